Context: an optimization exercise on an open-source flow, tuned for small area. The choices shown serve that exercise and are no tape-out recipe.
RTL that was checked went through simulation tests only; none was proved equivalent to the original.
Runs are listed by start time; runs that overlapped did not see each other's results, and the first one shown may already differ from the original design.
Not every run is shown, and edits may drop behaviour that the tests do not exercise.
Function not checked in runs 4 and 5: the RTL went through the layout flow alone.
No driver is modelled on the clock port, so clocking that relies on it looks cheaper here than on a real chip.
Power is estimated from default activity; no workload was simulated.

`design/flow/run.sh`:
```
#!/bin/bash
# synth_recipe.tcl (not shown) runs the flow's synth.tcl, then flattens the netlist and writes it again
# the make line also repeats each setting of config.mk as NAME=value (left out here)
make -C /OpenROAD-flow-scripts/flow DESIGN_CONFIG=/design/flow/config.mk WORK_HOME=/design/flow/orfs CLKGATE_MAP_FILE= SYNTH_SCRIPT=/design/flow/synth_recipe.tcl finish
```
`design/flow/config.mk`:
```
export PLATFORM = sky130hd
export DESIGN_NAME = hdu_top
export DESIGN_NICKNAME = hdu_top
export VERILOG_FILES = /design/flow/design.v
export SDC_FILE = /design/flow/constraint.sdc
export NUM_CORES = 4
export LEC_CHECK = 0
export CAP_MARGIN = 20
export CORE_MARGIN = 2
export CORE_UTILIZATION = 40
export SLEW_MARGIN = 20
```
`design/flow/constraint.sdc`:
```
create_clock -name core_clock -period 44.0 [get_ports {clk}]
set_input_delay 8.8000 -clock core_clock [delete_from_list [all_inputs] [get_ports {clk}]]
set_output_delay 8.8000 -clock core_clock [all_outputs]
set_load 0.01 [all_outputs]
```
`design/flow/design.v`:
```
module hdu_popcount32 (
    input  wire [31:0] v,
    output reg  [5:0]  count
);
    integer i;
    always @* begin
        count = 6'd0;
        for (i = 0; i < 32; i = i + 1)
            count = count + {5'd0, v[i]};
    end
endmodule
module hdu_top (
    input  wire        clk,
    input  wire        rst,         
    input  wire        in_valid,
    output reg         in_ready,
    input  wire [31:0] in_cmd,
    input  wire [31:0] in_opa,
    input  wire [31:0] in_opb,
    output reg         out_valid,
    output wire [31:0] out_result,
    output wire [31:0] out_status
);
    localparam [31:0] E_OQ = 32'he077ae6c;    
    localparam [31:0] E_B0 = 32'h000009af;
    localparam [31:0] E_B1 = 32'h00007650;
    reg        cfg_valid;
    reg        cfg_mod;
    reg [5:0]  cfg_thresh;
    reg        tag;           
    reg [5:0]  val;           
    reg        hit;
    reg [2:0]  cause;
    wire       fault = |cause;
    reg [7:0]  cnt;           
    reg [4:0]  acc;           
    reg [5:0]  best;          
    wire [4:0] j  = cnt[4:0];
    wire [2:0] pi = cnt[7:5];
    function [31:0] chip_of;
        input       m;
        input [3:0] s;
        begin
            if (!m) chip_of = s[0] ? E_B1 : E_B0;
            else    chip_of = ({E_OQ, E_OQ} >> {s[2:0], 2'b00}) & 32'h7fffffff
                              ^ (s[3] ? 32'h7fffffff : 32'd0);
        end
    endfunction
    assign out_result = tag ? chip_of(cfg_mod, val[3:0]) : {26'd0, val};
    assign out_status = {fault, 11'd0, 1'b0, cause, 2'd0, cfg_thresh, 5'd0,
                         cfg_mod, cfg_valid, hit};
    wire [3:0] op     = in_cmd[3:0];
    wire       rsv_ok = ~|in_cmd[31:4];
    wire       is_hd  = rsv_ok && op == 4'h1;
    wire       is_cfg = rsv_ok && op == 4'h2;
    wire       is_enc = rsv_ok && op == 4'h3;
    wire       is_dec = rsv_ok && op == 4'h4;
    wire       a_hi   = |in_opa[31:4];
    wire       a_gt1  = a_hi | (|in_opa[3:1]);
    wire       b_gt15 = |in_opb[31:4];
    wire       b_gt32 = (|in_opb[31:6]) | (in_opb[5] & (|in_opb[4:0]));
    reg  [2:0] code;
    always @* begin
        code = 3'd0;
        if (!(is_hd | is_cfg | is_enc | is_dec))     code = 3'd1;
        else if (is_cfg && a_gt1)                    code = 3'd2;
        else if (is_cfg && (in_opa[0] ? b_gt32 : b_gt15)) code = 3'd3;
        else if ((is_enc | is_dec) && !cfg_valid)    code = 3'd4;
        else if (is_enc && (cfg_mod ? a_hi : a_gt1)) code = 3'd5;
    end
    wire       live   = !fault && code == 3'd0;    
    wire       go     = in_valid & ~in_ready;      
    wire       accept = in_valid & in_ready;
    wire       cbit   = cfg_mod ? E_OQ[{j[4:2] + pi, j[1:0]}]
                                : (cnt[5] ? E_B1[j] : E_B0[j]);
    wire       x      = in_opa[j] ^ (is_hd ? in_opb[j] : cbit);
    wire       hd_run  = go && live && is_hd;
    wire       dec_run = go && live && is_dec;
    wire       lo_cmp  = dec_run && j == 5'd31;
    wire       hi_cmp  = cfg_mod && live && is_dec &&
                         ((go && j == 5'd0 && pi != 3'd0) || accept);
    wire [4:0] d       = acc ^ {5{hi_cmp}};
    wire       cin     = hit ? (hi_cmp | ~val[3]) : in_opa[31];
    wire       better  = ({1'b0, d} + {5'd0, cin}) <= best;
    wire [2:0] pprev   = pi - 3'd1;
    wire [2:0] lastp   = is_dec ? (cfg_mod ? 3'd7 : 3'd1) : 3'd0;
    wire       quick   = !live || is_cfg || is_enc;
    always @(posedge clk) begin
        if (dec_run && j != 5'd31)
            acc <= (j == 5'd0 ? 5'd0 : acc) + {4'd0, x};
        if (dec_run && cnt == 8'd0)
            best <= cfg_thresh;
        else if ((lo_cmp || hi_cmp) && better)
            best <= {1'b0, d};
        if (rst) begin
            cfg_valid  <= 1'b0;
            cfg_mod    <= 1'b0;
            cfg_thresh <= 6'd0;
            tag        <= 1'b0;
            val        <= 6'd0;
            hit        <= 1'b0;
            cause      <= 3'd0;
            cnt        <= 8'd0;
            in_ready   <= 1'b0;
            out_valid  <= 1'b0;
        end else begin
            out_valid <= accept;
            cnt       <= in_ready ? 8'd0 : cnt + {7'd0, go};
            if (go && (quick || (j == 5'd31 && pi == lastp)))
                in_ready <= 1'b1;
            if (accept)
                in_ready <= 1'b0;
            if (hd_run && cnt[7:5] == 3'd0) begin
                tag <= 1'b0;
                hit <= 1'b0;
                val <= (j == 5'd0 ? 6'd0 : val) + {5'd0, x};
            end
            if (dec_run && cnt == 8'd0) begin
                tag <= 1'b0;
                hit <= 1'b0;
                val <= 6'd0;
            end else if ((lo_cmp || hi_cmp) && better) begin
                hit <= 1'b1;
                val <= {2'b00, hi_cmp, hi_cmp ? pprev : pi};
            end
            if (accept) begin
                if (!fault && code != 3'd0)
                    cause <= code;
                if (live && is_cfg) begin
                    cfg_valid  <= 1'b1;
                    cfg_mod    <= in_opa[0];
                    cfg_thresh <= in_opb[5:0];
                    tag        <= 1'b0;
                    val        <= 6'd0;
                    hit        <= 1'b0;
                end
                if (live && is_enc) begin
                    tag <= 1'b1;
                    val <= {2'b00, in_opa[3:0]};
                    hit <= 1'b0;
                end
            end
        end
    end
endmodule
```
==> key figures, run 1 <==
Global route
  • Largest net degree at the start of global routing: 40
  • GRT overflow: 0
  • Initial antenna violation count: 0
  • Gr usage total: 21.7%
  • Number of global-route vias before repair: 4392
  • First-pass GRT wire length: 22.1 mm

Placement
  • Placed insts: 819
  • Port Buffers: 144
  • Post-DP HPWL: 10.8 mm
  • Placer congestion estimate: around 0.90
  • Dpl cell area: 5950 um2

Yosys
  • Mean post-synth cell area: about 8 um2
  • Post-synthesis cell count: 570
  • Leading area contributor after synthesis: dfxtp_1
  • Largest cells by area after synthesis: dfxtp_1, mux4_2, xnor2_1
  • Async set or reset register ratio after synthesis: 0%
  • Yosys cell types: slightly below 60
  • Area share of the largest cell type after synthesis: 12.7%
  • Register area share after synthesis: 19.9%
  • Register bit count reported by yosys: 40
  • Number of synthesized flops with an enable pin: 11
  • Ys flop type: dfxtp_1
  • Syn. warnings: 1
  • Synth Cell Area: 4580 um2

Cells and area
  • Post-Layout Cell Count: between 800 and 900
  • Inserted Diodes: 0
  • Fraction of layout cells with a size suffix above 1: 7.16%
  • Layout Nets: between 800 and 900
  • Commonest non-fill, non-tap cell in the layout: clkdlybuf4s50_1
  • Most frequent cells in the layout: clkdlybuf4s50_1, nor2_1, a21oi_1, xnor2_1, nand2_1
  • Design area: roughly 6100 um2
  • Area Growth Syn to Fin: 34.1%

Hold path
  • HP Class: reg2reg
  • WHS Path Cells: 2

Pwr
  • NetSw: approximately 27 uW
  • Seq pwr share: 36.8%
  • Worst vdd ir: between 0.01 and 0.015 mV
  • Int Pwr: 79.3 uW
  • Cell area power density: between 15 and 20 nW/um2
  • Combinational Power Share: between 20% and 30%
  • Final total power: between 100 and 150 uW
  • Sw frac: 25.6%
  • Clock power share: 41.1%
  • Leakage: 2.23 nW

Run
  • Max-cap violations: 0

Die
  • Die Ht: between 100 and 150 um
  • Ports: 165
  • Die width: roughly 110 um
  • # rows: 39
  • Die Footprint: 12300 um2
  • Core Area: between 10000 and 15000 um2
  • Initial Util: roughly 40%

Clock tree
  • Clock Pin Slew Worst Setup and Hold Paths: 0.06 ns
  • CTS root buf: clkbuf_16
  • Clk latency of the worst-skew pair: 0.29 ns
  • TritonCTS clock tree: done
  • CTS HTree Levels: 2
  • Num CTS Buffers: 5
  • Hold buffer count at cts: 0
  • Max clock buf depth: 2
  • Sink Count: 40
  • Post-CTS setup buffers: 0
  • PostCTS Resize Cnt: 0

Timing
  • Worst slew margin: 40.7%
  • Least-Margin Pin Slew: 0.881 ns
  • RSZ-0062 raised after global routing: no
  • Skew final: 0.0101 ns
  • Fin Setup TNS: 0 ns
  • Setup violators final: 0
  • WHS: 0.493 ns
  • Period utilization: 31.4%
  • Final Hold Violating Endpoints: 0
  • Final min period: 13.80 ns
  • Final Max Tran Viols: 0
  • F_max: 72.5 MHz

Drt
  • Total number of vias: about 4.6k
  • Routed Antenna Nets: 0
  • Starting DRT DRC Count: 295
  • Wire per inst: 16.4 um
  • Vias per Instance: 5.56
  • DRC viols: 0
  • WL final: 13.5 mm
  • Pre-antenna DRT Iters: 4

Setup path
  • Crit end category: flop
  • WS Path Type: in2reg
  • Crit path DAT: 13.76 ns
  • CP required: ~44 ns
  • Crit path launch type: primary input
  • Reg2Reg Depth: 17
  • Crit path max fanout: 15

Run status
  • Run status: finished clean
synthesized netlist by cell type, types with 2 or more instances:
library cell / number
a21oi_1: 42
and3_1: 10
edfxtp_1: 11
mux2_2: 7
buf_1: 9
mux2i_1: 15
nand4_1: 5
xnor2_2: 2
nor3_1: 10
o22ai_1: 2
a211oi_1: 6
mux4_2: 20
xor2_1: 10
and2_1: 3
a21o_1: 4
o21ai_1: 2
nand2_1: 31
o21ai_0: 24
buf_6: 3
nor2b_1: 12
o21a_1: 3
dfxtp_1: 29
nand3b_1: 3
buf_4: 24
a31oi_1: 8
or3_1: 9
or4_1: 6
nand3_1: 24
clkbuf_1: 24
nor2_1: 74
nor3b_1: 2
nand2b_1: 2
a311oi_1: 2
o211ai_1: 2
inv_1: 21
ha_1: 27
xnor2_1: 39
nor4_1: 23
critical path, stage by stage:
cell and delay (ns):
clkdlybuf4s50_1 0.64, nor3b_1 0.67, nand3_1 0.15, or3_1 0.63, xnor2_1 0.33, ha_1 0.29
ha_1 0.24, a21oi_1 0.08, o21ai_0 0.23, xnor2_1 0.15, ha_1 0.28, a211oi_1 0.25
a31oi_1 0.20, nor4b_4 0.42, inv_1 0.15, nand2_1 0.25
worst paths after layout:
check	start	end	slack, ns
setup reg to reg	cnt[0]	best[2]	38.10
hold / removal	val[5]	val[5]	0.49
setup / recovery	in_cmd[0]	best[2]	30.20
hold reg to reg	val[5]	val[5]	0.49
per-layer routing:
layer	up-vias	GRT usage, %	part of all wire (%)
met4	0	6.42	1.6
met1	2181	27.4	43
met5	-	0	0
met3	20	4.48	6.7
met2	158	37.4	49
li1	2235	-	-
cell families after synthesis:
group                      share of synthesized area [%]
AOI/OAI and AO/OA                                   13.0
xor gates and xnor gates                            10.1
adders and majority gates                           7.82
buffers and inverters                               9.30
DFF                                                 19.9
muxes                                               14.8
other                                             0.0820
and+or+nand+nor                                     25.0
metrics by stage:
step                utilization, %  worst slack [ns]
floorplan                        -             31.05
global placement              52.8             30.16
detailed placement            52.8             29.98
CTS                           54.3             30.25
global route                  54.4             29.73
finish                        54.4             30.20
power groups by stage:
stage / clock network [mW] / registers [mW] / logic [mW]
final: 0.0438 / 0.0393 / 0.0236
after detailed placement: 0 / 0.0402 / 0.0234
after global routing: 0.0454 / 0.0394 / 0.0257
after floorplan: 0 / 0.0393 / 0.0126
after CTS: 0.0439 / 0.0393 / 0.0235
after global placement: 0 / 0.0401 / 0.0231
layout make-up:
class	count	area, um2
fill	1089	5140
multi-input combinational	466	3320
tap	143	179
inverter	22	82.6
sequential	40	912
clock inverter	3	46.3
timing repair buffer	148	1470
clock buffer	5	125
state kept, by name, indices dropped and copies added (netlist names):
signal and count:
cnt 8, best 6, cfg_thresh 6, val 6, acc 5, cause 3, cfg_mod 1, cfg_valid 1
hit 1, in_ready 1, out_valid 1, tag 1
==> run 2, diff against run 1 <==
--- a/design/flow/design.v
+++ b/design/flow/design.v
@@ -35,4 +35,4 @@
     reg [7:0]  cnt;           
-    reg [4:0]  acc;           
-    reg [5:0]  best;          
+    reg [3:0]  best;          
+    reg [3:0]  bidx;          
     wire [4:0] j  = cnt[4:0];
@@ -78,9 +78,9 @@
     wire       dec_run = go && live && is_dec;
-    wire       lo_cmp  = dec_run && j == 5'd31;
-    wire       hi_cmp  = cfg_mod && live && is_dec &&
-                         ((go && j == 5'd0 && pi != 3'd0) || accept);
-    wire [4:0] d       = acc ^ {5{hi_cmp}};
-    wire       cin     = hit ? (hi_cmp | ~val[3]) : in_opa[31];
-    wire       better  = ({1'b0, d} + {5'd0, cin}) <= best;
-    wire [2:0] pprev   = pi - 3'd1;
+    wire       dec_beg = dec_run && cnt == 8'd0;
+    wire       thr_big = cfg_thresh[5] | cfg_thresh[4];
+    wire       h       = val[4];
+    wire [3:0] dd      = val[3:0] ^ {4{h}};
+    wire       cin     = hit ? (h | ~bidx[3]) : (in_opa[31] & ~thr_big);
+    wire       better  = ({1'b0, dd} + {4'd0, cin}) <= {1'b0, best};
+    wire       upd     = dec_run && j == 5'd31 && better && (cfg_mod || !h);
     wire [2:0] lastp   = is_dec ? (cfg_mod ? 3'd7 : 3'd1) : 3'd0;
@@ -88,8 +88,9 @@
     always @(posedge clk) begin
-        if (dec_run && j != 5'd31)
-            acc <= (j == 5'd0 ? 5'd0 : acc) + {4'd0, x};
-        if (dec_run && cnt == 8'd0)
-            best <= cfg_thresh;
-        else if ((lo_cmp || hi_cmp) && better)
-            best <= {1'b0, d};
+        if (dec_beg) begin
+            best <= thr_big ? 4'hf : cfg_thresh[3:0];
+            bidx <= 4'd0;
+        end else if (upd) begin
+            best <= dd;
+            bidx <= {h, pi};
+        end
         if (rst) begin
@@ -112,15 +113,12 @@
                 in_ready <= 1'b0;
-            if (hd_run && cnt[7:5] == 3'd0) begin
+            if (hd_run || (dec_run && j != 5'd31))
+                val <= (j == 5'd0 ? 6'd0 : val) + {5'd0, x};
+            if (dec_beg)
+                hit <= 1'b0;
+            else if (upd)
+                hit <= 1'b1;
+            if (hd_run)
+                hit <= 1'b0;
+            if (hd_run || dec_run)
                 tag <= 1'b0;
-                hit <= 1'b0;
-                val <= (j == 5'd0 ? 6'd0 : val) + {5'd0, x};
-            end
-            if (dec_run && cnt == 8'd0) begin
-                tag <= 1'b0;
-                hit <= 1'b0;
-                val <= 6'd0;
-            end else if ((lo_cmp || hi_cmp) && better) begin
-                hit <= 1'b1;
-                val <= {2'b00, hi_cmp, hi_cmp ? pprev : pi};
-            end
             if (accept) begin
@@ -128,2 +126,4 @@
                     cause <= code;
+                if (live && is_dec)
+                    val <= {2'b00, bidx};
                 if (live && is_cfg) begin
==> design/flow/flow/run.sh (new file) <==
#!/bin/bash
# Standard ORFS layout with smaller port buffers and a small clock tree.
set -euo pipefail
export BUFFER_PORTS_ARGS="-buffer_cell sky130_fd_sc_hd__buf_1"
export REMOVE_ABC_BUFFERS=1
export SKIP_REPAIR_TIE_FANOUT=1
export CTS_ARGS="-sink_clustering_enable -repair_clock_nets -buf_list {sky130_fd_sc_hd__clkbuf_8} -dont_use_dummy_load -sink_clustering_size 8"
bash standard.sh > make_flow.log 2>&1
==> design/flow/standard.sh (new file) <==
#!/bin/bash
# synth_recipe.tcl (not shown) runs the flow's synth.tcl, then flattens the netlist and writes it again
# the make line also repeats each setting of config.mk as NAME=value (left out here)
make -C /OpenROAD-flow-scripts/flow DESIGN_CONFIG=/design/flow/config.mk WORK_HOME=/design/flow/orfs CLKGATE_MAP_FILE= SYNTH_SCRIPT=/design/flow/synth_recipe.tcl "${@:-finish}"
--- a/design/flow/config.mk
+++ b/design/flow/config.mk
@@ -10,2 +10,3 @@
 export CORE_UTILIZATION = 40
+export GPL_TIMING_DRIVEN = 0
 export SLEW_MARGIN = 20
removed: design/flow/run.sh
==> run 2 against run 1 <==
Effect of this change:
- clock power is 51% lower
- total power fell by 33%
- first-iteration DRC count shrank 32%
- hold slack is essentially flat
- highest routed layer unchanged
- critical endpoint is now val[4]
- synthesized cell count is 9.6% lower
- combinational power shrank about 40%
- still clean
- area after synthesis down 8.8%
==> key figures, run 2 <==
Die
  • Initial Util: 40.8% (was 40.6%)
  • Core Area: 10200 um2 (was 11300 um2)
  • Die width: 106 um (was 111 um)
  • Die Ht: 106 um (was 111 um)
  • Die Footprint: 11300 um2 (was 12300 um2)
  • # rows: 37 (was 39)
  • Ports: 165 (unchanged)

Setup path
  • CP required: 44.22 ns (was 43.97 ns)
  • Crit path to: val[4] (was best[2])
  • Worst r2r src: cnt[0] (unchanged)
  • Crit end category: flop (unchanged)
  • Reg2Reg Depth: 13 (was 17)
  • Reg-to-reg endpoint: val[4] (was best[2])
  • Critical path startpoint: in_cmd[5] (was in_cmd[0])
  • Crit path DAT: 11.73 ns (was 13.76 ns)
  • Crit path max fanout: 7 (was 15)
  • Crit path launch type: primary input (unchanged)
  • WS Path Type: in2reg (unchanged)
  • Reg-to-reg slack, setup: 40.10 ns (was 38.10 ns)

Timing
  • Fin Setup TNS: 0 ns (unchanged)
  • Final Hold Violating Endpoints: 0 (unchanged)
  • Final min period: 11.52 ns (was 13.80 ns)
  • RSZ-0062 raised after global routing: no (unchanged)
  • Setup violators final: 0 (unchanged)
  • Worst slew margin: 32.9% (was 40.7%)
  • Period utilization: 26.2% (was 31.4%)
  • Least-Margin Pin Slew: 1.01 ns (was 0.881 ns)
  • Skew final: 0.0158 ns (was 0.0101 ns)
  • Final Max Tran Viols: 0 (unchanged)
  • F_max: 86.8 MHz (was 72.5 MHz)

Pwr
  • Worst vdd ir: 0.00892 mV (was 0.0133 mV)
  • Clock power share: 30.3% (was 41.1%)
  • Cell area power density: 15.4 nW/um2 (was 17.4 nW/um2)
  • NetSw: 19.9 uW (was 27.4 uW)
  • Seq pwr share: 49.9% (was 36.8%)
  • Combinational Power Share: 19.8% (was 22.1%)
  • Leakage: 1.68 nW (was 2.23 nW)
  • Sw frac: 27.9% (was 25.6%)
  • Int Pwr: 51.3 uW (was 79.3 uW)

Global route
  • First-pass GRT wire length: 18.4 mm (was 22.1 mm)
  • Number of global-route vias before repair: 3881 (was 4392)
  • Gr usage total: 19.6% (was 21.7%)
  • Initial antenna violation count: 0 (unchanged)
  • Largest net degree at the start of global routing: 43 (was 40)
  • GRT overflow: 0 (unchanged)

Clock tree
  • PostCTS Resize Cnt: 0 (unchanged)
  • Clock Pin Slew Worst Setup and Hold Paths: 0.07 ns (was 0.06 ns)
  • TritonCTS clock tree: done (unchanged)
  • Max clock buf depth: 2 (unchanged)
  • CTS root buf: clkbuf_8 (was clkbuf_16)
  • Clk latency of the worst-skew pair: 0.29 ns (about the same)
  • Hold buffer count at cts: 0 (unchanged)
  • Sink Count: 37 (was 40)
  • CTS HTree Levels: 2 (unchanged)
  • Post-CTS setup buffers: 0 (unchanged)
  • Num CTS Buffers: 5 (unchanged)

Cells and area
  • Commonest non-fill, non-tap cell in the layout: buf_1 (was clkdlybuf4s50_1)
  • Inserted Diodes: 0 (unchanged)
  • Layout Nets: 727 (was 810)
  • Area Growth Syn to Fin: 11.1% (was 34.1%)
  • Max FFs per register: 8 (unchanged)
  • Reg with most FFs: cnt (unchanged)
  • Biggest regs: cnt (8), cfg_thresh (6), val (6)
  • Most frequent cells in the layout: buf_1, nor2_1, a21oi_1, xnor2_1, dfxtp_1 (was clkdlybuf4s50_1, nor2_1, a21oi_1, xnor2_1, nand2_1)
  • Fraction of layout cells with a size suffix above 1: 7.27% (was 7.16%)
  • Design area: 4640 um2 (was 6140 um2)

Placement
  • Dpl cell area: 4570 um2 (was 5950 um2)
  • Port Buffers: 144 (unchanged)
  • Placer congestion estimate: 0.843 (was 0.903)
  • Post-DP HPWL: 8.75 mm (was 10.8 mm)

Drt
  • Vias per Instance: 5.47 (was 5.56)
  • Routed Antenna Nets: 0 (unchanged)
  • Total number of vias: 4050 (was 4594)
  • Wire per inst: 15.1 um (was 16.4 um)
  • WL final: 11.2 mm (was 13.5 mm)
  • DRC viols: 0 (unchanged)
  • Pre-antenna DRT Iters: 5 (was 4)
  • Starting DRT DRC Count: 200 (was 295)

Run
  • Max-cap violations: 0 (unchanged)

Yosys
  • Register area share after synthesis: 18.7% (was 19.9%)
  • Yosys cell types: 64 (was 58)
  • Number of synthesized flops with an enable pin: 4 (was 11)
  • Syn. warnings: 1 (unchanged)
  • Area share of the largest cell type after synthesis: 15.8% (was 12.7%)
  • Count leader, synth: nor2_1 (unchanged)
  • Leading area contributor after synthesis: dfxtp_1 (unchanged)
  • Most frequent cells after synthesis: nor2_1, a21oi_1, dfxtp_1, xnor2_1, clkbuf_1 (was nor2_1, a21oi_1, xnor2_1, nand2_1, dfxtp_1)
  • Synth Cell Area: 4170 um2 (was 4580 um2)
  • Post-synthesis cell count: 515 (was 570)
  • Register bit count reported by yosys: 37 (was 40)
  • Mean post-synth cell area: 8.10 um2 (was 8.03 um2)
  • Ys flop type: dfxtp_1 (unchanged)
  • Async set or reset register ratio after synthesis: 0% (unchanged)
  • Largest cells by area after synthesis: dfxtp_1, mux4_2, xnor2_1 (unchanged)

Hold path
  • WHS Path Cells: 2 (unchanged)
  • HP Class: reg2reg (unchanged)

Run status
  • Run status: finished clean (unchanged)
==> run 2: power groups by stage <==
stage               sequential, mW  clock (mW)  combinational, mW
finish                      0.0355      0.0216             0.0141
global route                0.0356      0.0233             0.0155
floorplan                   0.0360           0            0.00762
global placement            0.0363           0             0.0136
CTS                         0.0355      0.0223             0.0141
detailed placement          0.0363           0             0.0140
==> run 2: logic make-up after synthesis <==
| logic type | share of synthesized area [%] |
|---|---|
| AO/OA/AOI/OAI | 16.8 |
| AND/OR/NAND/NOR | 23.5 |
| adder cells (fa/ha/maj) | 6.48 |
| buffers and inverters | 9.89 |
| multiplexers | 15.9 |
| flip-flops | 18.7 |
| other | 0.0899 |
| XOR/XNOR | 8.61 |
==> run 2: worst min-delay path by stage <==
| stage | startpoint | end | slack, ns |
|---|---|---|---|
| after global placement | val[5] | val[5] | 0.47 |
| after floorplan | bidx[0] | val[0] | 0.46 |
| after global routing | bidx[1] | val[1] | 0.52 |
| after CTS | bidx[0] | val[0] | 0.50 |
| after detailed placement | bidx[0] | val[0] | 0.49 |
| final | val[5] | val[5] | 0.49 |
==> run 2: per-layer routing <==
metal / GRT usage, % / wire (um) / vias up
met5: 0 / 0 / -
met4: 5.64 / 190 / 0
met3: 2.39 / 659 / 17
met2: 34.4 / 5440 / 146
met1: 25.2 / 4890 / 1848
li1: - / - / 2039
==> run 2: layout make-up <==
cell class              instances  area (um2)
well taps                     136         170
repair buffers                145         546
fillers                      1058        5590
clock buffers                   5        68.8
flip-flops and latches         37         785
inverters                      22        82.6
multi-input cells             396        2990
==> run 2: worst max-delay path, stage by stage <==
cell,delay [ns]
buf_1,0.07
nor4_1,0.26
nand4_1,0.18
or2_1,0.36
nor2_1,0.21
and2_1,0.22
a211oi_1,0.07
a21oi_1,0.20
xnor2_1,0.18
ha_1,0.22
ha_1,0.20
nand3_1,0.10
or4_1,0.50
a21oi_1,0.15
==> run 2: through the flow <==
stage | setup slack, ns | util (%) | hold slack (ns) | instances | total power [mW]
after global routing | 32.20 | 45.3 | 0.522 | 741 | 0.0745
after global placement | 32.23 | 44.5 | 0.469 | 735 | 0.0499
after CTS | 32.51 | 45.3 | 0.503 | 741 | 0.0719
after detailed placement | 32.21 | 44.6 | 0.487 | 736 | 0.0504
after floorplan | 32.70 | - | 0.456 | 455 | 0.0436
final | 32.48 | 45.3 | 0.492 | 741 | 0.0712
==> run 3, diff against run 2 <==
==> design/flow/flow/run.sh (replaced) <==
#!/bin/bash
# Layout flow: the standard ORFS flow, with
#  - synthesis: the standard synthesis script, but with no adder cells and an
#    area-oriented abc step (flow/abc_area.tcl); registers are unchanged;
#  - buf_1 port buffers, synthesis buffers removed, a small clock tree.
set -euo pipefail
W=$PWD
export FLOW_WORK=$W
export ABC_SEEDS="1 2 3"
{ head -n 1 synth_recipe.tcl
  cat flow/abc_area.tcl
  tail -n +2 synth_recipe.tcl; } > flow_synth.tcl
export BUFFER_PORTS_ARGS="-buffer_cell sky130_fd_sc_hd__buf_1"
export REMOVE_ABC_BUFFERS=1
export SKIP_REPAIR_TIE_FANOUT=1
export CTS_ARGS="-sink_clustering_enable -repair_clock_nets -buf_list {sky130_fd_sc_hd__clkbuf_8} -dont_use_dummy_load -sink_clustering_size 8"
bash standard.sh SYNTH_SCRIPT=$W/flow_synth.tcl ADDER_MAP_FILE= > make_flow.log 2>&1
==> design/flow/flow/abc_area.tcl (new file) <==
# Replaces the abc step of the standard synthesis: the same cells and registers,
# but an area-oriented script (SAT-based resynthesis, area mapping) tried with a
# few seeds; the smallest result is kept.
proc abc {args} {
  set i [lsearch -exact $args -D]
  if {$i >= 0} { set args [lreplace $args $i [expr {$i + 1}]] }
  set i [lsearch -exact $args -script]
  set libs {}
  foreach {k v} $args { if {$k eq "-liberty"} { lappend libs -liberty $v } }
  yosys design -save pre_abc
  set best_area 1e18
  set best_seed -1
  foreach seed $::env(ABC_SEEDS) {
    yosys design -load pre_abc
    set script $::env(FLOW_WORK)/area_$seed.abc
    set f [open $::env(FLOW_WORK)/flow/area.abc.in r]
    set text [string map [list @SEED@ $seed] [read $f]]
    close $f
    set f [open $script w]; puts -nonewline $f $text; close $f
    yosys abc {*}[lreplace $args [expr {$i + 1}] [expr {$i + 1}] $script]
    yosys tee -q -o $::env(FLOW_WORK)/area_$seed.txt stat {*}$libs
    set f [open $::env(FLOW_WORK)/area_$seed.txt r]; set rep [read $f]; close $f
    regexp {Chip area for (?:top )?module[^:]*:\s*([0-9.]+)} $rep -> area
    puts "abc seed $seed: area $area"
    if {$area < $best_area} { set best_area $area; set best_seed $seed; yosys design -save best_abc }
  }
  puts "abc: kept seed $best_seed, area $best_area"
  yosys design -load best_abc
}
==> design/flow/flow/area.abc.in (new file) <==
&get -n
&st
&deepsyn -T 60 -S @SEED@
&dch -f
&nf -a
&put
==> run 3 against run 2 <==
Effect of this change:
- still clean
- clock power decreased by 2%
- global-route usage increased by 5.4 points
- first-iteration DRC count increased by 53%
==> key figures, run 3 <==
Pwr
  • Sw frac: 28.6% (was 27.9%)
  • NetSw: 19.8 uW (was 19.9 uW)
  • Int Pwr: 49.4 uW (was 51.3 uW)
  • Seq pwr share: 50.5% (was 49.9%)
  • Clock power share: 30.6% (was 30.3%)
  • Combinational Power Share: 18.8% (was 19.8%)
  • Cell area power density: 18.6 nW/um2 (was 15.4 nW/um2)
  • Worst vdd ir: 0.0153 mV (was 0.00892 mV)
  • Final total power: 69.2 uW (was 71.2 uW)
  • Leakage: 1.24 nW (was 1.68 nW)

Timing
  • Worst slew margin: 33.8% (was 32.9%)
  • Least-Margin Pin Slew: 0.984 ns (was 1.01 ns)
  • Fin Setup TNS: 0 ns (unchanged)
  • Skew final: 0.0311 ns (was 0.0158 ns)
  • RSZ-0062 raised after global routing: no (unchanged)
  • Setup violators final: 0 (unchanged)
  • Period utilization: 27.4% (was 26.2%)
  • Final Hold Violating Endpoints: 0 (unchanged)
  • Final min period: 12.04 ns (was 11.52 ns)
  • Final Max Tran Viols: 0 (unchanged)
  • F_max: 83.0 MHz (was 86.8 MHz)
  • WHS: 0.475 ns (was 0.492 ns)
  • Setup ws final: 31.96 ns (was 32.48 ns)

Cells and area
  • Reg with most FFs: cnt (unchanged)
  • Max FFs per register: 8 (unchanged)
  • Design area: 3710 um2 (was 4640 um2)
  • Area of the multi-input gates: 2140 um2 (was 2990 um2)
  • Most frequent cells in the layout: buf_1, nor2_1, nand2_1, dfxtp_1, a21oi_1 (was buf_1, nor2_1, a21oi_1, xnor2_1, dfxtp_1)
  • Biggest regs: cnt (8), cfg_thresh (6), val (6) (unchanged)
  • Inserted Diodes: 0 (unchanged)
  • Post-Layout Cell Count: 663 (was 741)
  • FF/Latch Area: 781 um2 (was 785 um2)
  • Fraction of layout cells with a size suffix above 1: 1.07% (was 7.27%)
  • Fin util: 48.3% (was 45.3%)
  • Fillers: 826 (was 1058)
  • Commonest non-fill, non-tap cell in the layout: buf_1 (unchanged)
  • Layout Nets: 662 (was 727)
  • Area Growth Syn to Fin: 17.6% (was 11.1%)

Clock tree
  • Max clock buf depth: 2 (unchanged)
  • Clk latency of the worst-skew pair: 0.30 ns (was 0.29 ns)
  • Sink Count: 37 (unchanged)
  • Num CTS Buffers: 5 (unchanged)
  • Post-CTS setup buffers: 0 (unchanged)
  • Hold buffer count at cts: 0 (unchanged)
  • TritonCTS clock tree: done (unchanged)
  • CTS HTree Levels: 2 (unchanged)
  • Clock Pin Slew Worst Setup and Hold Paths: 0.09 ns (was 0.07 ns)
  • CTS root buf: clkbuf_8 (unchanged)
  • PostCTS Resize Cnt: 0 (unchanged)

Die
  • Core Area: 7690 um2 (was 10200 um2)
  • Ports: 165 (unchanged)
  • Initial Util: 41.1% (was 40.8%)
  • # rows: 32 (was 37)
  • Die Ht: 92.8 um (was 106 um)
  • Die Footprint: 8620 um2 (was 11300 um2)
  • Die width: 92.8 um (was 106 um)

Setup path
  • CP required: 35.20 ns (was 44.22 ns)
  • Crit end category: output port (was flop)
  • Crit path launch type: flop (was primary input)
  • Crit path max fanout: 20 (was 7)
  • WS Path Type: reg2out (was in2reg)
  • Crit path DAT: 3.24 ns (was 11.73 ns)

Yosys
  • Mean post-synth cell area: 7.24 um2 (was 8.10 um2)
  • Post-synthesis cell count: 436 (was 515)
  • Count leader, synth: nor2_1 (unchanged)
  • Yosys cell types: 51 (was 64)
  • Area share of the largest cell type after synthesis: 20.9% (was 15.8%)
  • Async set or reset register ratio after synthesis: 0% (unchanged)
  • Most frequent cells after synthesis: nor2_1, nand2_1, dfxtp_1, a21oi_1 (was nor2_1, a21oi_1, dfxtp_1, xnor2_1, clkbuf_1)
  • Number of synthesized flops with an enable pin: 4 (unchanged)
  • Register area share after synthesis: 24.7% (was 18.7%)
  • Synth Cell Area: 3160 um2 (was 4170 um2)
  • Largest cells by area after synthesis: dfxtp_1, buf_4, nor2_1 (was dfxtp_1, mux4_2, xnor2_1)
  • Register bit count reported by yosys: 37 (unchanged)
  • Ys flop type: dfxtp_1 (unchanged)
  • Syn. warnings: 1 (unchanged)
  • Leading area contributor after synthesis: dfxtp_1 (unchanged)

Drt
  • Total number of vias: 3939 (was 4050)
  • Routed Antenna Nets: 0 (unchanged)
  • Starting DRT DRC Count: 305 (was 200)
  • DRC viols: 0 (unchanged)
  • Wire per inst: 16.5 um (was 15.1 um)
  • Pre-antenna DRT Iters: 5 (unchanged)
  • WL final: 10.9 mm (was 11.2 mm)
  • Vias per Instance: 5.94 (was 5.47)

Placement
  • DP Worst Slack: 31.81 ns (was 32.21 ns)
  • Post-DP HPWL: 8.62 mm (was 8.75 mm)
  • Placer congestion estimate: 0.893 (was 0.843)
  • Dpl cell area: 3640 um2 (was 4570 um2)
  • Placed insts: 658 (was 736)
  • Port Buffers: 144 (unchanged)

Global route
  • GRT overflow: 0 (unchanged)
  • Number of global-route vias before repair: 3734 (was 3881)
  • Initial antenna violation count: 0 (unchanged)
  • Gr usage total: 25.0% (was 19.6%)
  • First-pass GRT wire length: 17.7 mm (was 18.4 mm)
  • Largest net degree at the start of global routing: 21 (was 43)

Run
  • Max-cap violations: 0 (unchanged)

Run status
  • Run status: finished clean (unchanged)

Hold path
  • HP Class: reg2reg (unchanged)
==> run 3: cell types whose count changed after synthesis, moves of 21 or more <==
| cell | delta |
|---|---|
| xnor2_1 | -22 |
| o22ai_1 | +21 |
| nor2_1 | -24 |
| nand2_1 | +24 |
| inv_1 | -21 |
| clkbuf_1 | -26 |
==> run 3: final timing paths <==
kind	end	cells after the start	slack, ns	start
min reg2reg	bidx[2]	1	0.47	bidx[2]
max	out_result[29]	10	31.96	cfg_mod
max reg2reg	best[0]	7	40.34	cfg_mod
min	bidx[2]	1	0.47	bidx[2]
==> run 3: final cells by class <==
class                           count  area share [%]
Tap cell                          102            3.44
Inverter                           14            1.42
Clock buffer                        5            1.85
Multi-Input combinational cell    361            57.7
Sequential cell                    37            21.0
Timing Repair Buffer              144            14.6
==> run 3: routing by layer <==
metal,GRT usage [%],wire length [um],vias to the layer above
li1,-,-,1933
met1,34.0,4870,1835
met2,42.3,5170,162
met3,4.23,835,9
met4,4.17,63,0
met5,0,0,-
==> run 3: cell families (layout without fill, tap and decap cells) <==
logic type             Yosys count  after routing  synth area share [%]
flip-flops                      37             37                  24.7
AND/OR/NAND/NOR                189            189                  29.3
AO/OA/AOI/OAI                  156            156                  33.9
XOR/XNOR                        14             14                  3.88
other                            1              1                 0.119
buffers and inverters           38            163                  7.37
multiplexers                     1              1                 0.713
==> run 3: critical path, cell delays in order (launching register included) <==
cell and delay (ns):
dfxtp_1 0.85, nand2_1 0.35, nor2_1 0.41, a21oi_1 0.17, o22ai_1 0.38, o21a_1 0.18
nand2_1 0.07, o21ai_0 0.18, nand2_1 0.08, o21ai_0 0.10, buf_1 0.17
==> run 3: power by group through the flow <==
stage	Sequential [mW]	Clock, mW	Combinational [mW]
final	0.0350	0.0212	0.0130
after global routing	0.0350	0.0229	0.0145
after CTS	0.0349	0.0216	0.0129
after detailed placement	0.0357	0	0.0128
after global placement	0.0357	0	0.0127
after floorplan	0.0356	0	0.00637
==> run 4, diff against run 3 <==
--- a/design/flow/design.v
+++ b/design/flow/design.v
@@ -29,4 +29,4 @@
     reg [5:0]  cfg_thresh;
-    reg        tag;           
     reg [5:0]  val;           
+    wire       tag = val[5] & val[4];
     reg        hit;
@@ -34,7 +34,10 @@
     wire       fault = |cause;
-    reg [7:0]  cnt;           
+    reg [4:0]  js;            
+    reg [2:0]  pi;            
     reg [3:0]  best;          
     reg [3:0]  bidx;          
-    wire [4:0] j  = cnt[4:0];
-    wire [2:0] pi = cnt[7:5];
+    wire [4:0] j      = js ^ 5'b01111;
+    wire       jfirst = js == 5'b00000;
+    wire       jlast  = js == 5'b10000;
+    wire [4:0] js_nx  = {js[3:0], js[4] ^ js[2] ^ (js[3:0] == 4'd0)};
     function [31:0] chip_of;
@@ -74,3 +77,3 @@
     wire       cbit   = cfg_mod ? E_OQ[{j[4:2] + pi, j[1:0]}]
-                                : (cnt[5] ? E_B1[j] : E_B0[j]);
+                                : (pi[0] ? E_B1[j] : E_B0[j]);
     wire       x      = in_opa[j] ^ (is_hd ? in_opb[j] : cbit);
@@ -78,3 +81,3 @@
     wire       dec_run = go && live && is_dec;
-    wire       dec_beg = dec_run && cnt == 8'd0;
+    wire       dec_beg = dec_run && jfirst && pi == 3'd0;
     wire       thr_big = cfg_thresh[5] | cfg_thresh[4];
@@ -84,3 +87,3 @@
     wire       better  = ({1'b0, dd} + {4'd0, cin}) <= {1'b0, best};
-    wire       upd     = dec_run && j == 5'd31 && better && (cfg_mod || !h);
+    wire       upd     = dec_run && jlast && better && (cfg_mod || !h);
     wire [2:0] lastp   = is_dec ? (cfg_mod ? 3'd7 : 3'd1) : 3'd0;
@@ -99,3 +102,2 @@
             cfg_thresh <= 6'd0;
-            tag        <= 1'b0;
             val        <= 6'd0;
@@ -103,3 +105,4 @@
             cause      <= 3'd0;
-            cnt        <= 8'd0;
+            js         <= 5'd0;
+            pi         <= 3'd0;
             in_ready   <= 1'b0;
@@ -108,4 +111,11 @@
             out_valid <= accept;
-            cnt       <= in_ready ? 8'd0 : cnt + {7'd0, go};
-            if (go && (quick || (j == 5'd31 && pi == lastp)))
+            if (in_ready) begin
+                js <= 5'd0;
+                pi <= 3'd0;
+            end else if (go) begin
+                js <= js_nx;
+                if (jlast)
+                    pi <= pi + 3'd1;
+            end
+            if (go && (quick || (jlast && pi == lastp)))
                 in_ready <= 1'b1;
@@ -113,4 +123,4 @@
                 in_ready <= 1'b0;
-            if (hd_run || (dec_run && j != 5'd31))
-                val <= (j == 5'd0 ? 6'd0 : val) + {5'd0, x};
+            if (hd_run || (dec_run && !jlast))
+                val <= (jfirst ? 6'd0 : val) + {5'd0, x};
             if (dec_beg)
@@ -121,4 +131,2 @@
                 hit <= 1'b0;
-            if (hd_run || dec_run)
-                tag <= 1'b0;
             if (accept) begin
@@ -132,3 +140,2 @@
                     cfg_thresh <= in_opb[5:0];
-                    tag        <= 1'b0;
                     val        <= 6'd0;
@@ -137,4 +144,3 @@
                 if (live && is_enc) begin
-                    tag <= 1'b1;
-                    val <= {2'b00, in_opa[3:0]};
+                    val <= {2'b11, in_opa[3:0]};
                     hit <= 1'b0;
--- a/design/flow/flow/run.sh
+++ b/design/flow/flow/run.sh
@@ -8,3 +8,3 @@
 export FLOW_WORK=$W
-export ABC_SEEDS="1 2 3"
+export ABC_SEEDS="1 2 3 4 5 6"
 { head -n 1 synth_recipe.tcl
==> design/flow/flow/area.abc.in (replaced) <==
&get -n
&st
&deepsyn -T 30 -S @SEED@
&dch -f
&nf -a -R 1000
&put
==> run 4 against run 3 <==
Effect of this change:
- clock power is essentially flat
- hold slack lost 0.011 ns
- first-iteration DRC count shrank 17%
- synthesized cell count is the same
- design area shrank 2.3%
- cell count shrank 0.30%
- combinational power grew 14%
- fmax grew 3.0%
- largest cell class unchanged
- global-route usage shrank 1.1 points
==> key figures, run 4 <==
Drt
  • Pre-antenna DRT Iters: 9 (was 5)
  • Routed Antenna Nets: 0 (unchanged)
  • Vias per Instance: 5.81 (was 5.94)
  • Total number of vias: 3839 (was 3939)
  • WL final: 10.3 mm (was 10.9 mm)
  • DRC viols: 0 (unchanged)
  • Wire per inst: 15.5 um (was 16.5 um)
  • Starting DRT DRC Count: 252 (was 305)

Clock tree
  • Post-CTS setup buffers: 0 (unchanged)
  • Hold buffer count at cts: 0 (unchanged)
  • Num CTS Buffers: 5 (unchanged)
  • TritonCTS clock tree: done (unchanged)
  • Sink Count: 36 (was 37)
  • PostCTS Resize Cnt: 0 (unchanged)
  • CTS HTree Levels: 2 (unchanged)
  • Clock Pin Slew Worst Setup and Hold Paths: 0.07 ns (was 0.09 ns)
  • CTS root buf: clkbuf_8 (unchanged)
  • Max clock buf depth: 2 (unchanged)
  • Clk latency of the worst-skew pair: 0.29 ns (was 0.30 ns)

Pwr
  • Sw frac: 29.3% (was 28.6%)
  • Combinational Power Share: 21.1% (was 18.8%)
  • Clock power share: 30.0% (was 30.6%)
  • Worst vdd ir: 0.00886 mV (was 0.0153 mV)
  • Final total power: 70.1 uW (was 69.2 uW)
  • Leakage: 1.20 nW (was 1.24 nW)
  • Cell area power density: 19.3 nW/um2 (was 18.6 nW/um2)
  • Seq pwr share: 48.9% (was 50.5%)
  • NetSw: 20.5 uW (was 19.8 uW)
  • Int Pwr: 49.5 uW (was 49.4 uW)

Timing
  • Skew final: 0.0300 ns (was 0.0311 ns)
  • Worst slew margin: 33.5% (was 33.8%)
  • F_max: 85.5 MHz (was 83.0 MHz)
  • Final Hold Violating Endpoints: 0 (unchanged)
  • Setup violators final: 0 (unchanged)
  • Final min period: 11.70 ns (was 12.04 ns)
  • Final Max Tran Viols: 0 (unchanged)
  • Period utilization: 26.6% (was 27.4%)
  • WHS: 0.464 ns (was 0.475 ns)
  • Least-Margin Pin Slew: 0.997 ns (was 0.984 ns)
  • RSZ-0062 raised after global routing: no (unchanged)
  • Fin Setup TNS: 0 ns (unchanged)

Placement
  • Placer congestion estimate: 0.903 (was 0.893)
  • Placed insts: 656 (was 658)
  • Dpl cell area: 3560 um2 (was 3640 um2)
  • Port Buffers: 144 (unchanged)
  • Post-DP HPWL: 7.98 mm (was 8.62 mm)

Setup path
  • Crit end category: output port (unchanged)
  • CP Cell Sequence: clkinv_1 > nand3_1 > o221ai_1 > xor2_1 > nand3_1 > nand2_1 > nand2_1 > o21ai_0 > buf_1 (was nand2_1 > nor2_1 > a21oi_1 > o22ai_1 > o21a_1 > nand2_1 > o21ai_0 > nand2_1 > o21ai_0 > buf_1)
  • Slowest cell on crit path: dfxtp_1 (unchanged)
  • WS Path Type: reg2out (unchanged)
  • CP top delay family: simple AND/OR/NAND/NOR gates (was compound AO/OA/AOI/OAI gates)
  • Worst stage delay on the critical path: 0.70 ns (was 0.85 ns)
  • Buf+Inv Stages, Crit Path: 2 (was 1)
  • Crit path max fanout: 16 (was 20)
  • CP required: 35.20 ns (about the same)
  • Crit path launch type: flop (unchanged)
  • Crit path DAT: 2.90 ns (was 3.24 ns)

Cells and area
  • Layout Nets: 663 (was 662)
  • Biggest regs: cfg_thresh (6), val (6), js (5) (was cnt (8), cfg_thresh (6), val (6))
  • Fillers: 801 (was 826)
  • Design area: 3630 um2 (was 3710 um2)
  • Area Growth Syn to Fin: 18.5% (was 17.6%)
  • Fraction of layout cells with a size suffix above 1: 1.42% (was 1.07%)
  • Most frequent cells in the layout: buf_1, nand2_1, a21oi_1, nor2_1, dfxtp_1 (was buf_1, nor2_1, nand2_1, dfxtp_1, a21oi_1)
  • Commonest non-fill, non-tap cell in the layout: buf_1 (unchanged)
  • Post-Layout Cell Count: 661 (was 663)
  • Inserted Diodes: 0 (unchanged)

Yosys
  • Leading area contributor after synthesis: dfxtp_1 (unchanged)
  • Area share of the largest cell type after synthesis: 20.9% (about the same)
  • Async set or reset register ratio after synthesis: 0% (unchanged)
  • Most frequent cells after synthesis: nand2_1, a21oi_1, nor2_1, dfxtp_1 (was nor2_1, nand2_1, dfxtp_1, a21oi_1)
  • Number of synthesized flops with an enable pin: 4 (unchanged)
  • Ys flop type: dfxtp_1 (unchanged)
  • Largest cells by area after synthesis: dfxtp_1, a21oi_1, nand2_1 (was dfxtp_1, buf_4, nor2_1)
  • Yosys cell types: 45 (was 51)
  • Register bit count reported by yosys: 36 (was 37)
  • Register area share after synthesis: 24.8% (was 24.7%)
  • Post-synthesis cell count: 436 (unchanged)
  • Count leader, synth: nand2_1 (was nor2_1)
  • Synth Cell Area: 3060 um2 (was 3160 um2)
  • Mean post-synth cell area: 7.03 um2 (was 7.24 um2)
  • Syn. warnings: 1 (unchanged)

Die
  • # rows: 31 (was 32)
  • Die width: 91.5 um (was 92.8 um)
  • Die Ht: 91.5 um (was 92.8 um)
  • Ports: 165 (unchanged)
  • Core Area: 7330 um2 (was 7690 um2)
  • Die Footprint: 8370 um2 (was 8620 um2)
  • Initial Util: 41.8% (was 41.1%)

Run status
  • Run status: finished clean (unchanged)

Global route
  • Largest net degree at the start of global routing: 23 (was 21)
  • Number of global-route vias before repair: 3565 (was 3734)
  • Gr usage total: 23.9% (was 25.0%)
  • First-pass GRT wire length: 16.6 mm (was 17.7 mm)
  • GRT overflow: 0 (unchanged)
  • Initial antenna violation count: 0 (unchanged)

Hold path
  • HP Class: reg2reg (unchanged)

Run
  • Max-cap violations: 0 (unchanged)
[run 4: cell types whose count changed after synthesis, sizes merged, moves of 6 or more]
cell	delta
a22oi	-7
nand2	+15
nand3	+6
a2bb2oi	-6
o211ai	-6
a211oi	-6
nand2b	+6
o22ai	-13
a222oi	+10
a21oi	+21
[run 4: path summary, 6_finish.rpt]
check / start / to / slack (ns) / cells after the start
max: val[0] / out_result[29] / 32.30 / 9
min: bidx[1] / bidx[1] / 0.46 / 2
min reg2reg: bidx[1] / bidx[1] / 0.46 / 2
max reg2reg: js[0] / val[5] / 40.49 / 13
[run 4: layer usage]
| layer | wire length, um | vias to the layer above | part of all wire (%) | track usage [%] |
|---|---|---|---|---|
| li1 | - | 1897 | - | - |
| met3 | 680 | 9 | 6.6 | 3.07 |
| met2 | 4910 | 167 | 48 | 40.4 |
| met1 | 4540 | 1766 | 44 | 31.7 |
| met5 | 0 | - | 0 | 0 |
| met4 | 126 | 0 | 1.2 | 6.69 |
[run 4: power groups by stage]
stage	logic [mW]	clock network (mW)	registers, mW
final	0.0148	0.0210	0.0343
after global routing	0.0164	0.0226	0.0344
after CTS	0.0146	0.0214	0.0343
after detailed placement	0.0145	0	0.0350
after global placement	0.0143	0	0.0350
after floorplan	0.00791	0	0.0349
[run 4: kinds of logic (layout without fill, tap and decap cells)]
| logic type | after synthesis | after routing | share of synthesized area (%) |
|---|---|---|---|
| AOI/OAI and AO/OA | 140 | 140 | 30.1 |
| adders and majority gates | 1 | 1 | 0.327 |
| xor gates and xnor gates | 15 | 15 | 4.29 |
| buffers and inverters | 40 | 166 | 7.84 |
| muxes | 3 | 3 | 1.10 |
| and+or+nand+nor | 200 | 200 | 31.4 |
| other | 1 | 1 | 0.122 |
| DFF | 36 | 36 | 24.8 |
[run 4: cell type report]
type	instances	area (um2)	area share (%)
Clock buffer	5	68.8	1.90
Sequential cell	36	761	21.0
Tap cell	99	124	3.41
Multi-Input combinational cell	360	2070	57.0
Inverter	16	60.1	1.66
Timing Repair Buffer	145	548	15.1
[run 4: metrics by stage]
step	utilization, %	worst slack, ns
floorplan	-	32.69
global placement	48.4	32.18
detailed placement	48.5	32.13
CTS	49.5	32.32
global route	49.5	31.92
finish	49.5	32.30
[run 4: tightest hold or removal path: cells and delay by family (launching register included)]
family          cells  cell delay [ns]
flops               1             0.33
simple gates        1             0.05
compound gates      1             0.06
==> run 5, diff against run 4 <==
--- a/design/flow/flow/run.sh
+++ b/design/flow/flow/run.sh
@@ -4,3 +4,4 @@
 #    area-oriented abc step (flow/abc_area.tcl); registers are unchanged;
-#  - buf_1 port buffers, synthesis buffers removed, a small clock tree.
+#  - buf_1 port buffers, synthesis buffers removed, a small clock tree
+#    (flow/post_cts.tcl).
 set -euo pipefail
@@ -15,3 +16,7 @@
 export SKIP_REPAIR_TIE_FANOUT=1
-export CTS_ARGS="-sink_clustering_enable -repair_clock_nets -buf_list {sky130_fd_sc_hd__clkbuf_8} -dont_use_dummy_load -sink_clustering_size 8"
+export CTS_ARGS="-sink_clustering_enable -repair_clock_nets -buf_list {sky130_fd_sc_hd__clkbuf_8} -dont_use_dummy_load"
+# after CTS, each clock buffer is downsized while the clock-pin slew stays low
+export POST_CTS_TCL=$W/flow/post_cts.tcl
+export CLOCK_BUF_CELLS="sky130_fd_sc_hd__clkbuf_2 sky130_fd_sc_hd__clkbuf_4 sky130_fd_sc_hd__clkbuf_8"
+export CLOCK_SLEW_LIMIT=0.110
 bash standard.sh SYNTH_SCRIPT=$W/flow_synth.tcl ADDER_MAP_FILE= > make_flow.log 2>&1
==> design/flow/flow/post_cts.tcl (new file) <==
# Downsize the clock tree's buffers: each buffer takes the smallest of
# CLOCK_BUF_CELLS (smallest first) that keeps the slew at every clock pin it
# drives under CLOCK_SLEW_LIMIT (ns), as estimated from the placement.
proc clk_tree_max_slew { } {
  estimate_parasitics -placement
  set mx 0
  foreach p [get_pins -hierarchical */CLK] {
    set s [get_property $p slew_max]
    if {$s > $mx} { set mx $s }
  }
  return $mx
}
set limit $::env(CLOCK_SLEW_LIMIT)
set block [ord::get_db_block]
set bufs {}
foreach inst [$block getInsts] {
  if {[string match "clkbuf_*" [$inst getName]]} { lappend bufs [$inst getName] }
}
# leaves first, the root last
set bufs [lsort -decreasing $bufs]
foreach name $bufs {
  set inst [$block findInst $name]
  set orig [[$inst getMaster] getName]
  foreach cell $::env(CLOCK_BUF_CELLS) {
    if {$cell eq $orig} { break }
    replace_cell $name $cell
    if {[clk_tree_max_slew] <= $limit} { break }
    replace_cell $name $orig
  }
  puts "clock buffer $name: [[[$block findInst $name] getMaster] getName]"
}
detailed_placement
puts "clock tree max clock-pin slew: [clk_tree_max_slew]"
==> run 5 against run 4 <==
Effect of this change:
- sequential share of layout area grew 0.12 points
- first-iteration DRC count grew 3.6%
- total power shrank 5.8%
- clock skew grew 0.0034 ns
- largest power group unchanged
- synthesized cell count is the same
- clock-buffer cell count is the same
- design area shrank 0.59%
==> key figures, run 5 <==
Cells and area
  • Fillers: 802 (was 801)
  • Fraction of layout cells with a size suffix above 1: 1.42% (unchanged)
  • Post-Layout Cell Count: 662 (was 661)
  • Fin util: 49.2% (was 49.5%)
  • Commonest non-fill, non-tap cell in the layout: buf_1 (unchanged)
  • Area Growth Syn to Fin: 17.8% (was 18.5%)
  • Most frequent cells in the layout: buf_1, nand2_1, a21oi_1, nor2_1, dfxtp_1 (unchanged)
  • Biggest regs: cfg_thresh (6), val (6), js (5) (unchanged)
  • Layout Nets: 663 (unchanged)

Yosys
  • Mean post-synth cell area: 7.03 um2 (unchanged)
  • Largest cells by area after synthesis: dfxtp_1, a21oi_1, nand2_1 (unchanged)
  • Yosys cell types: 45 (unchanged)
  • Async set or reset register ratio after synthesis: 0% (unchanged)
  • Most frequent cells after synthesis: nand2_1, a21oi_1, nor2_1, dfxtp_1 (unchanged)
  • Count leader, synth: nand2_1 (unchanged)
  • Leading area contributor after synthesis: dfxtp_1 (unchanged)
  • Area share of the largest cell type after synthesis: 20.9% (unchanged)
  • Register bit count reported by yosys: 36 (unchanged)
  • Register area share after synthesis: 24.8% (unchanged)
  • Post-synthesis cell count: 436 (unchanged)
  • Number of synthesized flops with an enable pin: 4 (unchanged)
  • Synth Cell Area: 3060 um2 (unchanged)
  • Ys flop type: dfxtp_1 (unchanged)
  • Syn. warnings: 1 (unchanged)

Timing
  • Skew final: 0.0334 ns (was 0.0300 ns)
  • Final min period: 11.78 ns (was 11.70 ns)
  • F_max: 84.9 MHz (was 85.5 MHz)
  • Final Max Tran Viols: 0 (unchanged)
  • Least-Margin Pin Slew: 0.986 ns (was 0.997 ns)
  • Fin Setup TNS: 0 ns (unchanged)
  • Worst slew margin: 34.3% (was 33.5%)
  • Setup violators final: 0 (unchanged)
  • Final Hold Violating Endpoints: 0 (unchanged)
  • Period utilization: 26.8% (was 26.6%)
  • RSZ-0062 raised after global routing: no (unchanged)

Global route
  • GRT overflow: 0 (unchanged)
  • First-pass GRT wire length: 16.5 mm (was 16.6 mm)
  • Number of global-route vias before repair: 3564 (was 3565)
  • Gr usage total: 23.9% (about the same)
  • Initial antenna violation count: 1 (was 0)
  • Largest net degree at the start of global routing: 23 (unchanged)

Setup path
  • CP top delay family: simple AND/OR/NAND/NOR gates (unchanged)
  • Buf+Inv Stages, Crit Path: 2 (unchanged)
  • Worst stage delay on the critical path: 0.71 ns (was 0.70 ns)
  • Crit path max fanout: 16 (unchanged)
  • CP required: 35.20 ns (about the same)
  • CP Cell Sequence: clkinv_1 > nand3_1 > o221ai_1 > xor2_1 > nand3_1 > nand2_1 > nand2_1 > o21ai_0 > buf_1 (unchanged)
  • Crit path DAT: 2.98 ns (was 2.90 ns)
  • Crit end category: output port (unchanged)
  • Crit path launch type: flop (unchanged)
  • Slowest cell on crit path: dfxtp_1 (unchanged)
  • WS Path Type: reg2out (unchanged)

Drt
  • WL final: 10.2 mm (was 10.3 mm)
  • Starting DRT DRC Count: 261 (was 252)
  • Routed Antenna Nets: 0 (unchanged)
  • Total number of vias: 3837 (was 3839)
  • Vias per Instance: 5.80 (was 5.81)
  • DRC viols: 0 (unchanged)
  • Pre-antenna DRT Iters: 7 (was 9)
  • Wire per inst: 15.5 um (about the same)

Die
  • # rows: 31 (unchanged)
  • Die Footprint: 8370 um2 (unchanged)
  • Core Area: 7330 um2 (unchanged)
  • Die width: 91.5 um (unchanged)
  • Ports: 165 (unchanged)
  • Die Ht: 91.5 um (unchanged)
  • Initial Util: 41.8% (unchanged)

Clock tree
  • Clk latency of the worst-skew pair: 0.37 ns (was 0.29 ns)
  • TritonCTS clock tree: done (unchanged)
  • Sink Count: 36 (unchanged)
  • Clock Pin Slew Worst Setup and Hold Paths: 0.10 ns (was 0.07 ns)

Placement
  • Placer congestion estimate: 0.903 (unchanged)
  • Post-DP HPWL: 7.98 mm (unchanged)
  • Port Buffers: 144 (unchanged)
  • Placed insts: 656 (unchanged)

Pwr
  • Cell area power density: 18.3 nW/um2 (was 19.3 nW/um2)
  • Int Pwr: 45.7 uW (was 49.5 uW)
  • NetSw: 20.3 uW (was 20.5 uW)
  • Final total power: 66.0 uW (was 70.1 uW)
  • Worst vdd ir: 0.00778 mV (was 0.00886 mV)
  • Sw frac: 30.8% (was 29.3%)
  • Seq pwr share: 51.9% (was 48.9%)
  • Leakage: 1.19 nW (was 1.20 nW)
  • Clock power share: 25.7% (was 30.0%)
  • Combinational Power Share: 22.3% (was 21.1%)

Run
  • Max-cap violations: 0 (unchanged)

Hold path
  • HP Class: reg2reg (unchanged)

Run status
  • Run status: finished clean (unchanged)
==> run 5: power groups by stage <==
stage               sequential (mW)  combinational [mW]  clock [mW]
finish                       0.0343              0.0147      0.0170
global route                 0.0344              0.0164      0.0183
detailed placement           0.0350              0.0145           0
global placement             0.0350              0.0143           0
floorplan                    0.0349             0.00791           0
==> run 5: kinds of logic (layout without fill, tap and decap cells) <==
logic type      count (synthesis)  count (layout)  share of synthesized area [%]
xor+xnor                       15              15                           4.29
simple gates                  200             200                           31.4
other cells                     1               2                          0.122
fa+ha+maj                       1               1                          0.327
buf+inv                        40             166                           7.84
flops                          36              36                           24.8
mux                             3               3                           1.10
compound gates                140             140                           30.1
==> run 5: layout make-up <==
class	instances	area [um2]	area share, %
multi-input combinational	360	2070	57.3
inverter	16	60.1	1.66
antenna	1	2.50	0.0694
timing repair buffer	145	548	15.2
tap	99	124	3.43
sequential	36	761	21.1
clock buffer	5	45.0	1.25
==> run 5: worst reg2reg max path, cell delays in order, from the launching register on <==
cell	delay, ns
dfxtp_1	0.47
and2_0	0.82
a22oi_1	0.15
nand3_1	0.14
a21oi_1	0.05
a2111oi_0	0.42
a41oi_1	0.12
xnor2_1	0.22
nand3_1	0.14
nor3_1	0.33
and3_1	0.31
o21a_1	0.13
nor2_1	0.03
a21oi_1	0.13
==> run 5: per-stage QoR <==
step	setup slack (ns)	instance area, um2	hold slack, ns
finish	32.22	3610	0.472
global route	31.91	3610	0.507
detailed placement	32.13	3560	0.449
global placement	32.18	3550	0.441
floorplan	32.69	2880	0.426
==> run 5: layer usage <==
metal  global-route usage (%)  part of all wire, %
met1                     31.6                   44
met2                     40.4                   48
met3                     3.07                  6.6
met4                     6.69                  1.2
met5                        0                    0
==> run 5: worst paths after layout <==
| kind | from | end | slack [ns] | depth (start not counted) |
|---|---|---|---|---|
| worst min register to register | bidx[1] | bidx[1] | 0.47 | 2 |
| worst max register to register | js[0] | val[5] | 40.46 | 13 |
| worst max-delay path | val[0] | out_result[29] | 32.22 | 9 |
| worst min-delay path | bidx[1] | bidx[1] | 0.47 | 2 |
==> run 6, diff against run 5 <==
--- a/design/flow/design.v
+++ b/design/flow/design.v
@@ -79,4 +79,4 @@
     wire       x      = in_opa[j] ^ (is_hd ? in_opb[j] : cbit);
-    wire       hd_run  = go && live && is_hd;
-    wire       dec_run = go && live && is_dec;
+    wire       hd_run  = go && !fault && is_hd;
+    wire       dec_run = go && !fault && is_dec && cfg_valid;
     wire       dec_beg = dec_run && jfirst && pi == 3'd0;
--- a/design/flow/flow/run.sh
+++ b/design/flow/flow/run.sh
@@ -9,3 +9,3 @@
 export FLOW_WORK=$W
-export ABC_SEEDS="1 2 3 4 5 6"
+export ABC_SEEDS="1 2 3 4 5 6 7 8 9 10"
 { head -n 1 synth_recipe.tcl
==> run 6 against run 5 <==
Effect of this change:
- clock-buffer cell count is the same
- critical path type unchanged
- global-route usage grew 1.3 points
- total power shrank 2.9%
- sequential power is essentially flat
- still clean
- die area shrank 0.89%
- synthesized cell count shrank 2.1%
- wire length grew 1.2%
- clock skew shrank 0.011 ns
==> key figures, run 6 <==
Setup path
  • Crit end category: output port (unchanged)
  • CP top delay family: simple AND/OR/NAND/NOR gates (unchanged)
  • Crit path launch type: flop (unchanged)
  • Crit path DAT: 3.46 ns (was 2.98 ns)
  • CP required: 35.20 ns (about the same)
  • Reg-to-reg endpoint: val[5] (unchanged)
  • CP Cell Sequence: clkinv_1 > nor2_1 > nand2_1 > nor2_1 > xor2_1 > nand2b_1 > nand2_1 > nand2_1 > a21oi_1 > a41oi_1 > a22oi_1 > o2bb2ai_1 > buf_1 (was clkinv_1 > nand3_1 > o221ai_1 > xor2_1 > nand3_1 > nand2_1 > nand2_1 > o21ai_0 > buf_1)
  • Reg2Reg Depth: 12 (was 13)
  • Worst stage delay on the critical path: 0.58 ns (was 0.71 ns)
  • Buf+Inv Stages, Crit Path: 2 (unchanged)
  • WP depth: 13 (was 9)
  • Slowest cell on crit path: dfxtp_1 (unchanged)
  • Crit path max fanout: 10 (was 16)
  • Reg-to-reg slack, setup: 40.36 ns (was 40.46 ns)
  • WS Path Type: reg2out (unchanged)
  • CP most frequent cell: nand2_1
  • Worst r2r src: js[1] (was js[0])

Pwr
  • Sw frac: 30.4% (was 30.8%)
  • NetSw: 19.5 uW (was 20.3 uW)
  • Cell area power density: 18.0 nW/um2 (was 18.3 nW/um2)
  • Leakage: 1.20 nW (was 1.19 nW)
  • Seq pwr share: 53.5% (was 51.9%)
  • Clock power share: 25.3% (was 25.7%)
  • Combinational Power Share: 21.2% (was 22.3%)
  • Int Pwr: 44.6 uW (was 45.7 uW)
  • Worst vdd ir: 0.0109 mV (was 0.00778 mV)

Yosys
  • Async set or reset register ratio after synthesis: 0% (unchanged)
  • Most frequent cells after synthesis: nor2_1, nand2_1, dfxtp_1, o21ai_0, a21oi_1 (was nand2_1, a21oi_1, nor2_1, dfxtp_1)
  • Synth Cell Area: 3030 um2 (was 3060 um2)
  • Register area share after synthesis: 25.1% (was 24.8%)
  • Leading area contributor after synthesis: dfxtp_1 (unchanged)
  • Number of synthesized flops with an enable pin: 4 (unchanged)
  • Register bit count reported by yosys: 36 (unchanged)
  • Post-synthesis cell count: 427 (was 436)
  • Ys flop type: dfxtp_1 (unchanged)
  • Mean post-synth cell area: 7.11 um2 (was 7.03 um2)
  • Syn. warnings: 1 (unchanged)
  • Count leader, synth: nor2_1 (was nand2_1)
  • Yosys cell types: 52 (was 45)
  • Area share of the largest cell type after synthesis: 21.1% (was 20.9%)
  • Largest cells by area after synthesis: dfxtp_1, nor2_1, buf_4 (was dfxtp_1, a21oi_1, nand2_1)

Global route
  • Met2 global-route usage: 42.3% (was 40.4%)
  • GRT overflow: 0 (unchanged)
  • GR peak layer: met2 (unchanged)
  • Initial antenna violation count: 0 (was 1)
  • Gr usage total: 25.2% (was 23.9%)
  • M3 GR Usage: 4.56% (was 3.07%)
  • Number of global-route vias before repair: 3669 (was 3564)
  • Largest net degree at the start of global routing: 21 (was 23)
  • First-pass GRT wire length: 17.3 mm (was 16.5 mm)
  • GR met1 Demand/Resource: 32.9% (was 31.6%)

Placement
  • Port Buffers: 144 (unchanged)
  • Post-DP HPWL: 8.20 mm (was 7.98 mm)
  • Placer congestion estimate: 0.880 (was 0.903)
  • DP Worst Slack: 32.19 ns (was 32.13 ns)

Die
  • Ports: 165 (unchanged)
  • Die Footprint: 8300 um2 (was 8370 um2)
  • Initial Util: 41.6% (was 41.8%)
  • Die width: 91.1 um (was 91.5 um)
  • Core Area: 7290 um2 (was 7330 um2)
  • # rows: 31 (unchanged)
  • Die Ht: 91.1 um (was 91.5 um)

Drt
  • DRC viols: 0 (unchanged)
  • WL final: 10.4 mm (was 10.2 mm)
  • Pre-antenna DRT Iters: 5 (was 7)
  • Routed Antenna Nets: 0 (unchanged)
  • Wire per inst: 15.9 um (was 15.5 um)
  • Total number of vias: 3854 (was 3837)
  • Starting DRT DRC Count: 312 (was 261)
  • Vias per Instance: 5.92 (was 5.80)

Clock tree
  • Clk latency of the worst-skew pair: 0.37 ns (about the same)
  • Clock Pin Slew Worst Setup and Hold Paths: 0.08 ns (was 0.10 ns)
  • TritonCTS clock tree: done (unchanged)
  • Sink Count: 36 (unchanged)

Cells and area
  • Area Growth Syn to Fin: 17.3% (was 17.8%)
  • Most frequent cells in the layout: buf_1, nor2_1, nand2_1, dfxtp_1, o21ai_0 (was buf_1, nand2_1, a21oi_1, nor2_1, dfxtp_1)
  • Layout Nets: 653 (was 663)
  • Biggest regs: cfg_thresh (6), val (6), js (5) (unchanged)
  • Commonest non-fill, non-tap cell in the layout: buf_1 (unchanged)
  • Fraction of layout cells with a size suffix above 1: 0.906% (was 1.42%)
  • Inserted Diodes: 0 (was 1)

Timing
  • Period utilization: 27.9% (was 26.8%)
  • Fin Setup TNS: 0 ns (unchanged)
  • Final Hold Violating Endpoints: 0 (unchanged)
  • F_max: 81.6 MHz (was 84.9 MHz)
  • Final min period: 12.26 ns (was 11.78 ns)
  • Final Max Tran Viols: 0 (unchanged)
  • Worst slew margin: 45.0% (was 34.3%)
  • Setup violators final: 0 (unchanged)
  • Skew final: 0.0226 ns (was 0.0334 ns)
  • Least-Margin Pin Slew: 0.825 ns (was 0.986 ns)
  • RSZ-0062 raised after global routing: no (unchanged)
  • Setup ws final: 31.74 ns (was 32.22 ns)

Hold path
  • Min-Delay Startpoint: bidx[0] (was bidx[1])
  • HP Class: reg2reg (unchanged)
  • WHS Path Cells: 1 (was 2)
  • WHS Endpoint: bidx[0] (was bidx[1])

Run status
  • Run status: finished clean (unchanged)

Run
  • Max-cap violations: 0 (unchanged)
## run 6: cell types whose count changed in the layout (fill, tap and decap cells not counted), sizes merged, moves of 4 or more
| cell | previous run | this run |
|---|---|---|
| a21oi | 49 | 28 |
| o22ai | 8 | 23 |
| nand2 | 57 | 45 |
| a222oi | 14 | 5 |
| nand3 | 19 | 11 |
| nor2 | 44 | 52 |
| or3 | 2 | 8 |
| o21ai | 24 | 29 |
| xnor2 | 11 | 6 |
| o2111ai | 0 | 4 |
## run 6: cell families (layout without fill, tap and decap cells)
kind of cell               Yosys count  in the layout  share of synthesized area, %
DFF                                 36             36                          25.1
adders and majority gates            1              1                         0.330
muxes                                1              1                         0.371
xor gates and xnor gates            12             12                          3.46
other                                1              1                         0.124
AOI/OAI and AO/OA                  141            141                          31.3
and+or+nand+nor                    196            196                          31.5
buffers and inverters               39            164                          7.79
## run 6: worst max-delay path by stage
stage	from	end
2_1_floorplan	val[4]	out_result[6]
3_3_place_gp	val[4]	out_result[6]
3_5_place_dp	val[4]	out_result[6]
5_1_grt	val[4]	out_result[6]
6_report	val[4]	out_result[6]
## run 6: per-stage QoR
stage / power, mW / hold WS, ns / utilization [%] / instance area (um2) / instances
floorplan: 0.0418 / 0.441 / - / 2850 / 403
global placement: 0.0483 / 0.452 / 48.2 / 3520 / 646
detailed placement: 0.0484 / 0.463 / 48.2 / 3520 / 646
global route: 0.0674 / 0.511 / 48.8 / 3560 / 651
finish: 0.0641 / 0.483 / 48.8 / 3560 / 651
## run 6: routing by layer
layer / vias to the layer above / share of wire [%]
met5: - / 0
met4: 0 / 1.6
met3: 24 / 9.2
met2: 206 / 46
met1: 1742 / 43
li1: 1882 / -
## run 6: power groups by stage
stage                     combinational (mW)  sequential (mW)  clock, mW
after global routing                  0.0152           0.0344     0.0178
after floorplan                      0.00689           0.0349          0
after detailed placement              0.0134           0.0350          0
after global placement                0.0132           0.0350          0
final                                 0.0136           0.0343     0.0162
## run 6: final cells by class
| class | count | area [um2] |
|---|---|---|
| clock buffer | 5 | 41.3 |
| fill | 786 | 3730 |
| inverter | 15 | 56.3 |
| multi-input combinational | 352 | 2040 |
| sequential | 36 | 761 |
| tap | 99 | 124 |
| timing repair buffer | 144 | 541 |
## run 6: worst reg2reg max path, stage by stage, from the launching register on
cell and delay [ns]:
dfxtp_1 0.55, or2_0 0.70, a32oi_1 0.26, o21a_1 0.16, nor3_1 0.11, o21ai_0 0.11, a32o_1 0.29, and2_0 0.17
nor4_1 0.43, nor2b_1 0.32, nand3_1 0.16, o21ai_0 0.21, nand2b_1 0.07
==> run 7, diff against run 6 <==
--- a/design/flow/design.v
+++ b/design/flow/design.v
@@ -60,6 +60,6 @@
     wire       is_dec = rsv_ok && op == 4'h4;
-    wire       a_hi   = |in_opa[31:4];
-    wire       a_gt1  = a_hi | (|in_opa[3:1]);
-    wire       b_gt15 = |in_opb[31:4];
-    wire       b_gt32 = (|in_opb[31:6]) | (in_opb[5] & (|in_opb[4:0]));
+    wire       fa     = best[0];
+    wire       fb     = best[1];
+    wire       illegal  = !(is_hd | is_cfg | is_enc | is_dec);
+    wire       not_cfgd = (is_enc | is_dec) && !cfg_valid;
     reg  [2:0] code;
@@ -67,7 +67,8 @@
         code = 3'd0;
-        if (!(is_hd | is_cfg | is_enc | is_dec))     code = 3'd1;
-        else if (is_cfg && a_gt1)                    code = 3'd2;
-        else if (is_cfg && (in_opa[0] ? b_gt32 : b_gt15)) code = 3'd3;
-        else if ((is_enc | is_dec) && !cfg_valid)    code = 3'd4;
-        else if (is_enc && (cfg_mod ? a_hi : a_gt1)) code = 3'd5;
+        if (illegal)                                 code = 3'd1;
+        else if (is_cfg && fa)                       code = 3'd2;
+        else if (is_cfg && (fb || (in_opa[0] && in_opb[5] && (|in_opb[4:0]))))
+                                                     code = 3'd3;
+        else if (not_cfgd)                           code = 3'd4;
+        else if (is_enc && fa)                       code = 3'd5;
     end
@@ -78,3 +79,9 @@
                                 : (pi[0] ? E_B1[j] : E_B0[j]);
-    wire       x      = in_opa[j] ^ (is_hd ? in_opb[j] : cbit);
+    wire       oa     = in_opa[j];
+    wire       ob     = in_opb[j];
+    wire       x      = oa ^ (is_hd ? ob : cbit);
+    wire       chk_run = go && (is_cfg || is_enc);
+    wire       a_lim4  = is_enc && cfg_mod;
+    wire       a_in    = oa && (a_lim4 ? (|j[4:2]) : (|j));
+    wire       b_in    = ob && (in_opa[0] ? ((|j[4:3]) || (j[2] && j[1])) : (|j[4:2]));
     wire       hd_run  = go && !fault && is_hd;
@@ -89,3 +96,3 @@
     wire [2:0] lastp   = is_dec ? (cfg_mod ? 3'd7 : 3'd1) : 3'd0;
-    wire       quick   = !live || is_cfg || is_enc;
+    wire       quick   = fault || illegal || not_cfgd;
     always @(posedge clk) begin
@@ -97,2 +104,5 @@
             bidx <= {h, pi};
+        end else if (chk_run) begin
+            best[0] <= (jfirst ? 1'b0 : best[0]) | a_in;
+            best[1] <= (jfirst ? 1'b0 : best[1]) | b_in;
         end
==> run 7 against run 6 <==
Effect of this change:
- total power down 1.9%
- largest power group unchanged
- sequential power is essentially flat
- hold slack lost 0.011 ns
- clock skew increased by 0.0050 ns
- synthesized cell count down 3.5%
- critical path depth shrank 2
- design area decreased by 1.5%
- register-to-register slack got worse by 0.29 ns
- global-route usage shrank 3.0 points
==> key figures, run 7 <==
Yosys
  • Largest cells by area after synthesis: dfxtp_1, a21oi_1, nand2_1 (was dfxtp_1, nor2_1, buf_4)
  • Mean post-synth cell area: 7.22 um2 (was 7.11 um2)
  • Post-synthesis cell count: 412 (was 427)
  • Syn. warnings: 1 (unchanged)
  • Number of synthesized flops with an enable pin: 4 (unchanged)
  • Leading area contributor after synthesis: dfxtp_1 (unchanged)
  • Async set or reset register ratio after synthesis: 0% (unchanged)
  • Ys flop type: dfxtp_1 (unchanged)
  • Count leader, synth: a21oi_1 (was nor2_1)
  • Register bit count reported by yosys: 36 (unchanged)
  • Area share of the largest cell type after synthesis: 21.5% (was 21.1%)
  • Most frequent cells after synthesis: a21oi_1, nand2_1, nor2_1, dfxtp_1, buf_4 (was nor2_1, nand2_1, dfxtp_1, o21ai_0, a21oi_1)
  • Register area share after synthesis: 25.6% (was 25.1%)
  • Synth Cell Area: 2970 um2 (was 3030 um2)
  • Yosys cell types: 47 (was 52)

Placement
  • Port Buffers: 144 (unchanged)
  • Placer congestion estimate: 0.905 (was 0.880)
  • Placed insts: 631 (was 646)
  • Post-DP HPWL: 7.64 mm (was 8.20 mm)
  • Dpl cell area: 3460 um2 (was 3520 um2)

Drt
  • Pre-antenna DRT Iters: 6 (was 5)
  • Total number of vias: 3742 (was 3854)
  • Wire per inst: 15.4 um (was 15.9 um)
  • Routed Antenna Nets: 0 (unchanged)
  • WL final: 9.81 mm (was 10.4 mm)
  • Vias per Instance: 5.88 (was 5.92)
  • Starting DRT DRC Count: 241 (was 312)
  • DRC viols: 0 (unchanged)

Global route
  • GRT overflow: 0 (unchanged)
  • First-pass GRT wire length: 15.1 mm (was 17.3 mm)
  • Initial antenna violation count: 0 (unchanged)
  • Largest net degree at the start of global routing: 23 (was 21)
  • Gr usage total: 22.1% (was 25.2%)
  • Number of global-route vias before repair: 3128 (was 3669)

Pwr
  • Clock power share: 26.3% (was 25.3%)
  • Cell area power density: 17.9 nW/um2 (was 18.0 nW/um2)
  • Leakage: 1.24 nW (was 1.20 nW)
  • Combinational Power Share: 19.5% (was 21.2%)
  • Int Pwr: 44.5 uW (was 44.6 uW)
  • Sw frac: 29.3% (was 30.4%)
  • NetSw: 18.4 uW (was 19.5 uW)
  • Worst vdd ir: 0.0164 mV (was 0.0109 mV)
  • Seq pwr share: 54.1% (was 53.5%)

Die
  • Die Ht: 90.2 um (was 91.1 um)
  • Initial Util: 41.2% (was 41.6%)
  • Ports: 165 (unchanged)
  • Die Footprint: 8140 um2 (was 8300 um2)
  • # rows: 31 (unchanged)
  • Core Area: 7210 um2 (was 7290 um2)
  • Die width: 90.2 um (was 91.1 um)

Setup path
  • Crit end category: output port (unchanged)
  • CP required: 35.20 ns (about the same)
  • Worst r2r src: js[1] (unchanged)
  • CP Cell Sequence: clkinv_1 > xnor2_1 > nor2_1 > nor2_1 > nand2_1 > and2_0 > o21ai_0 > nor2_1 > nand2_1 > a21oi_1 > buf_1 (was clkinv_1 > nor2_1 > nand2_1 > nor2_1 > xor2_1 > nand2b_1 > nand2_1 > nand2_1 > a21oi_1 > a41oi_1 > a22oi_1 > o2bb2ai_1 > buf_1)
  • Crit path launch type: flop (unchanged)
  • Worst stage delay on the critical path: 0.76 ns (was 0.58 ns)
  • Slowest cell on crit path: dfxtp_1 (unchanged)
  • Crit path max fanout: 19 (was 10)
  • CP most frequent cell: nor2_1 (was nand2_1)
  • Critical path startpoint: val[2] (was val[4])
  • WS Path Type: reg2out (unchanged)
  • Crit path DAT: 3.10 ns (was 3.46 ns)

Cells and area
  • Inserted Diodes: 0 (unchanged)
  • Fillers: 810 (was 786)
  • Design area: 3510 um2 (was 3560 um2)
  • Fraction of layout cells with a size suffix above 1: 1.49% (was 0.906%)
  • Post-Layout Cell Count: 636 (was 651)
  • Area Growth Syn to Fin: 17.9% (was 17.3%)
  • FF/Latch Area: 761 um2 (unchanged)
  • Area of the multi-input gates: 1980 um2 (was 2040 um2)
  • Biggest regs: cfg_thresh (6), val (6), js (5) (unchanged)
  • Most frequent cells in the layout: buf_1, a21oi_1, nand2_1, nor2_1, dfxtp_1 (was buf_1, nor2_1, nand2_1, dfxtp_1, o21ai_0)
  • Layout Nets: 638 (was 653)
  • Commonest non-fill, non-tap cell in the layout: buf_1 (unchanged)

Clock tree
  • Sink Count: 36 (unchanged)
  • Clock Pin Slew Worst Setup and Hold Paths: 0.11 ns (was 0.08 ns)
  • TritonCTS clock tree: done (unchanged)
  • Clk latency of the worst-skew pair: 0.36 ns (was 0.37 ns)

Hold path
  • HP Class: reg2reg (unchanged)
  • Min-Delay Startpoint: bidx[0] (unchanged)

Timing
  • Period utilization: 27.0% (was 27.9%)
  • Fin Setup TNS: 0 ns (unchanged)
  • Skew final: 0.0276 ns (was 0.0226 ns)
  • Final Hold Violating Endpoints: 0 (unchanged)
  • Setup violators final: 0 (unchanged)
  • RSZ-0062 raised after global routing: no (unchanged)
  • F_max: 84.0 MHz (was 81.6 MHz)
  • Final Max Tran Viols: 0 (unchanged)
  • Worst slew margin: 30.9% (was 45.0%)
  • Final min period: 11.90 ns (was 12.26 ns)
  • Least-Margin Pin Slew: 1.02 ns (was 0.825 ns)

Run
  • Max-cap violations: 0 (unchanged)

Run status
  • Run status: finished clean (unchanged)
## run 7: layout make-up
class,instances,share of cell area [%]
Tap cell,99,3.53
Sequential cell,36,21.7
Multi-Input combinational cell,336,56.5
Timing Repair Buffer,144,15.4
Clock buffer,5,1.18
Inverter,16,1.71
## run 7: routing by layer
| metal | part of all wire [%] | routed length [um] | track usage (%) |
|---|---|---|---|
| met5 | 0 | 0 | 0 |
| met4 | 0.90 | 88 | 3.85 |
| met3 | 6.7 | 658 | 3.52 |
| met2 | 47 | 4590 | 35.8 |
| met1 | 46 | 4470 | 31.4 |
## run 7: critical path, delay by kind of cell, from the launching register on
family | cells | cell delay, ns
simple gates | 6 | 1.09
flops | 1 | 0.76
buf+inv | 2 | 0.46
compound gates | 2 | 0.26
xor+xnor | 1 | 0.19
## run 7: path summary, 6_finish.rpt
| check | slack (ns) | cells past startpoint | endpoint |
|---|---|---|---|
| setup / recovery | 32.10 | 11 | out_result[26] |
| hold / removal | 0.47 | 2 | bidx[0] |
| setup reg to reg | 40.07 | 14 | val[5] |
| hold reg to reg | 0.47 | 2 | bidx[0] |
## run 7: stage by stage
stage          setup slack, ns  util, %  power [mW]  hold slack [ns]
2_1_floorplan            32.81        -      0.0413            0.424
3_3_place_gp             32.05     47.9      0.0467            0.444
3_5_place_dp             32.02     47.9      0.0468            0.457
5_1_grt                  31.85     48.6      0.0660            0.490
6_report                 32.10     48.6      0.0629            0.472
## run 7: power groups by stage
stage                     registers (mW)  clock network, mW  logic [mW]
final                             0.0340             0.0166      0.0123
after global routing              0.0342             0.0183      0.0135
after detailed placement          0.0348                  0      0.0121
after global placement            0.0347                  0      0.0119
after floorplan                   0.0347                  0     0.00664
## run 7: logic make-up after synthesis
kind of cell	share of synthesized area (%)
xor gates and xnor gates	4.42
buffers and inverters	8.08
other	0.126
DFF	25.6
muxes	1.14
AOI/OAI and AO/OA	33.7
and+or+nand+nor	27.0
==> run 8, diff against run 7 <==
--- a/design/flow/design.v
+++ b/design/flow/design.v
@@ -51,3 +51,81 @@
     endfunction
-    assign out_result = tag ? chip_of(cfg_mod, val[3:0]) : {26'd0, val};
+    wire tm  = tag & cfg_mod;
+    wire tq0 = tm & ~val[1];
+    wire tq1 = tm &  val[1];
+    wire tb0 = tag & ~cfg_mod & ~val[0];
+    wire tb1 = tag & ~cfg_mod &  val[0];
+    wire rq_0011 = ((val[2] & ~val[0]) | (val[2] & val[0])) ^ val[3];
+    wire lq0_0011 = tq0 & rq_0011;
+    wire rq_0000 = (1'b0) ^ val[3];
+    wire lq1_0000 = tq1 & rq_0000;
+    wire rq_0111 = ((~val[2] & val[0]) | (val[2] & ~val[0]) | (val[2] & val[0])) ^ val[3];
+    wire lq0_0111 = tq0 & rq_0111;
+    wire rq_1101 = ((~val[2] & ~val[0]) | (~val[2] & val[0]) | (val[2] & val[0])) ^ val[3];
+    wire lq1_1101 = tq1 & rq_1101;
+    wire rq_1111 = (1'b1) ^ val[3];
+    wire lq0_1111 = tq0 & rq_1111;
+    wire rq_1001 = ((~val[2] & ~val[0]) | (val[2] & val[0])) ^ val[3];
+    wire lq1_1001 = tq1 & rq_1001;
+    wire rq_1000 = ((~val[2] & ~val[0])) ^ val[3];
+    wire lq0_1000 = tq0 & rq_1000;
+    wire rq_0010 = ((val[2] & ~val[0])) ^ val[3];
+    wire lq0_0010 = tq0 & rq_0010;
+    wire rq_0100 = ((~val[2] & val[0])) ^ val[3];
+    wire lq1_0100 = tq1 & rq_0100;
+    wire rq_1110 = ((~val[2] & ~val[0]) | (~val[2] & val[0]) | (val[2] & ~val[0])) ^ val[3];
+    wire lq0_1110 = tq0 & rq_1110;
+    wire lq1_1110 = tq1 & rq_1110;
+    wire lq1_0111 = tq1 & rq_0111;
+    wire lq0_0100 = tq0 & rq_0100;
+    wire rq_1011 = ((~val[2] & ~val[0]) | (val[2] & ~val[0]) | (val[2] & val[0])) ^ val[3];
+    wire lq1_1011 = tq1 & rq_1011;
+    wire lq0_0000 = tq0 & rq_0000;
+    wire rq_1100 = ((~val[2] & ~val[0]) | (~val[2] & val[0])) ^ val[3];
+    wire lq1_1100 = tq1 & rq_1100;
+    wire lq0_1101 = tq0 & rq_1101;
+    wire lq0_1001 = tq0 & rq_1001;
+    wire lq1_1111 = tq1 & rq_1111;
+    wire lq1_0010 = tq1 & rq_0010;
+    wire lq1_1000 = tq1 & rq_1000;
+    wire lq0_1011 = tq0 & rq_1011;
+    wire rq_0001 = ((val[2] & val[0])) ^ val[3];
+    wire lq1_0001 = tq1 & rq_0001;
+    wire lq0_1100 = tq0 & rq_1100;
+    wire rq_0110 = ((~val[2] & val[0]) | (val[2] & ~val[0])) ^ val[3];
+    wire lq1_0110 = tq1 & rq_0110;
+    wire lq0_0001 = tq0 & rq_0001;
+    wire lq1_0011 = tq1 & rq_0011;
+    wire lq0_0110 = tq0 & rq_0110;
+    assign out_result[0] = lq0_0011 | lq1_0000 | tb0 | (~tag & val[0]);
+    assign out_result[1] = lq0_0111 | lq1_1101 | tb0 | (~tag & val[1]);
+    assign out_result[2] = lq0_1111 | lq1_1001 | tb0 | (~tag & val[2]);
+    assign out_result[3] = lq0_1000 | lq1_1101 | tb0 | (~tag & val[3]);
+    assign out_result[4] = lq0_0010 | lq1_0100 | tb1 | (~tag & val[4]);
+    assign out_result[5] = lq0_1110 | lq1_1110 | tb0 | (~tag & val[5]);
+    assign out_result[6] = lq0_1110 | lq1_0111 | tb1;
+    assign out_result[7] = lq0_0100 | lq1_1011 | tb0;
+    assign out_result[8] = lq0_0000 | lq1_1100 | tb0;
+    assign out_result[9] = lq0_1101 | lq1_1101 | tb1;
+    assign out_result[10] = lq0_1001 | lq1_1111 | tb1;
+    assign out_result[11] = lq0_1101 | lq1_0010 | tb0;
+    assign out_result[12] = lq0_0100 | lq1_1000 | tb1;
+    assign out_result[13] = lq0_1110 | lq1_1011 | tb1;
+    assign out_result[14] = lq0_0111 | lq1_1011 | tb1;
+    assign out_result[15] = lq0_1011 | lq1_0001;
+    assign out_result[16] = lq0_1100 | lq1_0000;
+    assign out_result[17] = lq0_1101 | lq1_0111;
+    assign out_result[18] = lq0_1111 | lq1_0110;
+    assign out_result[19] = lq0_0010 | lq1_0111;
+    assign out_result[20] = lq0_1000 | lq1_0001;
+    assign out_result[21] = lq0_1011 | lq1_1011;
+    assign out_result[22] = lq0_1011 | lq1_1101;
+    assign out_result[23] = lq0_0001 | lq1_1110;
+    assign out_result[24] = lq0_0000 | lq1_0011;
+    assign out_result[25] = lq0_0111 | lq1_0111;
+    assign out_result[26] = lq0_0110 | lq1_1111;
+    assign out_result[27] = lq0_0111 | lq1_1000;
+    assign out_result[28] = lq0_0001 | lq1_0010;
+    assign out_result[29] = lq0_1011 | lq1_1110;
+    assign out_result[30] = lq0_1101 | lq1_1110;
+    assign out_result[31] = 1'b0;
     assign out_status = {fault, 11'd0, 1'b0, cause, 2'd0, cfg_thresh, 5'd0,
==> run 8 against run 7 <==
Effect of this change:
- synthesized cell count is 1.5% lower
- critical endpoint is now cfg_thresh[5]
- global-route usage is 1.6 points higher
- register-to-register slack better by 0.27 ns
- clock skew is 0.0062 ns higher
==> key figures, run 8 <==
Setup path
  • CP most frequent cell: nor3_1 (was nor2_1)
  • Critical path startpoint: in_cmd[25] (was val[2])
  • Buf+Inv Stages, Crit Path: 1 (was 2)
  • Crit end category: flop (was output port)
  • CP top delay family: simple AND/OR/NAND/NOR gates (unchanged)
  • Slowest cell on crit path: nor3_1 (was dfxtp_1)
  • Crit path max fanout: 7 (was 19)
  • CP Cell Sequence: buf_1 > nor4_1 > nand4_1 > nor3_1 > nor3_1 > nor3_1 > nand2_1 > nor2_1 > and2_0 > nor2b_1 > a22o_1 (was clkinv_1 > xnor2_1 > nor2_1 > nor2_1 > nand2_1 > and2_0 > o21ai_0 > nor2_1 > nand2_1 > a21oi_1 > buf_1)
  • WS Path Type: in2reg (was reg2out)
  • Crit path DAT: 11.64 ns (was 3.10 ns)
  • Worst stage delay on the critical path: 0.50 ns (was 0.76 ns)
  • CP required: 44.32 ns (was 35.20 ns)
  • Worst r2r src: js[1] (unchanged)
  • Crit path launch type: primary input (was flop)

Yosys
  • Syn. warnings: 1 (unchanged)
  • Register area share after synthesis: 26.5% (was 25.6%)
  • Yosys cell types: 46 (was 47)
  • Mean post-synth cell area: 7.07 um2 (was 7.22 um2)
  • Count leader, synth: nor2_1 (was a21oi_1)
  • Synth Cell Area: 2870 um2 (was 2970 um2)
  • Leading area contributor after synthesis: dfxtp_1 (unchanged)
  • Async set or reset register ratio after synthesis: 0% (unchanged)
  • Number of synthesized flops with an enable pin: 4 (unchanged)
  • Area share of the largest cell type after synthesis: 22.3% (was 21.5%)
  • Largest cells by area after synthesis: dfxtp_1, nor2_1, nand2_1 (was dfxtp_1, a21oi_1, nand2_1)
  • Most frequent cells after synthesis: nor2_1, nand2_1, o21ai_0, dfxtp_1, o22ai_1 (was a21oi_1, nand2_1, nor2_1, dfxtp_1, buf_4)
  • Ys flop type: dfxtp_1 (unchanged)
  • Register bit count reported by yosys: 36 (unchanged)
  • Post-synthesis cell count: 406 (was 412)

Timing
  • Period utilization: 25.7% (was 27.0%)
  • RSZ-0062 raised after global routing: no (unchanged)
  • Worst slew margin: 28.8% (was 30.9%)
  • Final min period: 11.32 ns (was 11.90 ns)
  • Final Hold Violating Endpoints: 0 (unchanged)
  • Setup violators final: 0 (unchanged)
  • F_max: 88.4 MHz (was 84.0 MHz)
  • Least-Margin Pin Slew: 1.05 ns (was 1.02 ns)
  • Skew final: 0.0338 ns (was 0.0276 ns)
  • Final Max Tran Viols: 0 (unchanged)
  • Fin Setup TNS: 0 ns (unchanged)

Cells and area
  • Post-Layout Cell Count: 627 (was 636)
  • Commonest non-fill, non-tap cell in the layout: buf_1 (unchanged)
  • Inserted Diodes: 0 (unchanged)
  • Most frequent cells in the layout: buf_1, nor2_1, nand2_1, o21ai_0 (was buf_1, a21oi_1, nand2_1, nor2_1, dfxtp_1)
  • Fillers: 742 (was 810)
  • Fraction of layout cells with a size suffix above 1: 0.942% (was 1.49%)
  • Area Growth Syn to Fin: 18.3% (was 17.9%)
  • Biggest regs: cfg_thresh (6), val (6), js (5) (unchanged)
  • Area of the multi-input gates: 1900 um2 (was 1980 um2)
  • Layout Nets: 632 (was 638)
  • FF/Latch Area: 761 um2 (unchanged)

Die
  • # rows: 30 (was 31)
  • Die width: 88.7 um (was 90.2 um)
  • Ports: 165 (unchanged)
  • Die Footprint: 7870 um2 (was 8140 um2)
  • Core Area: 6870 um2 (was 7210 um2)
  • Die Ht: 88.7 um (was 90.2 um)
  • Initial Util: 41.8% (was 41.2%)

Drt
  • Pre-antenna DRT Iters: 5 (was 6)
  • DRC viols: 0 (unchanged)
  • Total number of vias: 3579 (was 3742)
  • Starting DRT DRC Count: 138 (was 241)
  • Routed Antenna Nets: 0 (unchanged)
  • Vias per Instance: 5.71 (was 5.88)
  • WL final: 9.48 mm (was 9.81 mm)
  • Wire per inst: 15.1 um (was 15.4 um)

Clock tree
  • TritonCTS clock tree: done (unchanged)
  • Clk latency of the worst-skew pair: 0.37 ns (was 0.36 ns)
  • Sink Count: 36 (unchanged)
  • Clock Pin Slew Worst Setup and Hold Paths: 0.10 ns (was 0.11 ns)

Global route
  • Largest net degree at the start of global routing: 27 (was 23)
  • M3 GR Usage: 3.54% (was 3.52%)
  • Met2 global-route usage: 38.7% (was 35.8%)
  • Gr usage total: 23.7% (was 22.1%)
  • GR met1 Demand/Resource: 32.7% (was 31.4%)
  • First-pass GRT wire length: 14.8 mm (was 15.1 mm)
  • Initial antenna violation count: 0 (unchanged)
  • GR peak layer: met2 (unchanged)
  • GRT overflow: 0 (unchanged)
  • Number of global-route vias before repair: 3198 (was 3128)

Hold path
  • Min-Delay Startpoint: bidx[1] (was bidx[0])
  • HP Class: reg2reg (unchanged)

Placement
  • Port Buffers: 144 (unchanged)
  • Post-DP HPWL: 7.44 mm (was 7.64 mm)
  • Placed insts: 622 (was 631)
  • Placer congestion estimate: 0.895 (was 0.905)

Pwr
  • Cell area power density: 18.7 nW/um2 (was 17.9 nW/um2)
  • Worst vdd ir: 0.0198 mV (was 0.0164 mV)
  • Final total power: 63.4 uW (was 62.9 uW)
  • Leakage: 1.18 nW (was 1.24 nW)

Run
  • Max-cap violations: 0 (unchanged)

Run status
  • Run status: finished clean (unchanged)
==> run 8: changes by cell type after synthesis, sizes merged, moves of 7 or more <==
cell	delta
a222oi	-14
clkinv	-7
o21ai	+14
nor2	+17
a21oi	-32
o22ai	+24
==> run 8: final cells by class <==
class                      count  area share, %
timing repair buffer         144           15.9
tap                           96           3.54
multi-input combinational    337           55.8
clock buffer                   5           1.33
sequential                    36           22.4
inverter                       9          0.995
==> run 8: metrics by stage <==
stage / worst slack, ns / area [um2] / hold slack [ns] / utilization, %
after floorplan: 32.98 / 2690 / 0.426 / -
after global placement: 32.38 / 3350 / 0.447 / 48.8
after global routing: 32.41 / 3400 / 0.512 / 49.4
after detailed placement: 32.32 / 3350 / 0.448 / 48.8
final: 32.68 / 3400 / 0.464 / 49.4
==> run 8: logic make-up (layout without fill, tap and decap cells) <==
family	count (synthesis)	after routing	share of synthesized area (%)
and+or+nand+nor	179	179	28.8
adders and majority gates	1	1	0.349
AOI/OAI and AO/OA	140	140	31.7
muxes	3	3	1.13
xor gates and xnor gates	13	13	3.97
buffers and inverters	33	158	7.45
DFF	36	36	26.5
other	1	1	0.131
==> run 8: worst paths after layout <==
path | slack, ns | depth (start not counted) | endpoint
worst max register to register | 40.34 | 8 | best[1]
worst max-delay path | 32.68 | 11 | cfg_thresh[5]
worst min register to register | 0.46 | 2 | bidx[1]
worst min-delay path | 0.46 | 2 | bidx[1]
==> run 8: power by group <==
group | total (mW) | internal [mW] | switching, mW
clock network | 0.0168 | 0.00632 | 0.0105
registers | 0.0340 | 0.0335 | 0.000566
logic | 0.0125 | 0.00514 | 0.00736
total | 0.0634 | 0.0449 | 0.0184
==> run 8: per-layer routing <==
layer | share of wire (%) | vias to the layer above | routed length (um)
met1 | 46 | 1653 | 4370
met3 | 6.3 | 18 | 601
met2 | 46 | 156 | 4330
li1 | - | 1752 | -
met5 | 0 | - | 0
met4 | 1.8 | 0 | 167
==> run 8: worst reg2reg max path, delay by kind of cell (launching register included) <==
kind                   cells  cell delay [ns]
AOI/OAI and AO/OA          3             0.60
buffers and inverters      1             0.18
DFF                        1             0.40
and+or+nand+nor            4             2.33
==> run 9, diff against run 8 <==
--- a/design/flow/flow/run.sh
+++ b/design/flow/flow/run.sh
@@ -3,3 +3,4 @@
 #  - synthesis: the standard synthesis script, but with no adder cells and an
-#    area-oriented abc step (flow/abc_area.tcl); registers are unchanged;
+#    area-oriented abc step (flow/abc_area.tcl, several seeds in parallel);
+#    registers are unchanged;
 #  - buf_1 port buffers, synthesis buffers removed, a small clock tree
@@ -9,3 +10,4 @@
 export FLOW_WORK=$W
-export ABC_SEEDS="1 2 3 4 5 6 7 8 9 10"
+export ABC_SEEDS="$(seq -s " " 1 32)"
+export ABC_JOBS=${NUM_CORES:-4}
 { head -n 1 synth_recipe.tcl
==> design/flow/flow/abc_area.tcl (replaced) <==
# Replaces the abc step of the standard synthesis: the same cells and registers,
# but an area-oriented script (SAT-based resynthesis, area mapping), run with
# several seeds in parallel; the smallest result is kept.
proc abc {args} {
  set w $::env(FLOW_WORK)/abc_runs
  file mkdir $w
  set i [lsearch -exact $args -D]
  if {$i >= 0} { set args [lreplace $args $i [expr {$i + 1}]] }
  set i [lsearch -exact $args -script]
  set libs {}
  foreach {k v} $args { if {$k eq "-liberty"} { lappend libs -liberty $v } }
  yosys write_rtlil $w/pre_abc.il
  set f [open $::env(FLOW_WORK)/flow/area.abc.in r]; set tmpl [read $f]; close $f
  foreach seed $::env(ABC_SEEDS) {
    set f [open $w/area_$seed.abc w]
    puts -nonewline $f [string map [list @SEED@ $seed] $tmpl]
    close $f
    set a [lreplace $args [expr {$i + 1}] [expr {$i + 1}] $w/area_$seed.abc]
    set f [open $w/run_$seed.ys w]
    puts $f "read_rtlil $w/pre_abc.il"
    puts $f "abc $a"
    puts $f "write_rtlil $w/post_$seed.il"
    puts $f "tee -q -o $w/area_$seed.txt stat $libs"
    close $f
  }
  set ys yosys
  if {[info exists ::env(YOSYS_EXE)] && $::env(YOSYS_EXE) ne ""} { set ys $::env(YOSYS_EXE) }
  exec sh -c "printf '%s\\n' $::env(ABC_SEEDS) | xargs -P $::env(ABC_JOBS) -I@ sh -c '$ys -q -s $w/run_@.ys > $w/log_@.txt 2>&1'"
  set best_area 1e18
  set best_seed -1
  foreach seed $::env(ABC_SEEDS) {
    if {[catch {open $w/area_$seed.txt r} f]} { puts "abc seed $seed: no result"; continue }
    set rep [read $f]; close $f
    if {![regexp {Chip area for (?:top )?module[^:]*:\s*([0-9.]+)} $rep -> area]} { continue }
    puts "abc seed $seed: area $area"
    if {$area < $best_area} { set best_area $area; set best_seed $seed }
  }
  puts "abc: kept seed $best_seed, area $best_area"
  yosys read_rtlil -overwrite $w/post_$best_seed.il
}
==> design/flow/flow/area.abc.in (replaced) <==
&get -n
&st
&deepsyn -T 8 -S @SEED@
&dch -f
&nf -a -R 1000
&put
==> run 9 against run 8 <==
Effect of this change:
- die area did not move
- combinational power barely moved
- global-route usage did not move
- setup slack did not move
- wire length did not move
- utilization did not move
- non-clock buffer count did not move
==> key figures, run 9 <==
Run status
  • Run status: finished clean (unchanged)

Drt
  • Wire per inst: 15.1 um (unchanged)
  • Pre-antenna DRT Iters: 5 (unchanged)
  • DRC viols: 0 (unchanged)
  • Vias per Instance: 5.71 (unchanged)
  • Routed Antenna Nets: 0 (unchanged)
  • WL final: 9.48 mm (unchanged)
  • Total number of vias: 3579 (unchanged)
  • Starting DRT DRC Count: 138 (unchanged)

Yosys
  • Register area share after synthesis: 26.5% (unchanged)
  • Ys flop type: dfxtp_1 (unchanged)
  • Synth Cell Area: 2870 um2 (unchanged)
  • Syn. warnings: 1 (unchanged)
  • Mean post-synth cell area: 7.07 um2 (unchanged)
  • Leading area contributor after synthesis: dfxtp_1 (unchanged)
  • Most frequent cells after synthesis: nor2_1, nand2_1, o21ai_0, dfxtp_1, o22ai_1 (unchanged)
  • Yosys cell types: 46 (unchanged)
  • Register bit count reported by yosys: 36 (unchanged)
  • Async set or reset register ratio after synthesis: 0% (unchanged)
  • Largest cells by area after synthesis: dfxtp_1, nor2_1, nand2_1 (unchanged)
  • Area share of the largest cell type after synthesis: 22.3% (unchanged)
  • Count leader, synth: nor2_1 (unchanged)
  • Post-synthesis cell count: 406 (unchanged)
  • Number of synthesized flops with an enable pin: 4 (unchanged)

Timing
  • Fin Setup TNS: 0 ns (unchanged)
  • Final Hold Violating Endpoints: 0 (unchanged)
  • RSZ-0062 raised after global routing: no (unchanged)
  • Period utilization: 25.7% (unchanged)
  • Worst slew margin: 28.8% (unchanged)
  • Final min period: 11.32 ns (unchanged)
  • Setup violators final: 0 (unchanged)
  • F_max: 88.4 MHz (unchanged)
  • Final Max Tran Viols: 0 (unchanged)
  • Least-Margin Pin Slew: 1.05 ns (unchanged)
  • Setup ws final: 32.68 ns (unchanged)
  • Skew final: 0.0338 ns (unchanged)
  • WHS: 0.464 ns (unchanged)

Cells and area
  • Biggest regs: cfg_thresh (6), val (6), js (5) (unchanged)
  • Area Growth Syn to Fin: 18.3% (unchanged)
  • Fillers: 742 (unchanged)
  • Commonest non-fill, non-tap cell in the layout: buf_1 (unchanged)
  • Most frequent cells in the layout: buf_1, nor2_1, nand2_1, o21ai_0 (unchanged)
  • Layout Nets: 632 (unchanged)
  • Fraction of layout cells with a size suffix above 1: 0.942% (unchanged)
  • Inserted Diodes: 0 (unchanged)
  • Design area: 3400 um2 (unchanged)

Global route
  • Number of global-route vias before repair: 3198 (unchanged)
  • GRT overflow: 0 (unchanged)
  • First-pass GRT wire length: 14.8 mm (unchanged)
  • Initial antenna violation count: 0 (unchanged)
  • Gr usage total: 23.7% (unchanged)
  • Largest net degree at the start of global routing: 27 (unchanged)

Placement
  • Dpl cell area: 3350 um2 (unchanged)
  • Placer congestion estimate: 0.895 (unchanged)
  • DP Worst Slack: 32.32 ns (unchanged)
  • Post-DP HPWL: 7.44 mm (unchanged)
  • Port Buffers: 144 (unchanged)

Die
  • Core Area: 6870 um2 (unchanged)
  • Initial Util: 41.8% (unchanged)
  • Die Ht: 88.7 um (unchanged)
  • # rows: 30 (unchanged)
  • Ports: 165 (unchanged)
  • Die width: 88.7 um (unchanged)
  • Die Footprint: 7870 um2 (unchanged)

Setup path
  • CP top delay family: simple AND/OR/NAND/NOR gates (unchanged)
  • WS Path Type: in2reg (unchanged)
  • Reg-to-reg slack, setup: 40.34 ns (about the same)
  • Worst stage delay on the critical path: 0.50 ns (about the same)
  • Buf+Inv Stages, Crit Path: 1 (unchanged)
  • Crit end category: flop (unchanged)
  • Reg-to-reg endpoint: best[1] (unchanged)
  • CP Cell Sequence: buf_1 > nor4_1 > nand4_1 > nor3_1 > nor3_1 > nor3_1 > nand2_1 > nor2_1 > and2_0 > nor2b_1 > a22o_1 (unchanged)
  • Worst r2r src: js[1] (unchanged)
  • Reg2Reg Depth: 8 (unchanged)
  • Crit path launch type: primary input (unchanged)
  • Slowest cell on crit path: nor3_1 (unchanged)
  • Crit path max fanout: 7 (unchanged)
  • CP most frequent cell: nor3_1 (unchanged)
  • Crit path DAT: 11.64 ns (about the same)
  • CP required: 44.32 ns (about the same)

Pwr
  • Worst vdd ir: 0.0198 mV (unchanged)
  • Cell area power density: 18.7 nW/um2 (unchanged)
  • Leakage: 1.18 nW (unchanged)

Hold path
  • WHS Path Cells: 2 (unchanged)
  • WHS Endpoint: bidx[1] (unchanged)
  • HP Class: reg2reg (unchanged)
  • Min-Delay Startpoint: bidx[1] (unchanged)

Run
  • Max-cap violations: 0 (unchanged)

Clock tree
  • Clk latency of the worst-skew pair: 0.37 ns (about the same)
  • Clock Pin Slew Worst Setup and Hold Paths: 0.10 ns (about the same)
  • TritonCTS clock tree: done (unchanged)
  • Sink Count: 36 (unchanged)
[run 9: cell counts in the layout (fill, tap and decap cells not counted)]
No cell type changed its count.
[run 9: worst max-delay path by stage]
stage | startpoint | to | slack, ns | cells past startpoint
3_3_place_gp | in_cmd[25] | cfg_thresh[0] | 32.38 | 11
6_report | in_cmd[25] | cfg_thresh[5] | 32.68 | 11
5_1_grt | in_cmd[17] | val[3] | 32.41 | 14
2_1_floorplan | in_cmd[21] | val[2] | 32.98 | 12
3_5_place_dp | in_cmd[25] | cfg_thresh[5] | 32.32 | 11
[run 9: logic make-up (layout without fill, tap and decap cells)]
logic type | count (synthesis) | count (layout) | synth area share (%)
AOI/OAI and AO/OA | 140 | 140 | 31.7
adders and majority gates | 1 | 1 | 0.349
muxes | 3 | 3 | 1.13
and+or+nand+nor | 179 | 179 | 28.8
buffers and inverters | 33 | 158 | 7.45
xor gates and xnor gates | 13 | 13 | 3.97
other | 1 | 1 | 0.131
DFF | 36 | 36 | 26.5
[run 9: metrics by stage]
stage / std cells / power (mW) / util, %
finish: 627 / 0.0634 / 49.4
detailed placement: 622 / 0.0471 / 48.8
global route: 627 / 0.0667 / 49.4
floorplan: 382 / 0.0415 / -
global placement: 622 / 0.0470 / 48.8
[run 9: final cells by class]
cell class	instances	area [um2]	area share [%]
clock buffers	5	45.0	1.33
inverters	9	33.8	0.995
multi-input cells	337	1900	55.8
flip-flops and latches	36	761	22.4
well taps	96	120	3.54
repair buffers	144	541	15.9
[run 9: metal layers]
metal,up-vias,track usage [%],wire [um]
met1,1653,32.7,4370
met3,18,3.54,601
met2,156,38.7,4330
met4,0,6.20,167
li1,1752,-,-
met5,-,0,0
[run 9: worst reg2reg max path, stage by stage, from the launching register on]
cell	delay (ns)
dfxtp_1	0.40
or2_1	0.52
nor4b_1	1.00
o221ai_1	0.27
nor3_1	0.53
nor2_1	0.28
clkinv_1	0.18
a211oi_1	0.07
a211oi_1	0.26
[run 9: report_power, final]
part / leakage [nW] / switching, mW / internal [mW]
Sequential: 0.290 / 0.000566 / 0.0335
Combinational: 0.863 / 0.00736 / 0.00514
Clock: 0.0273 / 0.0105 / 0.00632
Total: 1.18 / 0.0184 / 0.0449
==> run 10, diff against run 9 <==
--- a/design/flow/design.v
+++ b/design/flow/design.v
@@ -41,2 +41,3 @@
     wire       jlast  = js == 5'b10000;
+    wire       jpen   = js == 5'b01000;      
     wire [4:0] js_nx  = {js[3:0], js[4] ^ js[2] ^ (js[3:0] == 4'd0)};
@@ -138,4 +139,13 @@
     wire       is_dec = rsv_ok && op == 4'h4;
-    wire       fa     = best[0];
-    wire       fb     = best[1];
+    wire       cbit   = cfg_mod ? E_OQ[{j[4:2] + pi, j[1:0]}]
+                                : (pi[0] ? E_B1[j] : E_B0[j]);
+    wire       oa     = in_opa[j];
+    wire       ob     = in_opb[j];
+    wire       x      = oa ^ (is_hd ? ob : cbit);
+    wire       chk_run = in_valid && (is_cfg || is_enc);
+    wire       a_lim4  = is_enc && cfg_mod;
+    wire       a_in    = oa && (a_lim4 ? (|j[4:2]) : (|j));
+    wire       b_in    = ob && (in_opa[0] ? ((|j[4:3]) || (j[2] && j[1])) : (|j[4:2]));
+    wire       fa     = best[0] | a_in;      
+    wire       fb     = best[1] | b_in;
     wire       illegal  = !(is_hd | is_cfg | is_enc | is_dec);
@@ -154,14 +164,5 @@
     wire       go     = in_valid & ~in_ready;      
-    wire       accept = in_valid & in_ready;
-    wire       cbit   = cfg_mod ? E_OQ[{j[4:2] + pi, j[1:0]}]
-                                : (pi[0] ? E_B1[j] : E_B0[j]);
-    wire       oa     = in_opa[j];
-    wire       ob     = in_opb[j];
-    wire       x      = oa ^ (is_hd ? ob : cbit);
-    wire       chk_run = go && (is_cfg || is_enc);
-    wire       a_lim4  = is_enc && cfg_mod;
-    wire       a_in    = oa && (a_lim4 ? (|j[4:2]) : (|j));
-    wire       b_in    = ob && (in_opa[0] ? ((|j[4:3]) || (j[2] && j[1])) : (|j[4:2]));
-    wire       hd_run  = go && !fault && is_hd;
-    wire       dec_run = go && !fault && is_dec && cfg_valid;
+    wire       accept = in_valid & in_ready;       
+    wire       hd_run  = in_valid && !fault && is_hd;
+    wire       dec_run = in_valid && !fault && is_dec && cfg_valid;
     wire       dec_beg = dec_run && jfirst && pi == 3'd0;
@@ -207,3 +208,3 @@
             end
-            if (go && (quick || (jlast && pi == lastp)))
+            if (go && (quick || (jpen && pi == lastp)))
                 in_ready <= 1'b1;
@@ -223,3 +224,3 @@
                 if (live && is_dec)
-                    val <= {2'b00, bidx};
+                    val <= {2'b00, upd ? {h, pi} : bidx};
                 if (live && is_cfg) begin
==> run 10 against run 9 <==
Effect of this change:
- still clean
- die area up 1.1%
- clock-buffer cell count unchanged
- first-iteration DRC count up 110%
- highest routed layer unchanged
==> key figures, run 10 <==
Run status
  • Run status: finished clean (unchanged)

Yosys
  • Yosys cell types: 48 (was 46)
  • Register area share after synthesis: 26.2% (was 26.5%)
  • Leading area contributor after synthesis: dfxtp_1 (unchanged)
  • Area share of the largest cell type after synthesis: 22.1% (was 22.3%)
  • Ys flop type: dfxtp_1 (unchanged)
  • Most frequent cells after synthesis: nor2_1, nand2_1, o21ai_0, dfxtp_1, o22ai_1 (unchanged)
  • Mean post-synth cell area: 7.05 um2 (was 7.07 um2)
  • Post-synthesis cell count: 412 (was 406)
  • Synth Cell Area: 2900 um2 (was 2870 um2)
  • Count leader, synth: nor2_1 (unchanged)
  • Async set or reset register ratio after synthesis: 0% (unchanged)
  • Syn. warnings: 1 (unchanged)
  • Number of synthesized flops with an enable pin: 4 (unchanged)
  • Largest cells by area after synthesis: dfxtp_1, nor2_1, nand2_1 (unchanged)
  • Register bit count reported by yosys: 36 (unchanged)

Timing
  • Final Hold Violating Endpoints: 0 (unchanged)
  • Skew final: 0.0282 ns (was 0.0338 ns)
  • Fin Setup TNS: 0 ns (unchanged)
  • Worst slew margin: 38.4% (was 28.8%)
  • Final min period: 11.97 ns (was 11.32 ns)
  • Period utilization: 27.2% (was 25.7%)
  • Setup violators final: 0 (unchanged)
  • RSZ-0062 raised after global routing: no (unchanged)
  • Least-Margin Pin Slew: 0.915 ns (was 1.05 ns)
  • Final Max Tran Viols: 0 (unchanged)
  • F_max: 83.5 MHz (was 88.4 MHz)

Setup path
  • Critical path startpoint: in_cmd[19] (was in_cmd[25])
  • Reg2Reg Depth: 18 (was 8)
  • Slowest cell on crit path: nor3_1 (unchanged)
  • Crit path max fanout: 7 (unchanged)
  • Worst r2r src: js[0] (was js[1])
  • Crit path launch type: primary input (unchanged)
  • Crit end category: flop (unchanged)
  • CP required: 44.23 ns (was 44.32 ns)
  • Crit path DAT: 12.20 ns (was 11.64 ns)
  • WS Path Type: in2reg (unchanged)
  • CP Cell Sequence: buf_1 > nor4_1 > nand4_1 > nor3_1 > nand3_1 > o21a_1 > nor4_1 > and2_0 > nand3_1 > nor2_1 > o21ai_0 > a21o_1 (was buf_1 > nor4_1 > nand4_1 > nor3_1 > nor3_1 > nor3_1 > nand2_1 > nor2_1 > and2_0 > nor2b_1 > a22o_1)
  • Worst stage delay on the critical path: 0.76 ns (was 0.50 ns)
  • Reg-to-reg slack, setup: 39.66 ns (was 40.34 ns)

Global route
  • First-pass GRT wire length: 16.1 mm (was 14.8 mm)
  • Initial antenna violation count: 0 (unchanged)
  • Largest net degree at the start of global routing: 23 (was 27)
  • Number of global-route vias before repair: 3304 (was 3198)
  • Gr usage total: 25.2% (was 23.7%)
  • GRT overflow: 0 (unchanged)

Cells and area
  • Post-Layout Cell Count: 636 (was 627)
  • Most frequent cells in the layout: buf_1, nor2_1, nand2_1, o21ai_0, dfxtp_1 (was buf_1, nor2_1, nand2_1, o21ai_0)
  • Biggest regs: cfg_thresh (6), val (6), js (5) (unchanged)
  • Layout Nets: 638 (was 632)
  • Area Growth Syn to Fin: 18.4% (was 18.3%)
  • Inserted Diodes: 0 (unchanged)
  • Fraction of layout cells with a size suffix above 1: 1.30% (was 0.942%)
  • Commonest non-fill, non-tap cell in the layout: buf_1 (unchanged)

Pwr
  • Cell area power density: 18.4 nW/um2 (was 18.7 nW/um2)
  • Leakage: 1.15 nW (was 1.18 nW)
  • Seq pwr share: 54.0% (was 53.7%)
  • Int Pwr: 44.7 uW (was 44.9 uW)
  • Worst vdd ir: 0.0140 mV (was 0.0198 mV)
  • Final total power: 63.1 uW (was 63.4 uW)
  • NetSw: 18.5 uW (was 18.4 uW)
  • Combinational Power Share: 21.3% (was 19.7%)
  • Sw frac: 29.2% (was 29.1%)
  • Clock power share: 24.7% (was 26.6%)

Die
  • Die width: 89.2 um (was 88.7 um)
  • Die Ht: 89.2 um (was 88.7 um)
  • Die Footprint: 7950 um2 (was 7870 um2)
  • # rows: 31 (was 30)
  • Core Area: 7140 um2 (was 6870 um2)
  • Initial Util: 40.7% (was 41.8%)
  • Ports: 165 (unchanged)

Drt
  • Vias per Instance: 5.78 (was 5.71)
  • WL final: 9.86 mm (was 9.48 mm)
  • Routed Antenna Nets: 0 (unchanged)
  • Starting DRT DRC Count: 289 (was 138)
  • Pre-antenna DRT Iters: 5 (unchanged)
  • Wire per inst: 15.5 um (was 15.1 um)
  • DRC viols: 0 (unchanged)
  • Total number of vias: 3675 (was 3579)

Placement
  • Port Buffers: 144 (unchanged)
  • Post-DP HPWL: 7.75 mm (was 7.44 mm)
  • Placed insts: 631 (was 622)
  • Placer congestion estimate: 0.913 (was 0.895)

Clock tree
  • Sink Count: 36 (unchanged)
  • TritonCTS clock tree: done (unchanged)
  • Clock Pin Slew Worst Setup and Hold Paths: 0.07 ns (was 0.10 ns)
  • Clk latency of the worst-skew pair: 0.35 ns (was 0.37 ns)

Run
  • Max-cap violations: 0 (unchanged)

Hold path
  • Min-Delay Startpoint: cause[1] (was bidx[1])
  • HP Class: reg2reg (unchanged)
  • WHS Path Cells: 2 (unchanged)
[run 10: cell count changes after synthesis, moves of 3 or more]
cell	previous run	this run
a211oi_1	7	4
a21oi_1	21	24
a221o_1	3	0
a31oi_1	2	5
mux2i_1	1	4
nand2_1	55	52
nand2b_1	9	5
nand3_1	9	13
nor3_1	14	23
o22ai_1	32	26
[run 10: kinds of logic after synthesis]
| logic type | count (synthesis) | synth area share (%) |
|---|---|---|
| flops | 36 | 26.2 |
| buf+inv | 32 | 7.24 |
| compound gates | 140 | 31.3 |
| mux | 4 | 1.38 |
| fa+ha+maj | 1 | 0.345 |
| xor+xnor | 13 | 3.92 |
| simple gates | 185 | 29.5 |
| other cells | 1 | 0.129 |
[run 10: power groups by stage]
stage	Sequential, mW	Combinational [mW]	Clock (mW)
global route	0.0342	0.0147	0.0177
global placement	0.0348	0.0130	0
detailed placement	0.0348	0.0131	0
floorplan	0.0347	0.00721	0
finish	0.0341	0.0135	0.0156
[run 10: final timing paths]
check | to
min | cause[1]
max reg2reg | val[5]
max | val[5]
min reg2reg | cause[1]
[run 10: layout make-up]
cell class              count  area, um2
repair buffers            144        541
inverters                   8       30.0
multi-input cells         344       1940
clock buffers               5       41.3
fillers                   749       3700
well taps                  99        124
flip-flops and latches     36        761
[run 10: worst max-delay path: cells and delay by family]
kind,cells,cell delay [ns]
simple gates,8,2.76
compound gates,3,0.56
buf+inv,1,0.07
[run 10: metrics by stage]
stage	util [%]	worst slack, ns	instance area, um2	hold WS (ns)
floorplan	-	32.58	2720	0.451
global placement	47.5	31.65	3390	0.480
detailed placement	47.5	31.75	3390	0.483
global route	48.2	31.68	3440	0.540
finish	48.2	32.03	3440	0.506
[run 10: layer usage]
layer,up-vias,global-route usage [%],routed length [um]
met5,-,0,0
met4,0,7.06,224
met3,22,3.60,675
met2,154,40.1,4480
met1,1703,35.4,4480
li1,1796,-,-
==> run 11, diff against run 10 <==
==> design/flow/flow/area.abc.in (replaced) <==
&get -n
&st
&deepsyn -T 8 -S @SEED@
&dch -f -x
&nf -a -R 1000 -F 20 -A 20
&put
==> run 11 against run 10 <==
Effect of this change:
- still clean on timing, DRC and antenna
- combinational power fell by 3%
- first-iteration DRC count shrank 22%
- hold slack worse by 0.0059 ns
- highest routed layer unchanged
==> key figures, run 11 <==
Run status
  • Run status: finished clean (unchanged)

Setup path
  • CP most frequent cell: nand2_1
  • CP required: 44.25 ns (was 44.23 ns)
  • CP Cell Sequence: buf_1 > nor4_1 > nand4_1 > nor2_1 > nand2_1 > nor2_1 > and2_0 > nand2_1 > nand2_1 > a31o_1 > nand2b_1 > nand2_1 > nand3_1 > o31ai_1 > nor3b_1 > a221o_1 (was buf_1 > nor4_1 > nand4_1 > nor3_1 > nand3_1 > o21a_1 > nor4_1 > and2_0 > nand3_1 > nor2_1 > o21ai_0 > a21o_1)
  • Worst stage delay on the critical path: 0.66 ns (was 0.76 ns)
  • Crit path max fanout: 6 (was 7)
  • Reg2Reg Depth: 14 (was 18)
  • Buf+Inv Stages, Crit Path: 1 (unchanged)
  • CP top delay family: simple AND/OR/NAND/NOR gates (unchanged)
  • Crit path DAT: 12.00 ns (was 12.20 ns)
  • Slowest cell on crit path: o31ai_1 (was nor3_1)
  • WP depth: 16 (was 12)
  • Crit path launch type: primary input (unchanged)
  • Crit end category: flop (unchanged)
  • WS Path Type: in2reg (unchanged)

Yosys
  • Leading area contributor after synthesis: dfxtp_1 (unchanged)
  • Async set or reset register ratio after synthesis: 0% (unchanged)
  • Syn. warnings: 1 (unchanged)
  • Mean post-synth cell area: 7.04 um2 (was 7.05 um2)
  • Number of synthesized flops with an enable pin: 4 (unchanged)
  • Post-synthesis cell count: 407 (was 412)
  • Register bit count reported by yosys: 36 (unchanged)
  • Largest cells by area after synthesis: dfxtp_1, nand2_1, o22ai_1 (was dfxtp_1, nor2_1, nand2_1)
  • Synth Cell Area: 2870 um2 (was 2900 um2)
  • Count leader, synth: nand2_1 (was nor2_1)
  • Most frequent cells after synthesis: nand2_1, nor2_1, o21ai_0, dfxtp_1, o22ai_1 (was nor2_1, nand2_1, o21ai_0, dfxtp_1, o22ai_1)
  • Register area share after synthesis: 26.5% (was 26.2%)
  • Ys flop type: dfxtp_1 (unchanged)
  • Area share of the largest cell type after synthesis: 22.3% (was 22.1%)
  • Yosys cell types: 47 (was 48)

Die
  • # rows: 30 (was 31)
  • Die width: 88.7 um (was 89.2 um)
  • Initial Util: 41.7% (was 40.7%)
  • Ports: 165 (unchanged)
  • Core Area: 6870 um2 (was 7140 um2)
  • Die Footprint: 7860 um2 (was 7950 um2)
  • Die Ht: 88.7 um (was 89.2 um)

Pwr
  • Leakage: 1.20 nW (was 1.15 nW)
  • Cell area power density: 18.7 nW/um2 (was 18.4 nW/um2)
  • Worst vdd ir: 0.00981 mV (was 0.0140 mV)

Clock tree
  • Clk latency of the worst-skew pair: 0.35 ns (about the same)
  • Clock Pin Slew Worst Setup and Hold Paths: 0.10 ns (was 0.07 ns)
  • TritonCTS clock tree: done (unchanged)
  • Sink Count: 36 (unchanged)

Global route
  • Largest net degree at the start of global routing: 28 (was 23)
  • Initial antenna violation count: 0 (unchanged)
  • GRT overflow: 0 (unchanged)
  • Number of global-route vias before repair: 3171 (was 3304)
  • First-pass GRT wire length: 14.9 mm (was 16.1 mm)
  • Gr usage total: 23.8% (was 25.2%)

Timing
  • Final Max Tran Viols: 0 (unchanged)
  • Least-Margin Pin Slew: 0.882 ns (was 0.915 ns)
  • RSZ-0062 raised after global routing: no (unchanged)
  • Final min period: 11.74 ns (was 11.97 ns)
  • Worst slew margin: 40.3% (was 38.4%)
  • Fin Setup TNS: 0 ns (unchanged)
  • Skew final: 0.0189 ns (was 0.0282 ns)
  • Final Hold Violating Endpoints: 0 (unchanged)
  • Period utilization: 26.7% (was 27.2%)
  • F_max: 85.1 MHz (was 83.5 MHz)
  • Setup violators final: 0 (unchanged)
  • WHS: 0.500 ns (was 0.506 ns)

Drt
  • Wire per inst: 15.1 um (was 15.5 um)
  • WL final: 9.46 mm (was 9.86 mm)
  • Starting DRT DRC Count: 224 (was 289)
  • Total number of vias: 3591 (was 3675)
  • Vias per Instance: 5.72 (was 5.78)
  • Pre-antenna DRT Iters: 5 (unchanged)
  • DRC viols: 0 (unchanged)
  • Routed Antenna Nets: 0 (unchanged)

Placement
  • Port Buffers: 144 (unchanged)
  • Placer congestion estimate: 0.911 (was 0.913)
  • Dpl cell area: 3350 um2 (was 3390 um2)
  • Post-DP HPWL: 7.42 mm (was 7.75 mm)
  • Placed insts: 623 (was 631)

Cells and area
  • Post-Layout Cell Count: 628 (was 636)
  • Layout Nets: 633 (was 638)
  • Inserted Diodes: 0 (unchanged)
  • Most frequent cells in the layout: buf_1, nand2_1, nor2_1, o21ai_0 (was buf_1, nor2_1, nand2_1, o21ai_0, dfxtp_1)
  • Area Growth Syn to Fin: 18.2% (was 18.4%)
  • Biggest regs: cfg_thresh (6), val (6), js (5) (unchanged)
  • Commonest non-fill, non-tap cell in the layout: buf_1 (unchanged)
  • Fraction of layout cells with a size suffix above 1: 0.940% (was 1.30%)
  • Fin util: 49.3% (was 48.2%)
  • Design area: 3390 um2 (was 3440 um2)

Hold path
  • HP Class: reg2reg (unchanged)
  • WHS Path Cells: 2 (unchanged)

Run
  • Max-cap violations: 0 (unchanged)
-- run 11: worst register-to-register path: cells and delay by family (launching register included) --
family	cells	cell delay, ns
flops	1	0.49
simple gates	6	1.06
compound gates	8	2.20
-- run 11: routing by layer --
metal / GRT usage [%] / wire, um / vias to the layer above
met5: 0 / 0 / -
met4: 4.68 / 114 / 0
met3: 3.73 / 666 / 12
met2: 38.5 / 4370 / 165
met1: 33.5 / 4310 / 1644
li1: - / - / 1770
-- run 11: cell type report --
class / instances / area [um2]
inverter: 11 / 41.3
clock buffer: 5 / 41.3
sequential: 36 / 761
fill: 739 / 3480
multi-input combinational: 336 / 1880
tap: 96 / 120
timing repair buffer: 144 / 541
-- run 11: power breakdown --
part / leakage [nW] / internal (mW) / switching, mW / total [mW]
registers: 0.290 / 0.0335 / 0.000565 / 0.0340
logic: 0.881 / 0.00522 / 0.00789 / 0.0131
clock network: 0.0251 / 0.00583 / 0.0102 / 0.0161
-- run 11: per-stage QoR --
| step | worst slack, ns | power (mW) |
|---|---|---|
| after global routing | 32.00 | 0.0671 |
| after floorplan | 32.64 | 0.0419 |
| final | 32.26 | 0.0632 |
| after detailed placement | 31.96 | 0.0478 |
| after global placement | 31.95 | 0.0477 |
-- run 11: worst paths after layout --
check / startpoint / to / slack (ns)
max: in_cmd[8] / val[3] / 32.26
min: bidx[1] / bidx[1] / 0.50
max reg2reg: js[1] / val[3] / 40.15
min reg2reg: bidx[1] / bidx[1] / 0.50
-- run 11: kinds of logic (layout without fill, tap and decap cells) --
logic type / after synthesis / in the layout / share of synthesized area (%)
xor gates and xnor gates: 14 / 14 / 4.28
muxes: 4 / 4 / 1.40
adders and majority gates: 1 / 1 / 0.349
AOI/OAI and AO/OA: 146 / 146 / 32.5
other: 1 / 1 / 0.131
and+or+nand+nor: 170 / 170 / 27.1
buffers and inverters: 35 / 160 / 7.73
DFF: 36 / 36 / 26.5
==> run 12, diff against run 11 <==
--- a/design/flow/design.v
+++ b/design/flow/design.v
@@ -41,3 +41,2 @@
     wire       jlast  = js == 5'b10000;
-    wire       jpen   = js == 5'b01000;      
     wire [4:0] js_nx  = {js[3:0], js[4] ^ js[2] ^ (js[3:0] == 4'd0)};
@@ -139,13 +138,4 @@
     wire       is_dec = rsv_ok && op == 4'h4;
-    wire       cbit   = cfg_mod ? E_OQ[{j[4:2] + pi, j[1:0]}]
-                                : (pi[0] ? E_B1[j] : E_B0[j]);
-    wire       oa     = in_opa[j];
-    wire       ob     = in_opb[j];
-    wire       x      = oa ^ (is_hd ? ob : cbit);
-    wire       chk_run = in_valid && (is_cfg || is_enc);
-    wire       a_lim4  = is_enc && cfg_mod;
-    wire       a_in    = oa && (a_lim4 ? (|j[4:2]) : (|j));
-    wire       b_in    = ob && (in_opa[0] ? ((|j[4:3]) || (j[2] && j[1])) : (|j[4:2]));
-    wire       fa     = best[0] | a_in;      
-    wire       fb     = best[1] | b_in;
+    wire       fa     = best[0];
+    wire       fb     = best[1];
     wire       illegal  = !(is_hd | is_cfg | is_enc | is_dec);
@@ -164,5 +154,14 @@
     wire       go     = in_valid & ~in_ready;      
-    wire       accept = in_valid & in_ready;       
-    wire       hd_run  = in_valid && !fault && is_hd;
-    wire       dec_run = in_valid && !fault && is_dec && cfg_valid;
+    wire       accept = in_valid & in_ready;
+    wire       cbit   = cfg_mod ? E_OQ[{j[4:2] + pi, j[1:0]}]
+                                : (pi[0] ? E_B1[j] : E_B0[j]);
+    wire       oa     = in_opa[j];
+    wire       ob     = in_opb[j];
+    wire       x      = oa ^ (is_hd ? ob : cbit);
+    wire       chk_run = go && (is_cfg || is_enc);
+    wire       a_lim4  = is_enc && cfg_mod;
+    wire       a_in    = oa && (a_lim4 ? (|j[4:2]) : (|j));
+    wire       b_in    = ob && (in_opa[0] ? ((|j[4:3]) || (j[2] && j[1])) : (|j[4:2]));
+    wire       hd_run  = go && !fault && is_hd;
+    wire       dec_run = go && !fault && is_dec && cfg_valid;
     wire       dec_beg = dec_run && jfirst && pi == 3'd0;
@@ -208,3 +207,3 @@
             end
-            if (go && (quick || (jpen && pi == lastp)))
+            if (go && (quick || (jlast && pi == lastp)))
                 in_ready <= 1'b1;
@@ -224,3 +223,3 @@
                 if (live && is_dec)
-                    val <= {2'b00, upd ? {h, pi} : bidx};
+                    val <= {2'b00, bidx};
                 if (live && is_cfg) begin
==> run 12 against run 11 <==
Effect of this change:
- utilization rose by 0.22 points
- sequential power barely moved
- flip-flop and latch count did not move
- non-clock buffer count did not move
- area after synthesis fell by 0.83%
- wire length fell by 4.2%
- highest routed layer unchanged
==> key figures, run 12 <==
Yosys
  • Ys flop type: dfxtp_1 (unchanged)
  • Count leader, synth: nand2_1 (unchanged)
  • Syn. warnings: 1 (unchanged)
  • Most frequent cells after synthesis: nand2_1, a21oi_1, nor2_1, dfxtp_1, buf_4 (was nand2_1, nor2_1, o21ai_0, dfxtp_1, o22ai_1)
  • Async set or reset register ratio after synthesis: 0% (unchanged)
  • Post-synthesis cell count: 395 (was 407)
  • Largest cells by area after synthesis: dfxtp_1, nand2_1, a21oi_1 (was dfxtp_1, nand2_1, o22ai_1)
  • Leading area contributor after synthesis: dfxtp_1 (unchanged)
  • Area share of the largest cell type after synthesis: 22.5% (was 22.3%)
  • Synth Cell Area: 2840 um2 (was 2870 um2)
  • Yosys cell types: 46 (was 47)
  • Mean post-synth cell area: 7.20 um2 (was 7.04 um2)
  • Register area share after synthesis: 26.8% (was 26.5%)
  • Number of synthesized flops with an enable pin: 4 (unchanged)
  • Register bit count reported by yosys: 36 (unchanged)

Timing
  • Setup violators final: 0 (unchanged)
  • Least-Margin Pin Slew: 0.969 ns (was 0.882 ns)
  • Worst slew margin: 35.3% (was 40.3%)
  • Final Hold Violating Endpoints: 0 (unchanged)
  • Period utilization: 26.0% (was 26.7%)
  • Final Max Tran Viols: 0 (unchanged)
  • Final min period: 11.42 ns (was 11.74 ns)
  • Fin Setup TNS: 0 ns (unchanged)
  • F_max: 87.5 MHz (was 85.1 MHz)
  • WHS: 0.464 ns (was 0.500 ns)
  • Skew final: 0.0348 ns (was 0.0189 ns)
  • RSZ-0062 raised after global routing: no (unchanged)

Setup path
  • CP required: 44.02 ns (was 44.25 ns)
  • Worst r2r src: js[0] (was js[1])
  • Crit path max fanout: 7 (was 6)
  • Reg2Reg Depth: 15 (was 14)
  • Crit end category: flop (unchanged)
  • Crit path DAT: 11.44 ns (was 12.00 ns)
  • Reg-to-reg endpoint: val[5] (was val[3])
  • Crit path launch type: primary input (unchanged)
  • Reg-to-reg slack, setup: 40.19 ns (was 40.15 ns)
  • WS Path Type: in2reg (unchanged)

Clock tree
  • Clk latency of the worst-skew pair: 0.39 ns (was 0.35 ns)
  • Sink Count: 36 (unchanged)
  • Clock Pin Slew Worst Setup and Hold Paths: 0.08 ns (was 0.10 ns)
  • TritonCTS clock tree: done (unchanged)

Drt
  • Routed Antenna Nets: 0 (unchanged)
  • Vias per Instance: 5.65 (was 5.72)
  • Wire per inst: 14.7 um (was 15.1 um)
  • Pre-antenna DRT Iters: 6 (was 5)
  • WL final: 9.06 mm (was 9.46 mm)
  • DRC viols: 0 (unchanged)
  • Starting DRT DRC Count: 296 (was 224)
  • Total number of vias: 3479 (was 3591)

Global route
  • Initial antenna violation count: 0 (unchanged)
  • Largest net degree at the start of global routing: 28 (unchanged)
  • First-pass GRT wire length: 14.4 mm (was 14.9 mm)
  • GRT overflow: 0 (unchanged)
  • Number of global-route vias before repair: 3075 (was 3171)
  • Gr usage total: 22.4% (was 23.8%)

Pwr
  • Cell area power density: 19.3 nW/um2 (was 18.7 nW/um2)
  • Leakage: 1.13 nW (was 1.20 nW)
  • Worst vdd ir: 0.0133 mV (was 0.00981 mV)

Die
  • Core Area: 6830 um2 (was 6870 um2)
  • Initial Util: 41.6% (was 41.7%)
  • # rows: 30 (unchanged)
  • Die width: 88.3 um (was 88.7 um)
  • Ports: 165 (unchanged)
  • Die Footprint: 7800 um2 (was 7860 um2)
  • Die Ht: 88.3 um (was 88.7 um)

Cells and area
  • Most frequent cells in the layout: buf_1, nand2_1, a21oi_1, nor2_1, dfxtp_1 (was buf_1, nand2_1, nor2_1, o21ai_0)
  • Layout Nets: 621 (was 633)
  • Fraction of layout cells with a size suffix above 1: 1.73% (was 0.940%)
  • Area Growth Syn to Fin: 19.1% (was 18.2%)
  • Commonest non-fill, non-tap cell in the layout: buf_1 (unchanged)
  • Biggest regs: cfg_thresh (6), val (6), js (5) (unchanged)
  • Inserted Diodes: 0 (unchanged)

Hold path
  • HP Class: reg2reg (unchanged)
  • WHS Path Cells: 2 (unchanged)
  • WHS Endpoint: bidx[1] (unchanged)
  • Min-Delay Startpoint: bidx[1] (unchanged)

Placement
  • Port Buffers: 144 (unchanged)
  • Post-DP HPWL: 7.04 mm (was 7.42 mm)
  • Placer congestion estimate: 0.890 (was 0.911)

Run status
  • Run status: finished clean (unchanged)

Run
  • Max-cap violations: 0 (unchanged)
-- run 12: changes by cell type in the layout (fill, tap and decap cells not counted), sizes merged, moves of 6 or more --
cell,previous run,this run
o22ai,32,10
a21oi,28,40
o21ai,35,19
nor3,16,10
a222oi,0,15
nand2,54,62
nor2,50,37
nand3,12,21
-- run 12: critical path: stages --
cell,delay (ns)
buf_1,0.07
nor4_1,0.26
nand4_1,0.15
nor3_1,0.26
nand2_1,0.09
nor2_1,0.33
nand3_1,0.23
a211oi_1,0.70
a21oi_1,0.30
o31ai_1,0.26
-- run 12: routing by layer --
metal  part of all wire [%]  wire (um)  GRT usage [%]  vias up
met3                    6.0        540           3.45        4
met1                     48       4360           32.7     1634
met5                      0          0              0        -
li1                       -          -              -     1734
met4                   0.38         34           2.07        0
met2                     46       4130           36.4      107
-- run 12: worst max-delay path by stage --
| stage | slack [ns] | start | depth (start not counted) | to |
|---|---|---|---|---|
| 3_3_place_gp | 32.13 | in_cmd[27] | 10 | best[0] |
| 5_1_grt | 32.13 | in_cmd[10] | 15 | val[5] |
| 2_1_floorplan | 32.79 | in_cmd[10] | 13 | val[5] |
| 3_5_place_dp | 32.15 | in_cmd[31] | 10 | best[0] |
| 6_report | 32.58 | in_cmd[10] | 10 | best[0] |
-- run 12: cell type report --
| class | instances | area, um2 |
|---|---|---|
| timing repair buffer | 144 | 541 |
| inverter | 14 | 52.6 |
| multi-input combinational | 321 | 1860 |
| tap | 96 | 120 |
| clock buffer | 5 | 47.5 |
| fill | 717 | 3450 |
| sequential | 36 | 761 |
-- run 12: power by group --
part | internal (mW) | total [mW] | switching (mW)
Clock | 0.00675 | 0.0174 | 0.0107
Sequential | 0.0335 | 0.0341 | 0.000583
Combinational | 0.00578 | 0.0138 | 0.00807
Total | 0.0460 | 0.0653 | 0.0193
-- run 12: cells by family (layout without fill, tap and decap cells) --
group / count (synthesis) / in the layout / share of synthesized area, %
multiplexers: 4 / 4 / 1.45
AO/OA/AOI/OAI: 132 / 132 / 31.4
other: 1 / 1 / 0.132
buffers and inverters: 38 / 163 / 8.19
XOR/XNOR: 11 / 11 / 3.39
AND/OR/NAND/NOR: 171 / 171 / 28.0
flip-flops: 36 / 36 / 26.8
adder cells (fa/ha/maj): 2 / 2 / 0.704
-- run 12: per-stage QoR --
stage               setup slack (ns)  utilization (%)  power [mW]  instance area [um2]  cells
floorplan                      32.79                -      0.0425                 2660    371
global placement               32.13             48.6      0.0482                 3320    611
detailed placement             32.15             48.6      0.0484                 3320    611
global route                   32.13             49.5      0.0690                 3380    616
finish                         32.58             49.5      0.0653                 3380    616
==> run 13, diff against run 12 <==
--- a/design/flow/design.v
+++ b/design/flow/design.v
@@ -41,12 +41,4 @@
     wire       jlast  = js == 5'b10000;
+    wire       jpen   = js == 5'b01000;      
     wire [4:0] js_nx  = {js[3:0], js[4] ^ js[2] ^ (js[3:0] == 4'd0)};
-    function [31:0] chip_of;
-        input       m;
-        input [3:0] s;
-        begin
-            if (!m) chip_of = s[0] ? E_B1 : E_B0;
-            else    chip_of = ({E_OQ, E_OQ} >> {s[2:0], 2'b00}) & 32'h7fffffff
-                              ^ (s[3] ? 32'h7fffffff : 32'd0);
-        end
-    endfunction
     wire tm  = tag & cfg_mod;
@@ -138,4 +130,13 @@
     wire       is_dec = rsv_ok && op == 4'h4;
-    wire       fa     = best[0];
-    wire       fb     = best[1];
+    wire       cbit   = cfg_mod ? E_OQ[{j[4:2] + pi, j[1:0]}]
+                                : (pi[0] ? E_B1[j] : E_B0[j]);
+    wire       oa     = in_opa[j];
+    wire       ob     = in_opb[j];
+    wire       x      = oa ^ (is_hd ? ob : cbit);
+    wire       chk_run = in_valid && (is_cfg || is_enc);
+    wire       a_lim4  = is_enc && cfg_mod;
+    wire       a_in    = oa && (a_lim4 ? (|j[4:2]) : (|j));
+    wire       b_in    = ob && (in_opa[0] ? ((|j[4:3]) || (j[2] && j[1])) : (|j[4:2]));
+    wire       fa     = best[0] | a_in;      
+    wire       fb     = best[1] | b_in;
     wire       illegal  = !(is_hd | is_cfg | is_enc | is_dec);
@@ -154,14 +155,5 @@
     wire       go     = in_valid & ~in_ready;      
-    wire       accept = in_valid & in_ready;
-    wire       cbit   = cfg_mod ? E_OQ[{j[4:2] + pi, j[1:0]}]
-                                : (pi[0] ? E_B1[j] : E_B0[j]);
-    wire       oa     = in_opa[j];
-    wire       ob     = in_opb[j];
-    wire       x      = oa ^ (is_hd ? ob : cbit);
-    wire       chk_run = go && (is_cfg || is_enc);
-    wire       a_lim4  = is_enc && cfg_mod;
-    wire       a_in    = oa && (a_lim4 ? (|j[4:2]) : (|j));
-    wire       b_in    = ob && (in_opa[0] ? ((|j[4:3]) || (j[2] && j[1])) : (|j[4:2]));
-    wire       hd_run  = go && !fault && is_hd;
-    wire       dec_run = go && !fault && is_dec && cfg_valid;
+    wire       accept = in_valid & in_ready;       
+    wire       hd_run  = in_valid && !fault && is_hd;
+    wire       dec_run = in_valid && !fault && is_dec && cfg_valid;
     wire       dec_beg = dec_run && jfirst && pi == 3'd0;
@@ -207,3 +199,3 @@
             end
-            if (go && (quick || (jlast && pi == lastp)))
+            if (go && (quick || (jpen && pi == lastp)))
                 in_ready <= 1'b1;
@@ -223,3 +215,3 @@
                 if (live && is_dec)
-                    val <= {2'b00, bidx};
+                    val <= {2'b00, upd ? {h, pi} : bidx};
                 if (live && is_cfg) begin
==> run 13 against run 12 <==
Effect of this change:
- still clean on timing, DRC and antenna
- utilization increased by 0.39 points
- combinational power is essentially flat
- die area increased by 1.4%
- critical path depth up 8
- flip-flop and latch count is the same
- critical endpoint is now val[3]
- highest routed layer unchanged
==> key figures, run 13 <==
Run status
  • Run status: finished clean (unchanged)

Placement
  • Post-DP HPWL: 7.39 mm (was 7.04 mm)
  • Dpl cell area: 3390 um2 (was 3320 um2)
  • Port Buffers: 144 (unchanged)
  • Placer congestion estimate: 0.889 (was 0.890)

Pwr
  • Combinational Power Share: 21.4% (was 21.2%)
  • Seq pwr share: 52.6% (was 52.1%)
  • Leakage: 1.12 nW (was 1.13 nW)
  • Worst vdd ir: 0.00758 mV (was 0.0133 mV)
  • Clock power share: 26.1% (was 26.7%)
  • NetSw: 19.8 uW (was 19.3 uW)
  • Int Pwr: 44.9 uW (was 46.0 uW)
  • Sw frac: 30.7% (was 29.6%)
  • Cell area power density: 18.9 nW/um2 (was 19.3 nW/um2)

Timing
  • Skew final: 0.0252 ns (was 0.0348 ns)
  • Final Max Tran Viols: 0 (unchanged)
  • Final min period: 12.26 ns (was 11.42 ns)
  • Period utilization: 27.9% (was 26.0%)
  • Worst slew margin: 40.6% (was 35.3%)
  • Setup violators final: 0 (unchanged)
  • WHS: 0.481 ns (was 0.464 ns)
  • Fin Setup TNS: 0 ns (unchanged)
  • Least-Margin Pin Slew: 0.882 ns (was 0.969 ns)
  • RSZ-0062 raised after global routing: no (unchanged)
  • Final Hold Violating Endpoints: 0 (unchanged)
  • F_max: 81.5 MHz (was 87.5 MHz)

Cells and area
  • Design area: 3430 um2 (was 3380 um2)
  • Inserted Diodes: 0 (unchanged)
  • Most frequent cells in the layout: buf_1, nand2_1, nor2_1, o21ai_0, o22ai_1 (was buf_1, nand2_1, a21oi_1, nor2_1, dfxtp_1)
  • Commonest non-fill, non-tap cell in the layout: buf_1 (unchanged)
  • Area Growth Syn to Fin: 19.0% (was 19.1%)
  • Fin util: 49.9% (was 49.5%)
  • Layout Nets: 635 (was 621)
  • Fillers: 743 (was 717)
  • Fraction of layout cells with a size suffix above 1: 1.69% (was 1.73%)
  • Biggest regs: cfg_thresh (6), val (6), js (5) (unchanged)

Drt
  • Starting DRT DRC Count: 238 (was 296)
  • Vias per Instance: 5.62 (was 5.65)
  • Total number of vias: 3539 (was 3479)
  • WL final: 9.59 mm (was 9.06 mm)
  • Routed Antenna Nets: 0 (unchanged)
  • DRC viols: 0 (unchanged)
  • Pre-antenna DRT Iters: 5 (was 6)
  • Wire per inst: 15.2 um (was 14.7 um)

Yosys
  • Largest cells by area after synthesis: dfxtp_1, o22ai_1, o21ai_0 (was dfxtp_1, nand2_1, a21oi_1)
  • Mean post-synth cell area: 7.08 um2 (was 7.20 um2)
  • Ys flop type: dfxtp_1 (unchanged)
  • Async set or reset register ratio after synthesis: 0% (unchanged)
  • Mux cell area share after synthesis: 2.08% (was 1.45%)
  • Area share of the largest cell type after synthesis: 22.2% (was 22.5%)
  • Compound-cell area share of the yosys netlist: 30.9% (was 31.4%)
  • Post-synthesis cell count: 407 (was 395)
  • Syn. warnings: 1 (unchanged)
  • Most frequent cells after synthesis: nand2_1, nor2_1, o21ai_0, o22ai_1, dfxtp_1 (was nand2_1, a21oi_1, nor2_1, dfxtp_1, buf_4)
  • Yosys cell types: 45 (was 46)
  • Register bit count reported by yosys: 36 (unchanged)
  • Leading area contributor after synthesis: dfxtp_1 (unchanged)
  • Number of synthesized flops with an enable pin: 4 (unchanged)
  • Synth Cell Area: 2880 um2 (was 2840 um2)
  • Adder-cell share of the synthesized area: 0.694% (was 0.704%)
  • Synthesized-area fraction occupied by and/or/nand/nor cells: 26.7% (was 28.0%)
  • Post-synthesis xor/xnor area fraction: 4.86% (was 3.39%)
  • Count leader, synth: nand2_1 (unchanged)
  • Register area share after synthesis: 26.4% (was 26.8%)
  • Largest family of logic cells by synthesized area: compound AO/OA/AOI/OAI gates (unchanged)

Setup path
  • WS Path Type: in2reg (unchanged)
  • Crit path max fanout: 8 (was 7)
  • Worst stage delay on the critical path: 0.32 ns (was 0.70 ns)
  • CP required: 44.23 ns (was 44.02 ns)
  • CP top delay family: simple AND/OR/NAND/NOR gates (unchanged)
  • Crit path DAT: 12.49 ns (was 11.44 ns)
  • Crit end category: flop (unchanged)
  • CP Cell Sequence: buf_1 > nor4_1 > nand4_1 > nor3_1 > nand3_1 > o21ai_0 > a41o_1 > nor2b_1 > nor3_1 > nor2b_1 > and3_1 > and3_1 > nor2b_1 > nor2_1 > nand2_1 > nor2_1 > a221oi_1 > o21ai_0 (was buf_1 > nor4_1 > nand4_1 > nor3_1 > nand2_1 > nor2_1 > nand3_1 > a211oi_1 > a21oi_1 > o31ai_1)
  • CP most frequent cell: nor2b_1
  • Buf+Inv Stages, Crit Path: 1 (unchanged)
  • Crit path launch type: primary input (unchanged)
  • Slowest cell on crit path: nor3_1 (was a211oi_1)

Clock tree
  • TritonCTS clock tree: done (unchanged)
  • Clk latency of the worst-skew pair: 0.38 ns (was 0.39 ns)
  • Clock Pin Slew Worst Setup and Hold Paths: 0.08 ns (about the same)
  • Sink Count: 36 (unchanged)

Die
  • Die Footprint: 7900 um2 (was 7800 um2)
  • Die Ht: 88.9 um (was 88.3 um)
  • Ports: 165 (unchanged)
  • Core Area: 6870 um2 (was 6830 um2)
  • Die width: 88.9 um (was 88.3 um)
  • Initial Util: 42.0% (was 41.6%)
  • # rows: 30 (unchanged)

Global route
  • Largest net degree at the start of global routing: 22 (was 28)
  • Number of global-route vias before repair: 3206 (was 3075)
  • GRT overflow: 0 (unchanged)
  • Initial antenna violation count: 0 (unchanged)
  • Gr usage total: 24.5% (was 22.4%)
  • First-pass GRT wire length: 15.2 mm (was 14.4 mm)

Run
  • Max-cap violations: 0 (unchanged)

Hold path
  • HP Class: reg2reg (unchanged)
-- run 13: cell types whose count changed after synthesis, sizes merged, moves of 5 or more --
cell / before / now
a222oi: 15 / 0
nor2: 37 / 43
o22ai: 10 / 33
xor2: 1 / 6
nor3: 10 / 19
o21ai: 19 / 39
nand2: 62 / 52
nand3: 21 / 16
a21oi: 40 / 24
-- run 13: final timing paths --
check	cells after the start	from	slack [ns]	to
worst min register to register	2	cause[0]	0.48	cause[0]
worst max register to register	18	js[1]	39.25	val[0]
worst min-delay path	2	cause[0]	0.48	cause[0]
worst max-delay path	18	in_cmd[3]	31.74	val[3]
-- run 13: area by class of cell --
| class | count | area (um2) | area share [%] |
|---|---|---|---|
| multi-input combinational | 332 | 1900 | 55.3 |
| sequential | 36 | 761 | 22.2 |
| timing repair buffer | 146 | 553 | 16.1 |
| tap | 96 | 120 | 3.50 |
| inverter | 15 | 56.3 | 1.64 |
| clock buffer | 5 | 41.3 | 1.20 |
-- run 13: cell families (layout without fill, tap and decap cells) --
group	count (synthesis)	count (layout)
other	1	1
DFF	36	36
AOI/OAI and AO/OA	140	140
and+or+nand+nor	167	167
adders and majority gates	2	2
xor gates and xnor gates	16	16
buffers and inverters	39	166
muxes	6	6
-- run 13: power by group through the flow --
stage	logic, mW	clock network, mW	registers, mW
final	0.0138	0.0169	0.0340
after global routing	0.0154	0.0186	0.0341
after detailed placement	0.0137	0	0.0348
after global placement	0.0136	0	0.0348
after floorplan	0.00765	0	0.0347
-- run 13: metrics by stage --
step | setup slack (ns) | cells | total power, mW
2_1_floorplan | 31.78 | 383 | 0.0424
3_3_place_gp | 30.42 | 623 | 0.0483
3_5_place_dp | 31.46 | 625 | 0.0485
5_1_grt | 31.38 | 630 | 0.0681
6_report | 31.74 | 630 | 0.0647
-- run 13: worst register-to-register path, stage by stage, from the launching register on --
cell	delay, ns
dfxtp_1	0.48
or2_1	0.63
o22ai_1	0.16
o21ai_0	0.21
a21oi_1	0.09
a21oi_1	0.15
nand3_1	0.15
nor2_1	0.18
a311oi_1	0.10
or3_1	0.37
nor2b_1	0.16
and3_1	0.22
and3_1	0.22
nor2b_1	0.16
nor2_1	0.55
nand2_1	0.20
nor2_1	0.24
nand2_1	0.15
o21ai_0	0.20
-- run 13: metal layers --
layer	GRT usage, %	part of all wire [%]	vias to the layer above
li1	-	-	1768
met1	32.1	44	1610
met2	41.2	48	147
met3	4.16	6.7	14
met4	7.44	1.5	0
met5	0	0	-
==> run 14, diff against run 13 <==
--- a/design/flow/flow/run.sh
+++ b/design/flow/flow/run.sh
@@ -10,3 +10,3 @@
 export FLOW_WORK=$W
-export ABC_SEEDS="$(seq -s " " 1 32)"
+export ABC_SEEDS="$(seq -s " " 1 64)"
 export ABC_JOBS=${NUM_CORES:-4}
==> design/flow/flow/area.abc.in (replaced) <==
&get -n
&st
&deepsyn -T 6 -S @SEED@
&dch -f -x
&nf -a -R 1000 -F 20 -A 20
&put
==> run 14 against run 13 <==
Effect of this change:
- combinational power barely moved
- first-iteration DRC count did not move
- clock power barely moved
- clock-buffer cell count did not move
- still clean on timing, DRC and antenna
- critical path type unchanged
- cell count did not move
- clock skew did not move
- sequential power barely moved
==> key figures, run 14 <==
Clock tree
  • Sink Count: 36 (unchanged)
  • TritonCTS clock tree: done (unchanged)
  • Clock Pin Slew Worst Setup and Hold Paths: 0.08 ns (about the same)
  • Clk latency of the worst-skew pair: 0.38 ns (about the same)

Yosys
  • Register area share after synthesis: 26.4% (unchanged)
  • Mean post-synth cell area: 7.08 um2 (unchanged)
  • Ys flop type: dfxtp_1 (unchanged)
  • Count leader, synth: nand2_1 (unchanged)
  • Number of synthesized flops with an enable pin: 4 (unchanged)
  • Leading area contributor after synthesis: dfxtp_1 (unchanged)
  • Largest cells by area after synthesis: dfxtp_1, o22ai_1, o21ai_0 (unchanged)
  • Most frequent cells after synthesis: nand2_1, nor2_1, o21ai_0, o22ai_1, dfxtp_1 (unchanged)
  • Yosys cell types: 45 (unchanged)
  • Post-synthesis cell count: 407 (unchanged)
  • Register bit count reported by yosys: 36 (unchanged)
  • Area share of the largest cell type after synthesis: 22.2% (unchanged)
  • Syn. warnings: 1 (unchanged)
  • Synth Cell Area: 2880 um2 (unchanged)
  • Async set or reset register ratio after synthesis: 0% (unchanged)

Setup path
  • Crit path launch type: primary input (unchanged)
  • CP Cell Sequence: buf_1 > nor4_1 > nand4_1 > nor3_1 > nand3_1 > o21ai_0 > a41o_1 > nor2b_1 > nor3_1 > nor2b_1 > and3_1 > and3_1 > nor2b_1 > nor2_1 > nand2_1 > nor2_1 > a221oi_1 > o21ai_0 (unchanged)
  • Worst stage delay on the critical path: 0.32 ns (about the same)
  • CP required: 44.23 ns (about the same)
  • Slowest cell on crit path: nor3_1 (unchanged)
  • Buf+Inv Stages, Crit Path: 1 (unchanged)
  • Critical path startpoint: in_cmd[3] (unchanged)
  • CP top delay family: simple AND/OR/NAND/NOR gates (unchanged)
  • Crit path max fanout: 8 (unchanged)
  • Crit end category: flop (unchanged)
  • Worst r2r src: js[1] (unchanged)
  • WS Path Type: in2reg (unchanged)
  • CP most frequent cell: nor2b_1 (unchanged)
  • Crit path DAT: 12.49 ns (about the same)

Die
  • Initial Util: 42.0% (unchanged)
  • Die width: 88.9 um (unchanged)
  • Core Area: 6870 um2 (unchanged)
  • Ports: 165 (unchanged)
  • Die Ht: 88.9 um (unchanged)
  • # rows: 30 (unchanged)
  • Die Footprint: 7900 um2 (unchanged)

Cells and area
  • Inserted Diodes: 0 (unchanged)
  • Most frequent cells in the layout: buf_1, nand2_1, nor2_1, o21ai_0, o22ai_1 (unchanged)
  • Layout Nets: 635 (unchanged)
  • Biggest regs: cfg_thresh (6), val (6), js (5) (unchanged)
  • Commonest non-fill, non-tap cell in the layout: buf_1 (unchanged)
  • Post-Layout Cell Count: 630 (unchanged)
  • Fraction of layout cells with a size suffix above 1: 1.69% (unchanged)
  • Area Growth Syn to Fin: 19.0% (unchanged)

Drt
  • Starting DRT DRC Count: 238 (unchanged)
  • Wire per inst: 15.2 um (unchanged)
  • Total number of vias: 3539 (unchanged)
  • WL final: 9.59 mm (unchanged)
  • DRC viols: 0 (unchanged)
  • Pre-antenna DRT Iters: 5 (unchanged)
  • Vias per Instance: 5.62 (unchanged)
  • Routed Antenna Nets: 0 (unchanged)

Timing
  • Fin Setup TNS: 0 ns (unchanged)
  • Final Max Tran Viols: 0 (unchanged)
  • Skew final: 0.0252 ns (unchanged)
  • Worst slew margin: 40.6% (unchanged)
  • Final min period: 12.26 ns (unchanged)
  • RSZ-0062 raised after global routing: no (unchanged)
  • Least-Margin Pin Slew: 0.882 ns (unchanged)
  • Setup violators final: 0 (unchanged)
  • Period utilization: 27.9% (unchanged)
  • F_max: 81.5 MHz (unchanged)
  • Final Hold Violating Endpoints: 0 (unchanged)

Pwr
  • NetSw: 19.8 uW (unchanged)
  • Combinational Power Share: 21.4% (about the same)
  • Worst vdd ir: 0.00758 mV (unchanged)
  • Clock power share: 26.1% (about the same)
  • Sw frac: 30.7% (unchanged)
  • Leakage: 1.12 nW (unchanged)
  • Cell area power density: 18.9 nW/um2 (unchanged)
  • Seq pwr share: 52.6% (about the same)
  • Final total power: 64.7 uW (unchanged)
  • Int Pwr: 44.9 uW (unchanged)

Placement
  • Port Buffers: 144 (unchanged)
  • Placed insts: 625 (unchanged)
  • Post-DP HPWL: 7.39 mm (unchanged)
  • Placer congestion estimate: 0.889 (unchanged)

Hold path
  • Min-Delay Startpoint: cause[0] (unchanged)
  • HP Class: reg2reg (unchanged)

Global route
  • Initial antenna violation count: 0 (unchanged)
  • First-pass GRT wire length: 15.2 mm (unchanged)
  • Number of global-route vias before repair: 3206 (unchanged)
  • Gr usage total: 24.5% (unchanged)
  • Largest net degree at the start of global routing: 22 (unchanged)
  • GRT overflow: 0 (unchanged)

Run
  • Max-cap violations: 0 (unchanged)

Run status
  • Run status: finished clean (unchanged)
## run 14: cell counts in the layout (fill, tap and decap cells not counted)
Identical to the previous run, type by type.
## run 14: area by class of cell
class,instances,area (um2)
fillers,743,3440
inverters,15,56.3
multi-input cells,332,1900
clock buffers,5,41.3
flip-flops and latches,36,761
well taps,96,120
repair buffers,146,553
## run 14: cell families (layout without fill, tap and decap cells)
group | Yosys count | in the layout | synth area share, %
other | 1 | 1 | 0.130
adder cells (fa/ha/maj) | 2 | 2 | 0.694
buffers and inverters | 39 | 166 | 8.20
AND/OR/NAND/NOR | 167 | 167 | 26.7
AO/OA/AOI/OAI | 140 | 140 | 30.9
XOR/XNOR | 16 | 16 | 4.86
flip-flops | 36 | 36 | 26.4
multiplexers | 6 | 6 | 2.08
## run 14: worst min-delay path: stages, from the launching register on
cell,delay (ns)
dfxtp_1,0.34
clkinv_1,0.05
o32ai_1,0.05
## run 14: worst paths after layout
path	slack, ns	cells after the start	end
worst min register to register	0.48	2	cause[0]
worst min-delay path	0.48	2	cause[0]
worst max-delay path	31.74	18	val[3]
worst max register to register	39.25	18	val[0]
## run 14: power groups by stage
stage	clock, mW	combinational, mW	sequential, mW
finish	0.0169	0.0138	0.0340
global route	0.0186	0.0154	0.0341
detailed placement	0	0.0137	0.0348
global placement	0	0.0136	0.0348
floorplan	0	0.00765	0.0347
## run 14: routing by layer
metal	vias up	routed length, um	track usage, %
li1	1768	-	-
met1	1610	4220	32.1
met2	147	4590	41.2
met3	14	646	4.16
met4	0	141	7.44
met5	-	0	0
## run 14: stage by stage
stage          worst slack (ns)  utilization [%]  hold slack (ns)  instance area [um2]
5_1_grt                   31.38             49.9            0.518                 3430
2_1_floorplan             31.78                -            0.451                 2700
6_report                  31.74             49.9            0.481                 3430
3_5_place_dp              31.46             49.3            0.475                 3390
3_3_place_gp              30.42             49.0            0.466                 3360

## afterwards: timing with drivers on the ports
Ports are ideal in the flow. The routed layouts listed here were re-timed in OpenROAD.
Step 1: set_driving_cell puts a clkbuf_16 on clk and a buf_2 on each other input, an assumption about the parent block.
Step 2 also shifts input and output timing later by t, the mid clock arrival at the registers, as if the neighbouring blocks saw the same clock.
Three values: ideal, step 1, step 2; two values: the first two.
| run | shift t [ns] | setup WS [ns] | worst setup path after step 2 | slew at the worst register clock pin (ns) |
|---|---|---|---|---|
| run 1 | 0.323 | 30.200 / 30.205 / 29.882 | input to register | 0.07 / 0.07 |
| run 2 | 0.313 | 32.483 / 32.491 / 32.178 | input to register | 0.08 / 0.08 |
| run 3 | 0.310 | 31.955 / 31.927 / 31.702 | input to register | 0.09 / 0.09 |
| run 4 | 0.312 | 32.304 / 32.268 / 32.062 | input to register | 0.08 / 0.08 |
| run 5 | 0.385 | 32.224 / 32.191 / 32.045 | input to register | 0.10 / 0.10 |
| run 6 | 0.387 | 31.744 / 31.715 / 32.101 | register to output | 0.10 / 0.10 |
| run 7 | 0.376 | 32.099 / 32.071 / 31.931 | input to register | 0.11 / 0.11 |
| run 8 | 0.380 | 32.684 / 32.687 / 32.307 | input to register | 0.11 / 0.11 |
| run 9 | 0.380 | 32.684 / 32.687 / 32.307 | input to register | 0.11 / 0.11 |
| run 10 | 0.366 | 32.030 / 32.032 / 31.666 | input to register | 0.10 / 0.10 |
| run 11 | 0.368 | 32.255 / 32.260 / 31.892 | input to register | 0.10 / 0.10 |
| run 12 | 0.392 | 32.577 / 32.577 / 32.185 | input to register | 0.11 / 0.11 |
| run 13 | 0.391 | 31.736 / 31.742 / 31.352 | input to register | 0.11 / 0.11 |
| run 14 | 0.391 | 31.736 / 31.742 / 31.352 | input to register | 0.11 / 0.11 |
After both steps every run listed still meets setup and hold. For run 12, which loses most, drivers alone change the setup slack by 0.000 ns; drivers and shift together by -0.392 ns.
